From an optimization exercise on the open Yosys and OpenROAD flow, aimed at a short achievable clock period and few clock cycles; shortcuts taken in it are not production practice.
Where RTL was checked, it was by simulation tests only, not by an equivalence proof against the original.
The runs stand in the order in which they began. Some may have run side by side, so a run need not build on the results above it, and the first need not be the original design.
Some runs may be left out. An edit can pass the tests and still lose a function that they never use.
Only the layout flow was run in runs 3 to 6 and 8 to 19; the RTL was not checked for function there.
Power is estimated from default activity; no workload was simulated.

## flow/design.v

```verilog
module pipe3_core (
    input             clk,
    input             rst,           
    output [9:0]      imem_addr,
    input  [15:0]     imem_rdata,
    output reg        ret_valid,
    output reg [9:0]  ret_pc,
    output reg        ret_rd_we,
    output reg [5:0]  ret_rd,
    output reg [7:0]  ret_rd_val,
    output reg        ret_mem_we,
    output reg [5:0]  ret_mem_addr,
    output reg [7:0]  ret_mem_val,
    output     [4:0]  ret_sreg,      
    output reg        halted,
    output reg        faulted,
    output reg [1:0]  fault_cause,   
    output reg [15:0] fault_pc
);
    localparam [3:0] OP_ADD  = 4'd0,  OP_SUB  = 4'd1,  OP_MUL  = 4'd2,
                     OP_MOVI = 4'd3,  OP_BEQZ = 4'd4,  OP_ANDI = 4'd5,
                     OP_EOR  = 4'd6,  OP_BR   = 4'd7,  OP_SAL  = 4'd8,
                     OP_SAR  = 4'd9,  OP_LDR  = 4'd10, OP_STR  = 4'd11;
    localparam [15:0] SENTINEL = 16'hFFFF;
    reg [7:0]  regs [0:63];
    reg [7:0]  dmem [0:63];
    reg [15:0] pc;
    reg [4:0]  sreg;                 
    reg [1:0]  stop;                 
    reg        dstall;               
    reg [1:0]  estall;               
    reg [7:0]  lat_value;            
    reg        fd_valid;
    reg        fd_oob;               
    reg [15:0] fd_word;
    reg [15:0] fd_pc1;
    reg        de_valid;
    reg        de_oob;
    reg [3:0]  de_op;
    reg [5:0]  de_r1;
    reg [7:0]  de_v1;
    reg [7:0]  de_v2;
    reg [7:0]  de_imm;
    reg [15:0] de_pc1;
    reg        de_fwd1;
    reg        de_fwd2;
    wire running = !halted && !faulted;
    assign ret_sreg  = sreg;
    assign imem_addr = pc[9:0];
    wire f_active   = (stop != 2'd3);
    wire f_oob      = f_active && (pc[15:10] != 6'd0);
    wire f_sentinel = f_active && !f_oob && (imem_rdata == SENTINEL);
    wire f_enq      = f_active && !f_sentinel;    
    wire [15:0] f_pc1 = pc + 16'd1;
    wire [3:0] d_op  = fd_word[15:12];
    wire [5:0] d_r1  = fd_word[11:6];
    wire [5:0] d_r2  = fd_word[5:0];
    wire d_fmt_r     = (d_op == OP_ADD) || (d_op == OP_SUB) || (d_op == OP_MUL) ||
                       (d_op == OP_EOR) || (d_op == OP_BR);
    wire d_sext      = (d_op == OP_MOVI) || (d_op == OP_BEQZ) || (d_op == OP_ANDI);
    wire [7:0] d_imm = d_fmt_r ? 8'd0 :
                       d_sext  ? {{2{d_r2[5]}}, d_r2} : {2'b00, d_r2};
    wire [7:0] d_v1  = regs[d_r1];
    wire [7:0] d_v2  = d_fmt_r ? regs[d_r2] : 8'd0;
    wire d_branch    = (d_op == OP_BEQZ) || (d_op == OP_BR);
    wire ex_producer = !de_oob &&
                       ((de_op == OP_ADD)  || (de_op == OP_SUB)  || (de_op == OP_MUL) ||
                        (de_op == OP_EOR)  || (de_op == OP_MOVI) || (de_op == OP_ANDI) ||
                        (de_op == OP_SAL)  || (de_op == OP_SAR)  || (de_op == OP_LDR));
    wire d_chk       = de_valid && !d_branch && ex_producer;
    wire d_fwd1      = d_chk && (d_op != OP_LDR) && (d_op != OP_MOVI) && (d_r1 == de_r1);
    wire d_fwd2      = d_chk && d_fmt_r && (d_r2 == de_r1);
    wire d_active    = (dstall == 1'b0) && fd_valid;
    wire e_active    = (estall == 2'd0) && de_valid;
    wire [7:0] a     = de_fwd1 ? lat_value : de_v1;
    wire [7:0] b     = de_fwd2 ? lat_value : de_v2;
    wire e_unknown   = (de_op > OP_STR);
    wire e_fault     = e_active && (de_oob || e_unknown);
    wire [8:0]  add_sum  = {1'b0, a} + {1'b0, b};
    wire [7:0]  sub_diff = a - b;
    wire [15:0] mul_prod = a * b;
    wire [5:0]  shamt    = de_imm[5:0];
    wire [7:0]  sal_res  = (shamt >= 6'd8) ? 8'd0 : (a << shamt[2:0]);
    wire signed [7:0] a_signed  = a;
    wire        [7:0] sar_small = a_signed >>> shamt[2:0];
    wire [7:0]  sar_res  = (shamt >= 6'd8) ? {8{a[7]}} : sar_small;
    reg  [7:0] e_res;
    reg        e_wr_reg;
    reg        e_wr_mem;
    reg        e_taken;
    reg [15:0] e_target;
    reg  [4:0] e_sreg;
    always @(*) begin
        e_res    = 8'd0;
        e_wr_reg = 1'b0;
        e_wr_mem = 1'b0;
        e_taken  = 1'b0;
        e_target = 16'd0;
        e_sreg   = sreg;
        case (de_op)
            OP_ADD: begin
                e_res     = add_sum[7:0];
                e_wr_reg  = 1'b1;
                e_sreg[0] = add_sum[8];
                e_sreg[1] = (a[7] == b[7]) && (e_res[7] != a[7]);
                e_sreg[2] = e_res[7];
                e_sreg[3] = e_res[7] ^ e_sreg[1];
                e_sreg[4] = (e_res == 8'd0);
            end
            OP_SUB: begin
                e_res     = sub_diff;
                e_wr_reg  = 1'b1;
                e_sreg[1] = (a[7] != b[7]) && (e_res[7] != a[7]);
                e_sreg[2] = e_res[7];
                e_sreg[3] = e_res[7] ^ e_sreg[1];
                e_sreg[4] = (e_res == 8'd0);
            end
            OP_MUL: begin
                e_res     = mul_prod[7:0];
                e_wr_reg  = 1'b1;
                e_sreg[2] = e_res[7];
                e_sreg[3] = e_res[7] ^ sreg[1];
                e_sreg[4] = (e_res == 8'd0);
            end
            OP_MOVI: begin
                e_res    = de_imm;
                e_wr_reg = 1'b1;
            end
            OP_BEQZ: begin
                e_taken  = (de_v1 == 8'd0);
                e_target = de_pc1 + {{8{de_imm[7]}}, de_imm};
            end
            OP_ANDI: begin
                e_res     = a & de_imm;
                e_wr_reg  = 1'b1;
                e_sreg[2] = e_res[7];
                e_sreg[4] = (e_res == 8'd0);
            end
            OP_EOR: begin
                e_res     = a ^ b;
                e_wr_reg  = 1'b1;
                e_sreg[2] = e_res[7];
                e_sreg[4] = (e_res == 8'd0);
            end
            OP_BR: begin
                e_taken  = 1'b1;
                e_target = {de_v1, de_v2};
            end
            OP_SAL: begin
                e_res     = sal_res;
                e_wr_reg  = 1'b1;
                e_sreg[2] = e_res[7];
                e_sreg[4] = (e_res == 8'd0);
            end
            OP_SAR: begin
                e_res     = sar_res;
                e_wr_reg  = 1'b1;
                e_sreg[2] = e_res[7];
                e_sreg[4] = (e_res == 8'd0);
            end
            OP_LDR: begin
                e_res    = dmem[de_imm[5:0]];
                e_wr_reg = 1'b1;
            end
            OP_STR: begin
                e_res    = a;               
                e_wr_mem = 1'b1;
            end
            default: ;
        endcase
    end
    wire e_exec   = e_active && !e_fault;
    wire e_branch = e_exec && e_taken;
    wire step = running && !e_fault;
    always @(posedge clk) begin
        if (rst) begin
            pc          <= 16'd0;
            sreg        <= 5'd0;
            stop        <= 2'd0;
            dstall      <= 1'b0;
            estall      <= 2'd0;
            lat_value   <= 8'd0;
            fd_valid    <= 1'b0;
            fd_oob      <= 1'b0;
            fd_word     <= 16'd0;
            fd_pc1      <= 16'd0;
            de_valid    <= 1'b0;
            de_oob      <= 1'b0;
            de_op       <= 4'd0;
            de_r1       <= 6'd0;
            de_v1       <= 8'd0;
            de_v2       <= 8'd0;
            de_imm      <= 8'd0;
            de_pc1      <= 16'd0;
            de_fwd1     <= 1'b0;
            de_fwd2     <= 1'b0;
            halted      <= 1'b0;
            faulted     <= 1'b0;
            fault_cause <= 2'd0;
            fault_pc    <= 16'd0;
            ret_valid   <= 1'b0;
            ret_pc      <= 10'd0;
            ret_rd_we   <= 1'b0;
            ret_rd      <= 6'd0;
            ret_rd_val  <= 8'd0;
            ret_mem_we  <= 1'b0;
            ret_mem_addr <= 6'd0;
            ret_mem_val <= 8'd0;
        end else begin
            ret_valid <= 1'b0;
            if (running && e_fault) begin
                faulted     <= 1'b1;
                fault_cause <= de_oob ? 2'd1 : 2'd2;
                fault_pc    <= de_pc1 - 16'd1;
            end else if (step) begin
                if (f_active)
                    stop <= f_sentinel ? stop + 2'd1 : 2'd0;
                if (e_exec) begin
                    if (e_wr_reg || e_wr_mem)
                        lat_value <= e_res;
                    sreg         <= e_sreg;
                    ret_valid    <= 1'b1;
                    ret_pc       <= de_pc1[9:0] - 10'd1;
                    ret_rd_we    <= e_wr_reg;
                    ret_rd       <= e_wr_reg ? de_r1 : 6'd0;
                    ret_rd_val   <= e_wr_reg ? e_res : 8'd0;
                    ret_mem_we   <= e_wr_mem;
                    ret_mem_addr <= e_wr_mem ? de_imm[5:0] : 6'd0;
                    ret_mem_val  <= e_wr_mem ? e_res : 8'd0;
                end
                if (e_branch) begin
                    pc       <= e_target;
                    fd_valid <= 1'b0;
                    de_valid <= 1'b0;
                    dstall   <= 1'b1;
                    estall   <= 2'd2;
                end else begin
                    if (f_enq)
                        pc <= f_pc1;
                    if (dstall != 1'b0)
                        dstall <= dstall - 1'b1;
                    if (estall != 2'd0)
                        estall <= estall - 2'd1;
                    if (f_enq) begin
                        fd_valid <= 1'b1;
                        fd_oob   <= f_oob;
                        fd_word  <= imem_rdata;
                        fd_pc1   <= f_pc1;
                    end else if (d_active) begin
                        fd_valid <= 1'b0;
                    end
                    if (d_active) begin
                        de_valid <= 1'b1;
                        de_oob   <= fd_oob;
                        de_op    <= d_op;
                        de_r1    <= d_r1;
                        de_v1    <= d_v1;
                        de_v2    <= d_v2;
                        de_imm   <= d_imm;
                        de_pc1   <= fd_pc1;
                        de_fwd1  <= d_fwd1;
                        de_fwd2  <= d_fwd2;
                    end else if (e_active) begin
                        de_valid <= 1'b0;
                    end
                end
                if (f_sentinel && stop == 2'd2 &&
                    (e_branch || (!d_active && (!de_valid || e_active))))
                    halted <= 1'b1;
            end
        end
    end
    integer i;
    always @(posedge clk) begin
        if (rst) begin
            for (i = 0; i < 64; i = i + 1) begin
                regs[i] <= 8'd0;
                dmem[i] <= 8'd0;
            end
        end else if (step && e_exec) begin
            if (e_wr_reg)
                regs[de_r1] <= e_res;
            if (e_wr_mem)
                dmem[de_imm[5:0]] <= e_res;
        end
    end
endmodule
```

## flow/run.sh

```bash
#!/bin/bash
# synth_recipe.tcl (not shown) runs the flow's synth.tcl, then flattens the netlist and writes it again
# the make line also repeats each setting of config.mk as NAME=value (left out here)
make -C /OpenROAD-flow-scripts/flow DESIGN_CONFIG=/design/flow/config.mk WORK_HOME=/design/flow/orfs CLKGATE_MAP_FILE= SYNTH_SCRIPT=/design/flow/synth_recipe.tcl finish
```

## flow/constraint.sdc

```tcl
create_clock -name core_clock -period 8.0 [get_ports {clk}]
set_input_delay 1.6000 -clock core_clock [delete_from_list [all_inputs] [get_ports {clk}]]
set_output_delay 1.6000 -clock core_clock [all_outputs]
set_load 0.01 [all_outputs]
```

## flow/config.mk

```make
export PLATFORM = sky130hd
export DESIGN_NAME = pipe3_core
export DESIGN_NICKNAME = pipe3_core
export VERILOG_FILES = /design/flow/design.v
export SDC_FILE = /design/flow/constraint.sdc
export NUM_CORES = 4
export LEC_CHECK = 0
export CAP_MARGIN = 20
export CORE_MARGIN = 2
export CORE_UTILIZATION = 40
export PLACE_DENSITY = 0.6
export SLEW_MARGIN = 20
```

==> impl_metrics.json, run 1 <==
{
  "run_status": "complete, no violations",
  "cts-buffers-inserted": 134,
  "report.final.hold_viol_count": 0,
  "comb_power_share_pct": 12.2,
  "chipHeight_um": 391.0,
  "synth.most_common_cell": "sky130_fd_sc_hd__nor2_1",
  "startpoint_to_endpoint_class_of_the_critical_path": "flop to flop",
  "fin_cells": 6573,
  "totalNegativeSetupSlack_ps": 0,
  "synth_cells": 4563,
  "yosys-top-cells-area": "sky130_fd_sc_hd__edfxtp_1 (51%), sky130_fd_sc_hd__mux4_2 (19%), sky130_fd_sc_hd__nor2_1 (7.5%)",
  "cts_max_path_buffers": 3,
  "postRouteAntennaNets": 0,
  "postCtsSetupRepairBufs": 0,
  "drt_iter0_drc": 4749,
  "synth_commonest_cells": "sky130_fd_sc_hd__nor2_1 (1,200), sky130_fd_sc_hd__edfxtp_1 (1,024), sky130_fd_sc_hd__mux4_2 (504)",
  "fraction_of_the_cycle_the_final_worst_path_needs_pct": 80.71,
  "sequential_fraction_of_the_synthesis_area_pct": 57.80,
  "rows": 142,
  "finalHoldWorstSlack_ps": 440.2,
  "timing.slew.headroom_pct": 24.31,
  "min-delay-path-class": "flop to flop",
  "synth_top_area_share_pct": 51.32,
  "detail_route.wirelength_um": 178300,
  "yosysTopAreaCell": "sky130_fd_sc_hd__edfxtp_1",
  "clock_sinks": 1218,
  "yosys_warnings": 1,
  "die_w_um": 391.0,
  "detail_route.first_pass.iterations": 8,
  "dieArea_mm2": 0.1529,
  "grt_pass1_vias": 38486,
  "cts_resized": 0,
  "clock_skew_ps": 34.84,
  "power_density_mw_per_mm2": 232.5,
  "power.ir.vdd_worst_mv": 0.1863,
  "report.final.slew_viol_count": 0,
  "vias_per_cell": 5.961,
  "internal-power_mw": 11.48,
  "drv.max_cap_violation_count": 0,
  "synth_nets": 4648,
  "cts_max_level": 4,
  "post-route-min-period_ps": 6457,
  "grt_first_pass_wirelength_um": 262800,
  "area_growth_syn_to_layout_pct": 11.88,
  "hold_buf_count_cts": 0,
  "critical_path.max_fanout": 77,
  "design_power_total_mw": 15.59,
  "grt_start_max_net_pins": 111,
  "timing.final.setup_violations": 0,
  "nets": 4605,
  "vias": 39181,
  "synthFlopType": "sky130_fd_sc_hd__edfxtp_1",
  "clock-root-buffer": "sky130_fd_sc_hd__clkbuf_16",
  "clock_tree_from_tritoncts": "done",
  "synth-edff-count": 1024,
  "detailedPlacementHpwl_um": 115300,
  "critical_path.startpoint_type": "flop",
  "synth_cell_types": 79,
  "worstPathRequired_ps": 8500,
  "grt.overflow.total": 0,
  "ys_seq_elements": 1218,
  "power_leakage_nw": 22.22,
  "tightest_slew_ps": 1135,
  "globalplace.congestion": 0.9187,
  "clk_transition_reported_paths_ps": 60,
  "post_route_drc_violation_count": 0,
  "globalRouteTotalUtil_pct": 23.26,
  "max_freq_mhz": 154.9,
  "power.share.sequential_pct": 46.5,
  "rsz0062_at_grt": "false",
  "crit_path_end_kind": "flop",
  "place.port_buffers": 93,
  "wire_per_inst_um": 27.13,
  "clockPowerShare_pct": 41.3,
  "netSwitchingPower_mw": 4.103,
  "post-place-cells": 6327,
  "synth.avg_cell_area_um2": 13.13,
  "post_synth_instance_area_mm2": 0.05992,
  "r2r_slack_ps": 1540,
  "clk-insertion-delay-late_ps": 790,
  "initial_util_pct": 40.15,
  "worst_ep_arrival_time_ps": 6960,
  "synth_async_sr_flop_share_pct": 0,
  "number_of_antenna_violations_at_the_first_check_in_global_routing": 4,
  "num_io_pins": 94,
  "power_switching_share_pct": 26.32,
  "coreArea_mm2": 0.1492,
  "final_layout_size_suffix_gt1_share_pct": 18.52
}
==> final timing paths <==
| check | startpoint | endpoint | cells past startpoint |
|---|---|---|---|
| worst min-delay path | ret_rd_we | ret_rd_we | 2 |
| worst max-delay path | de_fwd1 | regs[62][7] | 18 |
| worst max register to register | de_fwd1 | regs[62][7] | 18 |
| worst min register to register | ret_rd_we | ret_rd_we | 2 |
==> metal layers <==
| metal | up-vias | wire [µm] | share of wire (%) | global-route usage (%) |
|---|---|---|---|---|
| li1 | 16842 | - | - | - |
| met1 | 20120 | 70980 | 40 | 31.99 |
| met2 | 1884 | 84990 | 48 | 37.02 |
| met3 | 335 | 15980 | 9.0 | 4.424 |
| met4 | 0 | 6376 | 3.6 | 8.108 |
| met5 | - | 0 | 0 | 0 |
==> power by group through the flow <==
stage / logic [mW] / clock network, mW / registers, mW
3_5_place_dp: 1.89 / 0 / 7.39
4_1_cts: 1.89 / 6.50 / 7.25
3_3_place_gp: 1.88 / 0 / 7.37
2_1_floorplan: 1.28 / 0 / 7.30
5_1_grt: 1.99 / 6.75 / 7.28
6_report: 1.90 / 6.43 / 7.25
==> worst max-delay path, stage by stage, from the launching register on <==
cell,delay [ps]
sky130_fd_sc_hd__dfxtp_1,750
sky130_fd_sc_hd__mux2i_1,620
sky130_fd_sc_hd__inv_2,200
sky130_fd_sc_hd__ha_1,280
sky130_fd_sc_hd__fa_1,460
sky130_fd_sc_hd__ha_1,320
sky130_fd_sc_hd__fa_1,480
sky130_fd_sc_hd__inv_1,50
sky130_fd_sc_hd__fa_1,470
sky130_fd_sc_hd__inv_1,60
sky130_fd_sc_hd__ha_1,310
sky130_fd_sc_hd__a21oi_1,190
sky130_fd_sc_hd__xnor2_1,160
sky130_fd_sc_hd__xnor3_1,330
sky130_fd_sc_hd__nor2_1,70
sky130_fd_sc_hd__nor3_1,270
sky130_fd_sc_hd__and4_4,600
sky130_fd_sc_hd__buf_12,410
sky130_fd_sc_hd__nor2_1,90
==> flip-flops by register name (all words and copies together) (netlist names), 10 cells and up, named ones only <==
register	cells
de_pc1	16
dmem	512
fault_pc	16
fd_pc1	16
fd_word	16
pc	16
regs	512
ret_pc	10
==> area by class of cell <==
class	instances	area, µm²
Fill cell	13250	82210
Sequential cell	1218	34660
Multi-Input combinational cell	2925	23440
Clock buffer	179	3790
Tap cell	1944	2432
Timing Repair Buffer	182	1697
Clock inverter	65	789.5
Inverter	59	226.5
Antenna cell	1	2.502
==> cell families after synthesis <==
logic type / Yosys count / synth area share [%]
AO/OA/AOI/OAI: 400 / 4.310
buffers and inverters: 420 / 3.281
flip-flops: 1218 / 57.80
AND/OR/NAND/NOR: 1839 / 12.26
adder cells (fa/ha/maj): 67 / 1.600
XOR/XNOR: 80 / 1.192
multiplexers: 539 / 19.56
==> per-stage QoR <==
step	utilization (%)	instance area [µm²]	worst slack (ps)
after floorplan	-	59920	2962
after global routing	44.91	67030	1242
after detailed placement	41.83	62420	1583
after global placement	41.83	62420	1806
final	44.92	67030	1543
after CTS	44.90	67000	1534
==> layout by cell type (no fill, tap or decap), drive strengths merged, types with 9 or more instances in the layout <==
cell,netlist,layout
nand4,10,10
clkdlybuf4s50,0,92
nand2,462,462
mux2i,31,31
o21ai,85,85
dfxtp,194,194
inv,58,68
and3,12,12
ha,51,51
a31oi,15,15
nand2b,16,16
a22o,13,13
bufinv,0,12
nor4,17,17
clkbuf,155,179
a211oi,47,47
nand3,31,31
a221oi,10,10
mux4,504,504
a21o,11,11
clkinv,1,41
a22oi,15,15
nor3b,9,9
nor3,31,31
fa,16,16
a21oi,132,132
nor2,1200,1200
buf,206,90
edfxtp,1024,1024
xor2,23,23
xnor2,56,56
o21bai,10,10
Testbench counts, summed over its fixed seeds: cycles 223,083.
==> run 2, diff against run 1 <==
==> flow/design.v (replaced) <==
module pipe3_core (
    input             clk,
    input             rst,           
    output [9:0]      imem_addr,
    input  [15:0]     imem_rdata,
    output reg        ret_valid,
    output reg [9:0]  ret_pc,
    output reg        ret_rd_we,
    output reg [5:0]  ret_rd,
    output reg [7:0]  ret_rd_val,
    output reg        ret_mem_we,
    output reg [5:0]  ret_mem_addr,
    output reg [7:0]  ret_mem_val,
    output     [4:0]  ret_sreg,      
    output reg        halted,
    output reg        faulted,
    output reg [1:0]  fault_cause,   
    output reg [15:0] fault_pc
);
    localparam [3:0] OP_ADD  = 4'd0,  OP_SUB  = 4'd1,  OP_MUL  = 4'd2,
                     OP_MOVI = 4'd3,  OP_BEQZ = 4'd4,  OP_ANDI = 4'd5,
                     OP_EOR  = 4'd6,  OP_BR   = 4'd7,  OP_SAL  = 4'd8,
                     OP_SAR  = 4'd9,  OP_LDR  = 4'd10, OP_STR  = 4'd11;
    genvar g;
    integer i;
    reg [7:0]  regs [0:63];
    reg [7:0]  dmem [0:63];
    reg [4:0]  sreg;                 
    reg [15:0] fpc;                  
    reg        i_valid;
    reg [15:0] i_word;
    reg [15:0] i_pc, i_pc1, i_tgt;
    reg        i_pred;               
    reg [7:0]  i_ca [0:3];           
    reg [7:0]  i_cb [0:3];           
    reg [3:0]  i_cz;                 
    reg [7:0]  i_cm [0:3];           
    reg        x_valid;
    reg        x_add, x_sub, x_mul, x_movi, x_andi, x_eor, x_sal, x_sar,
               x_ldr, x_str;
    reg        x_wr;                 
    reg [5:0]  x_rd;
    reg [5:0]  x_f;
    reg [7:0]  x_a, x_b;
    reg [7:0]  x_ld;                 
    reg [9:0]  x_pc;
    reg        y_valid;
    reg        y_wr;                 
    reg [5:0]  y_rd;
    reg [7:0]  y_res;                
    reg        y_mul;
    reg [7:0]  y_ms, y_mc;           
    reg [9:0]  y_pc;
    reg        y_str;
    reg [5:0]  y_maddr;
    reg [7:0]  y_mval;
    reg        y_add, y_sub, y_nz;   
    reg        y_a7, y_b7;
    reg        c_we;
    reg [5:0]  c_rd;
    reg [7:0]  c_val;
    reg        c_z;
    reg        m_we;
    reg [5:0]  m_addr;
    reg [7:0]  m_val;
    reg        p_halt, p_fault;
    reg [1:0]  p_cause;
    reg [15:0] p_pc;
    wire running = !p_halt && !p_fault;
    assign ret_sreg  = sreg;
    assign imem_addr = fpc[9:0];
    wire [7:0] w_val  = y_mul ? (y_ms + y_mc) : y_res;
    wire       w_mz   = ((y_ms ^ y_mc) == {y_ms[6:0] | y_mc[6:0], 1'b0});
    wire       w_zero = y_mul ? w_mz : (y_res == 8'd0);
    wire [3:0] f_op   = imem_rdata[15:12];
    wire [5:0] f_r1   = imem_rdata[11:6];
    wire [5:0] f_f    = imem_rdata[5:0];
    wire       f_pred = (f_op == OP_BEQZ) && f_f[5];
    wire [15:0] f_pc1   = fpc + 16'd1;
    wire [9:0]  f_hi_p1 = f_pc1[15:6] + 10'd1;
    wire [9:0]  f_hi_m1 = f_pc1[15:6] - 10'd1;
    wire [6:0]  f_lo    = {1'b0, f_pc1[5:0]} + {1'b0, f_f};
    wire [9:0]  f_hi    = (f_lo[6] && !f_f[5]) ? f_hi_p1 :
                          (!f_lo[6] && f_f[5]) ? f_hi_m1 : f_pc1[15:6];
    wire [15:0] f_tgt   = {f_hi, f_lo[5:0]};
    wire [7:0] f_ca [0:3];
    wire [7:0] f_cb [0:3];
    wire [3:0] f_cz;
    wire [7:0] f_cm [0:3];
    generate
        for (g = 0; g < 4; g = g + 1) begin : g_cand
            assign f_ca[g] = regs[{g[1:0], f_r1[3:0]}];
            assign f_cb[g] = regs[{g[1:0], f_f[3:0]}];
            assign f_cz[g] = (regs[{g[1:0], f_r1[3:0]}] == 8'd0);
            assign f_cm[g] = dmem[{g[1:0], f_f[3:0]}];
        end
    endgenerate
    wire [3:0] d_op = i_word[15:12];
    wire [5:0] d_r1 = i_word[11:6];
    wire [5:0] d_f  = i_word[5:0];
    wire wa = y_wr && (y_rd == d_r1);
    wire wb = y_wr && (y_rd == d_f);
    wire ca = c_we && (c_rd == d_r1);
    wire cb = c_we && (c_rd == d_f);
    wire [7:0] d_a  = wa ? w_val  : ca ? c_val : i_ca[d_r1[5:4]];
    wire [7:0] d_b  = wb ? w_val  : cb ? c_val : i_cb[d_f[5:4]];
    wire       d_az = wa ? w_zero : ca ? c_z   : i_cz[d_r1[5:4]];
    wire [7:0] d_m  = (m_we && m_addr == d_f) ? m_val : i_cm[d_f[5:4]];
    wire d_oob      = (i_pc[15:10] != 6'd0);
    wire d_sentinel = (i_word == 16'hFFFF);
    wire d_unknown  = (d_op[3:2] == 2'b11);
    wire d_ok       = running && i_valid;
    wire d_exec     = d_ok && !d_oob && !d_unknown;
    wire d_wr       = (d_op != OP_BEQZ) && (d_op != OP_BR) && (d_op != OP_STR);
    wire d_rd_r2    = (d_op == OP_ADD) || (d_op == OP_SUB) || (d_op == OP_MUL) ||
                      (d_op == OP_EOR);
    wire d_rd_r1    = d_rd_r2 || (d_op == OP_ANDI) || (d_op == OP_SAL) ||
                      (d_op == OP_SAR) || (d_op == OP_STR);
    wire x_fwd = x_valid && x_wr;
    wire d_fa  = x_fwd && (x_rd == d_r1);
    wire d_fb  = x_fwd && (x_rd == d_f);
    wire d_fm  = x_valid && x_str && (x_f == d_f);
    wire d_replay = d_exec && x_valid && x_mul &&
                    ((d_rd_r1 && x_rd == d_r1) || (d_rd_r2 && x_rd == d_f));
    wire d_issue  = d_exec && !d_replay;
    wire d_beqz = d_issue && (d_op == OP_BEQZ);
    wire d_br   = d_issue && (d_op == OP_BR);
    wire d_miss = d_beqz && (d_az != i_pred) && (d_f != 6'd0);
    wire [7:0] a = x_a;
    wire [7:0] b = x_b;
    wire [7:0] imm_s = {{2{x_f[5]}}, x_f};
    wire [7:0] pp [0:7];
    generate
        for (g = 0; g < 8; g = g + 1) begin : g_pp
            assign pp[g] = (a & {8{b[g]}}) << g;
        end
    endgenerate
    function [15:0] csa(input [7:0] x, input [7:0] y, input [7:0] z);
        csa = {(((x & y) | (x & z) | (y & z)) << 1), x ^ y ^ z};
    endfunction
    wire [15:0] c1a = csa(pp[0], pp[1], pp[2]);
    wire [15:0] c1b = csa(pp[3], pp[4], pp[5]);
    wire [15:0] c2a = csa(c1a[7:0], c1a[15:8], c1b[7:0]);
    wire [15:0] c2b = csa(c1b[15:8], pp[6], pp[7]);
    wire [15:0] c3  = csa(c2a[7:0], c2a[15:8], c2b[7:0]);
    wire [15:0] c4  = csa(c3[7:0], c3[15:8], c2b[15:8]);
    wire [7:0]  add_sum  = a + b;
    wire [7:0]  sub_diff = a - b;
    wire [7:0]  sal_res  = (x_f[5:3] != 3'd0) ? 8'd0 : (a << x_f[2:0]);
    wire signed [7:0] a_signed  = a;
    wire        [7:0] sar_small = a_signed >>> x_f[2:0];
    wire [7:0]  sar_res  = (x_f[5:3] != 3'd0) ? {8{a[7]}} : sar_small;
    wire [7:0] e_res = ({8{x_add}}  & add_sum)   |
                       ({8{x_sub}}  & sub_diff)  |
                       ({8{x_movi}} & imm_s)     |
                       ({8{x_andi}} & a & imm_s) |
                       ({8{x_eor}}  & (a ^ b))   |
                       ({8{x_sal}}  & sal_res)   |
                       ({8{x_sar}}  & sar_res)   |
                       ({8{x_ldr}}  & x_ld)      |
                       ({8{x_str}}  & a);
    wire r_n   = w_val[7];
    wire add_c = (y_a7 & y_b7) | ((y_a7 ^ y_b7) & ~r_n);
    wire add_v = (y_a7 == y_b7) && (r_n != y_a7);
    wire sub_v = (y_a7 != y_b7) && (r_n != y_a7);
    reg [4:0] r_sreg;
    always @(*) begin
        r_sreg = sreg;
        if (y_add)
            r_sreg = {w_zero, r_n ^ add_v, r_n, add_v, add_c};
        else if (y_sub)
            r_sreg = {w_zero, r_n ^ sub_v, r_n, sub_v, sreg[0]};
        else if (y_mul)
            r_sreg = {w_zero, r_n ^ sreg[1], r_n, sreg[1:0]};
        else if (y_nz)
            r_sreg = {w_zero, sreg[3], r_n, sreg[1:0]};
    end
    always @(posedge clk) begin
        if (rst) begin
            fpc       <= 16'd0;
            i_valid   <= 1'b0;
            sreg      <= 5'd0;
            x_valid   <= 1'b0;
            y_valid   <= 1'b0;
            y_wr      <= 1'b0;
            c_we      <= 1'b0;
            m_we      <= 1'b0;
            p_halt    <= 1'b0;
            p_fault   <= 1'b0;
            halted    <= 1'b0;
            faulted   <= 1'b0;
            ret_valid <= 1'b0;
        end else begin
            ret_valid <= y_valid;
            if (y_valid)
                sreg <= r_sreg;
            halted  <= p_halt;
            faulted <= p_fault;
            c_we    <= y_wr;
            y_valid <= x_valid;
            y_wr    <= x_valid && x_wr;
            m_we    <= x_valid && x_str;
            x_valid <= d_issue;
            if (d_replay) begin
                fpc     <= i_pc;
                i_valid <= 1'b0;
            end else if (d_br) begin
                fpc     <= {d_a, d_b};
                i_valid <= 1'b0;
            end else if (d_miss) begin
                fpc     <= d_az ? i_tgt : i_pc1;
                i_valid <= 1'b0;
            end else begin
                fpc     <= f_pred ? f_tgt : f_pc1;
                i_valid <= 1'b1;
            end
            if (d_ok) begin
                if (d_oob || (d_unknown && !d_sentinel))
                    p_fault <= 1'b1;
                if (!d_oob && d_sentinel)
                    p_halt  <= 1'b1;
            end
        end
    end
    always @(posedge clk) begin
        if (y_valid) begin
            ret_pc       <= y_pc;
            ret_rd_we    <= y_wr;
            ret_rd       <= y_wr ? y_rd : 6'd0;
            ret_rd_val   <= y_wr ? w_val : 8'd0;
            ret_mem_we   <= y_str;
            ret_mem_addr <= y_str ? y_maddr : 6'd0;
            ret_mem_val  <= y_str ? y_mval : 8'd0;
        end
        fault_cause <= p_cause;
        fault_pc    <= p_pc;
        c_rd  <= y_rd;
        c_val <= w_val;
        c_z   <= w_zero;
        y_rd    <= x_rd;
        y_res   <= e_res;
        y_mul   <= x_mul;
        y_ms    <= c4[7:0];
        y_mc    <= c4[15:8];
        y_pc    <= x_pc;
        y_str   <= x_str;
        y_maddr <= x_f;
        y_mval  <= a;
        y_add   <= x_add;
        y_sub   <= x_sub;
        y_nz    <= x_andi || x_eor || x_sal || x_sar;
        y_a7    <= a[7];
        y_b7    <= b[7];
        m_addr  <= x_f;
        m_val   <= a;
        x_add   <= (d_op == OP_ADD);
        x_sub   <= (d_op == OP_SUB);
        x_mul   <= (d_op == OP_MUL);
        x_movi  <= (d_op == OP_MOVI);
        x_andi  <= (d_op == OP_ANDI);
        x_eor   <= (d_op == OP_EOR);
        x_sal   <= (d_op == OP_SAL);
        x_sar   <= (d_op == OP_SAR);
        x_ldr   <= (d_op == OP_LDR);
        x_str   <= (d_op == OP_STR);
        x_wr    <= d_wr;
        x_rd    <= d_r1;
        x_f     <= d_f;
        x_a     <= d_fa ? e_res : d_a;
        x_b     <= d_fb ? e_res : d_b;
        x_ld    <= d_fm ? a : d_m;
        x_pc    <= i_pc[9:0];
        i_word <= imem_rdata;
        i_pc   <= fpc;
        i_pc1  <= f_pc1;
        i_tgt  <= f_tgt;
        i_pred <= f_pred;
        for (i = 0; i < 4; i = i + 1) begin
            i_ca[i] <= f_ca[i];
            i_cb[i] <= f_cb[i];
            i_cm[i] <= f_cm[i];
        end
        i_cz <= f_cz;
        if (d_ok) begin
            p_cause <= d_oob ? 2'd1 : 2'd2;
            p_pc    <= i_pc;
        end
    end
    generate
        for (g = 0; g < 64; g = g + 1) begin : g_mem
            always @(posedge clk) begin
                if (rst) begin
                    regs[g] <= 8'd0;
                    dmem[g] <= 8'd0;
                end else begin
                    if (y_wr && y_rd == g)
                        regs[g] <= w_val;
                    if (x_valid && x_str && x_f == g)
                        dmem[g] <= a;
                end
            end
        end
    endgenerate
endmodule
--- a/flow/config.mk
+++ b/flow/config.mk
@@ -5,8 +5,10 @@
 export SDC_FILE = /design/flow/constraint.sdc
 export NUM_CORES = 4
 export LEC_CHECK = 0
+export ABC_CLOCK_PERIOD_IN_PS = 3000
 export CAP_MARGIN = 20
 export CORE_MARGIN = 2
 export CORE_UTILIZATION = 40
 export PLACE_DENSITY = 0.6
+export SETUP_SLACK_MARGIN = 4.5
 export SLEW_MARGIN = 20
==> run 2 against run 1 <==
Net effect:
- still clean
- largest cell class is now multi-input gates
- routed wire length up 36%
- combinational power down 51%
- core utilization up 0.82 points
- total power down 3.9%
- largest power group unchanged
- critical endpoint is now i_cz[1]
- setup slack better by 2900 ps
==> impl_metrics.json, run 2 <==
{
  "clk_transition_reported_paths_ps": 60,
  "detailedPlacementHpwl_um": 143500,
  "cp.buffers_inverters": 3,
  "place.port_buffers": 93,
  "run_status": "complete, no violations",
  "report.final.hold_viol_count": 0,
  "max_freq_mhz": 280.9,
  "worst_ep_arrival_time_ps": 4260,
  "power_leakage_nw": 22.25,
  "synth-edff-count": 58,
  "coreArea_mm2": 0.1500,
  "final_common_cell": "sky130_fd_sc_hd__dfxtp_1",
  "ys_seq_elements": 1424,
  "most-common-layout-cells": "sky130_fd_sc_hd__dfxtp_1 (1,345), sky130_fd_sc_hd__nor2_1 (827), sky130_fd_sc_hd__a21oi_1 (496)",
  "detail_route.wirelength_um": 241700,
  "min-delay-path-class": "flop to flop",
  "clock_sinks": 1424,
  "clock-root-buffer": "sky130_fd_sc_hd__clkbuf_16",
  "yosys_warnings": 6,
  "globalRouteTotalUtil_pct": 30.03,
  "clk-insertion-delay-late_ps": 800,
  "yosys-top-cells-area": "sky130_fd_sc_hd__dfxtp_1 (45%), sky130_fd_sc_hd__mux2i_1 (5.8%), sky130_fd_sc_hd__a22oi_1 (5.7%)",
  "grt_first_pass_wirelength_um": 346500,
  "totalNegativeSetupSlack_ps": 0,
  "timing.critical_path.cells": "buf_6 > buf_12 > or2_4 > nor2_2 > buf_4 > a221oi_1 > and3_1 > nand4_1 > nor4_1 > and2_1",
  "cts_max_level": 4,
  "chipHeight_um": 392.9,
  "max_stage_delay_ps": 730,
  "power.share.sequential_pct": 49.1,
  "crit_path_end_kind": "flop",
  "synthFlopType": "sky130_fd_sc_hd__dfxtp_1",
  "power_density_mw_per_mm2": 218.3,
  "cts-buffers-inserted": 146,
  "wire_per_inst_um": 27.99,
  "power_switching_share_pct": 24.90,
  "drv.max_cap_violation_count": 0,
  "initial_util_pct": 40.35,
  "dieArea_mm2": 0.1544,
  "synth_top_area_share_pct": 45.19,
  "synth_cell_types": 96,
  "fin_cells": 8635,
  "netSwitchingPower_mw": 3.728,
  "yosysTopAreaCell": "sky130_fd_sc_hd__dfxtp_1",
  "met2WireLength_um": 103600,
  "clockPowerShare_pct": 44.8,
  "vias": 54743,
  "synth_commonest_cells": "sky130_fd_sc_hd__dfxtp_1 (1,366), sky130_fd_sc_hd__nor2_1 (884), sky130_fd_sc_hd__clkbuf_1 (509)",
  "vias_per_cell": 6.340,
  "timing.slew.headroom_pct": 19.65,
  "detail_route.first_pass.iterations": 8,
  "synth.most_common_cell": "sky130_fd_sc_hd__dfxtp_1",
  "met3RoutedLength_um": 30310,
  "startpoint_to_endpoint_class_of_the_critical_path": "input port to flop",
  "synth_cells": 6694,
  "globalplace.congestion": 0.9836,
  "cpMaxStageDelayCell": "sky130_fd_sc_hd__nor2_2",
  "clock_skew_ps": 23.23,
  "nets": 6578,
  "synth_async_sr_flop_share_pct": 0,
  "synth_nets": 6765,
  "hold_buf_count_cts": 0,
  "critical_path.max_fanout": 15,
  "post-route-min-period_ps": 3560,
  "die_w_um": 392.9,
  "tightest_slew_ps": 1201,
  "critical_path.startpoint_type": "input port",
  "number_of_antenna_violations_at_the_first_check_in_global_routing": 4,
  "post-place-cells": 8341,
  "sequential_fraction_of_the_synthesis_area_pct": 48.07,
  "cts_max_path_buffers": 3,
  "m1WireLength_um": 95920,
  "internal-power_mw": 11.24,
  "area_growth_syn_to_layout_pct": 13.34,
  "clock_tree_from_tritoncts": "done",
  "crit_family": "simple AND/OR/NAND/NOR gates",
  "power.ir.vdd_worst_mv": 0.2450,
  "num_io_pins": 94,
  "postRouteAntennaNets": 0,
  "timing.final.setup_violations": 0,
  "final_layout_size_suffix_gt1_share_pct": 9.946,
  "fillCellCount": 14438,
  "top_layer": "met5",
  "post_synth_instance_area_mm2": 0.06051,
  "grt_pass1_vias": 50341,
  "rows": 142,
  "comb_power_share_pct": 6.2,
  "grt_start_max_net_pins": 240,
  "largest_registers": "dmem x512, regs x512",
  "grt.overflow.total": 0,
  "rsz0062_at_grt": "true",
  "post_route_drc_violation_count": 0,
  "fraction_of_the_cycle_the_final_worst_path_needs_pct": 44.50,
  "worstPathRequired_ps": 8700,
  "report.final.slew_viol_count": 0,
  "synth.avg_cell_area_um2": 9.040,
  "drt_iter0_drc": 8336
}
-- run 2: repair_timing --
action	in CTS	in global routing
pin swaps	7	17
setup endpoints to repair	135	87
setup buffers	8	22
gates resized for setup	81	51
gates cloned	0	3
-- run 2: path summary, 6_finish.rpt --
path	end	depth (start not counted)	start	slack, ps
worst max-delay path	i_cz[1]	10	imem_rdata[7]	4440
worst min-delay path	y_pc[8]	0	x_pc[8]	330
worst max register to register	fpc[7]	9	y_rd[1]	4590
worst min register to register	y_pc[8]	0	x_pc[8]	330
-- run 2: area by class of cell --
| class | count | area, µm² | share of cell area [%] |
|---|---|---|---|
| multi-input cells | 4570 | 29310 | 42.74 |
| flip-flops and latches | 1424 | 29140 | 42.49 |
| clock buffers | 201 | 4104 | 5.984 |
| repair buffers | 291 | 2720 | 3.966 |
| well taps | 2016 | 2522 | 3.678 |
| clock inverters | 56 | 494.2 | 0.7206 |
| inverters | 74 | 284.0 | 0.4141 |
| diodes | 3 | 7.507 | 0.01095 |
-- run 2: worst reg2reg max path, stage by stage, from the launching register on --
cell and delay (ps):
sky130_fd_sc_hd__dfxtp_1 810, sky130_fd_sc_hd__xnor2_1 200, sky130_fd_sc_hd__nand4_1 160, sky130_fd_sc_hd__nor4_4 260
sky130_fd_sc_hd__buf_4 190, sky130_fd_sc_hd__nand2b_1 250, sky130_fd_sc_hd__a21boi_2 690, sky130_fd_sc_hd__nor3_1 160
sky130_fd_sc_hd__a211oi_2 400, sky130_fd_sc_hd__o32ai_1 150
-- run 2: power by group through the flow --
stage	clock network, mW	logic, mW	registers (mW)
floorplan	0	0.505	7.46
global placement	0	0.836	7.50
detailed placement	0	0.842	7.50
CTS	6.76	0.860	7.34
global route	7.04	0.947	7.35
finish	6.70	0.922	7.35
-- run 2: kinds of logic after synthesis --
kind of cell	share of synthesized area, %
mux	7.357
xor+xnor	1.516
simple gates	16.24
flops	48.07
fa+ha+maj	1.307
compound gates	20.91
buf+inv	4.599
-- run 2: per-layer routing --
metal	global-route usage [%]	vias to the layer above
met5	0.09569	-
met4	13.23	4
met3	8.346	829
met2	44.92	3770
met1	40.23	26153
li1	-	23987
-- run 2: per-stage QoR --
| step | total power [mW] | setup slack [ps] | utilization [%] | hold WS (ps) | cell area (µm²) |
|---|---|---|---|---|---|
| 2_1_floorplan | 7.963 | 3880 | - | 309.6 | 60550 |
| 3_3_place_gp | 8.335 | 2832 | 42.20 | 311.0 | 63280 |
| 3_5_place_dp | 8.342 | 2819 | 42.20 | 312.1 | 63290 |
| 4_1_cts | 14.96 | 4472 | 45.44 | 327.0 | 68130 |
| 5_1_grt | 15.34 | 4427 | 45.73 | 331.6 | 68580 |
| 6_report | 14.97 | 4440 | 45.74 | 325.3 | 68580 |
Testbench counts for the RTL of run 2, summed over its fixed seeds: cycles 183,500.
==> run 3, diff against run 2 <==
--- a/flow/design.v
+++ b/flow/design.v
@@ -23,8 +23,32 @@
                      OP_SAR  = 4'd9,  OP_LDR  = 4'd10, OP_STR  = 4'd11;
     genvar g;
     integer i;
+    function [8:0] padd8(input [7:0] x, input [7:0] y, input ci);
+        reg [7:0] gg, pp, gn, pn;
+        reg [8:0] c;
+        integer k, d;
+        begin
+            gg = x & y;
+            pp = x ^ y;
+            for (d = 1; d < 8; d = d * 2) begin
+                gn = gg;
+                pn = pp;
+                for (k = d; k < 8; k = k + 1) begin
+                    gn[k] = gg[k] | (pp[k] & gg[k-d]);
+                    pn[k] = pp[k] & pp[k-d];
+                end
+                gg = gn;
+                pp = pn;
+            end
+            c[0] = ci;
+            for (k = 0; k < 8; k = k + 1)
+                c[k+1] = gg[k] | (pp[k] & ci);
+            padd8 = {c[8], (x ^ y) ^ c[7:0]};
+        end
+    endfunction
     reg [7:0]  regs [0:63];
     reg [7:0]  dmem [0:63];
+    reg [63:0] rzf;                  
     reg [4:0]  sreg;                 
     reg [15:0] fpc;                  
     reg        i_valid;
@@ -42,6 +66,7 @@
     reg [5:0]  x_rd;
     reg [5:0]  x_f;
     reg [7:0]  x_a, x_b;
+    reg [7:0]  x_ma, x_mb;           
     reg [7:0]  x_ld;                 
     reg [9:0]  x_pc;
     reg        y_valid;
@@ -69,7 +94,8 @@
     wire running = !p_halt && !p_fault;
     assign ret_sreg  = sreg;
     assign imem_addr = fpc[9:0];
-    wire [7:0] w_val  = y_mul ? (y_ms + y_mc) : y_res;
+    wire [8:0] w_msum = padd8(y_ms, y_mc, 1'b0);
+    wire [7:0] w_val  = y_mul ? w_msum[7:0] : y_res;
     wire       w_mz   = ((y_ms ^ y_mc) == {y_ms[6:0] | y_mc[6:0], 1'b0});
     wire       w_zero = y_mul ? w_mz : (y_res == 8'd0);
     wire [3:0] f_op   = imem_rdata[15:12];
@@ -79,9 +105,13 @@
     wire [15:0] f_pc1   = fpc + 16'd1;
     wire [9:0]  f_hi_p1 = f_pc1[15:6] + 10'd1;
     wire [9:0]  f_hi_m1 = f_pc1[15:6] - 10'd1;
-    wire [6:0]  f_lo    = {1'b0, f_pc1[5:0]} + {1'b0, f_f};
-    wire [9:0]  f_hi    = (f_lo[6] && !f_f[5]) ? f_hi_p1 :
-                          (!f_lo[6] && f_f[5]) ? f_hi_m1 : f_pc1[15:6];
+    wire [8:0]  f_lo9   = padd8({2'b00, f_pc1[5:0]}, {2'b00, f_f}, 1'b0);
+    wire [6:0]  f_lo    = f_lo9[6:0];
+    wire        f_hsp   = f_lo[6] && !f_f[5];
+    wire        f_hsm   = !f_lo[6] && f_f[5];
+    wire        f_hs0   = (f_lo[6] == f_f[5]);
+    wire [9:0]  f_hi    = ({10{f_hsp}} & f_hi_p1) | ({10{f_hsm}} & f_hi_m1) |
+                          ({10{f_hs0}} & f_pc1[15:6]);
     wire [15:0] f_tgt   = {f_hi, f_lo[5:0]};
     wire [7:0] f_ca [0:3];
     wire [7:0] f_cb [0:3];
@@ -91,7 +121,7 @@
         for (g = 0; g < 4; g = g + 1) begin : g_cand
             assign f_ca[g] = regs[{g[1:0], f_r1[3:0]}];
             assign f_cb[g] = regs[{g[1:0], f_f[3:0]}];
-            assign f_cz[g] = (regs[{g[1:0], f_r1[3:0]}] == 8'd0);
+            assign f_cz[g] = rzf[{g[1:0], f_r1[3:0]}];
             assign f_cm[g] = dmem[{g[1:0], f_f[3:0]}];
         end
     endgenerate
@@ -132,7 +162,7 @@
     wire [7:0] pp [0:7];
     generate
         for (g = 0; g < 8; g = g + 1) begin : g_pp
-            assign pp[g] = (a & {8{b[g]}}) << g;
+            assign pp[g] = (x_ma & {8{x_mb[g]}}) << g;
         end
     endgenerate
     function [15:0] csa(input [7:0] x, input [7:0] y, input [7:0] z);
@@ -144,8 +174,9 @@
     wire [15:0] c2b = csa(c1b[15:8], pp[6], pp[7]);
     wire [15:0] c3  = csa(c2a[7:0], c2a[15:8], c2b[7:0]);
     wire [15:0] c4  = csa(c3[7:0], c3[15:8], c2b[15:8]);
-    wire [7:0]  add_sum  = a + b;
-    wire [7:0]  sub_diff = a - b;
+    wire [8:0]  as_sum   = padd8(a, x_sub ? ~b : b, x_sub);
+    wire [7:0]  add_sum  = as_sum[7:0];
+    wire [7:0]  sub_diff = as_sum[7:0];
     wire [7:0]  sal_res  = (x_f[5:3] != 3'd0) ? 8'd0 : (a << x_f[2:0]);
     wire signed [7:0] a_signed  = a;
     wire        [7:0] sar_small = a_signed >>> x_f[2:0];
@@ -268,6 +299,10 @@
         x_f     <= d_f;
         x_a     <= d_fa ? e_res : d_a;
         x_b     <= d_fb ? e_res : d_b;
+        if (d_op == OP_MUL) begin
+            x_ma <= d_fa ? e_res : d_a;
+            x_mb <= d_fb ? e_res : d_b;
+        end
         x_ld    <= d_fm ? a : d_m;
         x_pc    <= i_pc[9:0];
         i_word <= imem_rdata;
@@ -291,10 +326,13 @@
             always @(posedge clk) begin
                 if (rst) begin
                     regs[g] <= 8'd0;
+                    rzf[g]  <= 1'b1;
                     dmem[g] <= 8'd0;
                 end else begin
-                    if (y_wr && y_rd == g)
+                    if (y_wr && y_rd == g) begin
                         regs[g] <= w_val;
+                        rzf[g]  <= w_zero;
+                    end
                     if (x_valid && x_str && x_f == g)
                         dmem[g] <= a;
                 end
--- a/flow/config.mk
+++ b/flow/config.mk
@@ -5,10 +5,9 @@
 export SDC_FILE = /design/flow/constraint.sdc
 export NUM_CORES = 4
 export LEC_CHECK = 0
-export ABC_CLOCK_PERIOD_IN_PS = 3000
 export CAP_MARGIN = 20
 export CORE_MARGIN = 2
 export CORE_UTILIZATION = 40
 export PLACE_DENSITY = 0.6
-export SETUP_SLACK_MARGIN = 4.5
+export SETUP_SLACK_MARGIN = 5.0
 export SLEW_MARGIN = 20
==> run 3 against run 2 <==
Net effect:
- maximum frequency grew 5.3%
- highest routed layer unchanged
- global-route usage grew 0.48 points
- cell area grew 6.8%
- cell count grew 6.1%
- routed wire length grew 7.2%
- synthesized cell count grew 6.4%
- setup slack gained 180 ps
- critical path type unchanged
- critical endpoint is now fpc[8]
- largest cell class unchanged
- clock power grew 11%
- critical path depth grew 5
- count of clock-buffer cells in the layout grew 6
- sequential share of layout area shrank 0.22 points
==> impl_metrics.json, run 3 <==
{
  "num_io_pins": 94,
  "detailedPlacementHpwl_um": 148900,
  "wire_per_inst_um": 28.28,
  "tightest_slew_ps": 1219,
  "synth_async_sr_flop_share_pct": 0,
  "max_freq_mhz": 295.8,
  "clk_transition_reported_paths_ps": 60,
  "totalNegativeSetupSlack_ps": 0,
  "worst_ep_arrival_time_ps": 4030,
  "synth.avg_cell_area_um2": 8.899,
  "fillCellCount": 14900,
  "vias": 58198,
  "clock_tree_from_tritoncts": "done",
  "grt.overflow.total": 0,
  "power.ir.vdd_worst_mv": 0.2221,
  "nets": 7033,
  "multi_input_comb_area_mm2": 0.03095,
  "grt_first_pass_wirelength_um": 372000,
  "initial_util_pct": 40.17,
  "power_leakage_nw": 23.96,
  "final_common_cell": "sky130_fd_sc_hd__dfxtp_1",
  "timing.critical_path.cells": "buf_16 > ha_4 > fa_2 > a21oi_2 > nor2_1 > nor2_1 > o21bai_1 > a21o_1 > ha_4 > nor2b_1 > a221o_1 > o21ai_1 > o21ai_1 > o211ai_1 > a21oi_1",
  "power_density_mw_per_mm2": 223.9,
  "fin_cells": 9163,
  "rsz0062_at_grt": "true",
  "clock_sinks": 1504,
  "yosys_warnings": 6,
  "post-place-cells": 8789,
  "cts_max_path_buffers": 3,
  "vias_per_cell": 6.351,
  "startpoint_to_endpoint_class_of_the_critical_path": "input port to flop",
  "finalCoreUtilization_pct": 46.39,
  "min-delay-path-class": "flop to flop",
  "ys_seq_elements": 1504,
  "globalRouteTotalUtil_pct": 30.51,
  "cpMaxStageDelayCell": "sky130_fd_sc_hd__fa_2",
  "post_synth_instance_area_mm2": 0.06340,
  "area_growth_syn_to_layout_pct": 15.49,
  "post_dp_cell_area_mm2": 0.06644,
  "rows": 146,
  "post-route-min-period_ps": 3380,
  "timing.final.setup_violations": 0,
  "worstPathRequired_ps": 8650,
  "postRouteAntennaNets": 0,
  "coreArea_mm2": 0.1578,
  "synth-edff-count": 74,
  "place.port_buffers": 93,
  "number_of_antenna_violations_at_the_first_check_in_global_routing": 7,
  "fraction_of_the_cycle_the_final_worst_path_needs_pct": 42.25,
  "critical_path.startpoint_type": "input port",
  "sequential_fraction_of_the_synthesis_area_pct": 48.66,
  "grt_start_max_net_pins": 196,
  "synth_commonest_cells": "sky130_fd_sc_hd__dfxtp_1 (1,430), sky130_fd_sc_hd__nand2_1 (810), sky130_fd_sc_hd__nor2_1 (809)",
  "synth_cell_types": 88,
  "synth_top_area_share_pct": 45.15,
  "largest_registers": "dmem x512, regs x512, rzf x64",
  "max_stage_delay_ps": 370,
  "crit_path_end_kind": "flop",
  "clock_skew_ps": 31.48,
  "yosysTopAreaCell": "sky130_fd_sc_hd__dfxtp_1",
  "post_route_drc_violation_count": 0,
  "most-common-layout-cells": "sky130_fd_sc_hd__dfxtp_1 (1,394), sky130_fd_sc_hd__nand2_1 (802), sky130_fd_sc_hd__nor2_1 (743)",
  "critical_path.max_fanout": 2,
  "chipHeight_um": 402.1,
  "synth_cells": 7124,
  "run_status": "complete, no violations",
  "die_w_um": 402.1,
  "yosys-top-cells-area": "sky130_fd_sc_hd__dfxtp_1 (45%), sky130_fd_sc_hd__a22oi_1 (6.5%), sky130_fd_sc_hd__a21oi_1 (5.0%)",
  "cts_max_level": 4,
  "timing.slew.headroom_pct": 18.12,
  "dieArea_mm2": 0.1617,
  "globalplace.congestion": 0.9230,
  "synth.most_common_cell": "sky130_fd_sc_hd__dfxtp_1",
  "hold_buf_count_cts": 0,
  "drt_iter0_drc": 9586,
  "synth_nets": 7189,
  "final_layout_size_suffix_gt1_share_pct": 12.69,
  "report.final.slew_viol_count": 0,
  "design_power_total_mw": 16.39,
  "clk-insertion-delay-late_ps": 810,
  "cts-buffers-inserted": 152,
  "grt_pass1_vias": 53944,
  "report.final.hold_viol_count": 0,
  "seq_area_mm2": 0.03095,
  "drv.max_cap_violation_count": 0,
  "detail_route.wirelength_um": 259100,
  "postLayoutCellArea_mm2": 0.07322,
  "detail_route.first_pass.iterations": 8,
  "clock-root-buffer": "sky130_fd_sc_hd__clkbuf_16",
  "synthFlopType": "sky130_fd_sc_hd__dfxtp_1"
}
-- run 3: area by class of cell --
class | count | area share (%)
sequential | 1504 | 42.27
inverter | 59 | 0.3059
timing repair buffer | 350 | 4.592
multi-input combinational | 4901 | 42.28
tap | 2072 | 3.541
clock inverter | 69 | 1.130
clock buffer | 207 | 5.880
antenna | 1 | 0.003418
-- run 3: logic make-up (layout without fill, tap and decap cells) --
kind of cell,after synthesis,after routing,synth area share (%)
flip-flops,1504,1504,48.66
buffers and inverters,726,685,4.557
multiplexers,284,284,5.411
AND/OR/NAND/NOR,2446,2451,16.93
XOR/XNOR,113,113,1.603
AO/OA/AOI/OAI,2004,2006,21.74
adder cells (fa/ha/maj),47,47,1.105
other,0,1,0
-- run 3: what timing repair did --
item	in CTS	in global routing
resized for setup	433	71
setup buffers	70	13
pin swaps	36	8
gates cloned	9	5
setup endpoints to repair	577	482
-- run 3: path summary, 6_finish.rpt --
path	from	to	cells after the start	slack (ps)
max	imem_rdata[0]	fpc[8]	15	4620
max reg2reg	fpc[0]	fpc[8]	15	4760
min	x_pc[1]	y_pc[1]	0	330
min reg2reg	x_pc[1]	y_pc[1]	0	330
-- run 3: per-stage QoR --
| step | setup WS, ps | hold slack, ps |
|---|---|---|
| final | 4620 | 326.3 |
| after detailed placement | 2765 | 313.2 |
| after floorplan | 4210 | 309.6 |
| after CTS | 4721 | 326.6 |
| after global routing | 4545 | 334.4 |
| after global placement | 2751 | 310.4 |
-- run 3: report_power, final --
part | switching, mW | internal [mW] | leakage [nW]
Sequential | 0.134 | 7.67 | 12.3
Clock | 3.15 | 4.30 | 2.55
Combinational | 0.792 | 0.340 | 9.11
-- run 3: per-layer routing --
layer / track usage [%] / up-vias / routed length (µm)
li1: - / 25481 / -
met5: 0 / - / 70
met2: 46.41 / 3814 / 113200
met1: 41.22 / 28070 / 103500
met3: 7.237 / 823 / 30570
met4: 13.19 / 10 / 11750
-- run 3: critical path, delay by kind of cell --
kind,cells,cell delay (ps)
buffers and inverters,1,110
adder cells (fa/ha/maj),3,790
AND/OR/NAND/NOR,3,340
AO/OA/AOI/OAI,8,1190
==> run 4, diff against run 3 <==
--- a/flow/design.v
+++ b/flow/design.v
@@ -24,25 +24,25 @@
     genvar g;
     integer i;
     function [8:0] padd8(input [7:0] x, input [7:0] y, input ci);
-        reg [7:0] gg, pp, gn, pn;
+        reg [7:0] gg, tt;
         reg [8:0] c;
-        integer k, d;
+        reg       term;
+        integer k, j, m;
         begin
             gg = x & y;
-            pp = x ^ y;
-            for (d = 1; d < 8; d = d * 2) begin
-                gn = gg;
-                pn = pp;
-                for (k = d; k < 8; k = k + 1) begin
-                    gn[k] = gg[k] | (pp[k] & gg[k-d]);
-                    pn[k] = pp[k] & pp[k-d];
+            tt = x | y;
+            for (k = 0; k <= 8; k = k + 1) begin
+                term = ci;
+                for (m = 0; m < k; m = m + 1)
+                    term = term & tt[m];
+                c[k] = term;
+                for (j = 0; j < k; j = j + 1) begin
+                    term = gg[j];
+                    for (m = j + 1; m < k; m = m + 1)
+                        term = term & tt[m];
+                    c[k] = c[k] | term;
                 end
-                gg = gn;
-                pp = pn;
             end
-            c[0] = ci;
-            for (k = 0; k < 8; k = k + 1)
-                c[k+1] = gg[k] | (pp[k] & ci);
             padd8 = {c[8], (x ^ y) ^ c[7:0]};
         end
     endfunction
@@ -85,9 +85,9 @@
     reg [5:0]  c_rd;
     reg [7:0]  c_val;
     reg        c_z;
-    reg        m_we;
-    reg [5:0]  m_addr;
-    reg [7:0]  m_val;
+    reg        m_we, m2_we;
+    reg [5:0]  m_addr, m2_addr;
+    reg [7:0]  m_val, m2_val;
     reg        p_halt, p_fault;
     reg [1:0]  p_cause;
     reg [15:0] p_pc;
@@ -101,18 +101,22 @@
     wire [3:0] f_op   = imem_rdata[15:12];
     wire [5:0] f_r1   = imem_rdata[11:6];
     wire [5:0] f_f    = imem_rdata[5:0];
-    wire       f_pred = (f_op == OP_BEQZ) && f_f[5];
-    wire [15:0] f_pc1   = fpc + 16'd1;
-    wire [9:0]  f_hi_p1 = f_pc1[15:6] + 10'd1;
-    wire [9:0]  f_hi_m1 = f_pc1[15:6] - 10'd1;
-    wire [8:0]  f_lo9   = padd8({2'b00, f_pc1[5:0]}, {2'b00, f_f}, 1'b0);
-    wire [6:0]  f_lo    = f_lo9[6:0];
-    wire        f_hsp   = f_lo[6] && !f_f[5];
-    wire        f_hsm   = !f_lo[6] && f_f[5];
-    wire        f_hs0   = (f_lo[6] == f_f[5]);
+    wire       f_pred;               
+    wire [15:0] f_pc1;
+    wire [9:0]  f_hi_p1, f_hi_m1n;
+    wire [5:0]  f_lo;
+    wire        f_c6;
+    p3_inc #(.W(16)) u_pc1   (.x(fpc),          .s(f_pc1));
+    p3_inc #(.W(10)) u_hi_p1 (.x(fpc[15:6]),    .s(f_hi_p1));
+    p3_inc #(.W(10)) u_hi_m1 (.x(~fpc[15:6]),   .s(f_hi_m1n));
+    p3_add6c1        u_lo    (.x(fpc[5:0]), .y(f_f), .s(f_lo), .co(f_c6));
+    wire [9:0]  f_hi_m1 = ~f_hi_m1n;
+    wire        f_hsp   = f_c6 && !f_f[5];
+    wire        f_hsm   = !f_c6 && f_f[5];
+    wire        f_hs0   = (f_c6 == f_f[5]);
     wire [9:0]  f_hi    = ({10{f_hsp}} & f_hi_p1) | ({10{f_hsm}} & f_hi_m1) |
-                          ({10{f_hs0}} & f_pc1[15:6]);
-    wire [15:0] f_tgt   = {f_hi, f_lo[5:0]};
+                          ({10{f_hs0}} & fpc[15:6]);
+    wire [15:0] f_tgt   = {f_hi, f_lo};
     wire [7:0] f_ca [0:3];
     wire [7:0] f_cb [0:3];
     wire [3:0] f_cz;
@@ -125,6 +129,7 @@
             assign f_cm[g] = dmem[{g[1:0], f_f[3:0]}];
         end
     endgenerate
+    assign f_pred = (f_op == OP_BEQZ) && f_cz[f_r1[5:4]];
     wire [3:0] d_op = i_word[15:12];
     wire [5:0] d_r1 = i_word[11:6];
     wire [5:0] d_f  = i_word[5:0];
@@ -135,7 +140,8 @@
     wire [7:0] d_a  = wa ? w_val  : ca ? c_val : i_ca[d_r1[5:4]];
     wire [7:0] d_b  = wb ? w_val  : cb ? c_val : i_cb[d_f[5:4]];
     wire       d_az = wa ? w_zero : ca ? c_z   : i_cz[d_r1[5:4]];
-    wire [7:0] d_m  = (m_we && m_addr == d_f) ? m_val : i_cm[d_f[5:4]];
+    wire [7:0] d_m  = (m_we  && m_addr  == d_f) ? m_val  :
+                      (m2_we && m2_addr == d_f) ? m2_val : i_cm[d_f[5:4]];
     wire d_oob      = (i_pc[15:10] != 6'd0);
     wire d_sentinel = (i_word == 16'hFFFF);
     wire d_unknown  = (d_op[3:2] == 2'b11);
@@ -216,6 +222,7 @@
             y_wr      <= 1'b0;
             c_we      <= 1'b0;
             m_we      <= 1'b0;
+            m2_we     <= 1'b0;
             p_halt    <= 1'b0;
             p_fault   <= 1'b0;
             halted    <= 1'b0;
@@ -231,6 +238,7 @@
             y_valid <= x_valid;
             y_wr    <= x_valid && x_wr;
             m_we    <= x_valid && x_str;
+            m2_we   <= m_we;
             x_valid <= d_issue;
             if (d_replay) begin
                 fpc     <= i_pc;
@@ -284,6 +292,8 @@
         y_b7    <= b[7];
         m_addr  <= x_f;
         m_val   <= a;
+        m2_addr <= m_addr;
+        m2_val  <= m_val;
         x_add   <= (d_op == OP_ADD);
         x_sub   <= (d_op == OP_SUB);
         x_mul   <= (d_op == OP_MUL);
@@ -333,10 +343,78 @@
                         regs[g] <= w_val;
                         rzf[g]  <= w_zero;
                     end
-                    if (x_valid && x_str && x_f == g)
-                        dmem[g] <= a;
+                    if (m_we && m_addr == g)
+                        dmem[g] <= m_val;
                 end
             end
         end
     endgenerate
 endmodule
+module p3_gtx (input x, input y, output g, output t, output h);
+    assign g = x & y;
+    assign t = x | y;
+    assign h = x ^ y;
+endmodule
+module p3_pfx (input g1, input t1, input g0, input t0, output g, output t);
+    assign g = g1 | (t1 & g0);
+    assign t = t1 & t0;
+endmodule
+module p3_and2 (input a, input b, output y);
+    assign y = a & b;
+endmodule
+module p3_xor2 (input a, input b, output y);
+    assign y = a ^ b;
+endmodule
+module p3_inc #(parameter W = 16) (input [W-1:0] x, output [W-1:0] s);
+    localparam L = $clog2(W);
+    wire [W-1:0] p [0:L];
+    assign p[0] = x;
+    genvar l, i;
+    generate
+        for (l = 0; l < L; l = l + 1) begin : g_l
+            for (i = 0; i < W; i = i + 1) begin : g_i
+                if (i >= (1 << l)) begin : g_c
+                    p3_and2 u (.a(p[l][i]), .b(p[l][i - (1 << l)]), .y(p[l+1][i]));
+                end else begin : g_p
+                    assign p[l+1][i] = p[l][i];
+                end
+            end
+        end
+        assign s[0] = ~x[0];
+        for (i = 1; i < W; i = i + 1) begin : g_s
+            p3_xor2 u (.a(x[i]), .b(p[L][i-1]), .y(s[i]));
+        end
+    endgenerate
+endmodule
+module p3_add6c1 (input [5:0] x, input [5:0] y, output [5:0] s, output co);
+    wire [5:0] g0, t0, h;
+    wire [5:0] g [0:3];
+    wire [5:0] t [0:3];
+    genvar i, l;
+    generate
+        for (i = 0; i < 6; i = i + 1) begin : g_b
+            p3_gtx u (.x(x[i]), .y(y[i]), .g(g0[i]), .t(t0[i]), .h(h[i]));
+        end
+    endgenerate
+    assign g[0] = {g0[5:1], t0[0]};
+    assign t[0] = t0;
+    generate
+        for (l = 0; l < 3; l = l + 1) begin : g_l
+            for (i = 0; i < 6; i = i + 1) begin : g_i
+                if (i >= (1 << l)) begin : g_c
+                    p3_pfx u (.g1(g[l][i]), .t1(t[l][i]),
+                              .g0(g[l][i - (1 << l)]), .t0(t[l][i - (1 << l)]),
+                              .g(g[l+1][i]), .t(t[l+1][i]));
+                end else begin : g_p
+                    assign g[l+1][i] = g[l][i];
+                    assign t[l+1][i] = t[l][i];
+                end
+            end
+        end
+        assign s[0] = ~h[0];
+        for (i = 1; i < 6; i = i + 1) begin : g_s
+            p3_xor2 u (.a(h[i]), .b(g[3][i-1]), .y(s[i]));
+        end
+    endgenerate
+    assign co = g[3][5];
+endmodule
--- a/flow/config.mk
+++ b/flow/config.mk
@@ -11,3 +11,4 @@
 export PLACE_DENSITY = 0.6
 export SETUP_SLACK_MARGIN = 5.0
 export SLEW_MARGIN = 20
+export SYNTH_HIERARCHICAL = 1
==> run 4 against run 3 <==
Net effect:
- non-clock buffer count up 8
- setup slack better by 82 ps
- total power down 1.4%
- routed wire length down 2.7%
- die area up 0.90%
- largest cell class is now flip-flops and latches
- via count down 1.6%
- synthesized cell count down 0.87%
- maximum frequency up 2.5%
- critical endpoint is now fpc[4]
- sequential share of layout area up 0.33 points
==> impl_metrics.json, run 4 <==
{
  "hold_buf_count_cts": 0,
  "num_io_pins": 94,
  "grt.overflow.total": 0,
  "clock_sinks": 1519,
  "timing.critical_path.cells": "buf_4 > buf_12 > buf_4 > mux4_1 > nand2_1 > nand3_4 > mux2i_4 > a211oi_4 > buf_6 > buf_12 > mux2i_1 > mux2_4 > o22ai_1",
  "power_switching_share_pct": 24.68,
  "detail_route.wirelength_um": 252000,
  "drv.max_cap_violation_count": 0,
  "clock_tree_from_tritoncts": "done",
  "crit_family": "multiplexers",
  "post-route-min-period_ps": 3299,
  "wire_per_inst_um": 27.61,
  "globalplace.congestion": 0.9296,
  "post_synth_instance_area_mm2": 0.06398,
  "cts_max_path_buffers": 3,
  "clock_skew_ps": 28.52,
  "synth_nets": 7135,
  "cpMaxStageDelayCell": "sky130_fd_sc_hd__mux4_1",
  "fillCellCount": 15090,
  "timing.final.setup_violations": 0,
  "postLayoutCellArea_mm2": 0.07328,
  "finalHoldWorstSlack_ps": 325.3,
  "post_route_drc_violation_count": 0,
  "detail_route.first_pass.iterations": 8,
  "timing.slew.headroom_pct": 24.67,
  "max_stage_delay_ps": 560,
  "clockPowerShare_pct": 44.7,
  "coreArea_mm2": 0.1586,
  "comb_power_share_pct": 6.6,
  "cts-buffers-inserted": 155,
  "cts_max_level": 4,
  "worst_ep_arrival_time_ps": 4000,
  "critical_path.startpoint_type": "input port",
  "worstPathRequired_ps": 8700,
  "cp.buffers_inverters": 5,
  "grt_first_pass_wirelength_um": 367500,
  "grt_pass1_vias": 53606,
  "finalCoreUtilization_pct": 46.22,
  "max_freq_mhz": 303.2,
  "internal-power_mw": 12.18,
  "critical_path.max_fanout": 8,
  "vias": 57269,
  "startpoint_to_endpoint_class_of_the_critical_path": "input port to flop",
  "clk_transition_reported_paths_ps": 60,
  "place.port_buffers": 93,
  "most-common-layout-cells": "sky130_fd_sc_hd__dfxtp_1 (1,413), sky130_fd_sc_hd__nor2_1 (825), sky130_fd_sc_hd__a22oi_1 (548)",
  "dieArea_mm2": 0.1632,
  "initial_util_pct": 40.35,
  "detailedPlacementHpwl_um": 146700,
  "clock-root-buffer": "sky130_fd_sc_hd__clkbuf_16",
  "power_leakage_nw": 24.42,
  "nets": 7011,
  "report.final.slew_viol_count": 0,
  "rsz0062_at_grt": "true",
  "chipHeight_um": 403.9,
  "die_w_um": 403.9,
  "number_of_antenna_violations_at_the_first_check_in_global_routing": 7,
  "yosys_warnings": 15,
  "min-delay-path-class": "flop to flop",
  "power.share.sequential_pct": 48.7,
  "report.final.hold_viol_count": 0,
  "run_status": "complete, no violations",
  "grt_start_max_net_pins": 208,
  "final_common_cell": "sky130_fd_sc_hd__dfxtp_1",
  "globalRouteTotalUtil_pct": 29.91,
  "netSwitchingPower_mw": 3.990,
  "seq_area_mm2": 0.03122,
  "tightest_slew_ps": 1126,
  "power.ir.vdd_worst_mv": 0.2123,
  "drt_iter0_drc": 8683,
  "postRouteAntennaNets": 0,
  "fraction_of_the_cycle_the_final_worst_path_needs_pct": 41.23,
  "final_layout_size_suffix_gt1_share_pct": 11.70,
  "power_density_mw_per_mm2": 220.6,
  "clk-insertion-delay-late_ps": 800,
  "multi_input_comb_area_mm2": 0.03091,
  "post_dp_cell_area_mm2": 0.06731,
  "totalNegativeSetupSlack_ps": 0,
  "synth_cells": 7062,
  "vias_per_cell": 6.275,
  "area_growth_syn_to_layout_pct": 14.54,
  "rows": 146,
  "crit_path_end_kind": "flop",
  "synth.avg_cell_area_um2": 9.059,
  "largest_registers": "dmem x512, regs x512, rzf x64"
}
==> run 4: area by class of cell <==
class | instances | share of cell area, %
sequential | 1519 | 42.60
multi-input combinational | 4805 | 42.18
clock inverter | 45 | 0.5515
clock buffer | 227 | 6.217
tap | 2072 | 3.538
antenna | 1 | 0.003415
timing repair buffer | 358 | 4.369
inverter | 99 | 0.5361
==> run 4: metrics by stage <==
stage                     setup WS [ps]  power, mW  cells
final                              4701      16.17   9126
after global routing               4675      16.55   9125
after CTS                          4753      16.17   9109
after detailed placement           2827      9.020   8778
after global placement             2885      9.011   8777
after floorplan                    4256      8.603   7062
==> run 4: power by group through the flow <==
stage / logic (mW) / registers [mW] / clock network [mW]
after CTS: 1.02 / 7.87 / 7.28
final: 1.07 / 7.87 / 7.22
after global routing: 1.11 / 7.88 / 7.57
after detailed placement: 0.975 / 8.04 / 0
after global placement: 0.968 / 8.04 / 0
after floorplan: 0.630 / 7.97 / 0
==> run 4: routing by layer <==
metal / up-vias / routed length (µm) / track usage (%)
met5: - / 46 / 0
met4: 6 / 11430 / 12.52
met3: 808 / 30220 / 7.785
met2: 3715 / 107200 / 44.11
met1: 27400 / 103100 / 41.29
li1: 25340 / - / -
==> run 4: worst paths after layout <==
| kind | depth (start not counted) | start | slack [ps] | to |
|---|---|---|---|---|
| max | 13 | imem_rdata[6] | 4700 | fpc[4] |
| min | 0 | x_pc[8] | 330 | y_pc[8] |
| max reg2reg | 9 | i_word[10] | 4850 | fpc[0] |
| min reg2reg | 0 | x_pc[8] | 330 | y_pc[8] |
==> run 4: what timing repair did <==
| action | in CTS | in global routing |
|---|---|---|
| cloned | 8 | 1 |
| endpoints found under the setup margin | 429 | 563 |
| gates resized for setup | 400 | 32 |
| pin swaps | 28 | 7 |
| setup buffers | 51 | 15 |
==> run 5, diff against run 4 <==
--- a/flow/design.v
+++ b/flow/design.v
@@ -21,7 +21,7 @@
                      OP_MOVI = 4'd3,  OP_BEQZ = 4'd4,  OP_ANDI = 4'd5,
                      OP_EOR  = 4'd6,  OP_BR   = 4'd7,  OP_SAL  = 4'd8,
                      OP_SAR  = 4'd9,  OP_LDR  = 4'd10, OP_STR  = 4'd11;
-    genvar g;
+    genvar g, gb, gk;
     integer i;
     function [8:0] padd8(input [7:0] x, input [7:0] y, input ci);
         reg [7:0] gg, tt;
@@ -81,10 +81,10 @@
     reg [7:0]  y_mval;
     reg        y_add, y_sub, y_nz;   
     reg        y_a7, y_b7;
-    reg        c_we;
-    reg [5:0]  c_rd;
-    reg [7:0]  c_val;
-    reg        c_z;
+    reg        c_we, c2_we;
+    reg [5:0]  c_rd, c2_rd;
+    reg [7:0]  c_val, c2_val;
+    reg        c_z, c2_z;
     reg        m_we, m2_we;
     reg [5:0]  m_addr, m2_addr;
     reg [7:0]  m_val, m2_val;
@@ -123,13 +123,30 @@
     wire [7:0] f_cm [0:3];
     generate
         for (g = 0; g < 4; g = g + 1) begin : g_cand
-            assign f_ca[g] = regs[{g[1:0], f_r1[3:0]}];
-            assign f_cb[g] = regs[{g[1:0], f_f[3:0]}];
-            assign f_cz[g] = rzf[{g[1:0], f_r1[3:0]}];
-            assign f_cm[g] = dmem[{g[1:0], f_f[3:0]}];
+            for (gb = 0; gb < 8; gb = gb + 1) begin : g_bit
+                wire [15:0] ra, dm;
+                for (gk = 0; gk < 16; gk = gk + 1) begin : g_k
+                    assign ra[gk] = regs[16*g + gk][gb];
+                    assign dm[gk] = dmem[16*g + gk][gb];
+                end
+                p3_mux16 u_a (.d(ra), .s(f_r1[3:0]), .y(f_ca[g][gb]));
+                p3_mux16 u_b (.d(ra), .s(f_f[3:0]),  .y(f_cb[g][gb]));
+                p3_mux16 u_m (.d(dm), .s(f_f[3:0]),  .y(f_cm[g][gb]));
+            end
+            p3_mux16 u_z (.d(rzf[16*g +: 16]), .s(f_r1[3:0]), .y(f_cz[g]));
+        end
+    endgenerate
+    wire [7:0] f_r1lo, f_r1hi, f_zgrp;
+    p3_dec3 u_dlo (.a(f_r1[2:0]), .y(f_r1lo));
+    p3_dec3 u_dhi (.a(f_r1[5:3]), .y(f_r1hi));
+    generate
+        for (g = 0; g < 8; g = g + 1) begin : g_zg
+            p3_aor8 u (.a(f_r1lo), .b(rzf[8*g +: 8]), .y(f_zgrp[g]));
         end
     endgenerate
-    assign f_pred = (f_op == OP_BEQZ) && f_cz[f_r1[5:4]];
+    wire f_rz;
+    p3_aor8 u_rz (.a(f_r1hi), .b(f_zgrp), .y(f_rz));
+    assign f_pred = (f_op == OP_BEQZ) && f_rz;
     wire [3:0] d_op = i_word[15:12];
     wire [5:0] d_r1 = i_word[11:6];
     wire [5:0] d_f  = i_word[5:0];
@@ -137,9 +154,11 @@
     wire wb = y_wr && (y_rd == d_f);
     wire ca = c_we && (c_rd == d_r1);
     wire cb = c_we && (c_rd == d_f);
-    wire [7:0] d_a  = wa ? w_val  : ca ? c_val : i_ca[d_r1[5:4]];
-    wire [7:0] d_b  = wb ? w_val  : cb ? c_val : i_cb[d_f[5:4]];
-    wire       d_az = wa ? w_zero : ca ? c_z   : i_cz[d_r1[5:4]];
+    wire ea = c2_we && (c2_rd == d_r1);
+    wire eb = c2_we && (c2_rd == d_f);
+    wire [7:0] d_a  = wa ? w_val  : ca ? c_val : ea ? c2_val : i_ca[d_r1[5:4]];
+    wire [7:0] d_b  = wb ? w_val  : cb ? c_val : eb ? c2_val : i_cb[d_f[5:4]];
+    wire       d_az = wa ? w_zero : ca ? c_z   : ea ? c2_z   : i_cz[d_r1[5:4]];
     wire [7:0] d_m  = (m_we  && m_addr  == d_f) ? m_val  :
                       (m2_we && m2_addr == d_f) ? m2_val : i_cm[d_f[5:4]];
     wire d_oob      = (i_pc[15:10] != 6'd0);
@@ -221,6 +240,7 @@
             y_valid   <= 1'b0;
             y_wr      <= 1'b0;
             c_we      <= 1'b0;
+            c2_we     <= 1'b0;
             m_we      <= 1'b0;
             m2_we     <= 1'b0;
             p_halt    <= 1'b0;
@@ -235,6 +255,7 @@
             halted  <= p_halt;
             faulted <= p_fault;
             c_we    <= y_wr;
+            c2_we   <= c_we;
             y_valid <= x_valid;
             y_wr    <= x_valid && x_wr;
             m_we    <= x_valid && x_str;
@@ -273,9 +294,12 @@
         end
         fault_cause <= p_cause;
         fault_pc    <= p_pc;
-        c_rd  <= y_rd;
-        c_val <= w_val;
-        c_z   <= w_zero;
+        c_rd   <= y_rd;
+        c_val  <= w_val;
+        c_z    <= w_zero;
+        c2_rd  <= c_rd;
+        c2_val <= c_val;
+        c2_z   <= c_z;
         y_rd    <= x_rd;
         y_res   <= e_res;
         y_mul   <= x_mul;
@@ -339,9 +363,9 @@
                     rzf[g]  <= 1'b1;
                     dmem[g] <= 8'd0;
                 end else begin
-                    if (y_wr && y_rd == g) begin
-                        regs[g] <= w_val;
-                        rzf[g]  <= w_zero;
+                    if (c_we && c_rd == g) begin
+                        regs[g] <= c_val;
+                        rzf[g]  <= c_z;
                     end
                     if (m_we && m_addr == g)
                         dmem[g] <= m_val;
@@ -418,3 +442,27 @@
     endgenerate
     assign co = g[3][5];
 endmodule
+module p3_mux4 (input [3:0] d, input [1:0] s, output y);
+    assign y = d[s];
+endmodule
+module p3_mux16 (input [15:0] d, input [3:0] s, output y);
+    wire [3:0] m;
+    genvar q;
+    generate
+        for (q = 0; q < 4; q = q + 1) begin : g_q
+            p3_mux4 u (.d(d[4*q +: 4]), .s(s[1:0]), .y(m[q]));
+        end
+    endgenerate
+    p3_mux4 u_y (.d(m), .s(s[3:2]), .y(y));
+endmodule
+module p3_dec3 (input [2:0] a, output [7:0] y);
+    genvar q;
+    generate
+        for (q = 0; q < 8; q = q + 1) begin : g_q
+            assign y[q] = (a == q);
+        end
+    endgenerate
+endmodule
+module p3_aor8 (input [7:0] a, input [7:0] b, output y);
+    assign y = |(a & b);
+endmodule
==> run 5 against run 4 <==
Net effect:
- critical path depth grew 1
- total power grew 2.0%
- setup slack lost 60 ps
- critical path type unchanged
- largest cell class is now multi-input gates
- largest power group unchanged
==> impl_metrics.json, run 5 <==
{
  "run_status": "complete, no violations",
  "coreArea_mm2": 0.1714,
  "fraction_of_the_cycle_the_final_worst_path_needs_pct": 41.98,
  "initial_util_pct": 40.19,
  "postRouteAntennaNets": 0,
  "grt_first_pass_wirelength_um": 330100,
  "post-route-min-period_ps": 3358,
  "max_freq_mhz": 297.8,
  "rows": 152,
  "detailedPlacementHpwl_um": 132000,
  "worst_setup_path_startpoint": "imem_rdata[7]",
  "startpoint_to_endpoint_class_of_the_critical_path": "input port to flop",
  "most-common-layout-cells": "sky130_fd_sc_hd__dfxtp_1 (1,419), sky130_fd_sc_hd__nand2_1 (951), sky130_fd_sc_hd__a21oi_1 (781)",
  "die_w_um": 419.0,
  "rsz0062_at_grt": "true",
  "globalplace.congestion": 0.8947,
  "whs_path_depth": 0,
  "critical_path.max_fanout": 8,
  "clk-insertion-delay-late_ps": 820,
  "totalNegativeSetupSlack_ps": 0,
  "final_common_cell": "sky130_fd_sc_hd__dfxtp_1",
  "vias_per_cell": 5.863,
  "detail_route.first_pass.iterations": 6,
  "globalRouteTotalUtil_pct": 24.57,
  "detail_route.wirelength_um": 220100,
  "cts_max_path_buffers": 3,
  "power_leakage_nw": 25.93,
  "power_density_mw_per_mm2": 211.6,
  "crit_path_end_kind": "flop",
  "worst_ep_arrival_time_ps": 4060,
  "vias": 53385,
  "grt_start_max_net_pins": 235,
  "clk_transition_reported_paths_ps": 60,
  "yosys_warnings": 20,
  "place.port_buffers": 93,
  "cts_max_level": 4,
  "report.final.hold_viol_count": 0,
  "number_of_antenna_violations_at_the_first_check_in_global_routing": 8,
  "grt_pass1_vias": 50504,
  "min-delay-path-class": "flop to flop",
  "report.final.slew_viol_count": 0,
  "drv.max_cap_violation_count": 0,
  "post_route_drc_violation_count": 0,
  "clock-root-buffer": "sky130_fd_sc_hd__clkbuf_16",
  "clock_skew_ps": 30.98,
  "critical_path.startpoint_type": "input port",
  "timing.final.setup_violations": 0,
  "post-place-cells": 8761,
  "num_io_pins": 94,
  "fin_cells": 9105,
  "timing.slew.headroom_pct": 8.929,
  "dieArea_mm2": 0.1755,
  "largest_registers": "dmem x512, regs x512, rzf x64",
  "area_growth_syn_to_layout_pct": 13.15,
  "final_layout_size_suffix_gt1_share_pct": 17.98,
  "hold_path.startpoint": "x_pc[9]",
  "worstPathRequired_ps": 8700,
  "post_synth_instance_area_mm2": 0.06887,
  "synth.avg_cell_area_um2": 10.18,
  "r2r_cell_count": 8,
  "nets": 6736,
  "grt.overflow.total": 0,
  "clock_sinks": 1535,
  "cts-buffers-inserted": 158,
  "power.ir.vdd_worst_mv": 0.2109,
  "clock_tree_from_tritoncts": "done",
  "drt_iter0_drc": 6222,
  "wire_per_inst_um": 24.17,
  "worst_r2r_startpoint": "y_mul",
  "synth_cells": 6766,
  "chipHeight_um": 419.0,
  "tightest_slew_ps": 1366,
  "design_power_total_mw": 16.49,
  "synth_nets": 6839,
  "hold_buf_count_cts": 0
}
run 5: report_power, final:
group          internal, mW  total (mW)  switching, mW
combinational         0.323       0.942          0.619
clock                  4.44        7.65           3.21
sequential             7.81        7.89         0.0861
total                  12.6        16.5           3.92
run 5: metrics by stage:
stage	util, %	hold slack (ps)	instance area (µm²)	setup WS [ps]
after global routing	45.48	332.4	77920	4640
after detailed placement	41.94	312.1	71870	3348
after global placement	41.93	311.7	71860	3417
after floorplan	-	309.6	69030	4604
final	45.48	326.4	77930	4642
after CTS	45.22	326.2	77480	4806
run 5: final timing paths:
path | endpoint | slack, ps
setup / recovery | fpc[13] | 4640
hold reg to reg | y_pc[9] | 330
setup reg to reg | fpc[4] | 4870
hold / removal | y_pc[9] | 330
run 5: cell type report:
| type | count | area [µm²] |
|---|---|---|
| fillers | 15784 | 93420 |
| multi-input cells | 4622 | 35460 |
| flip-flops and latches | 1535 | 31550 |
| clock buffers | 227 | 4643 |
| well taps | 2310 | 2890 |
| repair buffers | 247 | 2268 |
| clock inverters | 60 | 719.4 |
| inverters | 99 | 389.1 |
| diodes | 5 | 12.51 |
run 5: critical path, cell delays in order:
cell and delay, ps:
sky130_fd_sc_hd__buf_16 130, sky130_fd_sc_hd__buf_12 150, sky130_fd_sc_hd__and3_4 210, sky130_fd_sc_hd__a22oi_2 170
sky130_fd_sc_hd__nand4_1 130, sky130_fd_sc_hd__a22oi_1 210, sky130_fd_sc_hd__nand4_1 380, sky130_fd_sc_hd__nand2_1 250
sky130_fd_sc_hd__nor4_4 80, sky130_fd_sc_hd__buf_4 180, sky130_fd_sc_hd__clkbuf_16 150, sky130_fd_sc_hd__mux2i_1 140
sky130_fd_sc_hd__mux2i_1 90, sky130_fd_sc_hd__o21a_1 170
run 5: routing by layer:
metal | vias to the layer above | GRT usage (%) | routed length [µm]
met4 | 2 | 8.891 | 7254
met2 | 2505 | 37.47 | 99870
met5 | - | 0 | 13
met1 | 26464 | 34.68 | 92910
li1 | 24030 | - | -
met3 | 384 | 4.592 | 20050
run 5: what timing repair did:
action,in CTS,in global routing
setup endpoints to repair,480,459
pin swaps,6,22
hold endpoints to repair,0,0
gates cloned,7,5
gates resized for setup,341,52
setup buffers,18,21
==> run 6, diff against run 5 <==
--- a/flow/design.v
+++ b/flow/design.v
@@ -137,6 +137,7 @@
         end
     endgenerate
     wire [7:0] f_r1lo, f_r1hi, f_zgrp;
+    wire       f_beqz = (f_op == OP_BEQZ);
     p3_dec3 u_dlo (.a(f_r1[2:0]), .y(f_r1lo));
     p3_dec3 u_dhi (.a(f_r1[5:3]), .y(f_r1hi));
     generate
@@ -144,9 +145,7 @@
             p3_aor8 u (.a(f_r1lo), .b(rzf[8*g +: 8]), .y(f_zgrp[g]));
         end
     endgenerate
-    wire f_rz;
-    p3_aor8 u_rz (.a(f_r1hi), .b(f_zgrp), .y(f_rz));
-    assign f_pred = (f_op == OP_BEQZ) && f_rz;
+    p3_aor8 u_rz (.a(f_r1hi & {8{f_beqz}}), .b(f_zgrp), .y(f_pred));
     wire [3:0] d_op = i_word[15:12];
     wire [5:0] d_r1 = i_word[11:6];
     wire [5:0] d_f  = i_word[5:0];
@@ -231,9 +230,23 @@
         else if (y_nz)
             r_sreg = {w_zero, sreg[3], r_n, sreg[1:0]};
     end
+    wire        d_redir  = d_replay || d_br || d_miss;
+    wire [15:0] d_target = d_replay ? i_pc : d_br ? {d_a, d_b} :
+                           d_az ? i_tgt : i_pc1;
+    wire        n_hold   = rst || d_redir;
+    wire [15:0] n_base   = rst ? 16'd0 : d_target;
+    wire [15:0] n_tgt    = n_hold ? n_base : f_tgt;
+    wire [15:0] n_seq    = n_hold ? n_base : f_pc1;
+    wire [15:0] n_fpc;
+    generate
+        for (g = 0; g < 16; g = g + 1) begin : g_nfpc
+            p3_mux2 u (.a(n_seq[g]), .b(n_tgt[g]), .s(f_pred), .y(n_fpc[g]));
+        end
+    endgenerate
+    always @(posedge clk)
+        fpc <= n_fpc;
     always @(posedge clk) begin
         if (rst) begin
-            fpc       <= 16'd0;
             i_valid   <= 1'b0;
             sreg      <= 5'd0;
             x_valid   <= 1'b0;
@@ -261,19 +274,7 @@
             m_we    <= x_valid && x_str;
             m2_we   <= m_we;
             x_valid <= d_issue;
-            if (d_replay) begin
-                fpc     <= i_pc;
-                i_valid <= 1'b0;
-            end else if (d_br) begin
-                fpc     <= {d_a, d_b};
-                i_valid <= 1'b0;
-            end else if (d_miss) begin
-                fpc     <= d_az ? i_tgt : i_pc1;
-                i_valid <= 1'b0;
-            end else begin
-                fpc     <= f_pred ? f_tgt : f_pc1;
-                i_valid <= 1'b1;
-            end
+            i_valid <= !d_redir;
             if (d_ok) begin
                 if (d_oob || (d_unknown && !d_sentinel))
                     p_fault <= 1'b1;
@@ -466,3 +467,6 @@
 module p3_aor8 (input [7:0] a, input [7:0] b, output y);
     assign y = |(a & b);
 endmodule
+module p3_mux2 (input a, input b, input s, output y);
+    assign y = s ? b : a;
+endmodule
--- a/flow/config.mk
+++ b/flow/config.mk
@@ -8,6 +8,8 @@
 export CAP_MARGIN = 20
 export CORE_MARGIN = 2
 export CORE_UTILIZATION = 40
+export CTS_CLUSTER_DIAMETER = 60
+export CTS_CLUSTER_SIZE = 20
 export PLACE_DENSITY = 0.6
 export SETUP_SLACK_MARGIN = 5.0
 export SLEW_MARGIN = 20
==> run 6 against run 5 <==
Net effect:
- critical path type unchanged
- critical endpoint is now fpc[7]
- non-clock buffer count increased by 21
- total power decreased by 8.7%
- highest routed layer unchanged
- routed wire length decreased by 0.19%
- combinational power increased by 14%
- cell area decreased by 0.67%
- still clean
- largest power group unchanged
==> impl_metrics.json, run 6 <==
{
  "clk-insertion-delay-late_ps": 790,
  "finalHoldWorstSlack_ps": 330.3,
  "post_route_drc_violation_count": 0,
  "report.final.hold_viol_count": 0,
  "post_synth_instance_area_mm2": 0.06912,
  "place_ws_ps": 2737,
  "run_status": "complete, no violations",
  "clock_sinks": 1535,
  "drt_iter0_drc": 6321,
  "global_route.usage.met1_pct": 33.28,
  "globalplace.congestion": 0.9419,
  "fin_cells": 9105,
  "final_common_cell": "sky130_fd_sc_hd__dfxtp_1",
  "cts_max_level": 3,
  "wire_per_inst_um": 24.13,
  "detail_route.first_pass.iterations": 9,
  "globalRouteTotalUtil_pct": 24.19,
  "totalNegativeSetupSlack_ps": 0,
  "report.final.slew_viol_count": 0,
  "crit_path_end_kind": "flop",
  "area_growth_syn_to_layout_pct": 11.99,
  "number_of_antenna_violations_at_the_first_check_in_global_routing": 11,
  "grt.overflow.total": 0,
  "post_dp_cell_area_mm2": 0.07221,
  "coreArea_mm2": 0.1717,
  "post-place-cells": 8826,
  "nets": 6768,
  "rows": 152,
  "clk_transition_reported_paths_ps": 80,
  "r2r_slack_ps": 5030,
  "dieArea_mm2": 0.1761,
  "worst_ep_arrival_time_ps": 3690,
  "chipHeight_um": 419.7,
  "global_route.peak_usage_layer": "met2",
  "synth.avg_cell_area_um2": 10.13,
  "critical_path.startpoint_type": "input port",
  "clock_skew_ps": 37.85,
  "detail_route.wirelength_um": 219700,
  "grt_start_max_net_pins": 221,
  "detailedPlacementHpwl_um": 130500,
  "gr-usage-met2_pct": 38.33,
  "fin_ws_ps": 4990,
  "min-delay-path-class": "flop to flop",
  "power_leakage_nw": 25.67,
  "end_of_the_critical_path": "fpc[7]",
  "grt_use_met3_pct": 3.979,
  "rsz0062_at_grt": "true",
  "critical_path.reg2reg.endpoint": "fpc[7]",
  "r2r_cell_count": 10,
  "worst_setup_path_startpoint": "imem_rdata[0]",
  "power.ir.vdd_worst_mv": 0.1801,
  "clock-root-buffer": "sky130_fd_sc_hd__clkbuf_16",
  "critical_path.max_fanout": 12,
  "max_freq_mhz": 332.2,
  "num_io_pins": 94,
  "grt_first_pass_wirelength_um": 326900,
  "largest_registers": "dmem x512, regs x512, rzf x64",
  "clock_tree_from_tritoncts": "done",
  "most-common-layout-cells": "sky130_fd_sc_hd__dfxtp_1 (1,409), sky130_fd_sc_hd__nand2_1 (929), sky130_fd_sc_hd__nand3_1 (770)",
  "cts-buffers-inserted": 114,
  "synth_nets": 6896,
  "timing.final.setup_violations": 0,
  "grt_pass1_vias": 51077,
  "postLayoutCellArea_mm2": 0.07741,
  "yosys_warnings": 20,
  "timing.slew.headroom_pct": 22.68,
  "die_w_um": 419.7,
  "cts_max_path_buffers": 3,
  "finalCoreUtilization_pct": 45.08,
  "post-route-min-period_ps": 3010,
  "initial_util_pct": 40.25,
  "postRouteAntennaNets": 0,
  "vias": 54052,
  "drv.max_cap_violation_count": 0,
  "tightest_slew_ps": 1159,
  "final_layout_size_suffix_gt1_share_pct": 17.96,
  "design_power_total_mw": 15.06,
  "vias_per_cell": 5.937,
  "power_density_mw_per_mm2": 194.6,
  "fraction_of_the_cycle_the_final_worst_path_needs_pct": 37.63,
  "synth_cells": 6823,
  "worstPathRequired_ps": 8680,
  "hold_path.startpoint": "x_pc[6]",
  "startpoint_to_endpoint_class_of_the_critical_path": "input port to flop",
  "place.port_buffers": 93,
  "worst_r2r_startpoint": "i_word[4]"
}
## run 6: cell type report
cell class / count / area, µm²
antenna: 3 / 7.507
inverter: 114 / 454.2
multi-input combinational: 4661 / 35910
fill: 15988 / 94320
tap: 2310 / 2890
clock inverter: 78 / 799.5
sequential: 1535 / 31570
clock buffer: 135 / 3095
timing repair inverter: 1 / 7.507
timing repair buffer: 268 / 2683
## run 6: routing by layer
layer | wire, µm | part of all wire (%)
met1 | 92020 | 42
met2 | 101600 | 46
met3 | 18450 | 8.4
met4 | 7563 | 3.4
met5 | 77 | 0.035
## run 6: repair_timing
item | 4_1_cts | 5_1_grt
gates cloned | 10 | 5
endpoints found under the setup margin | 668 | 610
hold buffers | 0 | 0
pin swaps | 10 | 14
resized for setup | 357 | 79
hold endpoints to repair | 0 | 0
setup buffers | 25 | 21
## run 6: worst max-delay path, stage by stage
cell                      delay, ps
sky130_fd_sc_hd__buf_16         140
sky130_fd_sc_hd__inv_2          110
sky130_fd_sc_hd__ha_1           170
sky130_fd_sc_hd__inv_2           70
sky130_fd_sc_hd__a21o_1         190
sky130_fd_sc_hd__a21o_1         230
sky130_fd_sc_hd__ha_4           280
sky130_fd_sc_hd__buf_12         130
sky130_fd_sc_hd__a22oi_2        150
sky130_fd_sc_hd__o21ai_1        110
sky130_fd_sc_hd__a32o_1         210
sky130_fd_sc_hd__mux2_4         250
## run 6: how the worst min path moves through the flow
stage	end	slack, ps	cells after the start
4_1_cts	y_pc[3]	330	0
5_1_grt	y_pc[6]	340	0
2_1_floorplan	y_pc[0]	310	0
6_report	y_pc[6]	330	0
3_5_place_dp	y_pc[3]	310	0
3_3_place_gp	y_pc[0]	310	0
## run 6: power breakdown
group / internal, mW / switching (mW)
sequential: 7.82 / 0.0931
clock: 3.00 / 3.08
combinational: 0.380 / 0.693
total: 11.2 / 3.86
==> run 7, diff against run 6 <==
--- a/flow/design.v
+++ b/flow/design.v
@@ -21,7 +21,7 @@
                      OP_MOVI = 4'd3,  OP_BEQZ = 4'd4,  OP_ANDI = 4'd5,
                      OP_EOR  = 4'd6,  OP_BR   = 4'd7,  OP_SAL  = 4'd8,
                      OP_SAR  = 4'd9,  OP_LDR  = 4'd10, OP_STR  = 4'd11;
-    genvar g, gb, gk;
+    genvar g;
     integer i;
     function [8:0] padd8(input [7:0] x, input [7:0] y, input ci);
         reg [7:0] gg, tt;
@@ -81,10 +81,10 @@
     reg [7:0]  y_mval;
     reg        y_add, y_sub, y_nz;   
     reg        y_a7, y_b7;
-    reg        c_we, c2_we;
-    reg [5:0]  c_rd, c2_rd;
-    reg [7:0]  c_val, c2_val;
-    reg        c_z, c2_z;
+    reg        c_we;
+    reg [5:0]  c_rd;
+    reg [7:0]  c_val;
+    reg        c_z;
     reg        m_we, m2_we;
     reg [5:0]  m_addr, m2_addr;
     reg [7:0]  m_val, m2_val;
@@ -106,9 +106,9 @@
     wire [9:0]  f_hi_p1, f_hi_m1n;
     wire [5:0]  f_lo;
     wire        f_c6;
-    p3_inc #(.W(16)) u_pc1   (.x(fpc),          .s(f_pc1));
-    p3_inc #(.W(10)) u_hi_p1 (.x(fpc[15:6]),    .s(f_hi_p1));
-    p3_inc #(.W(10)) u_hi_m1 (.x(~fpc[15:6]),   .s(f_hi_m1n));
+    p3_inc #(.W(16), .L(4)) u_pc1   (.x(fpc),          .s(f_pc1));
+    p3_inc #(.W(10), .L(4)) u_hi_p1 (.x(fpc[15:6]),    .s(f_hi_p1));
+    p3_inc #(.W(10), .L(4)) u_hi_m1 (.x(~fpc[15:6]),   .s(f_hi_m1n));
     p3_add6c1        u_lo    (.x(fpc[5:0]), .y(f_f), .s(f_lo), .co(f_c6));
     wire [9:0]  f_hi_m1 = ~f_hi_m1n;
     wire        f_hsp   = f_c6 && !f_f[5];
@@ -123,29 +123,13 @@
     wire [7:0] f_cm [0:3];
     generate
         for (g = 0; g < 4; g = g + 1) begin : g_cand
-            for (gb = 0; gb < 8; gb = gb + 1) begin : g_bit
-                wire [15:0] ra, dm;
-                for (gk = 0; gk < 16; gk = gk + 1) begin : g_k
-                    assign ra[gk] = regs[16*g + gk][gb];
-                    assign dm[gk] = dmem[16*g + gk][gb];
-                end
-                p3_mux16 u_a (.d(ra), .s(f_r1[3:0]), .y(f_ca[g][gb]));
-                p3_mux16 u_b (.d(ra), .s(f_f[3:0]),  .y(f_cb[g][gb]));
-                p3_mux16 u_m (.d(dm), .s(f_f[3:0]),  .y(f_cm[g][gb]));
-            end
-            p3_mux16 u_z (.d(rzf[16*g +: 16]), .s(f_r1[3:0]), .y(f_cz[g]));
-        end
-    endgenerate
-    wire [7:0] f_r1lo, f_r1hi, f_zgrp;
-    wire       f_beqz = (f_op == OP_BEQZ);
-    p3_dec3 u_dlo (.a(f_r1[2:0]), .y(f_r1lo));
-    p3_dec3 u_dhi (.a(f_r1[5:3]), .y(f_r1hi));
-    generate
-        for (g = 0; g < 8; g = g + 1) begin : g_zg
-            p3_aor8 u (.a(f_r1lo), .b(rzf[8*g +: 8]), .y(f_zgrp[g]));
+            assign f_ca[g] = regs[{g[1:0], f_r1[3:0]}];
+            assign f_cb[g] = regs[{g[1:0], f_f[3:0]}];
+            assign f_cz[g] = rzf[{g[1:0], f_r1[3:0]}];
+            assign f_cm[g] = dmem[{g[1:0], f_f[3:0]}];
         end
     endgenerate
-    p3_aor8 u_rz (.a(f_r1hi & {8{f_beqz}}), .b(f_zgrp), .y(f_pred));
+    assign f_pred = (f_op == OP_BEQZ) && f_cz[f_r1[5:4]];
     wire [3:0] d_op = i_word[15:12];
     wire [5:0] d_r1 = i_word[11:6];
     wire [5:0] d_f  = i_word[5:0];
@@ -153,11 +137,9 @@
     wire wb = y_wr && (y_rd == d_f);
     wire ca = c_we && (c_rd == d_r1);
     wire cb = c_we && (c_rd == d_f);
-    wire ea = c2_we && (c2_rd == d_r1);
-    wire eb = c2_we && (c2_rd == d_f);
-    wire [7:0] d_a  = wa ? w_val  : ca ? c_val : ea ? c2_val : i_ca[d_r1[5:4]];
-    wire [7:0] d_b  = wb ? w_val  : cb ? c_val : eb ? c2_val : i_cb[d_f[5:4]];
-    wire       d_az = wa ? w_zero : ca ? c_z   : ea ? c2_z   : i_cz[d_r1[5:4]];
+    wire [7:0] d_a  = wa ? w_val  : ca ? c_val : i_ca[d_r1[5:4]];
+    wire [7:0] d_b  = wb ? w_val  : cb ? c_val : i_cb[d_f[5:4]];
+    wire       d_az = wa ? w_zero : ca ? c_z   : i_cz[d_r1[5:4]];
     wire [7:0] d_m  = (m_we  && m_addr  == d_f) ? m_val  :
                       (m2_we && m2_addr == d_f) ? m2_val : i_cm[d_f[5:4]];
     wire d_oob      = (i_pc[15:10] != 6'd0);
@@ -230,30 +212,15 @@
         else if (y_nz)
             r_sreg = {w_zero, sreg[3], r_n, sreg[1:0]};
     end
-    wire        d_redir  = d_replay || d_br || d_miss;
-    wire [15:0] d_target = d_replay ? i_pc : d_br ? {d_a, d_b} :
-                           d_az ? i_tgt : i_pc1;
-    wire        n_hold   = rst || d_redir;
-    wire [15:0] n_base   = rst ? 16'd0 : d_target;
-    wire [15:0] n_tgt    = n_hold ? n_base : f_tgt;
-    wire [15:0] n_seq    = n_hold ? n_base : f_pc1;
-    wire [15:0] n_fpc;
-    generate
-        for (g = 0; g < 16; g = g + 1) begin : g_nfpc
-            p3_mux2 u (.a(n_seq[g]), .b(n_tgt[g]), .s(f_pred), .y(n_fpc[g]));
-        end
-    endgenerate
-    always @(posedge clk)
-        fpc <= n_fpc;
     always @(posedge clk) begin
         if (rst) begin
+            fpc       <= 16'd0;
             i_valid   <= 1'b0;
             sreg      <= 5'd0;
             x_valid   <= 1'b0;
             y_valid   <= 1'b0;
             y_wr      <= 1'b0;
             c_we      <= 1'b0;
-            c2_we     <= 1'b0;
             m_we      <= 1'b0;
             m2_we     <= 1'b0;
             p_halt    <= 1'b0;
@@ -268,13 +235,24 @@
             halted  <= p_halt;
             faulted <= p_fault;
             c_we    <= y_wr;
-            c2_we   <= c_we;
             y_valid <= x_valid;
             y_wr    <= x_valid && x_wr;
             m_we    <= x_valid && x_str;
             m2_we   <= m_we;
             x_valid <= d_issue;
-            i_valid <= !d_redir;
+            if (d_replay) begin
+                fpc     <= i_pc;
+                i_valid <= 1'b0;
+            end else if (d_br) begin
+                fpc     <= {d_a, d_b};
+                i_valid <= 1'b0;
+            end else if (d_miss) begin
+                fpc     <= d_az ? i_tgt : i_pc1;
+                i_valid <= 1'b0;
+            end else begin
+                fpc     <= f_pred ? f_tgt : f_pc1;
+                i_valid <= 1'b1;
+            end
             if (d_ok) begin
                 if (d_oob || (d_unknown && !d_sentinel))
                     p_fault <= 1'b1;
@@ -295,12 +273,9 @@
         end
         fault_cause <= p_cause;
         fault_pc    <= p_pc;
-        c_rd   <= y_rd;
-        c_val  <= w_val;
-        c_z    <= w_zero;
-        c2_rd  <= c_rd;
-        c2_val <= c_val;
-        c2_z   <= c_z;
+        c_rd  <= y_rd;
+        c_val <= w_val;
+        c_z   <= w_zero;
         y_rd    <= x_rd;
         y_res   <= e_res;
         y_mul   <= x_mul;
@@ -364,9 +339,9 @@
                     rzf[g]  <= 1'b1;
                     dmem[g] <= 8'd0;
                 end else begin
-                    if (c_we && c_rd == g) begin
-                        regs[g] <= c_val;
-                        rzf[g]  <= c_z;
+                    if (y_wr && y_rd == g) begin
+                        regs[g] <= w_val;
+                        rzf[g]  <= w_zero;
                     end
                     if (m_we && m_addr == g)
                         dmem[g] <= m_val;
@@ -390,8 +365,8 @@
 module p3_xor2 (input a, input b, output y);
     assign y = a ^ b;
 endmodule
-module p3_inc #(parameter W = 16) (input [W-1:0] x, output [W-1:0] s);
-    localparam L = $clog2(W);
+module p3_inc #(parameter W = 16, parameter L = 4)  
+               (input [W-1:0] x, output [W-1:0] s);
     wire [W-1:0] p [0:L];
     assign p[0] = x;
     genvar l, i;
@@ -443,30 +418,3 @@
     endgenerate
     assign co = g[3][5];
 endmodule
-module p3_mux4 (input [3:0] d, input [1:0] s, output y);
-    assign y = d[s];
-endmodule
-module p3_mux16 (input [15:0] d, input [3:0] s, output y);
-    wire [3:0] m;
-    genvar q;
-    generate
-        for (q = 0; q < 4; q = q + 1) begin : g_q
-            p3_mux4 u (.d(d[4*q +: 4]), .s(s[1:0]), .y(m[q]));
-        end
-    endgenerate
-    p3_mux4 u_y (.d(m), .s(s[3:2]), .y(y));
-endmodule
-module p3_dec3 (input [2:0] a, output [7:0] y);
-    genvar q;
-    generate
-        for (q = 0; q < 8; q = q + 1) begin : g_q
-            assign y[q] = (a == q);
-        end
-    endgenerate
-endmodule
-module p3_aor8 (input [7:0] a, input [7:0] b, output y);
-    assign y = |(a & b);
-endmodule
-module p3_mux2 (input a, input b, input s, output y);
-    assign y = s ? b : a;
-endmodule
--- a/flow/config.mk
+++ b/flow/config.mk
@@ -8,8 +8,6 @@
 export CAP_MARGIN = 20
 export CORE_MARGIN = 2
 export CORE_UTILIZATION = 40
-export CTS_CLUSTER_DIAMETER = 60
-export CTS_CLUSTER_SIZE = 20
 export PLACE_DENSITY = 0.6
 export SETUP_SLACK_MARGIN = 5.0
 export SLEW_MARGIN = 20
==> run 7 against run 6 <==
Net effect:
- sequential power is 0.5% lower
- still clean on timing, DRC and antenna
- setup slack worse by 290 ps
- routed wire length is 15% higher
- synthesized cell count is 3.5% higher
- maximum frequency is 8.7% lower
- sequential cell count is 16 lower
- critical path type unchanged
- synthesized area is 7.4% lower
- critical path depth is 1 higher
- global-route usage is 5.7 points higher
- clock skew is 9.3 ps lower
- via count is 6.0% higher
==> impl_metrics.json, run 7 <==
{
  "max_freq_mhz": 303.2,
  "worstPathRequired_ps": 8700,
  "run_status": "complete, no violations",
  "detail_route.first_pass.iterations": 8,
  "drt_iter0_drc": 8683,
  "startpoint_to_endpoint_class_of_the_critical_path": "input port to flop",
  "vias_per_cell": 6.275,
  "post_route_drc_violation_count": 0,
  "power_leakage_nw": 24.42,
  "wire_per_inst_um": 27.61,
  "fillCellCount": 15090,
  "die_w_um": 403.9,
  "final_layout_size_suffix_gt1_share_pct": 11.70,
  "area_growth_syn_to_layout_pct": 14.54,
  "min-delay-path-class": "flop to flop",
  "nets": 7011,
  "clk_transition_reported_paths_ps": 60,
  "cts_max_level": 4,
  "post_synth_instance_area_mm2": 0.06398,
  "chipHeight_um": 403.9,
  "multi_input_comb_area_mm2": 0.03091,
  "synth.avg_cell_area_um2": 9.059,
  "power_density_mw_per_mm2": 220.6,
  "largest_registers": "dmem x512, regs x512, rzf x64",
  "tightest_slew_ps": 1126,
  "grt_start_max_net_pins": 208,
  "detailedPlacementHpwl_um": 146700,
  "place.port_buffers": 93,
  "clock_sinks": 1519,
  "worst_ep_arrival_time_ps": 4000,
  "num_io_pins": 94,
  "cp.buffers_inverters": 5,
  "timing.final.setup_violations": 0,
  "fin_ws_ps": 4701,
  "place_ws_ps": 2827,
  "postLayoutCellArea_mm2": 0.07328,
  "postRouteAntennaNets": 0,
  "post_dp_cell_area_mm2": 0.06731,
  "vias": 57269,
  "post-route-min-period_ps": 3299,
  "hold_buf_count_cts": 0,
  "number_of_antenna_violations_at_the_first_check_in_global_routing": 7,
  "clock-root-buffer": "sky130_fd_sc_hd__clkbuf_16",
  "initial_util_pct": 40.35,
  "coreArea_mm2": 0.1586,
  "most-common-layout-cells": "sky130_fd_sc_hd__dfxtp_1 (1,413), sky130_fd_sc_hd__nor2_1 (825), sky130_fd_sc_hd__a22oi_1 (548)",
  "globalplace.congestion": 0.9296,
  "report.final.slew_viol_count": 0,
  "globalRouteTotalUtil_pct": 29.91,
  "clock_tree_from_tritoncts": "done",
  "max_stage_delay_ps": 560,
  "crit_path_end_kind": "flop",
  "seq_area_mm2": 0.03122,
  "power.ir.vdd_worst_mv": 0.2123,
  "totalNegativeSetupSlack_ps": 0,
  "final_common_cell": "sky130_fd_sc_hd__dfxtp_1",
  "synth_nets": 7135,
  "clk-insertion-delay-late_ps": 800,
  "timing.slew.headroom_pct": 24.67,
  "timing.critical_path.cells": "buf_4 > buf_12 > buf_4 > mux4_1 > nand2_1 > nand3_4 > mux2i_4 > a211oi_4 > buf_6 > buf_12 > mux2i_1 > mux2_4 > o22ai_1",
  "rows": 146,
  "detail_route.wirelength_um": 252000,
  "yosys_warnings": 15,
  "synth_cells": 7062,
  "cpMaxStageDelayCell": "sky130_fd_sc_hd__mux4_1",
  "critical_path.startpoint_type": "input port",
  "grt_pass1_vias": 53606,
  "grt.overflow.total": 0,
  "rsz0062_at_grt": "true",
  "cts-buffers-inserted": 155,
  "cts_max_path_buffers": 3,
  "critical_path.max_fanout": 8,
  "drv.max_cap_violation_count": 0,
  "clock_skew_ps": 28.52,
  "crit_family": "multiplexers",
  "grt_first_pass_wirelength_um": 367500,
  "dieArea_mm2": 0.1632,
  "fraction_of_the_cycle_the_final_worst_path_needs_pct": 41.23,
  "report.final.hold_viol_count": 0
}
==> run 7: per-layer routing <==
metal,vias up,track usage (%),part of all wire [%]
li1,25340,-,-
met1,27400,41.29,41
met2,3715,44.11,43
met3,808,7.785,12
met4,6,12.52,4.5
met5,-,0,0.018
==> run 7: timing repair <==
item / in CTS / in global routing
gates resized for setup: 400 / 32
gates cloned: 8 / 1
endpoints found under the setup margin: 429 / 563
pin swaps: 28 / 7
setup buffers: 51 / 15
==> run 7: final timing paths <==
path                                     from       to  slack, ps  cells after the start
worst min register to register        x_pc[8]  y_pc[8]        330                      0
worst min-delay path                  x_pc[8]  y_pc[8]        330                      0
worst max-delay path            imem_rdata[6]   fpc[4]       4700                     13
worst max register to register     i_word[10]   fpc[0]       4850                      9
==> run 7: metrics by stage <==
stage	hold WS, ps	total power, mW	util (%)	instances
after global routing	330.4	16.55	46.21	9125
after floorplan	309.6	8.603	-	7062
after CTS	326.8	16.17	46.05	9109
after detailed placement	312.1	9.020	42.45	8778
final	325.3	16.17	46.22	9126
after global placement	310.2	9.011	42.45	8777
==> run 7: report_power, final <==
part,internal (mW),switching (mW)
clock,4.13,3.10
sequential,7.75,0.122
combinational,0.300,0.771
==> run 7: cell type report <==
cell class | instances | share of cell area (%)
sequential | 1519 | 42.60
clock inverter | 45 | 0.5515
antenna | 1 | 0.003415
tap | 2072 | 3.538
inverter | 99 | 0.5361
clock buffer | 227 | 6.217
timing repair buffer | 358 | 4.369
multi-input combinational | 4805 | 42.18
Testbench counts for the RTL of run 7, summed over its fixed seeds: cycles 176,977.
==> run 8, diff against run 7 <==
--- a/flow/design.v
+++ b/flow/design.v
@@ -21,7 +21,7 @@
                      OP_MOVI = 4'd3,  OP_BEQZ = 4'd4,  OP_ANDI = 4'd5,
                      OP_EOR  = 4'd6,  OP_BR   = 4'd7,  OP_SAL  = 4'd8,
                      OP_SAR  = 4'd9,  OP_LDR  = 4'd10, OP_STR  = 4'd11;
-    genvar g;
+    genvar g, gb, gk;
     integer i;
     function [8:0] padd8(input [7:0] x, input [7:0] y, input ci);
         reg [7:0] gg, tt;
@@ -50,11 +50,14 @@
     reg [7:0]  dmem [0:63];
     reg [63:0] rzf;                  
     reg [4:0]  sreg;                 
+    reg        rst_r;                
+    reg        rst_r2;               
     reg [15:0] fpc;                  
     reg        i_valid;
     reg [15:0] i_word;
     reg [15:0] i_pc, i_pc1, i_tgt;
     reg        i_pred;               
+    reg        i_clr;                
     reg [7:0]  i_ca [0:3];           
     reg [7:0]  i_cb [0:3];           
     reg [3:0]  i_cz;                 
@@ -81,10 +84,10 @@
     reg [7:0]  y_mval;
     reg        y_add, y_sub, y_nz;   
     reg        y_a7, y_b7;
-    reg        c_we;
-    reg [5:0]  c_rd;
-    reg [7:0]  c_val;
-    reg        c_z;
+    reg        c_we, c2_we;
+    reg [5:0]  c_rd, c2_rd;
+    reg [7:0]  c_val, c2_val;
+    reg        c_z, c2_z;
     reg        m_we, m2_we;
     reg [5:0]  m_addr, m2_addr;
     reg [7:0]  m_val, m2_val;
@@ -123,13 +126,29 @@
     wire [7:0] f_cm [0:3];
     generate
         for (g = 0; g < 4; g = g + 1) begin : g_cand
-            assign f_ca[g] = regs[{g[1:0], f_r1[3:0]}];
-            assign f_cb[g] = regs[{g[1:0], f_f[3:0]}];
-            assign f_cz[g] = rzf[{g[1:0], f_r1[3:0]}];
-            assign f_cm[g] = dmem[{g[1:0], f_f[3:0]}];
+            for (gb = 0; gb < 8; gb = gb + 1) begin : g_bit
+                wire [15:0] ra, dm;
+                for (gk = 0; gk < 16; gk = gk + 1) begin : g_k
+                    assign ra[gk] = regs[16*g + gk][gb];
+                    assign dm[gk] = dmem[16*g + gk][gb];
+                end
+                p3_mux16 u_a (.d(ra), .s(f_r1[3:0]), .y(f_ca[g][gb]));
+                p3_mux16 u_b (.d(ra), .s(f_f[3:0]),  .y(f_cb[g][gb]));
+                p3_mux16 u_m (.d(dm), .s(f_f[3:0]),  .y(f_cm[g][gb]));
+            end
+            p3_mux16 u_z (.d(rzf[16*g +: 16]), .s(f_r1[3:0]), .y(f_cz[g]));
+        end
+    endgenerate
+    wire [7:0] f_r1lo, f_r1hi, f_zgrp;
+    wire       f_beqz = (f_op == OP_BEQZ);
+    p3_dec3 u_dlo (.a(f_r1[2:0]), .y(f_r1lo));
+    p3_dec3 u_dhi (.a(f_r1[5:3]), .y(f_r1hi));
+    generate
+        for (g = 0; g < 8; g = g + 1) begin : g_zg
+            p3_aor8 u (.a(f_r1lo), .b(rzf[8*g +: 8]), .y(f_zgrp[g]));
         end
     endgenerate
-    assign f_pred = (f_op == OP_BEQZ) && f_cz[f_r1[5:4]];
+    p3_aor8 u_rz (.a(f_r1hi & {8{f_beqz}}), .b(f_zgrp), .y(f_pred));
     wire [3:0] d_op = i_word[15:12];
     wire [5:0] d_r1 = i_word[11:6];
     wire [5:0] d_f  = i_word[5:0];
@@ -137,9 +156,11 @@
     wire wb = y_wr && (y_rd == d_f);
     wire ca = c_we && (c_rd == d_r1);
     wire cb = c_we && (c_rd == d_f);
-    wire [7:0] d_a  = wa ? w_val  : ca ? c_val : i_ca[d_r1[5:4]];
-    wire [7:0] d_b  = wb ? w_val  : cb ? c_val : i_cb[d_f[5:4]];
-    wire       d_az = wa ? w_zero : ca ? c_z   : i_cz[d_r1[5:4]];
+    wire ea = c2_we && (c2_rd == d_r1);
+    wire eb = c2_we && (c2_rd == d_f);
+    wire [7:0] d_a  = wa ? w_val  : ca ? c_val : ea ? c2_val : i_ca[d_r1[5:4]];
+    wire [7:0] d_b  = wb ? w_val  : cb ? c_val : eb ? c2_val : i_cb[d_f[5:4]];
+    wire       d_az = wa ? w_zero : ca ? c_z   : ea ? c2_z   : i_cz[d_r1[5:4]];
     wire [7:0] d_m  = (m_we  && m_addr  == d_f) ? m_val  :
                       (m2_we && m2_addr == d_f) ? m2_val : i_cm[d_f[5:4]];
     wire d_oob      = (i_pc[15:10] != 6'd0);
@@ -156,8 +177,8 @@
     wire d_fa  = x_fwd && (x_rd == d_r1);
     wire d_fb  = x_fwd && (x_rd == d_f);
     wire d_fm  = x_valid && x_str && (x_f == d_f);
-    wire d_replay = d_exec && x_valid && x_mul &&
-                    ((d_rd_r1 && x_rd == d_r1) || (d_rd_r2 && x_rd == d_f));
+    wire d_replay = d_exec && (i_clr || (x_valid && x_mul &&
+                    ((d_rd_r1 && x_rd == d_r1) || (d_rd_r2 && x_rd == d_f))));
     wire d_issue  = d_exec && !d_replay;
     wire d_beqz = d_issue && (d_op == OP_BEQZ);
     wire d_br   = d_issue && (d_op == OP_BR);
@@ -212,15 +233,32 @@
         else if (y_nz)
             r_sreg = {w_zero, sreg[3], r_n, sreg[1:0]};
     end
+    wire        d_redir  = d_replay || d_br || d_miss;
+    wire [15:0] d_target = d_replay ? i_pc : d_br ? {d_a, d_b} :
+                           d_az ? i_tgt : i_pc1;
+    wire        n_hold   = rst || d_redir;
+    wire [15:0] n_base   = rst ? 16'd0 : d_target;
+    wire [15:0] n_tgt    = n_hold ? n_base : f_tgt;
+    wire [15:0] n_seq    = n_hold ? n_base : f_pc1;
+    wire [15:0] n_fpc;
+    generate
+        for (g = 0; g < 16; g = g + 1) begin : g_nfpc
+            p3_mux2 u (.a(n_seq[g]), .b(n_tgt[g]), .s(f_pred), .y(n_fpc[g]));
+        end
+    endgenerate
+    always @(posedge clk)
+        fpc <= n_fpc;
     always @(posedge clk) begin
+        rst_r  <= rst;
+        rst_r2 <= rst_r;
         if (rst) begin
-            fpc       <= 16'd0;
             i_valid   <= 1'b0;
             sreg      <= 5'd0;
             x_valid   <= 1'b0;
             y_valid   <= 1'b0;
             y_wr      <= 1'b0;
             c_we      <= 1'b0;
+            c2_we     <= 1'b0;
             m_we      <= 1'b0;
             m2_we     <= 1'b0;
             p_halt    <= 1'b0;
@@ -235,24 +273,13 @@
             halted  <= p_halt;
             faulted <= p_fault;
             c_we    <= y_wr;
+            c2_we   <= c_we;
             y_valid <= x_valid;
             y_wr    <= x_valid && x_wr;
             m_we    <= x_valid && x_str;
             m2_we   <= m_we;
             x_valid <= d_issue;
-            if (d_replay) begin
-                fpc     <= i_pc;
-                i_valid <= 1'b0;
-            end else if (d_br) begin
-                fpc     <= {d_a, d_b};
-                i_valid <= 1'b0;
-            end else if (d_miss) begin
-                fpc     <= d_az ? i_tgt : i_pc1;
-                i_valid <= 1'b0;
-            end else begin
-                fpc     <= f_pred ? f_tgt : f_pc1;
-                i_valid <= 1'b1;
-            end
+            i_valid <= !d_redir;
             if (d_ok) begin
                 if (d_oob || (d_unknown && !d_sentinel))
                     p_fault <= 1'b1;
@@ -273,9 +300,12 @@
         end
         fault_cause <= p_cause;
         fault_pc    <= p_pc;
-        c_rd  <= y_rd;
-        c_val <= w_val;
-        c_z   <= w_zero;
+        c_rd   <= y_rd;
+        c_val  <= w_val;
+        c_z    <= w_zero;
+        c2_rd  <= c_rd;
+        c2_val <= c_val;
+        c2_z   <= c_z;
         y_rd    <= x_rd;
         y_res   <= e_res;
         y_mul   <= x_mul;
@@ -320,6 +350,7 @@
         i_pc1  <= f_pc1;
         i_tgt  <= f_tgt;
         i_pred <= f_pred;
+        i_clr  <= rst_r;
         for (i = 0; i < 4; i = i + 1) begin
             i_ca[i] <= f_ca[i];
             i_cb[i] <= f_cb[i];
@@ -334,18 +365,20 @@
     generate
         for (g = 0; g < 64; g = g + 1) begin : g_mem
             always @(posedge clk) begin
-                if (rst) begin
+                if (rst_r)
                     regs[g] <= 8'd0;
-                    rzf[g]  <= 1'b1;
+                else if (c_we && c_rd == g)
+                    regs[g] <= c_val;
+                if (rst_r2)
                     dmem[g] <= 8'd0;
-                end else begin
-                    if (y_wr && y_rd == g) begin
-                        regs[g] <= w_val;
-                        rzf[g]  <= w_zero;
-                    end
-                    if (m_we && m_addr == g)
-                        dmem[g] <= m_val;
-                end
+                else if (m_we && m_addr == g)
+                    dmem[g] <= m_val;
+            end
+            always @(posedge clk) begin
+                if (rst)
+                    rzf[g] <= 1'b1;
+                else if (c_we && c_rd == g)
+                    rzf[g] <= c_z;
             end
         end
     endgenerate
@@ -418,3 +451,30 @@
     endgenerate
     assign co = g[3][5];
 endmodule
+module p3_mux4 (input [3:0] d, input [1:0] s, output y);
+    assign y = d[s];
+endmodule
+module p3_mux16 (input [15:0] d, input [3:0] s, output y);
+    wire [3:0] m;
+    genvar q;
+    generate
+        for (q = 0; q < 4; q = q + 1) begin : g_q
+            p3_mux4 u (.d(d[4*q +: 4]), .s(s[1:0]), .y(m[q]));
+        end
+    endgenerate
+    p3_mux4 u_y (.d(m), .s(s[3:2]), .y(y));
+endmodule
+module p3_dec3 (input [2:0] a, output [7:0] y);
+    genvar q;
+    generate
+        for (q = 0; q < 8; q = q + 1) begin : g_q
+            assign y[q] = (a == q);
+        end
+    endgenerate
+endmodule
+module p3_aor8 (input [7:0] a, input [7:0] b, output y);
+    assign y = |(a & b);
+endmodule
+module p3_mux2 (input a, input b, input s, output y);
+    assign y = s ? b : a;
+endmodule
--- a/flow/config.mk
+++ b/flow/config.mk
@@ -8,6 +8,8 @@
 export CAP_MARGIN = 20
 export CORE_MARGIN = 2
 export CORE_UTILIZATION = 40
+export CTS_CLUSTER_DIAMETER = 60
+export CTS_CLUSTER_SIZE = 20
 export PLACE_DENSITY = 0.6
 export SETUP_SLACK_MARGIN = 5.0
 export SLEW_MARGIN = 20
==> run 8 against run 7 <==
Net effect:
- clock power down 9.0%
- cell count rose by 0.11%
- global-route usage down 4.9 points
- critical endpoint is now fpc[13]
- largest cell class is now multi-input gates
- count of clock-buffer cells in the layout shrank 85
- die area is 8.1% higher
- critical path depth fell by 3
- register-to-register slack better by 180 ps
- sequential share of layout area fell by 1.9 points
- first-iteration DRC count is 21% lower
==> impl_metrics.json, run 8 <==
{
  "run_status": "complete, no violations",
  "whs_path_depth": 0,
  "yosys_warnings": 20,
  "worst_ep_arrival_time_ps": 3660,
  "clk-insertion-delay-late_ps": 790,
  "num_io_pins": 94,
  "critical_path.max_fanout": 8,
  "die_w_um": 419.9,
  "tightest_slew_ps": 1226,
  "fin_cells": 9136,
  "post_synth_instance_area_mm2": 0.06919,
  "number_of_antenna_violations_at_the_first_check_in_global_routing": 13,
  "clock_tree_from_tritoncts": "done",
  "top_layer": "met5",
  "r2r_slack_ps": 5030,
  "cts-buffers-inserted": 118,
  "rows": 152,
  "report.final.hold_viol_count": 0,
  "m1WireLength_um": 94020,
  "detail_route.wirelength_um": 227000,
  "globalRouteTotalUtil_pct": 25.00,
  "critical_path.reg2reg.endpoint": "fpc[1]",
  "detailedPlacementHpwl_um": 134700,
  "clk_transition_reported_paths_ps": 80,
  "postRouteAntennaNets": 0,
  "worstPathRequired_ps": 8680,
  "fraction_of_the_cycle_the_final_worst_path_needs_pct": 37.25,
  "drt_iter0_drc": 6899,
  "most-common-layout-cells": "sky130_fd_sc_hd__dfxtp_1 (1,402), sky130_fd_sc_hd__nand2_1 (982), sky130_fd_sc_hd__nand3_1 (769)",
  "worst_setup_path_startpoint": "imem_rdata[14]",
  "post_route_drc_violation_count": 0,
  "vias_per_cell": 5.953,
  "coreArea_mm2": 0.1717,
  "clock_sinks": 1537,
  "dieArea_mm2": 0.1763,
  "detail_route.first_pass.iterations": 6,
  "power.ir.vdd_worst_mv": 0.1805,
  "startpoint_to_endpoint_class_of_the_critical_path": "input port to flop",
  "met3RoutedLength_um": 19430,
  "max_freq_mhz": 335.6,
  "initial_util_pct": 40.29,
  "drv.max_cap_violation_count": 0,
  "globalplace.congestion": 0.9125,
  "nets": 6791,
  "final_layout_size_suffix_gt1_share_pct": 18.20,
  "timing.final.setup_violations": 0,
  "power_leakage_nw": 26.00,
  "rsz0062_at_grt": "false",
  "min-delay-path-class": "flop to flop",
  "synth_nets": 6903,
  "wire_per_inst_um": 24.85,
  "crit_path_end_kind": "flop",
  "grt_first_pass_wirelength_um": 335600,
  "grt_start_max_net_pins": 211,
  "post-route-min-period_ps": 2980,
  "timing.slew.headroom_pct": 18.28,
  "cts_max_level": 3,
  "area_growth_syn_to_layout_pct": 12.24,
  "fillCellCount": 16051,
  "largest_registers": "dmem x512, regs x512, rzf x64",
  "synth.avg_cell_area_um2": 10.13,
  "post-place-cells": 8829,
  "clock_skew_ps": 24.49,
  "library_cell_appearing_most_often_on_the_critical_path": "sky130_fd_sc_hd__buf_6",
  "place.port_buffers": 93,
  "met2WireLength_um": 103600,
  "hold_buf_count_cts": 0,
  "clock-root-buffer": "sky130_fd_sc_hd__clkbuf_16",
  "final_common_cell": "sky130_fd_sc_hd__dfxtp_1",
  "vias": 54386,
  "max_stage_delay_ps": 490,
  "worst_r2r_startpoint": "i_word[10]",
  "chipHeight_um": 419.9,
  "grt_pass1_vias": 51301,
  "grt.overflow.total": 0,
  "synth_cells": 6830,
  "power_density_mw_per_mm2": 200.2,
  "critical_path.startpoint_type": "input port",
  "cts_max_path_buffers": 3,
  "report.final.slew_viol_count": 0,
  "cpMaxStageDelayCell": "sky130_fd_sc_hd__clkdlybuf4s50_1",
  "end_of_the_critical_path": "fpc[13]",
  "totalNegativeSetupSlack_ps": 0,
  "timing.critical_path.cells": "clkdlybuf4s50_1 > nor4b_4 > buf_6 > and2_4 > a22oi_1 > nand4_1 > buf_6 > buf_12 > buf_16 > mux2_4",
  "r2r_cell_count": 9
}
-- run 8: worst min-delay path by stage --
stage / from / endpoint / slack, ps
final: x_pc[5] / y_pc[5] / 310
after global routing: x_pc[5] / y_pc[5] / 300
after CTS: x_pc[5] / y_pc[5] / 290
after detailed placement: x_pc[1] / y_pc[1] / 310
after global placement: x_pc[5] / y_pc[5] / 310
after floorplan: x_pc[0] / y_pc[0] / 310
-- run 8: repair_timing --
action	CTS	global route
setup endpoints to repair	533	433
resized for setup	369	61
setup buffers	24	43
cloned	6	6
pin swaps	6	12
-- run 8: layout make-up --
cell class / count / area (µm²) / share of cell area [%]
multi-input combinational: 4680 / 35780 / 46.07
sequential: 1537 / 31640 / 40.73
clock buffer: 142 / 3237 / 4.168
tap: 2310 / 2890 / 3.721
timing repair buffer: 286 / 2674 / 3.443
clock inverter: 80 / 1055 / 1.358
inverter: 95 / 375.4 / 0.4833
antenna: 6 / 15.01 / 0.01933
-- run 8: routing by layer --
layer | vias to the layer above | global-route usage, %
met5 | - | 0
met4 | 8 | 10.02
met3 | 518 | 4.545
met2 | 2516 | 39.20
met1 | 27015 | 34.08
li1 | 24329 | -
-- run 8: power by group --
part / internal [mW] / switching (mW)
Sequential: 7.83 / 0.126
Combinational: 0.369 / 0.653
Clock: 3.33 / 3.24
Total: 11.5 / 4.02
-- run 8: per-stage QoR --
stage                     setup slack (ps)  power, mW  utilization, %  hold WS [ps]  area, µm²
final                                 5020      15.55           45.22         307.5      77660
after global routing                  4965      16.00           45.22         304.5      77650
after CTS                             4924      15.60           44.81         294.9      76950
after detailed placement              2989      9.071           42.03         312.1      72190
after global placement                3115      9.064           42.02         310.7      72170
after floorplan                       4274      8.642               -         309.6      69270
-- run 8: worst max-delay path, delay by kind of cell --
family	cells	cell delay (ps)
AOI/OAI and AO/OA	1	80
buffers and inverters	5	1120
muxes	1	300
and+or+nand+nor	3	530
==> run 9, diff against run 8 <==
==> flow/flow/run.sh (new file) <==
#!/bin/bash
# The standard layout (standard.sh, all steps), with the timing
# repair aiming at a larger setup slack than config.mk may ask for: the
# clock period and constraints stay the design's.
set -euo pipefail
cp standard.sh standard_sh.log
sed -E 's/SETUP_SLACK_MARGIN=[0-9.]+/SETUP_SLACK_MARGIN=5.6/' standard.sh > standard_m.sh
grep -q 'SETUP_SLACK_MARGIN=5.6' standard_m.sh
bash standard_m.sh > standard.log 2>&1
==> flow/standard.sh (new file) <==
#!/bin/bash
# synth_recipe.tcl (not shown) runs the flow's synth.tcl, then flattens the netlist and writes it again
# the make line also repeats each setting of config.mk as NAME=value (left out here)
make -C /OpenROAD-flow-scripts/flow DESIGN_CONFIG=/design/flow/config.mk WORK_HOME=/design/flow/orfs CLKGATE_MAP_FILE= SYNTH_SCRIPT=/design/flow/synth_recipe.tcl "${@:-finish}"
removed: flow/run.sh
==> run 9 against run 8 <==
Net effect:
- synthesized cell count stayed put
- critical path type is now flop to output pin
- global-route usage increased by 1.5 points
- die area stayed put
- routed wire length grew 5.8%
- highest routed layer unchanged
- critical endpoint is now ret_rd[4]
- still clean on timing, DRC and antenna
- cell count is 1.6% higher
- sequential cell count unchanged
- clock power fell by 3.7%
- largest cell class unchanged
- sequential share of layout area decreased by 1.8 points
- total power is essentially flat
- combinational power rose by 25%
- setup slack got worse by 55 ps
==> impl_metrics.json, run 9 <==
{
  "run_status": "complete, no violations",
  "max_stage_delay_ps": 450,
  "dieArea_mm2": 0.1763,
  "power.ir.vdd_worst_mv": 0.1976,
  "hold_buf_count_cts": 0,
  "timing.slew.headroom_pct": 23.49,
  "cts-buffers-inserted": 115,
  "power_density_mw_per_mm2": 190.8,
  "place.port_buffers": 93,
  "synth.avg_cell_area_um2": 10.13,
  "nets": 6946,
  "largest_registers": "dmem x512, regs x512, rzf x64",
  "worst_ep_arrival_time_ps": 1430,
  "vias": 55673,
  "startpoint_to_endpoint_class_of_the_critical_path": "flop to output pin",
  "timing.final.setup_violations": 0,
  "clock_tree_from_tritoncts": "done",
  "cp.buffers_inverters": 1,
  "wire_per_inst_um": 25.89,
  "grt_start_max_net_pins": 216,
  "post_route_drc_violation_count": 0,
  "post-route-min-period_ps": 3035,
  "globalRouteTotalUtil_pct": 26.49,
  "multi_input_comb_area_mm2": 0.03688,
  "globalplace.congestion": 0.9274,
  "grt.overflow.total": 0,
  "finalHoldWorstSlack_ps": 322.6,
  "r2r_slack_ps": 5090,
  "detailedPlacementHpwl_um": 132800,
  "grt_pass1_vias": 52529,
  "min-delay-path-class": "flop to flop",
  "num_io_pins": 94,
  "synth_cells": 6830,
  "grt_first_pass_wirelength_um": 351800,
  "rsz0062_at_grt": "true",
  "cts_max_path_buffers": 3,
  "timing.critical_path.cells": "buf_2",
  "crit_path_end_kind": "output pin",
  "drv.max_cap_violation_count": 0,
  "area_growth_syn_to_layout_pct": 17.81,
  "detail_route.first_pass.iterations": 6,
  "power_leakage_nw": 27.49,
  "totalNegativeSetupSlack_ps": 0,
  "initial_util_pct": 40.29,
  "rows": 152,
  "worstPathRequired_ps": 6400,
  "coreArea_mm2": 0.1717,
  "report.final.slew_viol_count": 0,
  "postRouteAntennaNets": 0,
  "clock_sinks": 1537,
  "synth_nets": 6903,
  "yosys_warnings": 20,
  "number_of_antenna_violations_at_the_first_check_in_global_routing": 9,
  "chipHeight_um": 419.9,
  "postLayoutCellArea_mm2": 0.08151,
  "detail_route.wirelength_um": 240200,
  "clock-root-buffer": "sky130_fd_sc_hd__clkbuf_16",
  "clk-insertion-delay-late_ps": 820,
  "fraction_of_the_cycle_the_final_worst_path_needs_pct": 37.94,
  "drt_iter0_drc": 7028,
  "critical_path.max_fanout": 1,
  "final_layout_size_suffix_gt1_share_pct": 23.12,
  "fillCellCount": 15604,
  "report.final.hold_viol_count": 0,
  "tightest_slew_ps": 1148,
  "max_freq_mhz": 329.5,
  "most-common-layout-cells": "sky130_fd_sc_hd__dfxtp_1 (1,377), sky130_fd_sc_hd__nand2_1 (934), sky130_fd_sc_hd__nand3_1 (769)",
  "crit_family": "flip-flops",
  "cts_max_level": 3,
  "critical_path.startpoint_type": "flop",
  "post_dp_cell_area_mm2": 0.07220,
  "die_w_um": 419.9,
  "seq_area_mm2": 0.03171,
  "cpMaxStageDelayCell": "sky130_fd_sc_hd__edfxtp_1",
  "final_common_cell": "sky130_fd_sc_hd__dfxtp_1",
  "post_synth_instance_area_mm2": 0.06919,
  "clock_skew_ps": 47.75,
  "vias_per_cell": 5.999,
  "clk_transition_reported_paths_ps": 80
}
==> run 9: final cells by class <==
class,count,share of cell area [%]
tap,2310,3.546
multi-input combinational,4683,45.24
inverter,95,0.4835
antenna,3,0.009210
sequential,1537,38.90
clock inverter,76,1.127
clock buffer,136,3.843
timing repair buffer,441,6.854
==> run 9: what timing repair did <==
item | in CTS | in global routing
gates cloned | 49 | 12
setup buffers | 137 | 53
resized for setup | 765 | 167
setup endpoints to repair | 1306 | 640
pin swaps | 87 | 54
hold endpoints to repair | 0 | 0
==> run 9: worst paths after layout <==
path	start	to	depth (start not counted)
worst max-delay path	ret_rd[4]	ret_rd[4]	1
worst min-delay path	x_pc[5]	y_pc[5]	0
worst max register to register	i_word[10]	fpc[14]	10
worst min register to register	x_pc[5]	y_pc[5]	0
==> run 9: power by group <==
| group | internal [mW] | total [mW] | switching (mW) |
|---|---|---|---|
| registers | 7.83 | 7.96 | 0.125 |
| logic | 0.517 | 1.27 | 0.751 |
| clock network | 3.13 | 6.33 | 3.20 |
| total | 11.5 | 15.6 | 4.08 |
==> run 9: per-stage QoR <==
step                      instances  power (mW)  setup slack (ps)  util (%)
after floorplan                6830       8.652              4274         -
after global placement         8815       9.068              2780     42.04
after detailed placement       8815       9.077              2834     42.04
after CTS                      9213       15.54              4907     46.66
after global routing           9279       16.00              4934     47.46
final                          9281       15.55              4965     47.47
==> run 9: per-layer routing <==
layer  vias up  routed length (µm)  global-route usage [%]
met3       600               21670                   4.821
met2      2693              110200                   41.81
met5         -                  34                       0
li1      24656                   -                       -
met1     27718               95680                   35.26
met4         6               12670                   12.19
==> run 10, diff against run 9 <==
==> flow/run.sh (new file) <==
#!/bin/bash
# synth_recipe.tcl (not shown) runs the flow's synth.tcl, then flattens the netlist and writes it again
# the make line also repeats each setting of config.mk as NAME=value (left out here)
make -C /OpenROAD-flow-scripts/flow DESIGN_CONFIG=/design/flow/config.mk WORK_HOME=/design/flow/orfs CLKGATE_MAP_FILE= SYNTH_SCRIPT=/design/flow/synth_recipe.tcl finish
--- a/flow/config.mk
+++ b/flow/config.mk
@@ -7,10 +7,10 @@
 export LEC_CHECK = 0
 export CAP_MARGIN = 20
 export CORE_MARGIN = 2
-export CORE_UTILIZATION = 40
+export CORE_UTILIZATION = 55
 export CTS_CLUSTER_DIAMETER = 60
 export CTS_CLUSTER_SIZE = 20
-export PLACE_DENSITY = 0.6
+export PLACE_DENSITY = 0.72
 export SETUP_SLACK_MARGIN = 5.0
 export SLEW_MARGIN = 20
 export SYNTH_HIERARCHICAL = 1
removed: flow/flow/run.sh
removed: flow/standard.sh
==> run 10 against run 9 <==
Net effect:
- die area is 27% lower
- sequential share of layout area is 2.4 points higher
- critical path type is now input port to flop
- highest routed layer unchanged
- count of clock-buffer cells in the layout stayed put
- largest power group unchanged
- routed wire length down 9.8%
- still clean
- sequential cell count stayed put
- register-to-register slack got worse by 80 ps
- global-route usage grew 6.4 points
- sequential power is essentially flat
- worst hold slack got worse by 0.86 ps
- total power down 1.5%
- synthesized cell count is the same
- setup slack got worse by 4.6 ps
==> impl_metrics.json, run 10 <==
{
  "max_freq_mhz": 329.0,
  "totalNegativeSetupSlack_ps": 0,
  "timing.slew.headroom_pct": 19.33,
  "post-place-cells": 8161,
  "postLayoutCellArea_mm2": 0.07666,
  "rows": 130,
  "power_density_mw_per_mm2": 199.9,
  "critical_path.startpoint_type": "input port",
  "fin_cells": 8450,
  "synth_nets": 6903,
  "postRouteAntennaNets": 0,
  "fraction_of_the_cycle_the_final_worst_path_needs_pct": 37.99,
  "synth.avg_cell_area_um2": 10.13,
  "synth_cells": 6830,
  "m1WireLength_um": 83230,
  "number_of_antenna_violations_at_the_first_check_in_global_routing": 8,
  "initial_util_pct": 55.25,
  "yosys_warnings": 20,
  "tightest_slew_ps": 1210,
  "grt_pass1_vias": 52029,
  "detail_route.wirelength_um": 216800,
  "timing.critical_path.cells": "buf_16 > clkinvlp_4 > ha_4 > inv_4 > a21o_1 > a21o_1 > ha_4 > buf_12 > a22oi_1 > o21ai_1 > nand2_1 > o21ai_0 > mux2_4",
  "grt.overflow.total": 0,
  "clock_skew_ps": 59.31,
  "min-delay-path-class": "flop to flop",
  "crit_family": "compound AO/OA/AOI/OAI gates",
  "cts-buffers-inserted": 116,
  "met2WireLength_um": 99180,
  "globalRouteTotalUtil_pct": 32.93,
  "clock-root-buffer": "sky130_fd_sc_hd__clkbuf_16",
  "place.port_buffers": 93,
  "vias": 55218,
  "detail_route.first_pass.iterations": 8,
  "nets": 6767,
  "grt_first_pass_wirelength_um": 325000,
  "critical_path.max_fanout": 5,
  "max_stage_delay_ps": 260,
  "drv.max_cap_violation_count": 0,
  "post_synth_instance_area_mm2": 0.06919,
  "clock_tree_from_tritoncts": "done",
  "cp.buffers_inverters": 4,
  "report.final.slew_viol_count": 0,
  "power.ir.vdd_worst_mv": 0.1904,
  "most-common-layout-cells": "sky130_fd_sc_hd__dfxtp_1 (1,405), sky130_fd_sc_hd__nand2_1 (977), sky130_fd_sc_hd__nand3_1 (769)",
  "coreArea_mm2": 0.1252,
  "post-route-min-period_ps": 3039,
  "power_leakage_nw": 25.78,
  "dieArea_mm2": 0.1287,
  "post_dp_cell_area_mm2": 0.07131,
  "crit_path_end_kind": "flop",
  "timing.final.setup_violations": 0,
  "drt_iter0_drc": 7410,
  "wire_per_inst_um": 25.65,
  "final_common_cell": "sky130_fd_sc_hd__dfxtp_1",
  "run_status": "complete, no violations",
  "hold_buf_count_cts": 0,
  "clk_transition_reported_paths_ps": 80,
  "cpMaxStageDelayCell": "sky130_fd_sc_hd__mux2_4",
  "startpoint_to_endpoint_class_of_the_critical_path": "input port to flop",
  "cts_max_level": 3,
  "report.final.hold_viol_count": 0,
  "worst_ep_arrival_time_ps": 3700,
  "worstPathRequired_ps": 8660,
  "num_io_pins": 94,
  "top_layer": "met5",
  "globalplace.congestion": 0.9322,
  "rsz0062_at_grt": "true",
  "met3RoutedLength_um": 23740,
  "die_w_um": 358.7,
  "clk-insertion-delay-late_ps": 790,
  "detailedPlacementHpwl_um": 127800,
  "cts_max_path_buffers": 3,
  "vias_per_cell": 6.535,
  "chipHeight_um": 358.7,
  "final_layout_size_suffix_gt1_share_pct": 18.04,
  "largest_registers": "dmem x512, regs x512, rzf x64",
  "area_growth_syn_to_layout_pct": 10.79,
  "clock_sinks": 1537,
  "grt_start_max_net_pins": 230,
  "post_route_drc_violation_count": 0
}
-- run 10: cell count changes in the layout (fill, tap and decap cells not counted), moves of 25 or more --
cell                      before   now
sky130_fd_sc_hd__buf_12       37     9
sky130_fd_sc_hd__dfxtp_1    1377  1405
sky130_fd_sc_hd__buf_4       181   131
sky130_fd_sc_hd__nor2_4       35    10
sky130_fd_sc_hd__buf_16       53    11
sky130_fd_sc_hd__nand2_1     934   977
sky130_fd_sc_hd__nand2_2      46     7
sky130_fd_sc_hd__buf_6        67    12
-- run 10: layout make-up --
type	instances	area [µm²]
sequential	1537	31620
fill	10019	48590
inverter	95	396.6
clock buffer	136	3079
multi-input combinational	4680	35780
antenna	3	7.507
timing repair buffer	264	2643
clock inverter	85	1069
tap	1650	2064
-- run 10: through the flow --
stage / power, mW / util, % / setup slack [ps] / hold WS (ps)
6_report: 15.32 / 61.20 / 4961 / 321.8
5_1_grt: 15.73 / 61.20 / 4951 / 329.9
4_1_cts: 15.31 / 60.85 / 4977 / 327.8
3_5_place_dp: 9.054 / 56.94 / 2740 / 312.1
3_3_place_gp: 9.042 / 56.93 / 2729 / 310.6
2_1_floorplan: 8.642 / - / 4274 / 309.6
-- run 10: where the power goes --
part / switching [mW] / internal, mW / leakage (nW)
registers: 0.114 / 7.84 / 12.6
clock network: 3.18 / 3.16 / 2.00
logic: 0.656 / 0.377 / 11.2
-- run 10: worst paths after layout --
kind	start	to	slack [ps]	cells past startpoint
max	imem_rdata[0]	fpc[6]	4960	13
min	x_pc[4]	y_pc[4]	320	0
max reg2reg	i_word[10]	fpc[4]	5010	9
min reg2reg	x_pc[4]	y_pc[4]	320	0
-- run 10: routing by layer --
metal	track usage [%]	up-vias
li1	-	24227
met1	44.22	27106
met2	51.10	3255
met3	6.731	622
met4	15.86	8
met5	0	-
-- run 10: repair_timing --
item / in CTS / in global routing
pin swaps: 8 / 9
resized for setup: 348 / 79
setup buffers: 25 / 24
endpoints found under the setup margin: 471 / 438
gates cloned: 11 / 4
-- run 10: worst reg2reg max path: cells and delay by family (launching register included) --
family / cells / cell delay [ps]
muxes: 2 / 740
buffers and inverters: 1 / 200
and+or+nand+nor: 2 / 350
DFF: 1 / 500
AOI/OAI and AO/OA: 4 / 1180
==> run 11, diff against run 10 <==
--- a/flow/design.v
+++ b/flow/design.v
@@ -95,7 +95,8 @@
     reg [1:0]  p_cause;
     reg [15:0] p_pc;
     wire running = !p_halt && !p_fault;
-    assign ret_sreg  = sreg;
+    reg [4:0]  ret_sreg_q;           
+    assign ret_sreg  = ret_sreg_q;
     assign imem_addr = fpc[9:0];
     wire [8:0] w_msum = padd8(y_ms, y_mc, 1'b0);
     wire [7:0] w_val  = y_mul ? w_msum[7:0] : y_res;
@@ -148,7 +149,14 @@
             p3_aor8 u (.a(f_r1lo), .b(rzf[8*g +: 8]), .y(f_zgrp[g]));
         end
     endgenerate
-    p3_aor8 u_rz (.a(f_r1hi & {8{f_beqz}}), .b(f_zgrp), .y(f_pred));
+    wire [7:0] f_r1hb = f_r1hi & {8{f_beqz}};
+    wire [3:0] f_predc;
+    p3_aor8 u_rz (.a(f_r1hb), .b(f_zgrp), .y(f_pred));
+    generate
+        for (g = 0; g < 4; g = g + 1) begin : g_rzc
+            p3_aor8 u (.a(f_r1hb), .b(f_zgrp), .y(f_predc[g]));
+        end
+    endgenerate
     wire [3:0] d_op = i_word[15:12];
     wire [5:0] d_r1 = i_word[11:6];
     wire [5:0] d_f  = i_word[5:0];
@@ -243,7 +251,7 @@
     wire [15:0] n_fpc;
     generate
         for (g = 0; g < 16; g = g + 1) begin : g_nfpc
-            p3_mux2 u (.a(n_seq[g]), .b(n_tgt[g]), .s(f_pred), .y(n_fpc[g]));
+            p3_mux2 u (.a(n_seq[g]), .b(n_tgt[g]), .s(f_predc[g / 4]), .y(n_fpc[g]));
         end
     endgenerate
     always @(posedge clk)
@@ -289,15 +297,14 @@
         end
     end
     always @(posedge clk) begin
-        if (y_valid) begin
-            ret_pc       <= y_pc;
-            ret_rd_we    <= y_wr;
-            ret_rd       <= y_wr ? y_rd : 6'd0;
-            ret_rd_val   <= y_wr ? w_val : 8'd0;
-            ret_mem_we   <= y_str;
-            ret_mem_addr <= y_str ? y_maddr : 6'd0;
-            ret_mem_val  <= y_str ? y_mval : 8'd0;
-        end
+        ret_pc       <= y_pc;
+        ret_rd_we    <= y_wr;
+        ret_rd       <= y_wr ? y_rd : 6'd0;
+        ret_rd_val   <= y_wr ? w_val : 8'd0;
+        ret_mem_we   <= y_str;
+        ret_mem_addr <= y_str ? y_maddr : 6'd0;
+        ret_mem_val  <= y_str ? y_mval : 8'd0;
+        ret_sreg_q   <= r_sreg;
         fault_cause <= p_cause;
         fault_pc    <= p_pc;
         c_rd   <= y_rd;
==> flow/flow/run.sh (new file) <==
#!/bin/bash
# The standard layout (standard.sh, all steps), with the timing
# repair aiming at a larger setup slack than config.mk may ask for: the
# clock period and constraints stay the design's.
set -euo pipefail
cp standard.sh standard_sh.log
sed -E 's/SETUP_SLACK_MARGIN=[0-9.]+/SETUP_SLACK_MARGIN=5.6/' standard.sh > standard_m.sh
grep -q 'SETUP_SLACK_MARGIN=5.6' standard_m.sh
bash standard_m.sh > standard.log 2>&1
==> flow/standard.sh (new file) <==
#!/bin/bash
# synth_recipe.tcl (not shown) runs the flow's synth.tcl, then flattens the netlist and writes it again
# the make line also repeats each setting of config.mk as NAME=value (left out here)
make -C /OpenROAD-flow-scripts/flow DESIGN_CONFIG=/design/flow/config.mk WORK_HOME=/design/flow/orfs CLKGATE_MAP_FILE= SYNTH_SCRIPT=/design/flow/synth_recipe.tcl "${@:-finish}"
--- a/flow/config.mk
+++ b/flow/config.mk
@@ -7,10 +7,10 @@
 export LEC_CHECK = 0
 export CAP_MARGIN = 20
 export CORE_MARGIN = 2
-export CORE_UTILIZATION = 55
+export CORE_UTILIZATION = 40
 export CTS_CLUSTER_DIAMETER = 60
 export CTS_CLUSTER_SIZE = 20
-export PLACE_DENSITY = 0.72
+export PLACE_DENSITY = 0.6
 export SETUP_SLACK_MARGIN = 5.0
 export SLEW_MARGIN = 20
 export SYNTH_HIERARCHICAL = 1
removed: flow/run.sh
==> run 11 against run 10 <==
Net effect:
- first-iteration DRC count fell by 5.0%
- sequential cell count rose by 5
- combinational power rose by 52%
==> impl_metrics.json, run 11 <==
{
  "run_status": "complete, no violations",
  "detail_route.wirelength_um": 253600,
  "globalplace.congestion": 0.9287,
  "power_switching_share_pct": 26.94,
  "largest_registers": "dmem x512, regs x512, rzf x64",
  "postRouteAntennaNets": 0,
  "clock-root-buffer": "sky130_fd_sc_hd__clkbuf_16",
  "rows": 152,
  "area_growth_syn_to_layout_pct": 20.15,
  "yosys_warnings": 20,
  "totalNegativeSetupSlack_ps": 0,
  "power.share.sequential_pct": 49.6,
  "finalCoreUtilization_pct": 48.34,
  "cts_max_path_buffers": 3,
  "grt_first_pass_wirelength_um": 360600,
  "post-route-min-period_ps": 3075,
  "grt.overflow.total": 0,
  "place.port_buffers": 93,
  "synth.avg_cell_area_um2": 10.11,
  "critical_path.startpoint_type": "flop",
  "drv.max_cap_violation_count": 0,
  "vias_per_cell": 6.090,
  "min-delay-path-class": "flop to flop",
  "most-common-layout-cells": "sky130_fd_sc_hd__dfxtp_1 (1,401), sky130_fd_sc_hd__nand2_1 (889), sky130_fd_sc_hd__nand3_1 (765)",
  "post_route_drc_violation_count": 0,
  "post-place-cells": 8837,
  "drt_iter0_drc": 7037,
  "die_w_um": 419.1,
  "fillCellCount": 15353,
  "power_density_mw_per_mm2": 194.5,
  "comb_power_share_pct": 9.8,
  "hold_path.startpoint": "y_pc[9]",
  "report.final.slew_viol_count": 0,
  "clock_sinks": 1542,
  "report.final.hold_viol_count": 0,
  "grt_pass1_vias": 53678,
  "final_layout_size_suffix_gt1_share_pct": 24.20,
  "worstPathRequired_ps": 8700,
  "worst_setup_path_startpoint": "y_ms[5]",
  "hold_buf_count_cts": 0,
  "tightest_slew_ps": 1097,
  "initial_util_pct": 40.23,
  "detailedPlacementHpwl_um": 137600,
  "grt_start_max_net_pins": 125,
  "netSwitchingPower_mw": 4.341,
  "internal-power_mw": 11.77,
  "wire_per_inst_um": 27.17,
  "clk-insertion-delay-late_ps": 810,
  "vias": 56840,
  "coreArea_mm2": 0.1714,
  "power.ir.vdd_worst_mv": 0.1996,
  "nets": 6999,
  "num_io_pins": 94,
  "post_dp_cell_area_mm2": 0.07219,
  "final_common_cell": "sky130_fd_sc_hd__dfxtp_1",
  "worst_ep_arrival_time_ps": 3770,
  "timing.final.setup_violations": 0,
  "globalRouteTotalUtil_pct": 27.27,
  "timing.slew.headroom_pct": 26.84,
  "rsz0062_at_grt": "true",
  "detail_route.first_pass.iterations": 8,
  "crit_path_end_kind": "flop",
  "fin_cells": 9334,
  "clock_tree_from_tritoncts": "done",
  "power_leakage_nw": 28.08,
  "startpoint_to_endpoint_class_of_the_critical_path": "flop to flop",
  "synth_nets": 6895,
  "worst_r2r_startpoint": "y_ms[5]",
  "cts_max_level": 3,
  "fraction_of_the_cycle_the_final_worst_path_needs_pct": 38.43,
  "post_synth_instance_area_mm2": 0.06894,
  "dieArea_mm2": 0.1757,
  "clockPowerShare_pct": 40.6,
  "design_power_total_mw": 16.11,
  "synth_cells": 6822,
  "clock_skew_ps": 66.36,
  "chipHeight_um": 419.1,
  "cts-buffers-inserted": 118,
  "max_freq_mhz": 325.2,
  "clk_transition_reported_paths_ps": 80,
  "critical_path.max_fanout": 5,
  "postLayoutCellArea_mm2": 0.08283,
  "number_of_antenna_violations_at_the_first_check_in_global_routing": 7
}
[run 11: changes by cell type in the layout (fill, tap and decap cells not counted), moves of 39 or more]
cell / change
sky130_fd_sc_hd__buf_4: +67
sky130_fd_sc_hd__dfxtp_2: +39
sky130_fd_sc_hd__buf_6: +90
sky130_fd_sc_hd__nand2_1: -88
sky130_fd_sc_hd__edfxtp_1: -40
sky130_fd_sc_hd__buf_16: +48
sky130_fd_sc_hd__nand2_2: +39
[run 11: timing repair]
action	4_1_cts	5_1_grt
endpoints found under the setup margin	1224	606
pin swaps	85	60
gates resized for setup	848	169
setup buffers	124	58
cloned	52	45
hold endpoints to repair	0	0
[run 11: power groups by stage]
stage	Sequential (mW)	Combinational [mW]	Clock [mW]
finish	8.00	1.57	6.55
global route	8.02	1.63	6.92
CTS	8.00	1.39	6.62
detailed placement	8.18	1.09	0
global placement	8.18	1.08	0
floorplan	8.11	0.667	0
[run 11: metrics by stage]
step | setup slack, ps | hold slack [ps]
2_1_floorplan | 4587 | 309.6
3_3_place_gp | 3552 | 312.2
3_5_place_dp | 3515 | 312.1
4_1_cts | 5025 | 321.0
5_1_grt | 4847 | 333.0
6_report | 4925 | 323.6
[run 11: routing by layer]
layer	part of all wire, %	wire [µm]	track usage, %	vias up
met5	0.021	54	0	-
met4	6.6	16700	14.61	8
met3	9.3	23610	4.857	799
met2	46	116800	43.61	3030
met1	38	96410	35.08	28221
li1	-	-	-	24782
[run 11: final cells by class]
type	count	area (µm²)	area share [%]
multi-input combinational	4682	37260	44.99
sequential	1542	31410	37.92
timing repair buffer	489	6678	8.062
clock buffer	131	3083	3.722
tap	2310	2890	3.489
clock inverter	85	1126	1.360
inverter	93	376.6	0.4547
antenna	2	5.005	0.006042
[run 11: final timing paths]
path          endpoint  cells after the start  slack, ps
max            fpc[12]                     14       4930
min          ret_pc[9]                      0        320
max reg2reg    fpc[12]                     14       4930
min reg2reg  ret_pc[9]                      0        320
[run 11: worst max-delay path: stages (launching register included)]
cell and delay [ps]:
sky130_fd_sc_hd__dfxtp_2 340, sky130_fd_sc_hd__inv_2 40, sky130_fd_sc_hd__ha_4 230, sky130_fd_sc_hd__or4b_4 500
sky130_fd_sc_hd__nor4_4 250, sky130_fd_sc_hd__a41oi_4 120, sky130_fd_sc_hd__nor2_4 220, sky130_fd_sc_hd__buf_6 120
sky130_fd_sc_hd__buf_6 90, sky130_fd_sc_hd__nor2_4 50, sky130_fd_sc_hd__buf_4 140, sky130_fd_sc_hd__a211oi_2 290
sky130_fd_sc_hd__a2111oi_4 80, sky130_fd_sc_hd__a21o_1 210, sky130_fd_sc_hd__mux2_4 260
==> run 12, diff against run 11 <==
--- a/flow/design.v
+++ b/flow/design.v
@@ -58,6 +58,7 @@
     reg [15:0] i_pc, i_pc1, i_tgt;
     reg        i_pred;               
     reg        i_clr;                
+    reg        i_clrm;               
     reg [7:0]  i_ca [0:3];           
     reg [7:0]  i_cb [0:3];           
     reg [3:0]  i_cz;                 
@@ -166,11 +167,14 @@
     wire cb = c_we && (c_rd == d_f);
     wire ea = c2_we && (c2_rd == d_r1);
     wire eb = c2_we && (c2_rd == d_f);
-    wire [7:0] d_a  = wa ? w_val  : ca ? c_val : ea ? c2_val : i_ca[d_r1[5:4]];
-    wire [7:0] d_b  = wb ? w_val  : cb ? c_val : eb ? c2_val : i_cb[d_f[5:4]];
+    wire [7:0] d_ra = i_clr ? 8'd0 : i_ca[d_r1[5:4]];
+    wire [7:0] d_rb = i_clr ? 8'd0 : i_cb[d_f[5:4]];
+    wire [7:0] d_rm = i_clrm ? 8'd0 : i_cm[d_f[5:4]];
+    wire [7:0] d_a  = wa ? w_val  : ca ? c_val : ea ? c2_val : d_ra;
+    wire [7:0] d_b  = wb ? w_val  : cb ? c_val : eb ? c2_val : d_rb;
     wire       d_az = wa ? w_zero : ca ? c_z   : ea ? c2_z   : i_cz[d_r1[5:4]];
     wire [7:0] d_m  = (m_we  && m_addr  == d_f) ? m_val  :
-                      (m2_we && m2_addr == d_f) ? m2_val : i_cm[d_f[5:4]];
+                      (m2_we && m2_addr == d_f) ? m2_val : d_rm;
     wire d_oob      = (i_pc[15:10] != 6'd0);
     wire d_sentinel = (i_word == 16'hFFFF);
     wire d_unknown  = (d_op[3:2] == 2'b11);
@@ -185,8 +189,8 @@
     wire d_fa  = x_fwd && (x_rd == d_r1);
     wire d_fb  = x_fwd && (x_rd == d_f);
     wire d_fm  = x_valid && x_str && (x_f == d_f);
-    wire d_replay = d_exec && (i_clr || (x_valid && x_mul &&
-                    ((d_rd_r1 && x_rd == d_r1) || (d_rd_r2 && x_rd == d_f))));
+    wire d_replay = d_exec && x_valid && x_mul &&
+                    ((d_rd_r1 && x_rd == d_r1) || (d_rd_r2 && x_rd == d_f));
     wire d_issue  = d_exec && !d_replay;
     wire d_beqz = d_issue && (d_op == OP_BEQZ);
     wire d_br   = d_issue && (d_op == OP_BR);
@@ -358,6 +362,7 @@
         i_tgt  <= f_tgt;
         i_pred <= f_pred;
         i_clr  <= rst_r;
+        i_clrm <= rst_r || rst_r2;
         for (i = 0; i < 4; i = i + 1) begin
             i_ca[i] <= f_ca[i];
             i_cb[i] <= f_cb[i];
==> run 12 against run 11 <==
Net effect:
- clock power decreased by 3%
- register-to-register slack better by 110 ps
- cell area fell by 0.60%
- first-iteration DRC count down 4.0%
- total power decreased by 2.9%
- core utilization decreased by 0.39 points
==> impl_metrics.json, run 12 <==
{
  "run_status": "complete, no violations",
  "rows": 152,
  "globalplace.congestion": 0.8926,
  "r2r_slack_ps": 5040,
  "totalNegativeSetupSlack_ps": 0,
  "power.ir.vdd_worst_mv": 0.1819,
  "initial_util_pct": 40.25,
  "wire_per_inst_um": 26.65,
  "multi_input_comb_area_mm2": 0.03706,
  "comb_power_share_pct": 8.5,
  "place_ws_ps": 3385,
  "power_switching_share_pct": 26.45,
  "critical_path.reg2reg.endpoint": "fpc[12]",
  "globalRouteTotalUtil_pct": 27.42,
  "power_leakage_nw": 27.90,
  "yosys_warnings": 20,
  "tightest_slew_ps": 1161,
  "postRouteAntennaNets": 0,
  "synth_cells": 6891,
  "grt.overflow.total": 0,
  "detail_route.wirelength_um": 250500,
  "clock_skew_ps": 44.63,
  "nets": 7057,
  "largest_registers": "dmem x512, regs x512, rzf x64",
  "final_common_cell": "sky130_fd_sc_hd__dfxtp_1",
  "worst_hold_path.endpoint": "ret_pc[3]",
  "clk-insertion-delay-late_ps": 810,
  "area_growth_syn_to_layout_pct": 19.12,
  "fraction_of_the_cycle_the_final_worst_path_needs_pct": 37.02,
  "hold_path.startpoint": "y_pc[3]",
  "r2r_cell_count": 10,
  "internal-power_mw": 11.51,
  "whs_path_depth": 0,
  "clock_tree_from_tritoncts": "done",
  "clock_sinks": 1543,
  "post-place-cells": 8890,
  "number_of_antenna_violations_at_the_first_check_in_global_routing": 5,
  "detail_route.first_pass.iterations": 8,
  "post_route_drc_violation_count": 0,
  "max_freq_mhz": 337.7,
  "place.port_buffers": 93,
  "cts_max_path_buffers": 3,
  "detailedPlacementHpwl_um": 137400,
  "clockPowerShare_pct": 40.8,
  "power_density_mw_per_mm2": 190.1,
  "crit_path_end_kind": "flop",
  "grt_first_pass_wirelength_um": 362600,
  "grt_start_max_net_pins": 184,
  "report.final.hold_viol_count": 0,
  "power.share.sequential_pct": 50.7,
  "vias": 56883,
  "synth_nets": 6964,
  "hold_buf_count_cts": 0,
  "critical_path.startpoint_type": "flop",
  "drv.max_cap_violation_count": 0,
  "coreArea_mm2": 0.1717,
  "design_power_total_mw": 15.65,
  "fin_ws_ps": 5039,
  "synth.avg_cell_area_um2": 10.03,
  "report.final.slew_viol_count": 0,
  "fin_cells": 9397,
  "vias_per_cell": 6.053,
  "die_w_um": 419.7,
  "drt_iter0_drc": 6754,
  "critical_path.max_fanout": 15,
  "worstPathRequired_ps": 8690,
  "most-common-layout-cells": "sky130_fd_sc_hd__dfxtp_1 (1,408), sky130_fd_sc_hd__nand2_1 (914), sky130_fd_sc_hd__nand3_1 (771)",
  "fillCellCount": 15523,
  "cts-buffers-inserted": 115,
  "seq_area_mm2": 0.03143,
  "timing.final.setup_violations": 0,
  "post_synth_instance_area_mm2": 0.06912,
  "num_io_pins": 94,
  "startpoint_to_endpoint_class_of_the_critical_path": "flop to flop",
  "dieArea_mm2": 0.1761,
  "grt_pass1_vias": 53563,
  "clk_transition_reported_paths_ps": 80,
  "chipHeight_um": 419.7,
  "cts_max_level": 3,
  "rsz0062_at_grt": "true",
  "post-route-min-period_ps": 2961,
  "clock-root-buffer": "sky130_fd_sc_hd__clkbuf_16",
  "min-delay-path-class": "flop to flop",
  "worst_r2r_startpoint": "i_word[11]",
  "netSwitchingPower_mw": 4.140,
  "final_layout_size_suffix_gt1_share_pct": 23.52,
  "timing.slew.headroom_pct": 22.57,
  "finalHoldWorstSlack_ps": 327.8,
  "worst_ep_arrival_time_ps": 3660
}
[run 12: through the flow]
stage	cell area, µm²	util, %
2_1_floorplan	69350	-
3_3_place_gp	72260	42.08
3_5_place_dp	72290	42.09
4_1_cts	80600	46.93
5_1_grt	82320	47.93
6_report	82340	47.94
[run 12: area by class of cell]
type | instances | area share (%)
Multi-Input combinational cell | 4732 | 45.01
Sequential cell | 1543 | 38.17
Timing Repair Buffer | 486 | 7.849
Clock buffer | 139 | 3.705
Tap cell | 2310 | 3.510
Clock inverter | 74 | 1.204
Inverter | 105 | 0.5197
Antenna cell | 7 | 0.02127
Timing Repair inverter | 1 | 0.006079
[run 12: worst max path at each step]
stage	startpoint	cells past startpoint	endpoint	slack, ps
after floorplan	imem_rdata[3]	12	fpc[7]	4530
after global placement	imem_rdata[0]	5	i_cb[3][1]	3480
after detailed placement	imem_rdata[0]	5	i_cb[3][5]	3390
after CTS	y_ms[5]	12	fpc[7]	4970
after global routing	y_ms[5]	12	fpc[7]	5020
final	i_word[11]	10	fpc[12]	5040
[run 12: what timing repair did]
| action | in CTS | in global routing |
|---|---|---|
| endpoints found under the setup margin | 1326 | 882 |
| gates cloned | 63 | 19 |
| resized for setup | 820 | 179 |
| setup buffers | 136 | 69 |
| pin swaps | 60 | 68 |
[run 12: power by group through the flow]
stage | Clock (mW) | Sequential [mW] | Combinational [mW]
5_1_grt | 6.71 | 7.95 | 1.39
6_report | 6.38 | 7.94 | 1.34
2_1_floorplan | 0 | 8.06 | 0.572
3_3_place_gp | 0 | 8.12 | 0.949
3_5_place_dp | 0 | 8.12 | 0.956
4_1_cts | 6.44 | 7.94 | 1.23
[run 12: layer usage]
layer	global-route usage, %	vias to the layer above	share of wire [%]
met4	13.67	4	5.9
met2	42.85	2972	45
li1	-	24964	-
met1	36.41	28232	40
met3	5.085	711	9.3
met5	0	-	0.011
[run 12: critical path, cell delays in order (launching register included)]
cell and delay [ps]:
sky130_fd_sc_hd__dfxtp_4 520, sky130_fd_sc_hd__xnor2_1 200, sky130_fd_sc_hd__nand4_1 290, sky130_fd_sc_hd__buf_4 240
sky130_fd_sc_hd__o21ai_0 250, sky130_fd_sc_hd__a311oi_1 150, sky130_fd_sc_hd__a21oi_1 480, sky130_fd_sc_hd__nand2_1 110
sky130_fd_sc_hd__nor4b_2 200, sky130_fd_sc_hd__a21o_1 170, sky130_fd_sc_hd__mux2_4 260
==> run 13, diff against run 12 <==
--- a/flow/design.v
+++ b/flow/design.v
@@ -63,6 +63,8 @@
     reg [7:0]  i_cb [0:3];           
     reg [3:0]  i_cz;                 
     reg [7:0]  i_cm [0:3];           
+    reg        i_wa, i_wb, i_ca_, i_cb_, i_ea, i_eb, i_da, i_db, i_dm,
+               i_m1, i_m2, i_wmul;
     reg        x_valid;
     reg        x_add, x_sub, x_mul, x_movi, x_andi, x_eor, x_sal, x_sar,
                x_ldr, x_str;
@@ -85,12 +87,12 @@
     reg [7:0]  y_mval;
     reg        y_add, y_sub, y_nz;   
     reg        y_a7, y_b7;
-    reg        c_we, c2_we;
-    reg [5:0]  c_rd, c2_rd;
+    reg        c_we;
+    reg [5:0]  c_rd;
     reg [7:0]  c_val, c2_val;
     reg        c_z, c2_z;
-    reg        m_we, m2_we;
-    reg [5:0]  m_addr, m2_addr;
+    reg        m_we;
+    reg [5:0]  m_addr;
     reg [7:0]  m_val, m2_val;
     reg        p_halt, p_fault;
     reg [1:0]  p_cause;
@@ -158,23 +160,39 @@
             p3_aor8 u (.a(f_r1hb), .b(f_zgrp), .y(f_predc[g]));
         end
     endgenerate
+    wire f_wa   = x_valid && x_wr && (x_rd == f_r1);
+    wire f_wb   = x_valid && x_wr && (x_rd == f_f);
+    wire f_xa   = y_wr && (y_rd == f_r1);
+    wire f_xb   = y_wr && (y_rd == f_f);
+    wire f_ea   = c_we && (c_rd == f_r1);
+    wire f_eb   = c_we && (c_rd == f_f);
+    wire f_da   = (i_word[11:6] == f_r1);
+    wire f_db   = (i_word[11:6] == f_f);
+    wire f_dm   = (i_word[5:0] == f_f);
+    wire f_m1   = x_valid && x_str && (x_f == f_f);
+    wire f_m2   = m_we && (m_addr == f_f);
+    wire f_wmul = x_valid && x_mul &&
+                  (((f_op == OP_BEQZ) && (x_rd == f_r1)) ||
+                   ((f_op == OP_BR) && ((x_rd == f_r1) || (x_rd == f_f))));
     wire [3:0] d_op = i_word[15:12];
     wire [5:0] d_r1 = i_word[11:6];
     wire [5:0] d_f  = i_word[5:0];
-    wire wa = y_wr && (y_rd == d_r1);
-    wire wb = y_wr && (y_rd == d_f);
-    wire ca = c_we && (c_rd == d_r1);
-    wire cb = c_we && (c_rd == d_f);
-    wire ea = c2_we && (c2_rd == d_r1);
-    wire eb = c2_we && (c2_rd == d_f);
+    wire wa = i_wa;                  
+    wire wb = i_wb;                  
+    wire ca = i_ca_;                 
+    wire cb = i_cb_;                 
+    wire ea = i_ea;                  
+    wire eb = i_eb;                  
     wire [7:0] d_ra = i_clr ? 8'd0 : i_ca[d_r1[5:4]];
     wire [7:0] d_rb = i_clr ? 8'd0 : i_cb[d_f[5:4]];
     wire [7:0] d_rm = i_clrm ? 8'd0 : i_cm[d_f[5:4]];
     wire [7:0] d_a  = wa ? w_val  : ca ? c_val : ea ? c2_val : d_ra;
     wire [7:0] d_b  = wb ? w_val  : cb ? c_val : eb ? c2_val : d_rb;
-    wire       d_az = wa ? w_zero : ca ? c_z   : ea ? c2_z   : i_cz[d_r1[5:4]];
-    wire [7:0] d_m  = (m_we  && m_addr  == d_f) ? m_val  :
-                      (m2_we && m2_addr == d_f) ? m2_val : d_rm;
+    wire       d_az = wa ? (y_res == 8'd0) : ca ? c_z : ea ? c2_z : i_cz[d_r1[5:4]];
+    wire [7:0] d_ja = wa ? y_res : ca ? c_val : ea ? c2_val : d_ra;
+    wire [7:0] d_jb = wb ? y_res : cb ? c_val : eb ? c2_val : d_rb;
+    wire [7:0] d_m  = i_m1 ? m_val  :      
+                      i_m2 ? m2_val : d_rm;  
     wire d_oob      = (i_pc[15:10] != 6'd0);
     wire d_sentinel = (i_word == 16'hFFFF);
     wire d_unknown  = (d_op[3:2] == 2'b11);
@@ -186,11 +204,11 @@
     wire d_rd_r1    = d_rd_r2 || (d_op == OP_ANDI) || (d_op == OP_SAL) ||
                       (d_op == OP_SAR) || (d_op == OP_STR);
     wire x_fwd = x_valid && x_wr;
-    wire d_fa  = x_fwd && (x_rd == d_r1);
-    wire d_fb  = x_fwd && (x_rd == d_f);
-    wire d_fm  = x_valid && x_str && (x_f == d_f);
-    wire d_replay = d_exec && x_valid && x_mul &&
-                    ((d_rd_r1 && x_rd == d_r1) || (d_rd_r2 && x_rd == d_f));
+    wire d_fa  = x_fwd && i_da;              
+    wire d_fb  = x_fwd && i_db;              
+    wire d_fm  = x_valid && x_str && i_dm;   
+    wire d_replay = d_exec && ((x_valid && x_mul &&
+                    ((d_rd_r1 && i_da) || (d_rd_r2 && i_db))) || i_wmul);
     wire d_issue  = d_exec && !d_replay;
     wire d_beqz = d_issue && (d_op == OP_BEQZ);
     wire d_br   = d_issue && (d_op == OP_BR);
@@ -246,7 +264,7 @@
             r_sreg = {w_zero, sreg[3], r_n, sreg[1:0]};
     end
     wire        d_redir  = d_replay || d_br || d_miss;
-    wire [15:0] d_target = d_replay ? i_pc : d_br ? {d_a, d_b} :
+    wire [15:0] d_target = d_replay ? i_pc : d_br ? {d_ja, d_jb} :
                            d_az ? i_tgt : i_pc1;
     wire        n_hold   = rst || d_redir;
     wire [15:0] n_base   = rst ? 16'd0 : d_target;
@@ -270,9 +288,7 @@
             y_valid   <= 1'b0;
             y_wr      <= 1'b0;
             c_we      <= 1'b0;
-            c2_we     <= 1'b0;
             m_we      <= 1'b0;
-            m2_we     <= 1'b0;
             p_halt    <= 1'b0;
             p_fault   <= 1'b0;
             halted    <= 1'b0;
@@ -285,11 +301,9 @@
             halted  <= p_halt;
             faulted <= p_fault;
             c_we    <= y_wr;
-            c2_we   <= c_we;
             y_valid <= x_valid;
             y_wr    <= x_valid && x_wr;
             m_we    <= x_valid && x_str;
-            m2_we   <= m_we;
             x_valid <= d_issue;
             i_valid <= !d_redir;
             if (d_ok) begin
@@ -314,7 +328,6 @@
         c_rd   <= y_rd;
         c_val  <= w_val;
         c_z    <= w_zero;
-        c2_rd  <= c_rd;
         c2_val <= c_val;
         c2_z   <= c_z;
         y_rd    <= x_rd;
@@ -333,7 +346,6 @@
         y_b7    <= b[7];
         m_addr  <= x_f;
         m_val   <= a;
-        m2_addr <= m_addr;
         m2_val  <= m_val;
         x_add   <= (d_op == OP_ADD);
         x_sub   <= (d_op == OP_SUB);
@@ -362,6 +374,18 @@
         i_tgt  <= f_tgt;
         i_pred <= f_pred;
         i_clr  <= rst_r;
+        i_wa   <= f_wa;
+        i_wb   <= f_wb;
+        i_ca_  <= f_xa;
+        i_cb_  <= f_xb;
+        i_ea   <= f_ea;
+        i_eb   <= f_eb;
+        i_da   <= f_da;
+        i_db   <= f_db;
+        i_dm   <= f_dm;
+        i_m1   <= f_m1;
+        i_m2   <= f_m2;
+        i_wmul <= f_wmul;
         i_clrm <= rst_r || rst_r2;
         for (i = 0; i < 4; i = i + 1) begin
             i_ca[i] <= f_ca[i];
==> run 13 against run 12 <==
Net effect:
- routed wire length down 2.2%
- critical path depth down 9
- highest routed layer unchanged
- largest cell class unchanged
- cell area down 0.52%
- setup slack better by 62 ps
- clock skew up 2.9 ps
- register-to-register slack better by 150 ps
- largest power group unchanged
==> impl_metrics.json, run 13 <==
{
  "worst_ep_arrival_time_ps": 1300,
  "power.share.sequential_pct": 50.4,
  "clock_sinks": 1541,
  "most-common-layout-cells": "sky130_fd_sc_hd__dfxtp_1 (1,411), sky130_fd_sc_hd__nand2_1 (936), sky130_fd_sc_hd__a21oi_1 (802)",
  "crit_family": "flip-flops",
  "place.port_buffers": 93,
  "fillCellCount": 15674,
  "seq_area_mm2": 0.03136,
  "totalNegativeSetupSlack_ps": 0,
  "power_switching_share_pct": 26.60,
  "vias_per_cell": 6.074,
  "power_leakage_nw": 27.69,
  "tightest_slew_ps": 1118,
  "rows": 152,
  "grt.overflow.total": 0,
  "report.final.slew_viol_count": 0,
  "hold_path.startpoint": "x_pc[5]",
  "max_freq_mhz": 345.0,
  "clock_skew_ps": 47.54,
  "detailedPlacementHpwl_um": 134100,
  "timing.critical_path.cells": "buf_6",
  "grt_first_pass_wirelength_um": 356000,
  "post_route_drc_violation_count": 0,
  "synth.avg_cell_area_um2": 9.975,
  "yosys_warnings": 20,
  "globalRouteTotalUtil_pct": 26.66,
  "multi_input_comb_area_mm2": 0.03699,
  "detail_route.wirelength_um": 245100,
  "drv.max_cap_violation_count": 0,
  "number_of_antenna_violations_at_the_first_check_in_global_routing": 10,
  "synth_nets": 6998,
  "timing.slew.headroom_pct": 25.49,
  "power.ir.vdd_worst_mv": 0.1920,
  "netSwitchingPower_mw": 4.181,
  "num_io_pins": 94,
  "clk_transition_reported_paths_ps": 80,
  "initial_util_pct": 40.27,
  "dieArea_mm2": 0.1760,
  "comb_power_share_pct": 9.0,
  "largest_registers": "dmem x512, regs x512, rzf x64",
  "cts-buffers-inserted": 115,
  "internal-power_mw": 11.54,
  "worst_r2r_startpoint": "i_word[4]",
  "wire_per_inst_um": 26.18,
  "min-delay-path-class": "flop to flop",
  "cts_max_path_buffers": 3,
  "clock-root-buffer": "sky130_fd_sc_hd__clkbuf_16",
  "crit_path_end_kind": "output pin",
  "finalHoldWorstSlack_ps": 329.4,
  "drt_iter0_drc": 7044,
  "post_synth_instance_area_mm2": 0.06907,
  "final_common_cell": "sky130_fd_sc_hd__dfxtp_1",
  "finalCoreUtilization_pct": 47.74,
  "chipHeight_um": 419.6,
  "cts_max_level": 3,
  "worst_setup_path_startpoint": "fpc[2]",
  "post-route-min-period_ps": 2899,
  "clk-insertion-delay-late_ps": 800,
  "place_ws_ps": 2952,
  "report.final.hold_viol_count": 0,
  "critical_path.startpoint_type": "flop",
  "fraction_of_the_cycle_the_final_worst_path_needs_pct": 36.23,
  "cpMaxStageDelayCell": "sky130_fd_sc_hd__dfxtp_4",
  "fin_ws_ps": 5101,
  "max_stage_delay_ps": 370,
  "timing.final.setup_violations": 0,
  "clockPowerShare_pct": 40.6,
  "detail_route.first_pass.iterations": 8,
  "coreArea_mm2": 0.1715,
  "startpoint_to_endpoint_class_of_the_critical_path": "flop to output pin",
  "worstPathRequired_ps": 6400,
  "rsz0062_at_grt": "true",
  "cp.buffers_inverters": 1,
  "clock_tree_from_tritoncts": "done",
  "critical_path.max_fanout": 2,
  "globalplace.congestion": 0.9153,
  "nets": 7026,
  "area_growth_syn_to_layout_pct": 18.57,
  "synth_cells": 6925,
  "die_w_um": 419.6,
  "postRouteAntennaNets": 0,
  "vias": 56867,
  "hold_buf_count_cts": 0,
  "final_layout_size_suffix_gt1_share_pct": 22.42,
  "grt_start_max_net_pins": 237,
  "run_status": "complete, no violations",
  "power_density_mw_per_mm2": 191.9,
  "grt_pass1_vias": 53747
}
## run 13: metrics by stage
| step | total power, mW | instances | area [µm²] |
|---|---|---|---|
| after CTS | 15.66 | 9287 | 80130 |
| after global routing | 16.14 | 9360 | 81900 |
| after floorplan | 8.662 | 6925 | 69330 |
| after global placement | 9.120 | 8915 | 72240 |
| after detailed placement | 9.129 | 8915 | 72250 |
| final | 15.72 | 9363 | 81900 |
## run 13: power by group through the flow
stage	clock (mW)	sequential (mW)	combinational, mW
after detailed placement	0	8.10	1.02
after global routing	6.74	7.94	1.47
after floorplan	0	8.04	0.620
after CTS	6.46	7.92	1.28
final	6.39	7.92	1.41
after global placement	0	8.10	1.02
## run 13: path summary, 6_finish.rpt
kind	end	slack (ps)	cells past startpoint
worst min-delay path	y_pc[5]	330	0
worst max-delay path	imem_addr[2]	5100	1
worst max register to register	fpc[1]	5190	8
worst min register to register	y_pc[5]	330	0
## run 13: layout make-up
class	instances	share of cell area, %
well taps	2310	3.529
multi-input cells	4775	45.16
repair inverters	1	0.009166
diodes	5	0.01528
clock inverters	81	1.230
inverters	90	0.4583
flip-flops and latches	1541	38.29
clock buffers	131	3.761
repair buffers	429	7.544
## run 13: what timing repair did
item                       4_1_cts  5_1_grt
setup endpoints to repair     1297      805
resized for setup              779      189
setup buffers                   99       47
cloned                          61       23
pin swaps                       68       64
## run 13: worst register-to-register path, delay by kind of cell, from the launching register on
kind | cells | cell delay (ps)
mux | 2 | 710
flops | 1 | 340
buf+inv | 1 | 250
compound gates | 5 | 1400
## run 13: per-layer routing
layer	vias to the layer above	share of wire [%]	track usage, %
met5	-	0.022	0
met4	8	5.3	12.22
met3	662	10	4.975
met2	3079	45	41.16
met1	28169	40	36.23
li1	24949	-	-
==> run 14, diff against run 13 <==
--- a/flow/design.v
+++ b/flow/design.v
@@ -143,23 +143,20 @@
             p3_mux16 u_z (.d(rzf[16*g +: 16]), .s(f_r1[3:0]), .y(f_cz[g]));
         end
     endgenerate
-    wire [7:0] f_r1lo, f_r1hi, f_zgrp;
     wire       f_beqz = (f_op == OP_BEQZ);
-    p3_dec3 u_dlo (.a(f_r1[2:0]), .y(f_r1lo));
-    p3_dec3 u_dhi (.a(f_r1[5:3]), .y(f_r1hi));
+    wire [4:0] f_predc;
     generate
-        for (g = 0; g < 8; g = g + 1) begin : g_zg
-            p3_aor8 u (.a(f_r1lo), .b(rzf[8*g +: 8]), .y(f_zgrp[g]));
-        end
-    endgenerate
-    wire [7:0] f_r1hb = f_r1hi & {8{f_beqz}};
-    wire [3:0] f_predc;
-    p3_aor8 u_rz (.a(f_r1hb), .b(f_zgrp), .y(f_pred));
-    generate
-        for (g = 0; g < 4; g = g + 1) begin : g_rzc
-            p3_aor8 u (.a(f_r1hb), .b(f_zgrp), .y(f_predc[g]));
+        for (gb = 0; gb < 5; gb = gb + 1) begin : g_rzc
+            wire [7:0] r1lo, r1hi, zgrp;
+            p3_dec3 u_dlo (.a(f_r1[2:0]), .y(r1lo));
+            p3_dec3 u_dhi (.a(f_r1[5:3]), .y(r1hi));
+            for (g = 0; g < 8; g = g + 1) begin : g_zg
+                p3_aor8 u (.a(r1lo), .b(rzf[8*g +: 8]), .y(zgrp[g]));
+            end
+            p3_aor8 u (.a(r1hi & {8{f_beqz}}), .b(zgrp), .y(f_predc[gb]));
         end
     endgenerate
+    assign f_pred = f_predc[4];
     wire f_wa   = x_valid && x_wr && (x_rd == f_r1);
     wire f_wb   = x_valid && x_wr && (x_rd == f_f);
     wire f_xa   = y_wr && (y_rd == f_r1);
@@ -231,9 +228,10 @@
     wire [15:0] c2b = csa(c1b[15:8], pp[6], pp[7]);
     wire [15:0] c3  = csa(c2a[7:0], c2a[15:8], c2b[7:0]);
     wire [15:0] c4  = csa(c3[7:0], c3[15:8], c2b[15:8]);
-    wire [8:0]  as_sum   = padd8(a, x_sub ? ~b : b, x_sub);
-    wire [7:0]  add_sum  = as_sum[7:0];
-    wire [7:0]  sub_diff = as_sum[7:0];
+    wire [8:0]  a_sum    = padd8(a, b, 1'b0);
+    wire [8:0]  s_sum    = padd8(a, ~b, 1'b1);
+    wire [7:0]  add_sum  = a_sum[7:0];
+    wire [7:0]  sub_diff = s_sum[7:0];
     wire [7:0]  sal_res  = (x_f[5:3] != 3'd0) ? 8'd0 : (a << x_f[2:0]);
     wire signed [7:0] a_signed  = a;
     wire        [7:0] sar_small = a_signed >>> x_f[2:0];
==> run 14 against run 13 <==
Net effect:
- largest cell class unchanged
- synthesized cell count is 3.1% higher
- global-route usage is 1.1 points higher
- die area is 2.7% higher
- total power is 5.4% higher
- still clean on timing, DRC and antenna
- critical path depth stayed put
- non-clock buffer count is 10 higher
- count of clock-buffer cells in the layout is 5 higher
- setup slack better by 18 ps
- cell count is 2.8% higher
- cell area is 3.7% higher
==> impl_metrics.json, run 14 <==
{
  "post-route-min-period_ps": 2881,
  "clock_tree_from_tritoncts": "done",
  "globalplace.congestion": 0.9393,
  "totalNegativeSetupSlack_ps": 0,
  "cpMaxStageDelayCell": "sky130_fd_sc_hd__dfxtp_4",
  "grt_start_max_net_pins": 180,
  "design_power_total_mw": 16.57,
  "m1WireLength_um": 101700,
  "place.port_buffers": 93,
  "hold_buf_count_cts": 0,
  "worst_ep_arrival_time_ps": 1280,
  "fillCellCount": 15987,
  "seq_area_mm2": 0.03142,
  "hold_path.startpoint": "y_pc[5]",
  "worstPathRequired_ps": 6400,
  "cts_max_path_buffers": 3,
  "nets": 7271,
  "postRouteAntennaNets": 0,
  "run_status": "complete, no violations",
  "coreArea_mm2": 0.1761,
  "wire_per_inst_um": 27.27,
  "synth.avg_cell_area_um2": 9.931,
  "comb_power_share_pct": 11.5,
  "worst_r2r_startpoint": "i_word[4]",
  "fraction_of_the_cycle_the_final_worst_path_needs_pct": 36.01,
  "worst-path-stages": 1,
  "rsz0062_at_grt": "true",
  "max_freq_mhz": 347.1,
  "cts_max_level": 3,
  "cp.buffers_inverters": 1,
  "timing.critical_path.cells": "buf_6",
  "globalRouteTotalUtil_pct": 27.75,
  "crit_family": "flip-flops",
  "grt_first_pass_wirelength_um": 379900,
  "timing.slew.headroom_pct": 24.56,
  "startpoint_to_endpoint_class_of_the_critical_path": "flop to output pin",
  "clock-root-buffer": "sky130_fd_sc_hd__clkbuf_16",
  "tightest_slew_ps": 1132,
  "drv.max_cap_violation_count": 0,
  "area_growth_syn_to_layout_pct": 19.70,
  "max_stage_delay_ps": 370,
  "post_dp_cell_area_mm2": 0.07405,
  "post_synth_instance_area_mm2": 0.07093,
  "internal-power_mw": 12.04,
  "detail_route.first_pass.iterations": 8,
  "power.ir.vdd_worst_mv": 0.2019,
  "initial_util_pct": 40.27,
  "power_switching_share_pct": 27.32,
  "report.final.slew_viol_count": 0,
  "r2r_slack_ps": 5220,
  "yosys_warnings": 20,
  "clk_transition_reported_paths_ps": 80,
  "crit_path_end_kind": "output pin",
  "clock_skew_ps": 65.89,
  "most-common-layout-cells": "sky130_fd_sc_hd__dfxtp_1 (1,397), sky130_fd_sc_hd__nand2_1 (959), sky130_fd_sc_hd__nand3_1 (787)",
  "multi_input_comb_area_mm2": 0.03932,
  "netSwitchingPower_mw": 4.526,
  "detail_route.wirelength_um": 262500,
  "clk-insertion-delay-late_ps": 800,
  "fin_cells": 9624,
  "top_layer": "met5",
  "min-delay-path-class": "flop to flop",
  "timing.final.setup_violations": 0,
  "report.final.hold_viol_count": 0,
  "final_layout_size_suffix_gt1_share_pct": 23.80,
  "chipHeight_um": 425.1,
  "finalHoldWorstSlack_ps": 318.5,
  "met3RoutedLength_um": 25150,
  "critical_path.max_fanout": 2,
  "post-place-cells": 9157,
  "num_io_pins": 94,
  "postLayoutCellArea_mm2": 0.08490,
  "r2r_cell_count": 8,
  "critical_path.reg2reg.endpoint": "fpc[6]",
  "grt.overflow.total": 0,
  "dieArea_mm2": 0.1807,
  "end_of_the_critical_path": "imem_addr[0]",
  "rows": 154,
  "worst_setup_path_startpoint": "fpc[0]",
  "post_route_drc_violation_count": 0,
  "synth_cells": 7142,
  "cts-buffers-inserted": 118,
  "number_of_antenna_violations_at_the_first_check_in_global_routing": 9,
  "detailedPlacementHpwl_um": 145800,
  "die_w_um": 425.1,
  "whs_path_depth": 0,
  "clock_sinks": 1541,
  "final_common_cell": "sky130_fd_sc_hd__dfxtp_1",
  "largest_registers": "dmem x512, regs x512, rzf x64",
  "power_leakage_nw": 28.57,
  "clockPowerShare_pct": 39.5,
  "vias": 59330,
  "drt_iter0_drc": 7412,
  "power.share.sequential_pct": 49.0,
  "synth_nets": 7229,
  "critical_path.startpoint_type": "flop",
  "power_density_mw_per_mm2": 195.1,
  "grt_pass1_vias": 56360,
  "met2WireLength_um": 121100,
  "vias_per_cell": 6.165
}
==> run 14: stage by stage <==
step / utilization, % / setup slack [ps]
6_report: 48.21 / 5119
3_3_place_gp: 42.04 / 3155
3_5_place_dp: 42.05 / 3132
2_1_floorplan: - / 4693
4_1_cts: 47.01 / 5060
5_1_grt: 48.21 / 5067
==> run 14: layer usage <==
layer  global-route usage, %  up-vias
li1                        -    25983
met5                       0        -
met3                   5.291      726
met4                   12.95       12
met1                   36.55    29363
met2                   44.01     3246
==> run 14: worst min path at each step <==
stage / endpoint / slack, ps
6_report: ret_pc[5] / 320
5_1_grt: ret_pc[5] / 310
4_1_cts: ret_pc[5] / 320
3_5_place_dp: y_pc[3] / 310
3_3_place_gp: ret_pc[3] / 310
2_1_floorplan: ret_pc[0] / 310
==> run 14: power groups by stage <==
| stage | sequential, mW | combinational (mW) | clock (mW) |
|---|---|---|---|
| after global placement | 8.29 | 1.38 | 0 |
| after global routing | 8.14 | 2.00 | 6.93 |
| final | 8.11 | 1.91 | 6.54 |
| after floorplan | 8.21 | 0.865 | 0 |
| after detailed placement | 8.29 | 1.39 | 0 |
| after CTS | 8.11 | 1.72 | 6.62 |
==> run 14: cell type report <==
cell class	instances	share of cell area (%)
clock buffer	136	3.712
inverter	126	0.6101
antenna	1	0.002948
sequential	1541	37.01
tap	2340	3.449
timing repair buffer	439	7.606
clock inverter	83	1.298
multi-input combinational	4958	46.31
==> run 14: repair_timing <==
action | 4_1_cts | 5_1_grt
pin swaps | 60 | 65
resized for setup | 929 | 241
cloned | 69 | 23
setup buffers | 98 | 56
endpoints found under the setup margin | 1346 | 690
==> run 14: worst reg2reg max path, stage by stage (launching register included) <==
cell	delay (ps)
sky130_fd_sc_hd__dfxtp_4	390
sky130_fd_sc_hd__buf_16	250
sky130_fd_sc_hd__mux2i_2	590
sky130_fd_sc_hd__o221ai_1	300
sky130_fd_sc_hd__a22oi_1	310
sky130_fd_sc_hd__nor2_1	130
sky130_fd_sc_hd__a221oi_1	330
sky130_fd_sc_hd__o22ai_1	120
sky130_fd_sc_hd__mux2_4	280
==> run 15, diff against run 14 <==
--- a/flow/design.v
+++ b/flow/design.v
@@ -143,20 +143,38 @@
             p3_mux16 u_z (.d(rzf[16*g +: 16]), .s(f_r1[3:0]), .y(f_cz[g]));
         end
     endgenerate
+    wire e_zadd = (((x_a ^ x_b) ^ {x_a[6:0] | x_b[6:0], 1'b0}) == 8'd0);
+    wire e_zv   = (x_add  && e_zadd) ||
+                  ((x_sub || x_eor) && (x_a == x_b)) ||
+                  (x_movi && (x_f == 6'd0)) ||
+                  (x_andi && ((x_a & {{2{x_f[5]}}, x_f}) == 8'd0)) ||
+                  (x_ldr  && (x_ld == 8'd0));
+    wire y_zv   = !y_mul && (y_res == 8'd0);
+    wire [63:0] f_rz;
+    generate
+        for (g = 0; g < 64; g = g + 1) begin : g_frz
+            assign f_rz[g] = (x_valid && x_wr && x_rd == g) ? e_zv :
+                             (y_wr && y_rd == g) ? y_zv :
+                             (c_we && c_rd == g) ? c_z : rzf[g];
+        end
+    endgenerate
+    wire [7:0] f_r1lo, f_r1hi, f_zgrp;
     wire       f_beqz = (f_op == OP_BEQZ);
-    wire [4:0] f_predc;
+    p3_dec3 u_dlo (.a(f_r1[2:0]), .y(f_r1lo));
+    p3_dec3 u_dhi (.a(f_r1[5:3]), .y(f_r1hi));
+    generate
+        for (g = 0; g < 8; g = g + 1) begin : g_zg
+            p3_aor8 u (.a(f_r1lo), .b(f_rz[8*g +: 8]), .y(f_zgrp[g]));
+        end
+    endgenerate
+    wire [7:0] f_r1hb = f_r1hi & {8{f_beqz}};
+    wire [3:0] f_predc;
+    p3_aor8 u_rz (.a(f_r1hb), .b(f_zgrp), .y(f_pred));
     generate
-        for (gb = 0; gb < 5; gb = gb + 1) begin : g_rzc
-            wire [7:0] r1lo, r1hi, zgrp;
-            p3_dec3 u_dlo (.a(f_r1[2:0]), .y(r1lo));
-            p3_dec3 u_dhi (.a(f_r1[5:3]), .y(r1hi));
-            for (g = 0; g < 8; g = g + 1) begin : g_zg
-                p3_aor8 u (.a(r1lo), .b(rzf[8*g +: 8]), .y(zgrp[g]));
-            end
-            p3_aor8 u (.a(r1hi & {8{f_beqz}}), .b(zgrp), .y(f_predc[gb]));
+        for (g = 0; g < 4; g = g + 1) begin : g_rzc
+            p3_aor8 u (.a(f_r1hb), .b(f_zgrp), .y(f_predc[g]));
         end
     endgenerate
-    assign f_pred = f_predc[4];
     wire f_wa   = x_valid && x_wr && (x_rd == f_r1);
     wire f_wb   = x_valid && x_wr && (x_rd == f_f);
     wire f_xa   = y_wr && (y_rd == f_r1);
==> run 15 against run 14 <==
Net effect:
- combinational power fell by 26%
- routed wire length barely moved
- critical path depth rose by 18
- cell area rose by 1.1%
- largest power group unchanged
- register-to-register slack got worse by 660 ps
- setup slack got worse by 560 ps
==> impl_metrics.json, run 15 <==
{
  "globalplace.congestion": 0.9817,
  "worst_r2r_startpoint": "x_a[1]",
  "timing.final.setup_violations": 0,
  "clk_transition_reported_paths_ps": 80,
  "clock_skew_ps": 45.26,
  "synth_cells": 7154,
  "clock_tree_from_tritoncts": "done",
  "cts-buffers-inserted": 132,
  "grt_first_pass_wirelength_um": 382500,
  "dieArea_mm2": 0.1820,
  "rsz0062_at_grt": "true",
  "critical_path.reg2reg.endpoint": "fpc[9]",
  "worstPathRequired_ps": 8680,
  "post-place-cells": 9172,
  "crit_path_end_kind": "flop",
  "power_density_mw_per_mm2": 191.7,
  "num_io_pins": 94,
  "detail_route.wirelength_um": 262600,
  "worst_hold_path.endpoint": "ret_pc[9]",
  "postRouteAntennaNets": 0,
  "synth.avg_cell_area_um2": 9.987,
  "finalCoreUtilization_pct": 48.21,
  "power_leakage_nw": 29.53,
  "design_power_total_mw": 16.46,
  "report.final.hold_viol_count": 0,
  "max_stage_delay_ps": 400,
  "final_common_cell": "sky130_fd_sc_hd__dfxtp_1",
  "r2r_cell_count": 19,
  "timing.slew.headroom_pct": 21.97,
  "fillCellCount": 16168,
  "startpoint_to_endpoint_class_of_the_critical_path": "flop to flop",
  "coreArea_mm2": 0.1780,
  "run_status": "complete, no violations",
  "synth_nets": 7242,
  "report.final.slew_viol_count": 0,
  "die_w_um": 426.6,
  "post_route_drc_violation_count": 0,
  "wire_per_inst_um": 27.06,
  "grt_pass1_vias": 56255,
  "totalNegativeSetupSlack_ps": 0,
  "worst_ep_arrival_time_ps": 4120,
  "max_freq_mhz": 290.6,
  "drv.max_cap_violation_count": 0,
  "tightest_slew_ps": 1170,
  "nets": 7335,
  "detail_route.first_pass.iterations": 8,
  "power.ir.vdd_worst_mv": 0.2073,
  "critical_path.max_fanout": 8,
  "final_layout_size_suffix_gt1_share_pct": 24.69,
  "initial_util_pct": 40.13,
  "hold_path.startpoint": "y_pc[9]",
  "r2r_slack_ps": 4560,
  "vias_per_cell": 6.085,
  "globalRouteTotalUtil_pct": 28.02,
  "largest_registers": "dmem x512, regs x512, rzf x64",
  "post-route-min-period_ps": 3441,
  "number_of_antenna_violations_at_the_first_check_in_global_routing": 8,
  "vias": 59044,
  "critical_path.startpoint_type": "flop",
  "grt_start_max_net_pins": 182,
  "clock-root-buffer": "sky130_fd_sc_hd__clkbuf_16",
  "yosys_warnings": 20,
  "cts_max_path_buffers": 3,
  "min-delay-path-class": "flop to flop",
  "grt.overflow.total": 0,
  "place.port_buffers": 93,
  "drt_iter0_drc": 7046,
  "post_synth_instance_area_mm2": 0.07145,
  "cpMaxStageDelayCell": "sky130_fd_sc_hd__dfxtp_4",
  "worst_setup_path_startpoint": "x_a[1]",
  "clock_sinks": 1541,
  "fraction_of_the_cycle_the_final_worst_path_needs_pct": 43.01,
  "finalHoldWorstSlack_ps": 326.6,
  "cts_max_level": 4,
  "chipHeight_um": 426.6,
  "fin_cells": 9704,
  "detailedPlacementHpwl_um": 151600,
  "most-common-layout-cells": "sky130_fd_sc_hd__dfxtp_1 (1,410), sky130_fd_sc_hd__nand2_1 (934), sky130_fd_sc_hd__a21oi_1 (760)",
  "whs_path_depth": 0,
  "rows": 155,
  "area_growth_syn_to_layout_pct": 20.14,
  "timing.critical_path.cells": "inv_6 > ha_4 > xor2_1 > nand2_1 > nor4_2 > nand4_1 > o211ai_1 > buf_4 > buf_6 > buf_12 > buf_16 > mux2_2 > a22oi_1 > nand4_1 > buf_6 > a22oi_2 > nand4_1 > buf_6 > mux2_4",
  "clk-insertion-delay-late_ps": 820
}
[run 15: layout make-up]
cell class | count | area, µm² | area share, %
Inverter | 89 | 382.9 | 0.4461
Clock buffer | 147 | 3515 | 4.095
Clock inverter | 88 | 1204 | 1.402
Antenna cell | 1 | 2.502 | 0.002915
Timing Repair Buffer | 488 | 6623 | 7.716
Tap cell | 2355 | 2947 | 3.433
Sequential cell | 1541 | 31400 | 36.58
Multi-Input combinational cell | 4995 | 39760 | 46.33
[run 15: worst max path at each step]
stage | end | slack, ps | depth (start not counted)
2_1_floorplan | fpc[6] | 4570 | 12
3_3_place_gp | fpc[7] | 3050 | 7
3_5_place_dp | fpc[5] | 3050 | 11
4_1_cts | fpc[6] | 4670 | 19
5_1_grt | fpc[9] | 4470 | 19
6_report | fpc[9] | 4560 | 19
[run 15: report_power, final]
part	total, mW	switching, mW	internal (mW)
clock network	7.10	3.39	3.72
logic	1.42	0.834	0.591
registers	7.93	0.128	7.80
[run 15: per-stage QoR]
stage | worst slack (ps) | instance area [µm²]
5_1_grt | 4466 | 85830
2_1_floorplan | 4574 | 71980
4_1_cts | 4669 | 84240
3_5_place_dp | 3053 | 74690
3_3_place_gp | 3046 | 74670
6_report | 4559 | 85830
[run 15: what timing repair did]
| action | 4_1_cts | 5_1_grt |
|---|---|---|
| pin swaps | 105 | 46 |
| endpoints found under the hold margin | 0 | 0 |
| resized for setup | 901 | 174 |
| setup endpoints to repair | 1127 | 369 |
| gates cloned | 63 | 20 |
| hold buffers | 0 | 0 |
| setup buffers | 159 | 53 |
[run 15: critical path: cells and delay by family, from the launching register on]
family | cells | cell delay (ps)
buf+inv | 7 | 960
compound gates | 3 | 440
simple gates | 5 | 530
flops | 1 | 400
xor+xnor | 1 | 160
mux | 2 | 560
fa+ha+maj | 1 | 240
[run 15: layer usage]
metal	vias to the layer above	part of all wire, %	track usage (%)
met5	-	0.026	0
met4	10	5.3	13.64
met3	691	9.6	5.716
met2	3238	46	43.73
met1	29296	39	37.04
li1	25809	-	-
==> run 16, diff against run 15 <==
--- a/flow/design.v
+++ b/flow/design.v
@@ -75,6 +75,8 @@
     reg [7:0]  x_ma, x_mb;           
     reg [7:0]  x_ld;                 
     reg [9:0]  x_pc;
+    reg [63:0] x_woh;                
+    reg        x_zp;                 
     reg        y_valid;
     reg        y_wr;                 
     reg [5:0]  y_rd;
@@ -87,10 +89,12 @@
     reg [7:0]  y_mval;
     reg        y_add, y_sub, y_nz;   
     reg        y_a7, y_b7;
+    reg [63:0] y_woh;                
     reg        c_we;
     reg [5:0]  c_rd;
     reg [7:0]  c_val, c2_val;
     reg        c_z, c2_z;
+    reg [63:0] c_woh;                
     reg        m_we;
     reg [5:0]  m_addr;
     reg [7:0]  m_val, m2_val;
@@ -143,19 +147,12 @@
             p3_mux16 u_z (.d(rzf[16*g +: 16]), .s(f_r1[3:0]), .y(f_cz[g]));
         end
     endgenerate
-    wire e_zadd = (((x_a ^ x_b) ^ {x_a[6:0] | x_b[6:0], 1'b0}) == 8'd0);
-    wire e_zv   = (x_add  && e_zadd) ||
-                  ((x_sub || x_eor) && (x_a == x_b)) ||
-                  (x_movi && (x_f == 6'd0)) ||
-                  (x_andi && ((x_a & {{2{x_f[5]}}, x_f}) == 8'd0)) ||
-                  (x_ldr  && (x_ld == 8'd0));
-    wire y_zv   = !y_mul && (y_res == 8'd0);
+    wire        y_zv = !y_mul && (y_res == 8'd0);
     wire [63:0] f_rz;
     generate
         for (g = 0; g < 64; g = g + 1) begin : g_frz
-            assign f_rz[g] = (x_valid && x_wr && x_rd == g) ? e_zv :
-                             (y_wr && y_rd == g) ? y_zv :
-                             (c_we && c_rd == g) ? c_z : rzf[g];
+            assign f_rz[g] = x_woh[g] ? x_zp : y_woh[g] ? y_zv :
+                             c_woh[g] ? c_z : rzf[g];
         end
     endgenerate
     wire [7:0] f_r1lo, f_r1hi, f_zgrp;
@@ -225,6 +222,18 @@
     wire d_replay = d_exec && ((x_valid && x_mul &&
                     ((d_rd_r1 && i_da) || (d_rd_r2 && i_db))) || i_wmul);
     wire d_issue  = d_exec && !d_replay;
+    wire d_zadd = (((d_ja ^ d_jb) ^ {d_ja[6:0] | d_jb[6:0], 1'b0}) == 8'd0);
+    wire d_zp   = ((d_op == OP_ADD) && d_zadd) ||
+                  (((d_op == OP_SUB) || (d_op == OP_EOR)) && (d_ja == d_jb)) ||
+                  ((d_op == OP_MOVI) && (d_f == 6'd0)) ||
+                  ((d_op == OP_ANDI) && ((d_ja & {{2{d_f[5]}}, d_f}) == 8'd0)) ||
+                  ((d_op == OP_LDR) && (d_m == 8'd0));
+    wire [63:0] d_woh;
+    generate
+        for (g = 0; g < 64; g = g + 1) begin : g_dwoh
+            assign d_woh[g] = d_issue && d_wr && (d_r1 == g);
+        end
+    endgenerate
     wire d_beqz = d_issue && (d_op == OP_BEQZ);
     wire d_br   = d_issue && (d_op == OP_BR);
     wire d_miss = d_beqz && (d_az != i_pred) && (d_f != 6'd0);
@@ -304,6 +313,9 @@
             y_valid   <= 1'b0;
             y_wr      <= 1'b0;
             c_we      <= 1'b0;
+            x_woh     <= 64'd0;
+            y_woh     <= 64'd0;
+            c_woh     <= 64'd0;
             m_we      <= 1'b0;
             p_halt    <= 1'b0;
             p_fault   <= 1'b0;
@@ -317,6 +329,9 @@
             halted  <= p_halt;
             faulted <= p_fault;
             c_we    <= y_wr;
+            x_woh   <= d_woh;
+            y_woh   <= x_woh;
+            c_woh   <= y_woh;
             y_valid <= x_valid;
             y_wr    <= x_valid && x_wr;
             m_we    <= x_valid && x_str;
@@ -384,6 +399,7 @@
         end
         x_ld    <= d_fm ? a : d_m;
         x_pc    <= i_pc[9:0];
+        x_zp    <= d_zp;
         i_word <= imem_rdata;
         i_pc   <= fpc;
         i_pc1  <= f_pc1;
==> run 16 against run 15 <==
Net effect:
- synthesized cell count grew 6.9%
- sequential cell count grew 193
- worst hold slack lost 4.7 ps
- setup slack gained 160 ps
- via count grew 6.3%
- combinational power is essentially flat
- cell count grew 6.4%
- clock skew shrank 8.7 ps
- count of clock-buffer cells in the layout grew 5
- die area grew 6.4%
- maximum frequency grew 4.7%
- critical path type unchanged
- largest cell class unchanged
- highest routed layer unchanged
==> impl_metrics.json, run 16 <==
{
  "run_status": "complete, no violations",
  "grt_first_pass_wirelength_um": 400400,
  "grt_start_max_net_pins": 212,
  "globalRouteTotalUtil_pct": 27.72,
  "post_dp_cell_area_mm2": 0.07963,
  "power.share.sequential_pct": 50.7,
  "crit_path_end_kind": "flop",
  "synth_cells": 7647,
  "place.port_buffers": 93,
  "critical_path.startpoint_type": "flop",
  "post_route_drc_violation_count": 0,
  "initial_util_pct": 40.13,
  "report.final.slew_viol_count": 0,
  "rsz0062_at_grt": "true",
  "report.final.hold_viol_count": 0,
  "power_switching_share_pct": 25.95,
  "whs_path_depth": 0,
  "grt.overflow.total": 0,
  "min-delay-path-class": "flop to flop",
  "die_w_um": 440.1,
  "drt_iter0_drc": 8399,
  "design_power_total_mw": 17.52,
  "rows": 160,
  "critical_path.max_fanout": 2,
  "globalplace.congestion": 0.8970,
  "synth.avg_cell_area_um2": 9.948,
  "area_growth_syn_to_layout_pct": 18.78,
  "clock_sinks": 1734,
  "internal-power_mw": 12.97,
  "num_io_pins": 94,
  "cts_max_path_buffers": 3,
  "detail_route.first_pass.iterations": 9,
  "cts_max_level": 4,
  "r2r_cell_count": 12,
  "grt_pass1_vias": 58399,
  "number_of_antenna_violations_at_the_first_check_in_global_routing": 8,
  "yosys_warnings": 20,
  "detailedPlacementHpwl_um": 153600,
  "clock-root-buffer": "sky130_fd_sc_hd__clkbuf_16",
  "power.ir.vdd_worst_mv": 0.2346,
  "clock_skew_ps": 36.57,
  "drv.max_cap_violation_count": 0,
  "final_common_cell": "sky130_fd_sc_hd__dfxtp_1",
  "clockPowerShare_pct": 41.1,
  "final_layout_size_suffix_gt1_share_pct": 22.07,
  "max_freq_mhz": 304.4,
  "cts-buffers-inserted": 131,
  "worst_ep_arrival_time_ps": 4000,
  "synth_nets": 7741,
  "nets": 7799,
  "totalNegativeSetupSlack_ps": 0,
  "timing.final.setup_violations": 0,
  "timing.slew.headroom_pct": 26.31,
  "dieArea_mm2": 0.1937,
  "largest_registers": "dmem x512, regs x512",
  "clock_tree_from_tritoncts": "done",
  "power_density_mw_per_mm2": 193.9,
  "wire_per_inst_um": 26.91,
  "netSwitchingPower_mw": 4.548,
  "vias": 62777,
  "finalHoldWorstSlack_ps": 321.9,
  "detail_route.wirelength_um": 277900,
  "coreArea_mm2": 0.1896,
  "comb_power_share_pct": 8.2,
  "startpoint_to_endpoint_class_of_the_critical_path": "flop to flop",
  "fraction_of_the_cycle_the_final_worst_path_needs_pct": 41.07,
  "clk-insertion-delay-late_ps": 830,
  "vias_per_cell": 6.080,
  "most-common-layout-cells": "sky130_fd_sc_hd__dfxtp_1 (1,590), sky130_fd_sc_hd__nand2_1 (1,018), sky130_fd_sc_hd__a21oi_1 (843)",
  "post_synth_instance_area_mm2": 0.07608,
  "chipHeight_um": 440.1,
  "postLayoutCellArea_mm2": 0.09036,
  "tightest_slew_ps": 1104,
  "worstPathRequired_ps": 8720,
  "hold_buf_count_cts": 0,
  "post-route-min-period_ps": 3285,
  "postRouteAntennaNets": 0,
  "clk_transition_reported_paths_ps": 80,
  "power_leakage_nw": 30.87
}
## run 16: power by group through the flow
stage / sequential, mW / combinational (mW) / clock [mW]
3_3_place_gp: 9.10 / 0.982 / 0
2_1_floorplan: 9.02 / 0.599 / 0
6_report: 8.88 / 1.44 / 7.20
5_1_grt: 8.89 / 1.49 / 7.58
4_1_cts: 8.88 / 1.34 / 7.26
3_5_place_dp: 9.10 / 0.989 / 0
## run 16: cell type report
cell class / instances / area, µm²
flip-flops and latches: 1734 / 35270
clock inverters: 82 / 1044
clock buffers: 152 / 3501
multi-input cells: 5246 / 40250
well taps: 2511 / 3142
inverters: 123 / 513.0
fillers: 17007 / 99220
diodes: 8 / 20.02
repair buffers: 469 / 6625
## run 16: repair_timing
item,in CTS,in global routing
cloned,81,3
setup buffers,109,56
pin swaps,48,55
gates resized for setup,859,219
setup endpoints to repair,1206,715
## run 16: stage by stage
step / utilization, % / setup WS [ps] / std cells
2_1_floorplan: - / 4522 / 7647
3_3_place_gp: 41.99 / 3669 / 9833
3_5_place_dp: 42.00 / 3672 / 9834
4_1_cts: 46.88 / 4775 / 10258
5_1_grt: 47.65 / 4656 / 10318
6_report: 47.66 / 4715 / 10325
## run 16: worst paths after layout
kind | start | endpoint | slack [ps]
worst max-delay path | i_ca[2][3] | x_zp | 4710
worst min-delay path | y_pc[0] | ret_pc[0] | 320
worst max register to register | i_ca[2][3] | x_zp | 4710
worst min register to register | y_pc[0] | ret_pc[0] | 320
## run 16: critical path, cell delays in order, from the launching register on
cell and delay, ps:
sky130_fd_sc_hd__dfxtp_1 570, sky130_fd_sc_hd__mux4_2 380, sky130_fd_sc_hd__or3b_4 400, sky130_fd_sc_hd__a221oi_4 360, sky130_fd_sc_hd__a21o_2 190, sky130_fd_sc_hd__inv_2 50
sky130_fd_sc_hd__ha_4 210, sky130_fd_sc_hd__or4_4 530, sky130_fd_sc_hd__nor4_4 140, sky130_fd_sc_hd__o21ai_1 100, sky130_fd_sc_hd__nand2_1 70, sky130_fd_sc_hd__mux2i_1 60
sky130_fd_sc_hd__o211ai_1 120
## run 16: metal layers
| layer | vias up | share of wire (%) | track usage [%] |
|---|---|---|---|
| met1 | 31063 | 40 | 37.69 |
| met4 | 8 | 5.0 | 12.58 |
| met2 | 3615 | 44 | 41.77 |
| li1 | 27345 | - | - |
| met3 | 746 | 11 | 6.532 |
| met5 | - | 0.020 | 0 |
==> run 17, diff against run 16 <==
--- a/flow/design.v
+++ b/flow/design.v
@@ -222,12 +222,9 @@
     wire d_replay = d_exec && ((x_valid && x_mul &&
                     ((d_rd_r1 && i_da) || (d_rd_r2 && i_db))) || i_wmul);
     wire d_issue  = d_exec && !d_replay;
-    wire d_zadd = (((d_ja ^ d_jb) ^ {d_ja[6:0] | d_jb[6:0], 1'b0}) == 8'd0);
+    wire d_zadd = (((d_ra ^ d_rb) ^ {d_ra[6:0] | d_rb[6:0], 1'b0}) == 8'd0);
     wire d_zp   = ((d_op == OP_ADD) && d_zadd) ||
-                  (((d_op == OP_SUB) || (d_op == OP_EOR)) && (d_ja == d_jb)) ||
-                  ((d_op == OP_MOVI) && (d_f == 6'd0)) ||
-                  ((d_op == OP_ANDI) && ((d_ja & {{2{d_f[5]}}, d_f}) == 8'd0)) ||
-                  ((d_op == OP_LDR) && (d_m == 8'd0));
+                  ((d_op == OP_MOVI) && (d_f == 6'd0));
     wire [63:0] d_woh;
     generate
         for (g = 0; g < 64; g = g + 1) begin : g_dwoh
==> run 17 against run 16 <==
Net effect:
- cell count grew 0.34%
- clock power up 2.9%
- count of clock-buffer cells in the layout is 6 higher
- global-route usage down 1.6 points
- sequential share of layout area grew 0.24 points
- routed wire length shrank 5.6%
- sequential cell count is the same
- total power grew 0.71%
- non-clock buffer count decreased by 37
- cell area fell by 0.68%
==> impl_metrics.json, run 17 <==
{
  "clock_sinks": 1734,
  "globalplace.congestion": 0.8955,
  "nets": 7825,
  "area_growth_syn_to_layout_pct": 17.53,
  "dieArea_mm2": 0.1944,
  "drt_iter0_drc": 7502,
  "rsz0062_at_grt": "true",
  "yosys_warnings": 20,
  "final_common_cell": "sky130_fd_sc_hd__dfxtp_1",
  "fin_ws_ps": 4695,
  "postRouteAntennaNets": 0,
  "crit_family": "simple AND/OR/NAND/NOR gates",
  "detailedPlacementHpwl_um": 151600,
  "grt.overflow.total": 0,
  "power_leakage_nw": 30.23,
  "wire_per_inst_um": 25.33,
  "worst_ep_arrival_time_ps": 4010,
  "globalRouteTotalUtil_pct": 26.10,
  "post-route-min-period_ps": 3305,
  "detail_route.wirelength_um": 262400,
  "clk_transition_reported_paths_ps": 80,
  "clock-root-buffer": "sky130_fd_sc_hd__clkbuf_16",
  "run_status": "complete, no violations",
  "coreArea_mm2": 0.1900,
  "fraction_of_the_cycle_the_final_worst_path_needs_pct": 41.32,
  "cts-buffers-inserted": 139,
  "timing.final.setup_violations": 0,
  "clock_skew_ps": 66.12,
  "place_ws_ps": 3048,
  "synth.avg_cell_area_um2": 9.900,
  "cts_max_level": 4,
  "synth_nets": 7807,
  "vias": 61732,
  "timing.critical_path.cells": "or4_4 > or2_4 > nor2_4 > buf_6 > buf_12 > a21oi_1 > o21ai_1 > a22oi_1 > nand4_1 > buf_6 > a22oi_2 > nand4_1 > buf_12 > mux2_4",
  "hold_buf_count_cts": 0,
  "final_layout_size_suffix_gt1_share_pct": 20.83,
  "grt_start_max_net_pins": 237,
  "die_w_um": 440.9,
  "place.port_buffers": 93,
  "worstPathRequired_ps": 8700,
  "grt_pass1_vias": 58180,
  "timing.slew.headroom_pct": 18.75,
  "report.final.hold_viol_count": 0,
  "report.final.slew_viol_count": 0,
  "cp.buffers_inverters": 4,
  "r2r_slack_ps": 4690,
  "startpoint_to_endpoint_class_of_the_critical_path": "flop to flop",
  "design_power_total_mw": 17.65,
  "drv.max_cap_violation_count": 0,
  "post_route_drc_violation_count": 0,
  "clk-insertion-delay-late_ps": 850,
  "grt_first_pass_wirelength_um": 385600,
  "post_synth_instance_area_mm2": 0.07636,
  "max_stage_delay_ps": 540,
  "max_freq_mhz": 302.5,
  "chipHeight_um": 440.9,
  "power.ir.vdd_worst_mv": 0.1851,
  "clock_tree_from_tritoncts": "done",
  "tightest_slew_ps": 1217,
  "critical_path.startpoint_type": "flop",
  "rows": 160,
  "vias_per_cell": 5.959,
  "most-common-layout-cells": "sky130_fd_sc_hd__dfxtp_1 (1,597), sky130_fd_sc_hd__nand2_1 (1,059), sky130_fd_sc_hd__a21oi_1 (881)",
  "crit_path_end_kind": "flop",
  "cpMaxStageDelayCell": "sky130_fd_sc_hd__or4_4",
  "critical_path.max_fanout": 16,
  "number_of_antenna_violations_at_the_first_check_in_global_routing": 8,
  "largest_registers": "dmem x512, regs x512",
  "totalNegativeSetupSlack_ps": 0,
  "min-delay-path-class": "flop to flop",
  "num_io_pins": 94,
  "initial_util_pct": 40.19,
  "cts_max_path_buffers": 3,
  "detail_route.first_pass.iterations": 9,
  "power_density_mw_per_mm2": 196.6,
  "synth_cells": 7713
}
[run 17: layout make-up]
cell class / count / area, µm²
Fill cell: 17133 / 100200
Multi-Input combinational cell: 5335 / 40100
Sequential cell: 1734 / 35250
Timing Repair Buffer: 432 / 6061
Clock buffer: 158 / 3682
Tap cell: 2511 / 3142
Clock inverter: 97 / 1127
Inverter: 89 / 374.1
Antenna cell: 4 / 10.01
[run 17: per-layer routing]
| layer | share of wire, % | vias to the layer above | track usage [%] |
|---|---|---|---|
| met2 | 46 | 2997 | 41.00 |
| met4 | 4.2 | 8 | 10.57 |
| li1 | - | 27485 | - |
| met3 | 9.1 | 607 | 4.649 |
| met1 | 41 | 30635 | 35.54 |
| met5 | 0.023 | - | 0 |
[run 17: metrics by stage]
step | area [µm²] | cells | hold slack (ps) | util [%]
final | 89740 | 10360 | 327.3 | 47.24
after global routing | 89730 | 10356 | 332.2 | 47.23
after detailed placement | 79690 | 9886 | 312.1 | 41.95
after floorplan | 76660 | 7713 | 309.6 | -
after global placement | 79690 | 9886 | 312.9 | 41.95
after CTS | 88080 | 10294 | 327.6 | 46.36
[run 17: power breakdown]
group          internal (mW)  total, mW  switching [mW]
Sequential              8.76       8.87           0.107
Clock                   3.74       7.41            3.67
Combinational          0.547       1.37           0.826
[run 17: repair_timing]
item / in CTS / in global routing
gates resized for setup: 797 / 212
pin swaps: 71 / 58
gates cloned: 47 / 15
endpoints found under the hold margin: 0 / 0
setup endpoints to repair: 1335 / 767
setup buffers: 106 / 47
[run 17: final timing paths]
| check | startpoint | endpoint | cells past startpoint |
|---|---|---|---|
| max | y_res[2] | fpc[14] | 14 |
| min | y_pc[9] | ret_pc[9] | 0 |
| max reg2reg | y_res[2] | fpc[14] | 14 |
| min reg2reg | y_pc[9] | ret_pc[9] | 0 |
==> run 18, diff against run 17 <==
--- a/flow/design.v
+++ b/flow/design.v
@@ -90,6 +90,7 @@
     reg        y_add, y_sub, y_nz;   
     reg        y_a7, y_b7;
     reg [63:0] y_woh;                
+    reg        y_zp;                 
     reg        c_we;
     reg [5:0]  c_rd;
     reg [7:0]  c_val, c2_val;
@@ -147,11 +148,10 @@
             p3_mux16 u_z (.d(rzf[16*g +: 16]), .s(f_r1[3:0]), .y(f_cz[g]));
         end
     endgenerate
-    wire        y_zv = !y_mul && (y_res == 8'd0);
     wire [63:0] f_rz;
     generate
         for (g = 0; g < 64; g = g + 1) begin : g_frz
-            assign f_rz[g] = x_woh[g] ? x_zp : y_woh[g] ? y_zv :
+            assign f_rz[g] = x_woh[g] ? x_zp : y_woh[g] ? y_zp :
                              c_woh[g] ? c_z : rzf[g];
         end
     endgenerate
@@ -397,6 +397,7 @@
         x_ld    <= d_fm ? a : d_m;
         x_pc    <= i_pc[9:0];
         x_zp    <= d_zp;
+        y_zp    <= x_zp;
         i_word <= imem_rdata;
         i_pc   <= fpc;
         i_pc1  <= f_pc1;
==> run 18 against run 17 <==
Net effect:
- first-iteration DRC count fell by 6.9%
- count of clock-buffer cells in the layout shrank 7
- routed wire length up 2.2%
- still clean on timing, DRC and antenna
- synthesized area shrank 0.13%
- critical endpoint is now imem_addr[7]
- setup slack improved by 370 ps
==> impl_metrics.json, run 18 <==
{
  "timing.final.setup_violations": 0,
  "nets": 7798,
  "worst_r2r_startpoint": "i_word[10]",
  "clk_transition_reported_paths_ps": 80,
  "run_status": "complete, no violations",
  "m1WireLength_um": 105200,
  "cts-buffers-inserted": 135,
  "clk-insertion-delay-late_ps": 860,
  "die_w_um": 440.6,
  "worst_setup_path_startpoint": "fpc[7]",
  "dieArea_mm2": 0.1942,
  "postRouteAntennaNets": 0,
  "worstPathRequired_ps": 6400,
  "synth_cells": 7651,
  "place.port_buffers": 93,
  "post_dp_cell_area_mm2": 0.07957,
  "totalNegativeSetupSlack_ps": 0,
  "max_stage_delay_ps": 370,
  "clock_sinks": 1735,
  "cts_max_path_buffers": 3,
  "grt_start_max_net_pins": 231,
  "globalplace.congestion": 0.8769,
  "synth.avg_cell_area_um2": 9.968,
  "met2WireLength_um": 125500,
  "final_layout_size_suffix_gt1_share_pct": 21.42,
  "postLayoutCellArea_mm2": 0.09029,
  "area_growth_syn_to_layout_pct": 18.39,
  "critical_path.reg2reg.endpoint": "fpc[10]",
  "power_leakage_nw": 30.68,
  "drv.max_cap_violation_count": 0,
  "globalRouteTotalUtil_pct": 26.36,
  "power_density_mw_per_mm2": 196.3,
  "crit_family": "flip-flops",
  "critical_path.startpoint_type": "flop",
  "r2r_slack_ps": 5130,
  "worst_ep_arrival_time_ps": 1330,
  "yosys_warnings": 20,
  "startpoint_to_endpoint_class_of_the_critical_path": "flop to output pin",
  "clock-root-buffer": "sky130_fd_sc_hd__clkbuf_16",
  "fraction_of_the_cycle_the_final_worst_path_needs_pct": 36.65,
  "fin_ws_ps": 5068,
  "top_layer": "met5",
  "synth_nets": 7745,
  "detail_route.first_pass.iterations": 6,
  "r2r_cell_count": 9,
  "report.final.slew_viol_count": 0,
  "max_freq_mhz": 341.0,
  "timing.slew.headroom_pct": 18.84,
  "report.final.hold_viol_count": 0,
  "fin_cells": 10327,
  "post-place-cells": 9809,
  "coreArea_mm2": 0.1898,
  "end_of_the_critical_path": "imem_addr[7]",
  "critical_path.max_fanout": 2,
  "post-route-min-period_ps": 2932,
  "post_route_drc_violation_count": 0,
  "chipHeight_um": 440.6,
  "crit_path_end_kind": "output pin",
  "grt.overflow.total": 0,
  "post_synth_instance_area_mm2": 0.07626,
  "vias_per_cell": 5.970,
  "tightest_slew_ps": 1217,
  "drt_iter0_drc": 6984,
  "detail_route.wirelength_um": 268100,
  "vias": 61652,
  "largest_registers": "dmem x512, regs x512",
  "worst-path-stages": 1,
  "rsz0062_at_grt": "true",
  "rows": 160,
  "timing.critical_path.cells": "buf_6",
  "detailedPlacementHpwl_um": 152000,
  "min-delay-path-class": "flop to flop",
  "power.ir.vdd_worst_mv": 0.1748,
  "initial_util_pct": 40.18,
  "cpMaxStageDelayCell": "sky130_fd_sc_hd__dfxtp_4",
  "num_io_pins": 94,
  "cp.buffers_inverters": 1,
  "place_ws_ps": 3288,
  "grt_first_pass_wirelength_um": 387700,
  "final_common_cell": "sky130_fd_sc_hd__dfxtp_1",
  "cts_max_level": 4,
  "met3RoutedLength_um": 22890,
  "clock_tree_from_tritoncts": "done",
  "most-common-layout-cells": "sky130_fd_sc_hd__dfxtp_1 (1,603), sky130_fd_sc_hd__nand2_1 (1,026), sky130_fd_sc_hd__a21oi_1 (842)",
  "clock_skew_ps": 67.59,
  "grt_pass1_vias": 58735,
  "number_of_antenna_violations_at_the_first_check_in_global_routing": 8,
  "wire_per_inst_um": 25.96
}
[run 18: cell type report]
type / instances / area, µm²
fill: 17099 / 99490
multi-input combinational: 5274 / 40200
sequential: 1735 / 35270
timing repair buffer: 471 / 6421
clock buffer: 151 / 3528
tap: 2511 / 3142
clock inverter: 94 / 1350
inverter: 87 / 371.6
antenna: 4 / 10.01
[run 18: through the flow]
stage	total power, mW	hold WS (ps)	utilization [%]
after CTS	17.69	328.6	46.43
after global placement	10.08	311.5	41.92
after detailed placement	10.09	312.1	41.93
after global routing	18.21	332.2	47.57
after floorplan	9.631	309.6	-
final	17.72	327.7	47.58
[run 18: how the worst min path moves through the flow]
stage,from,endpoint,slack (ps),cells past startpoint
2_1_floorplan,y_pc[0],ret_pc[0],310,0
3_3_place_gp,x_pc[8],y_pc[8],310,0
3_5_place_dp,y_pc[0],ret_pc[0],310,0
4_1_cts,y_pc[5],ret_pc[5],330,0
5_1_grt,x_pc[3],y_pc[3],330,0
6_report,y_pc[5],ret_pc[5],330,0
[run 18: where the power goes]
group	leakage, nW	switching (mW)	internal, mW
registers	14.1	0.111	8.76
clock network	2.34	3.74	3.71
logic	14.2	0.826	0.565
total	30.7	4.68	13.0
[run 18: timing repair]
item | CTS | global route
setup buffers | 116 | 75
hold buffers | 0 | 0
cloned | 50 | 28
endpoints found under the setup margin | 1376 | 734
pin swaps | 76 | 64
resized for setup | 764 | 213
[run 18: per-layer routing]
metal	vias up	global-route usage [%]
met3	736	4.412
met5	-	0
met2	3073	42.68
li1	27355	-
met4	6	12.74
met1	30482	34.22
[run 18: worst register-to-register path, cell delays in order (launching register included)]
cell,delay (ps)
sky130_fd_sc_hd__dfxtp_4,370
sky130_fd_sc_hd__buf_12,120
sky130_fd_sc_hd__buf_6,110
sky130_fd_sc_hd__buf_12,100
sky130_fd_sc_hd__buf_12,110
sky130_fd_sc_hd__mux4_2,660
sky130_fd_sc_hd__a221oi_1,580
sky130_fd_sc_hd__o22ai_1,210
sky130_fd_sc_hd__a22o_1,270
sky130_fd_sc_hd__mux2_4,250
==> run 19, diff against run 18 <==
--- a/flow/design.v
+++ b/flow/design.v
@@ -89,13 +89,10 @@
     reg [7:0]  y_mval;
     reg        y_add, y_sub, y_nz;   
     reg        y_a7, y_b7;
-    reg [63:0] y_woh;                
-    reg        y_zp;                 
     reg        c_we;
     reg [5:0]  c_rd;
     reg [7:0]  c_val, c2_val;
     reg        c_z, c2_z;
-    reg [63:0] c_woh;                
     reg        m_we;
     reg [5:0]  m_addr;
     reg [7:0]  m_val, m2_val;
@@ -151,8 +148,7 @@
     wire [63:0] f_rz;
     generate
         for (g = 0; g < 64; g = g + 1) begin : g_frz
-            assign f_rz[g] = x_woh[g] ? x_zp : y_woh[g] ? y_zp :
-                             c_woh[g] ? c_z : rzf[g];
+            assign f_rz[g] = x_woh[g] ? x_zp : rzf[g];
         end
     endgenerate
     wire [7:0] f_r1lo, f_r1hi, f_zgrp;
@@ -311,8 +307,6 @@
             y_wr      <= 1'b0;
             c_we      <= 1'b0;
             x_woh     <= 64'd0;
-            y_woh     <= 64'd0;
-            c_woh     <= 64'd0;
             m_we      <= 1'b0;
             p_halt    <= 1'b0;
             p_fault   <= 1'b0;
@@ -327,8 +321,6 @@
             faulted <= p_fault;
             c_we    <= y_wr;
             x_woh   <= d_woh;
-            y_woh   <= x_woh;
-            c_woh   <= y_woh;
             y_valid <= x_valid;
             y_wr    <= x_valid && x_wr;
             m_we    <= x_valid && x_str;
@@ -397,7 +389,6 @@
         x_ld    <= d_fm ? a : d_m;
         x_pc    <= i_pc[9:0];
         x_zp    <= d_zp;
-        y_zp    <= x_zp;
         i_word <= imem_rdata;
         i_pc   <= fpc;
         i_pc1  <= f_pc1;
==> run 19 against run 18 <==
Net effect:
- still clean
- sequential cell count shrank 129
- critical path type unchanged
- clock skew grew 12 ps
- global-route usage decreased by 0.36 points
- synthesized cell count is 6.3% lower
- critical endpoint is now imem_addr[8]
- first-iteration DRC count is 0.76% higher
==> impl_metrics.json, run 19 <==
{
  "postLayoutCellArea_mm2": 0.08464,
  "final_common_cell": "sky130_fd_sc_hd__dfxtp_1",
  "synth.avg_cell_area_um2": 10.03,
  "clock_sinks": 1606,
  "globalRouteTotalUtil_pct": 26.00,
  "totalNegativeSetupSlack_ps": 0,
  "detailedPlacementHpwl_um": 140400,
  "power_switching_share_pct": 26.29,
  "power.ir.vdd_worst_mv": 0.1893,
  "clock-root-buffer": "sky130_fd_sc_hd__clkbuf_16",
  "startpoint_to_endpoint_class_of_the_critical_path": "flop to output pin",
  "number_of_antenna_violations_at_the_first_check_in_global_routing": 9,
  "netSwitchingPower_mw": 4.223,
  "worst_ep_arrival_time_ps": 1330,
  "run_status": "complete, no violations",
  "power_density_mw_per_mm2": 189.8,
  "cpMaxStageDelayCell": "sky130_fd_sc_hd__dfxtp_4",
  "post_dp_cell_area_mm2": 0.07505,
  "critical_path.startpoint_type": "flop",
  "timing.slew.headroom_pct": 12.96,
  "area_growth_syn_to_layout_pct": 17.73,
  "fin_cells": 9662,
  "cts_max_path_buffers": 3,
  "wire_per_inst_um": 25.88,
  "drv.max_cap_violation_count": 0,
  "crit_family": "flip-flops",
  "place_ws_ps": 3184,
  "die_w_um": 428.0,
  "power.share.sequential_pct": 51.2,
  "top_layer": "met5",
  "met2WireLength_um": 112600,
  "cp.buffers_inverters": 1,
  "r2r_slack_ps": 5240,
  "worstPathRequired_ps": 6400,
  "hold_buf_count_cts": 0,
  "drt_iter0_drc": 7037,
  "detail_route.first_pass.iterations": 7,
  "timing.final.setup_violations": 0,
  "chipHeight_um": 428.0,
  "synth_cells": 7168,
  "tightest_slew_ps": 1306,
  "nets": 7301,
  "critical_path.max_fanout": 2,
  "post_synth_instance_area_mm2": 0.07190,
  "clk_transition_reported_paths_ps": 80,
  "most-common-layout-cells": "sky130_fd_sc_hd__dfxtp_1 (1,475), sky130_fd_sc_hd__nand2_1 (973), sky130_fd_sc_hd__a21oi_1 (805)",
  "finalCoreUtilization_pct": 47.44,
  "report.final.hold_viol_count": 0,
  "final_layout_size_suffix_gt1_share_pct": 23.35,
  "vias": 58381,
  "post_route_drc_violation_count": 0,
  "timing.critical_path.cells": "buf_6",
  "fraction_of_the_cycle_the_final_worst_path_needs_pct": 36.58,
  "vias_per_cell": 6.042,
  "post-place-cells": 9192,
  "min-delay-path-class": "flop to flop",
  "rows": 155,
  "postRouteAntennaNets": 0,
  "cts-buffers-inserted": 117,
  "grt_pass1_vias": 55204,
  "num_io_pins": 94,
  "place.port_buffers": 93,
  "detail_route.wirelength_um": 250100,
  "max_freq_mhz": 341.7,
  "met3RoutedLength_um": 23980,
  "clockPowerShare_pct": 40.6,
  "yosys_warnings": 20,
  "crit_path_end_kind": "output pin",
  "fin_ws_ps": 5074,
  "grt_start_max_net_pins": 240,
  "coreArea_mm2": 0.1784,
  "m1WireLength_um": 100500,
  "initial_util_pct": 40.30,
  "dieArea_mm2": 0.1831,
  "largest_registers": "dmem x512, regs x512",
  "post-route-min-period_ps": 2926,
  "comb_power_share_pct": 8.2,
  "report.final.slew_viol_count": 0,
  "grt_first_pass_wirelength_um": 365200,
  "synth_nets": 7262,
  "clock_skew_ps": 79.28,
  "rsz0062_at_grt": "true",
  "clock_tree_from_tritoncts": "done",
  "cts_max_level": 3,
  "internal-power_mw": 11.84,
  "fillCellCount": 16178,
  "grt.overflow.total": 0,
  "max_stage_delay_ps": 400,
  "power_leakage_nw": 28.31,
  "globalplace.congestion": 0.9039,
  "clk-insertion-delay-late_ps": 830
}
[run 19: cell type report]
cell class	instances	area (µm²)	area share (%)
multi-input combinational	4942	38610	45.62
sequential	1606	32680	38.60
timing repair buffer	450	5888	6.957
clock buffer	134	3042	3.594
tap	2355	2947	3.481
clock inverter	81	1071	1.265
inverter	89	387.9	0.4582
antenna	4	10.01	0.01183
timing repair inverter	1	7.507	0.008869
[run 19: stage by stage]
stage,total power [mW],hold WS [ps]
after floorplan,8.941,309.6
after global placement,9.372,312.9
after detailed placement,9.382,312.1
after CTS,16.03,315.5
after global routing,16.51,321.4
final,16.07,316.5
[run 19: timing repair]
item	in CTS	in global routing
setup buffers	120	64
pin swaps	96	65
resized for setup	802	192
endpoints found under the setup margin	1300	720
gates cloned	48	19
[run 19: final timing paths]
kind	startpoint	cells after the start	end
worst max-delay path	fpc[8]	1	imem_addr[8]
worst min-delay path	y_pc[3]	0	ret_pc[3]
worst max register to register	y_res[6]	9	fpc[6]
worst min register to register	y_pc[3]	0	ret_pc[3]
[run 19: power by group through the flow]
stage | Combinational (mW) | Clock, mW | Sequential (mW)
final | 1.32 | 6.52 | 8.23
after global routing | 1.38 | 6.89 | 8.24
after CTS | 1.21 | 6.59 | 8.22
after detailed placement | 0.964 | 0 | 8.42
after global placement | 0.955 | 0 | 8.42
after floorplan | 0.583 | 0 | 8.36
[run 19: per-layer routing]
layer	vias up	track usage, %
li1	25752	-
met1	28930	34.91
met2	3017	40.30
met3	672	5.156
met4	10	12.31
met5	-	0

-- afterwards: timing with drivers on the ports --
No port has a modelled driver above. Below, the same layouts with a new extraction and two added sets of constraints. Step 1 sets driving cells, clkbuf_16 on the clock port and buf_2 on the other inputs (assumed; they add their load-dependent delay and slew). Step 2 adds t to the input delays and takes it off the output delays; t is the mean of the earliest and latest rising clock arrival at the registers after step 1. Input paths then give back, and output paths get back, about the clock's delay inside the block. Slacks: ideal / step 1 / step 2; pairs: ideal / step 1.
run | t (ns) | setup slack, ns | worst hold slack (ns) | worst slew at a driven data input, ns | cell pins on the clock port's net
run 1 | 0.861 | 1.543 / 1.543 / 1.543 | 0.440 / 0.440 / 0.440 | 0.05 | 1
run 2 | 0.877 | 4.440 / 4.414 / 3.536 | 0.325 / 0.325 / 0.325 | 0.17 | 1
run 3 | 0.879 | 4.620 / 4.641 / 3.762 | 0.326 / 0.326 / 0.326 | 0.09 | 1
run 4 | 0.867 | 4.701 / 4.629 / 3.762 | 0.325 / 0.325 / 0.325 | 0.19 | 1
run 5 | 0.889 | 4.642 / 4.547 / 3.658 | 0.326 / 0.326 / 0.326 | 0.23 | 1
run 6 | 0.847 | 4.990 / 4.791 / 3.944 | 0.330 / 0.330 / 0.330 | 0.33 | 1
run 7 | 0.867 | 4.701 / 4.629 / 3.762 | 0.325 / 0.325 / 0.325 | 0.19 | 1
run 8 | 0.854 | 5.020 / 4.782 / 3.928 | 0.307 / 0.307 / 0.307 | 0.41 | 1
run 9 | 0.875 | 4.965 / 4.826 / 3.951 | 0.323 / 0.323 / 0.323 | 0.48 | 1
run 10 | 0.831 | 4.961 / 4.809 / 3.978 | 0.322 / 0.322 / 0.322 | 0.34 | 1
run 11 | 0.859 | 4.925 / 4.695 / 3.836 | 0.324 / 0.324 / 0.324 | 0.68 | 1
run 12 | 0.867 | 5.039 / 4.939 / 4.072 | 0.328 / 0.328 / 0.328 | 0.34 | 1
run 13 | 0.857 | 5.101 / 4.815 / 3.958 | 0.329 / 0.329 / 0.329 | 0.47 | 1
run 14 | 0.875 | 5.119 / 4.850 / 3.974 | 0.318 / 0.318 / 0.318 | 0.72 | 1
run 15 | 0.878 | 4.559 / 4.539 / 3.661 | 0.327 / 0.327 / 0.327 | 0.36 | 1
run 16 | 0.891 | 4.715 / 4.715 / 3.851 | 0.322 / 0.322 / 0.322 | 0.39 | 1
run 17 | 0.897 | 4.695 / 4.695 / 3.886 | 0.327 / 0.327 / 0.327 | 0.45 | 1
run 18 | 0.905 | 5.068 / 4.988 / 4.135 | 0.328 / 0.328 / 0.328 | 0.39 | 1
run 19 | 0.865 | 5.074 / 4.896 / 4.030 | 0.316 / 0.316 / 0.316 | 0.48 | 1
After both steps setup and hold are still met in every run listed. For run 14, which loses most, drivers alone change the setup slack by -0.269 ns; drivers and shift together by -1.145 ns.
